From an optimization exercise on the open Yosys and OpenROAD flow, aimed at small area, a short achievable clock period and few clock cycles per item; shortcuts taken in it are not production practice.
Only simulation tests tie the RTL to the original design; equivalence was not proved.
Runs are listed by start time; runs that overlapped did not see each other's results, and the first one shown may already differ from the original design.
The series may have gaps, and a smaller design here may also do less where the tests do not look.
Power and IR drop assume default switching activity.

===== flow/run.sh =====
#!/bin/bash
# synth_recipe.tcl (not shown) runs the flow's synth.tcl, then flattens the netlist and writes it again
# the make line also repeats each setting of config.mk as NAME=value (left out here)
make -C /OpenROAD-flow-scripts/flow DESIGN_CONFIG=/design/flow/config.mk WORK_HOME=/design/flow/orfs CLKGATE_MAP_FILE= SYNTH_SCRIPT=/design/flow/synth_recipe.tcl finish

===== flow/config.mk =====
export PLATFORM = sky130hd
export DESIGN_NAME = gt3b_sc
export DESIGN_NICKNAME = gt3b_sc
export VERILOG_FILES = /design/flow/design.v
export SDC_FILE = /design/flow/constraint.sdc
export NUM_CORES = 4
export LEC_CHECK = 0
export CAP_MARGIN = 40
export CORE_MARGIN = 2
export CORE_UTILIZATION = 40
export PLACE_DENSITY = 0.6
export SLEW_MARGIN = 30

===== flow/constraint.sdc =====
create_clock -name core_clock -period 20.0 [get_ports {clk}]
set_input_delay 4.0000 -clock core_clock [delete_from_list [all_inputs] [get_ports {clk}]]
set_output_delay 4.0000 -clock core_clock [all_outputs]
set_load 0.01 [all_outputs]

===== flow/design.v =====
module gt3b_div (
    input  wire        clk,
    input  wire        rst,
    input  wire        start,
    input  wire [31:0] dividend,
    input  wire [15:0] divisor,
    output reg         done,
    output wire [31:0] quotient
);
    reg [31:0] quo;
    reg [16:0] rem;
    reg [15:0] den;
    reg [5:0]  cnt;
    reg        busy;
    wire [16:0] rem_sh = {rem[15:0], quo[31]};
    wire        fits   = rem_sh >= {1'b0, den};
    assign quotient = quo;
    always @(posedge clk) begin
        if (rst) begin
            busy <= 1'b0;
            done <= 1'b0;
            cnt  <= 6'd0;
            quo  <= 32'd0;
            rem  <= 17'd0;
            den  <= 16'd0;
        end else begin
            done <= 1'b0;
            if (start) begin
                quo  <= dividend;
                rem  <= 17'd0;
                den  <= divisor;
                cnt  <= 6'd32;
                busy <= 1'b1;
            end else if (busy) begin
                rem <= fits ? rem_sh - {1'b0, den} : rem_sh;
                quo <= {quo[30:0], fits};
                cnt <= cnt - 6'd1;
                if (cnt == 6'd1) begin
                    busy <= 1'b0;
                    done <= 1'b1;
                end
            end
        end
    end
endmodule
module gt3b_fu (
    input  wire               clk,
    input  wire               rst,
    input  wire               start,
    input  wire [2:0]         func,
    input  wire signed [15:0] x,
    input  wire [12:0]        k,
    input  wire               k_per_5000,
    input  wire signed [7:0]  strength,
    input  wire [15:0]        cal_raw,
    input  wire [15:0]        cal_left,
    input  wire [15:0]        cal_mid,
    input  wire [15:0]        cal_right,
    input  wire [15:0]        cal_dead,
    input  wire signed [15:0] last,
    input  wire [6:0]         turn,
    input  wire [6:0]         ret,
    input  wire               force_hit,
    input  wire signed [15:0] force_val,
    input  wire signed [7:0]  trim,
    input  wire [7:0]         ep_neg,
    input  wire [7:0]         ep_pos,
    input  wire signed [7:0]  subtrim,
    input  wire               reverse,
    output reg                done,
    output reg  signed [15:0] res,
    output reg  signed [15:0] res_last
);
    localparam F_CAL   = 3'd0;
    localparam F_EXPO  = 3'd1;
    localparam F_SCALE = 3'd2;
    localparam F_SLEW  = 3'd3;
    localparam F_CHP   = 3'd4;
    localparam S_IDLE = 5'd0;
    localparam S_CAL0 = 5'd1;
    localparam S_CAL1 = 5'd2;
    localparam S_EX0  = 5'd3;
    localparam S_EX1  = 5'd4;
    localparam S_EX2  = 5'd5;
    localparam S_EX3  = 5'd6;
    localparam S_EX4  = 5'd7;
    localparam S_SC0  = 5'd8;
    localparam S_SC1  = 5'd9;
    localparam S_SL0  = 5'd10;
    localparam S_SL1  = 5'd11;
    localparam S_SL2  = 5'd12;
    localparam S_SL3  = 5'd13;
    localparam S_CH0  = 5'd14;
    localparam S_CH1  = 5'd15;
    localparam S_CH2  = 5'd16;
    reg [4:0]         st;
    reg signed [15:0] xin;
    reg               neg;       
    reg               inv;       
    reg [6:0]         e;         
    reg [12:0]        xu;        
    reg signed [33:0] acc;       
    reg signed [15:0] val;       
    reg signed [15:0] d1;
    reg signed [15:0] d2;
    reg signed [19:0] ma;
    reg signed [17:0] mb;
    wire signed [37:0] mp = ma * mb;
    reg         div_start;
    reg  [31:0] div_num;
    reg  [15:0] div_den;
    wire        div_done;
    wire [31:0] div_q;
    gt3b_div u_div (
        .clk      (clk),
        .rst      (rst),
        .start    (div_start),
        .dividend (div_num),
        .divisor  (div_den),
        .done     (div_done),
        .quotient (div_q)
    );
    wire signed [15:0] q16 = div_q[15:0];
    wire [15:0]        cal_r  = (cal_raw < cal_left)  ? cal_left  :
                                (cal_raw > cal_right) ? cal_right : cal_raw;
    wire signed [18:0] cal_lo = $signed({3'b000, cal_mid}) - $signed({3'b000, cal_dead});
    wire signed [18:0] cal_hi = $signed({3'b000, cal_mid}) + $signed({3'b000, cal_dead});
    wire signed [18:0] cal_rs = $signed({3'b000, cal_r});
    wire               cal_bad   = cal_left > cal_right;
    wire               cal_left_ramp  = cal_rs < cal_lo;
    wire               cal_right_ramp = cal_rs > cal_hi;
    wire signed [18:0] cal_dl   = cal_lo - cal_rs;                       
    wire signed [18:0] cal_dr   = cal_rs - cal_hi;                       
    wire signed [18:0] cal_denl = cal_lo - $signed({3'b000, cal_left});
    wire signed [18:0] cal_denr = $signed({3'b000, cal_right}) - cal_hi;
    wire [12:0] x_abs  = xin[15] ? -xin[12:0] : xin[12:0];
    wire [12:0] ex_xu  = strength[7] ? 13'd5000 - x_abs : x_abs;
    wire [6:0]  ex_e   = strength[7] ? -strength[6:0] : strength[6:0];
    function [15:0] maxdelta_den;    
        input [6:0] r;
        maxdelta_den = {8'd0, 8'd200 - {r, 1'b0}};
    endfunction
    wire signed [15:0] sl_diff = xin - last;
    reg         sl_turn;             
    reg signed [15:0] sl_d1;
    reg signed [15:0] sl_d2;
    always @* begin
        sl_d2 = 16'sd0;
        if (last == 16'sd0) begin
            sl_turn = 1'b1;
            sl_d1   = xin;
        end else if (last < 16'sd0) begin
            if (xin < last) begin
                sl_turn = 1'b1;
                sl_d1   = sl_diff;
            end else begin
                sl_turn = 1'b0;
                if (xin > 16'sd0) begin
                    sl_d1 = -last;
                    sl_d2 = xin;
                end else begin
                    sl_d1 = sl_diff;
                end
            end
        end else begin
            if (xin > last) begin
                sl_turn = 1'b1;
                sl_d1   = sl_diff;
            end else begin
                sl_turn = 1'b0;
                if (xin < 16'sd0) begin
                    sl_d1 = -last;
                    sl_d2 = xin;
                end else begin
                    sl_d1 = sl_diff;
                end
            end
        end
    end
    wire [6:0]  sl_rate = sl_turn ? turn : ret;
    wire [15:0] d1_abs  = d1[15] ? -d1 : d1;
    wire [15:0] d2_abs  = d2[15] ? -d2 : d2;
    wire signed [15:0] ch_v0 = force_hit ? force_val : xin;
    wire signed [15:0] ch_v  = (ch_v0 > 16'sd5000)  ? 16'sd5000  :
                               (ch_v0 < -16'sd5000) ? -16'sd5000 : ch_v0;
    wire [15:0]        val_abs = val[15] ? -val : val;
    wire signed [33:0] ch_num  = acc + mp[33:0];
    wire [33:0]        ch_mag  = ch_num[33] ? -ch_num : ch_num;
    wire signed [15:0] ch_q    = neg ? -q16 : q16;
    wire signed [15:0] ch_sub  = ch_q + {{8{subtrim[7]}}, subtrim} * 16'sd10;
    always @* begin
        ma        = 20'sd0;
        mb        = 18'sd0;
        div_start = 1'b0;
        div_num   = 32'd0;
        div_den   = 16'd1;
        case (st)
            S_CAL0: begin
                if (cal_left_ramp) begin
                    ma      = {cal_dl[18], cal_dl};
                    div_den = cal_denl[15:0];
                end else begin
                    ma      = {cal_dr[18], cal_dr};
                    div_den = cal_denr[15:0];
                end
                mb        = 18'sd5000;
                div_num   = mp[31:0];
                div_start = !cal_bad && (cal_left_ramp || cal_right_ramp);
            end
            S_EX0: begin
                ma        = {7'd0, ex_xu};
                mb        = {5'd0, ex_xu};
                div_num   = mp[31:0];
                div_den   = 16'd5000;
                div_start = !(strength == 8'sd0 || xin == 16'sd0);
            end
            S_EX1: begin
                ma = div_q[19:0];
                mb = {11'd0, e};
            end
            S_EX2: begin
                ma        = acc[19:0];
                mb        = {5'd0, xu};
                div_num   = mp[31:0];
                div_den   = 16'd5000;
                div_start = 1'b1;
            end
            S_EX3: begin
                ma        = {7'd0, xu};
                mb        = 18'sd100 - {11'd0, e};
                div_num   = div_q + mp[31:0] + 32'd50;
                div_den   = 16'd100;
                div_start = div_done;
            end
            S_SC0: begin
                ma        = {7'd0, x_abs};
                mb        = {5'd0, k};
                div_num   = mp[31:0];
                div_den   = k_per_5000 ? 16'd5000 : 16'd100;
                div_start = 1'b1;
            end
            S_SL0: begin
                div_num   = 32'd1000;
                div_den   = maxdelta_den(sl_rate);
                div_start = !(xin == last || (turn == 7'd100 && ret == 7'd100)) && sl_rate != 7'd100;
            end
            S_SL2: begin
                div_num   = 32'd1000;
                div_den   = maxdelta_den(turn);
                div_start = d2 != 16'sd0 && turn != 7'd100;
            end
            S_CH0: begin
                ma = {{4{ch_v[15]}}, ch_v} * 20'sd5;
                mb = (ch_v < 16'sd0) ? {10'd0, ep_neg} : {10'd0, ep_pos};
            end
            S_CH1: begin
                ma        = {{12{trim[7]}}, trim};
                mb        = 18'sd5000 - {2'b00, val_abs};
                div_num   = ch_mag[31:0] + 32'd250;
                div_den   = 16'd500;
                div_start = 1'b1;
            end
            default: ;
        endcase
    end
    always @(posedge clk) begin
        if (rst) begin
            st       <= S_IDLE;
            done     <= 1'b0;
            res      <= 16'sd0;
            res_last <= 16'sd0;
            xin      <= 16'sd0;
            neg      <= 1'b0;
            inv      <= 1'b0;
            e        <= 7'd0;
            xu       <= 13'd0;
            acc      <= 34'sd0;
            val      <= 16'sd0;
            d1       <= 16'sd0;
            d2       <= 16'sd0;
        end else begin
            done <= 1'b0;
            case (st)
                S_IDLE: if (start) begin
                    xin <= x;
                    case (func)
                        F_CAL:   st <= S_CAL0;
                        F_EXPO:  st <= S_EX0;
                        F_SCALE: st <= S_SC0;
                        F_SLEW:  st <= S_SL0;
                        default: st <= S_CH0;
                    endcase
                end
                S_CAL0: begin
                    neg <= cal_left_ramp;
                    if (cal_bad || !(cal_left_ramp || cal_right_ramp)) begin
                        res  <= 16'sd0;
                        done <= 1'b1;
                        st   <= S_IDLE;
                    end else begin
                        st <= S_CAL1;
                    end
                end
                S_CAL1: if (div_done) begin
                    res  <= neg ? -q16 : q16;
                    done <= 1'b1;
                    st   <= S_IDLE;
                end
                S_EX0: begin
                    if (strength == 8'sd0 || xin == 16'sd0) begin
                        res  <= xin;
                        done <= 1'b1;
                        st   <= S_IDLE;
                    end else begin
                        xu  <= ex_xu;
                        e   <= ex_e;
                        inv <= strength[7];
                        neg <= xin[15];
                        st  <= S_EX1;
                    end
                end
                S_EX1: if (div_done) begin
                    acc <= mp[33:0];
                    st  <= S_EX2;
                end
                S_EX2: st <= S_EX3;
                S_EX3: if (div_done) st <= S_EX4;
                S_EX4: if (div_done) begin
                    if (inv) begin
                        res <= neg ? q16 - 16'sd5000 : 16'sd5000 - q16;
                    end else begin
                        res <= neg ? -q16 : q16;
                    end
                    done <= 1'b1;
                    st   <= S_IDLE;
                end
                S_SC0: begin
                    neg <= xin[15];
                    st  <= S_SC1;
                end
                S_SC1: if (div_done) begin
                    res  <= neg ? -q16 : q16;
                    done <= 1'b1;
                    st   <= S_IDLE;
                end
                S_SL0: begin
                    d1  <= sl_d1;
                    d2  <= sl_d2;
                    val <= xin;
                    if (xin == last || (turn == 7'd100 && ret == 7'd100)) begin
                        res  <= xin;
                        done <= 1'b1;
                        st   <= S_IDLE;
                    end else if (sl_rate == 7'd100) begin
                        st <= S_SL2;
                    end else begin
                        st <= S_SL1;
                    end
                end
                S_SL1: if (div_done) begin
                    if ({16'd0, d1_abs} > div_q) begin
                        res  <= d1[15] ? last - q16 : last + q16;
                        done <= 1'b1;
                        st   <= S_IDLE;
                    end else begin
                        st <= S_SL2;
                    end
                end
                S_SL2: begin
                    if (d2 != 16'sd0 && turn != 7'd100) begin
                        st <= S_SL3;
                    end else begin
                        res  <= val;
                        done <= 1'b1;
                        st   <= S_IDLE;
                    end
                end
                S_SL3: if (div_done) begin
                    if ({16'd0, d2_abs} > div_q)
                        res <= d2[15] ? -q16 : q16;
                    else
                        res <= val;
                    done <= 1'b1;
                    st   <= S_IDLE;
                end
                S_CH0: begin
                    val      <= ch_v;
                    res_last <= ch_v;
                    acc      <= mp[33:0];
                    st       <= S_CH1;
                end
                S_CH1: begin
                    neg <= ch_num[33];
                    st  <= S_CH2;
                end
                S_CH2: if (div_done) begin
                    res  <= reverse ? -ch_sub : ch_sub;
                    done <= 1'b1;
                    st   <= S_IDLE;
                end
                default: st <= S_IDLE;
            endcase
        end
    end
endmodule
module gt3b_sc (
    input  wire        clk,
    input  wire        rst,
    input  wire        req_valid,
    output wire        req_ready,
    input  wire        req_write,
    input  wire [6:0]  req_addr,
    input  wire [15:0] req_wdata,
    output reg         rsp_valid,
    output reg  [15:0] rsp_rdata,
    output reg         ev_valid,
    output reg  [3:0]  ev_ch,
    output reg  [15:0] ev_val,
    output reg         ev_frame,
    output wire [3:0]  nch
);
    localparam OP_NOP   = 8'h00;
    localparam OP_FRAME = 8'h01;
    localparam OP_STEER = 8'h02;
    localparam OP_THROT = 8'h03;
    localparam OP_AUX   = 8'h04;
    localparam OP_SYNC  = 8'h05;
    localparam OP_CAL   = 8'h10;
    localparam OP_EXPO  = 8'h11;
    localparam OP_DRATE = 8'h12;
    localparam OP_SLEW  = 8'h13;
    localparam OP_ABS   = 8'h14;
    localparam OP_CHP   = 8'h15;
    localparam OP_SEED  = 8'h16;
    localparam PH_PRIM  = 3'd0;
    localparam PH_STEER = 3'd1;
    localparam PH_THROT = 3'd2;
    localparam PH_AUX   = 3'd3;
    localparam PH_SYNC  = 3'd4;
    localparam STEP_END = 5'd31;
    localparam F_CAL   = 3'd0;
    localparam F_EXPO  = 3'd1;
    localparam F_SCALE = 3'd2;
    localparam F_SLEW  = 3'd3;
    localparam F_CHP   = 3'd4;
    localparam signed [15:0] FULL          = 16'sd5000;
    localparam signed [15:0] ABS_THRESHOLD = 16'sd500;
    reg               ill;
    reg signed [15:0] acc_r;
    reg [15:0]        frameseq;
    reg [15:0]        raw_st, raw_th;
    reg [15:0]        cal_r [0:7];       
    reg [3:0]         nch_r;
    reg [7:0]         reverse_r;
    reg [3:0]         ch_4ws;
    reg [3:0]         ch_dig;
    reg               crab;
    reg signed [7:0]  mix4ws;
    reg signed [15:0] digmix;
    reg signed [7:0]  expo_r [0:2];      
    reg [6:0]         dr_r [0:2];        
    reg [6:0]         stspd_turn, stspd_ret;
    reg [1:0]         abs_type;
    reg [3:0]         force_ch;
    reg signed [15:0] force_val;
    reg signed [7:0]  trim_r [0:1];      
    reg signed [7:0]  subtrim_r [0:7];   
    reg [7:0]         ep_r [0:15];       
    reg signed [7:0]  aux_r [0:5];       
    reg signed [15:0] last_r [0:7];      
    reg [2:0]         abs_cnt;
    reg               abs_red;
    reg signed [15:0] out_r [0:7];       
    wire [7:0] mixed = (ch_4ws != 4'd0 ? (8'd1 << (ch_4ws - 4'd1)) : 8'd0) |
                       (ch_dig != 4'd0 ? (8'd1 << (ch_dig - 4'd1)) : 8'd0);
    assign nch = nch_r;
    reg               busy;
    reg               waiting;           
    reg               frame_mode;        
    reg [2:0]         phase;
    reg [4:0]         step;
    reg [7:0]         op;
    reg [3:0]         sel;
    reg [3:0]         aux_ch;
    reg signed [15:0] v_r, p_r, q_r;
    assign req_ready = !busy;
    wire accept = req_valid && !busy;
    wire [7:0] w_op  = req_wdata[15:8];
    wire [3:0] w_rsv = req_wdata[7:4];
    wire [3:0] w_sel = req_wdata[3:0];
    reg        w_legal;
    always @* begin
        w_legal = 1'b0;
        if (w_rsv == 4'd0) begin
            case (w_op)
                OP_NOP, OP_FRAME, OP_STEER, OP_THROT, OP_AUX, OP_SYNC, OP_ABS:
                    w_legal = (w_sel == 4'd0);
                OP_CAL:
                    w_legal = (w_sel <= 4'd1);
                OP_EXPO, OP_DRATE:
                    w_legal = (w_sel <= 4'd2);
                OP_SLEW, OP_CHP, OP_SEED:
                    w_legal = (w_sel >= 4'd1 && w_sel <= 4'd8);
                default:
                    w_legal = 1'b0;
            endcase
        end
    end
    wire signed [15:0] w_s = req_wdata;
    wire signed [15:0] w_sat_full = (w_s > FULL) ? FULL : (w_s < -FULL) ? -FULL : w_s;
    wire signed [7:0]  w_sat_99   = (w_s > 16'sd99)  ? 8'sd99  : (w_s < -16'sd99)  ? -8'sd99  : w_s[7:0];
    wire signed [7:0]  w_sat_100  = (w_s > 16'sd100) ? 8'sd100 : (w_s < -16'sd100) ? -8'sd100 : w_s[7:0];
    wire [6:0]         w_min_100  = (req_wdata > 16'd100) ? 7'd100 : req_wdata[6:0];
    wire [7:0]         w_min_150  = (req_wdata > 16'd150) ? 8'd150 : req_wdata[7:0];
    wire [1:0]         w_min_3    = (req_wdata > 16'd3)   ? 2'd3   : req_wdata[1:0];
    wire [3:0]         w_nch      = (req_wdata < 16'd2) ? 4'd2 : (req_wdata > 16'd8) ? 4'd8 : req_wdata[3:0];
    wire [3:0]         w_4ws      = (req_wdata[3:0] == 4'd0 || (req_wdata[3:0] >= 4'd3 && req_wdata[3:0] <= 4'd8)) ?
                                    req_wdata[3:0] : 4'd0;
    wire [3:0]         w_dig      = (req_wdata[7:4] == 4'd0 || req_wdata[7:4] == 4'd1 ||
                                     (req_wdata[7:4] >= 4'd3 && req_wdata[7:4] <= 4'd8)) ? req_wdata[7:4] : 4'd0;
    wire [3:0]         w_force_ch = (req_wdata <= 16'd8) ? req_wdata[3:0] : 4'd0;
    reg [15:0] rd;
    always @* begin
        rd = 16'd0;
        case (req_addr)
            7'h01: rd = {15'd0, ill};
            7'h02: rd = acc_r;
            7'h03: rd = frameseq;
            7'h04: rd = raw_st;
            7'h05: rd = raw_th;
            7'h08, 7'h09, 7'h0A, 7'h0B, 7'h0C, 7'h0D, 7'h0E, 7'h0F:
                   rd = cal_r[req_addr[2:0]];
            7'h10: rd = {12'd0, nch_r};
            7'h11: rd = {8'd0, reverse_r};
            7'h12: rd = {7'd0, crab, ch_dig, ch_4ws};
            7'h13: rd = {{8{mix4ws[7]}}, mix4ws};
            7'h14: rd = digmix;
            7'h15: rd = {{8{expo_r[0][7]}}, expo_r[0]};
            7'h16: rd = {{8{expo_r[1][7]}}, expo_r[1]};
            7'h17: rd = {{8{expo_r[2][7]}}, expo_r[2]};
            7'h18: rd = {9'd0, dr_r[0]};
            7'h19: rd = {9'd0, dr_r[1]};
            7'h1A: rd = {9'd0, dr_r[2]};
            7'h1B: rd = {9'd0, stspd_turn};
            7'h1C: rd = {9'd0, stspd_ret};
            7'h1D: rd = {14'd0, abs_type};
            7'h1E: rd = {12'd0, force_ch};
            7'h1F: rd = force_val;
            7'h20: rd = {{8{trim_r[0][7]}}, trim_r[0]};
            7'h21: rd = {{8{trim_r[1][7]}}, trim_r[1]};
            7'h28, 7'h29, 7'h2A, 7'h2B, 7'h2C, 7'h2D, 7'h2E, 7'h2F:
                   rd = {{8{subtrim_r[req_addr[2:0]][7]}}, subtrim_r[req_addr[2:0]]};
            7'h30, 7'h31, 7'h32, 7'h33, 7'h34, 7'h35, 7'h36, 7'h37,
            7'h38, 7'h39, 7'h3A, 7'h3B, 7'h3C, 7'h3D, 7'h3E, 7'h3F:
                   rd = {8'd0, ep_r[req_addr[3:0]]};
            7'h42, 7'h43, 7'h44, 7'h45, 7'h46, 7'h47:
                   rd = {{8{aux_r[req_addr[2:0] - 3'd2][7]}}, aux_r[req_addr[2:0] - 3'd2]};
            7'h50, 7'h51, 7'h52, 7'h53, 7'h54, 7'h55, 7'h56, 7'h57:
                   rd = last_r[req_addr[2:0]];
            7'h58: rd = {7'd0, abs_red, 5'd0, abs_cnt};
            7'h59: rd = {8'd0, mixed};
            7'h60, 7'h61, 7'h62, 7'h63, 7'h64, 7'h65, 7'h66, 7'h67:
                   rd = out_r[req_addr[2:0]];
            default: rd = 16'd0;
        endcase
    end
    wire signed [15:0] abs_in = (phase == PH_PRIM) ? acc_r : v_r;
    wire [2:0]  abs_period = (abs_type == 2'd1) ? 3'd6 : (abs_type == 2'd2) ? 3'd4 : 3'd3;
    wire [3:0]  abs_cnt_inc = {1'b0, abs_cnt} + 4'd1;
    reg  [2:0]  abs_cnt_nx;
    reg         abs_red_nx;
    reg signed [15:0] abs_out;
    always @* begin
        abs_cnt_nx = abs_cnt;
        abs_red_nx = abs_red;
        abs_out    = abs_in;
        if (abs_type != 2'd0) begin
            if (abs_in > ABS_THRESHOLD) begin
                if (abs_cnt_inc >= {1'b0, abs_period}) begin
                    abs_cnt_nx = 3'd0;
                    abs_red_nx = !abs_red;
                end else begin
                    abs_cnt_nx = abs_cnt_inc[2:0];
                end
                if (abs_red_nx)
                    abs_out = abs_in >>> 1;      
            end else begin
                abs_cnt_nx = 3'd0;
                abs_red_nx = 1'b0;
            end
        end
    end
    reg               fu_go;
    reg [2:0]         fu_func;
    reg signed [15:0] fu_x;
    reg [12:0]        fu_k;
    reg               fu_k5000;
    reg signed [7:0]  fu_s;
    reg               fu_axis;
    reg [3:0]         fu_ch;             
    wire              fu_done;
    wire signed [15:0] fu_res;
    wire signed [15:0] fu_res_last;
    wire [2:0] fu_ci = fu_ch[2:0] - 3'd1;
    gt3b_fu u_fu (
        .clk        (clk),
        .rst        (rst),
        .start      (fu_go),
        .func       (fu_func),
        .x          (fu_x),
        .k          (fu_k),
        .k_per_5000 (fu_k5000),
        .strength   (fu_s),
        .cal_raw    (fu_axis ? raw_th   : raw_st),
        .cal_left   (fu_axis ? cal_r[4] : cal_r[0]),
        .cal_mid    (fu_axis ? cal_r[5] : cal_r[1]),
        .cal_right  (fu_axis ? cal_r[6] : cal_r[2]),
        .cal_dead   (fu_axis ? cal_r[7] : cal_r[3]),
        .last       (last_r[fu_ci]),
        .turn       (stspd_turn),
        .ret        (stspd_ret),
        .force_hit  (force_ch == fu_ch),
        .force_val  (force_val),
        .trim       (fu_ch == 4'd1 ? trim_r[0] : fu_ch == 4'd2 ? trim_r[1] : 8'sd0),
        .ep_neg     (ep_r[{fu_ci, 1'b0}]),
        .ep_pos     (ep_r[{fu_ci, 1'b1}]),
        .subtrim    (subtrim_r[fu_ci]),
        .reverse    (reverse_r[fu_ci]),
        .done       (fu_done),
        .res        (fu_res),
        .res_last   (fu_res_last)
    );
    wire signed [15:0] aux_val = aux_r[aux_ch[2:0] - 3'd3] * 16'sd50;
    integer i;
    always @(posedge clk) begin
        if (rst) begin
            ill        <= 1'b0;
            acc_r      <= 16'sd0;
            frameseq   <= 16'd0;
            raw_st     <= 16'h8000;
            raw_th     <= 16'h8000;
            cal_r[0]   <= 16'h0000;
            cal_r[1]   <= 16'h8000;
            cal_r[2]   <= 16'hFFFF;
            cal_r[3]   <= 16'h0000;
            cal_r[4]   <= 16'h0000;
            cal_r[5]   <= 16'h8000;
            cal_r[6]   <= 16'hFFFF;
            cal_r[7]   <= 16'h0000;
            nch_r      <= 4'd2;
            reverse_r  <= 8'd0;
            ch_4ws     <= 4'd0;
            ch_dig     <= 4'd0;
            crab       <= 1'b0;
            mix4ws     <= 8'sd0;
            digmix     <= 16'sd0;
            for (i = 0; i < 3; i = i + 1) begin
                expo_r[i] <= 8'sd0;
                dr_r[i]   <= 7'd100;
            end
            stspd_turn <= 7'd100;
            stspd_ret  <= 7'd100;
            abs_type   <= 2'd0;
            force_ch   <= 4'd0;
            force_val  <= 16'sd0;
            trim_r[0]  <= 8'sd0;
            trim_r[1]  <= 8'sd0;
            for (i = 0; i < 8; i = i + 1) begin
                subtrim_r[i] <= 8'sd0;
                last_r[i]    <= 16'sd0;
                out_r[i]     <= 16'sd0;
            end
            for (i = 0; i < 16; i = i + 1)
                ep_r[i] <= 8'd100;
            for (i = 0; i < 6; i = i + 1)
                aux_r[i] <= 8'sd0;
            abs_cnt    <= 3'd0;
            abs_red    <= 1'b0;
            busy       <= 1'b0;
            waiting    <= 1'b0;
            frame_mode <= 1'b0;
            phase      <= PH_PRIM;
            step       <= 5'd0;
            op         <= 8'd0;
            sel        <= 4'd0;
            aux_ch     <= 4'd3;
            v_r        <= 16'sd0;
            p_r        <= 16'sd0;
            q_r        <= 16'sd0;
            fu_go      <= 1'b0;
            fu_func    <= F_CAL;
            fu_x       <= 16'sd0;
            fu_k       <= 13'd0;
            fu_k5000   <= 1'b0;
            fu_s       <= 8'sd0;
            fu_axis    <= 1'b0;
            fu_ch      <= 4'd1;
            rsp_valid  <= 1'b0;
            rsp_rdata  <= 16'd0;
            ev_valid   <= 1'b0;
            ev_ch      <= 4'd0;
            ev_val     <= 16'd0;
            ev_frame   <= 1'b0;
        end else begin
            rsp_valid <= 1'b0;
            ev_valid  <= 1'b0;
            ev_frame  <= 1'b0;
            fu_go     <= 1'b0;
            if (accept) begin
                if (!req_write) begin
                    rsp_valid <= 1'b1;
                    rsp_rdata <= rd;
                end else begin
                    case (req_addr)
                        7'h00: begin
                            if (!w_legal) begin
                                ill <= 1'b1;
                            end else if (w_op != OP_NOP) begin
                                busy       <= 1'b1;
                                waiting    <= 1'b0;
                                op         <= w_op;
                                sel        <= w_sel;
                                step       <= 5'd0;
                                aux_ch     <= 4'd3;
                                frame_mode <= (w_op == OP_FRAME);
                                case (w_op)
                                    OP_FRAME, OP_STEER: phase <= PH_STEER;
                                    OP_THROT:           phase <= PH_THROT;
                                    OP_AUX:             phase <= PH_AUX;
                                    OP_SYNC:            phase <= PH_SYNC;
                                    default:            phase <= PH_PRIM;
                                endcase
                            end
                        end
                        7'h02: acc_r     <= w_sat_full;
                        7'h04: raw_st    <= req_wdata;
                        7'h05: raw_th    <= req_wdata;
                        7'h08, 7'h09, 7'h0A, 7'h0B, 7'h0C, 7'h0D, 7'h0E, 7'h0F:
                               cal_r[req_addr[2:0]] <= req_wdata;
                        7'h10: nch_r     <= w_nch;
                        7'h11: reverse_r <= req_wdata[7:0];
                        7'h12: begin
                            ch_4ws <= w_4ws;
                            ch_dig <= w_dig;
                            crab   <= req_wdata[8];
                        end
                        7'h13: mix4ws    <= w_sat_100;
                        7'h14: digmix    <= w_sat_full;
                        7'h15: expo_r[0] <= w_sat_99;
                        7'h16: expo_r[1] <= w_sat_99;
                        7'h17: expo_r[2] <= w_sat_99;
                        7'h18: dr_r[0]   <= w_min_100;
                        7'h19: dr_r[1]   <= w_min_100;
                        7'h1A: dr_r[2]   <= w_min_100;
                        7'h1B: stspd_turn <= w_min_100;
                        7'h1C: stspd_ret  <= w_min_100;
                        7'h1D: abs_type  <= w_min_3;
                        7'h1E: force_ch  <= w_force_ch;
                        7'h1F: force_val <= w_sat_full;
                        7'h20: trim_r[0] <= w_sat_99;
                        7'h21: trim_r[1] <= w_sat_99;
                        7'h28, 7'h29, 7'h2A, 7'h2B, 7'h2C, 7'h2D, 7'h2E, 7'h2F:
                               subtrim_r[req_addr[2:0]] <= w_sat_99;
                        7'h30, 7'h31, 7'h32, 7'h33, 7'h34, 7'h35, 7'h36, 7'h37,
                        7'h38, 7'h39, 7'h3A, 7'h3B, 7'h3C, 7'h3D, 7'h3E, 7'h3F:
                               ep_r[req_addr[3:0]] <= w_min_150;
                        7'h42, 7'h43, 7'h44, 7'h45, 7'h46, 7'h47:
                               aux_r[req_addr[2:0] - 3'd2] <= w_sat_100;
                        default: ;
                    endcase
                end
            end
            if (busy && waiting) begin
                if (fu_done) begin
                    waiting <= 1'b0;
                    if (fu_func == F_CHP) begin
                        last_r[fu_ci] <= fu_res_last;
                        out_r[fu_ci]  <= fu_res;
                        ev_valid      <= 1'b1;
                        ev_ch         <= fu_ch;
                        ev_val        <= fu_res;
                    end
                    case (phase)
                        PH_PRIM: begin
                            if (op != OP_CHP)
                                acc_r <= fu_res;
                            step <= STEP_END;
                        end
                        PH_STEER: begin
                            case (step)
                                5'd0, 5'd1, 5'd2: begin
                                    v_r  <= fu_res;
                                    step <= step + 5'd1;
                                end
                                5'd4: begin              
                                    digmix <= -fu_res;
                                    step   <= STEP_END;
                                end
                                5'd10: begin p_r <= fu_res; step <= 5'd11; end
                                5'd11: begin q_r <= fu_res; step <= 5'd12; end
                                5'd12: begin p_r <= fu_res; step <= 5'd13; end
                                5'd13: begin q_r <= fu_res; step <= 5'd14; end
                                5'd14: step <= 5'd15;
                                5'd15: step <= STEP_END;
                                5'd20: begin p_r <= fu_res; step <= 5'd21; end
                                default: step <= STEP_END;
                            endcase
                        end
                        PH_THROT: begin
                            case (step)
                                5'd0, 5'd1, 5'd3: begin
                                    v_r  <= fu_res;
                                    step <= step + 5'd1;
                                end
                                5'd4: step <= STEP_END;   
                                5'd5: begin p_r <= fu_res; step <= 5'd6; end
                                5'd6: begin q_r <= fu_res; step <= 5'd7; end
                                5'd7: step <= 5'd8;
                                default: step <= STEP_END;
                            endcase
                        end
                        PH_AUX: begin
                            aux_ch <= aux_ch + 4'd1;
                        end
                        default: step <= STEP_END;
                    endcase
                end
            end else if (busy) begin
                case (phase)
                    PH_PRIM: begin
                        if (step == STEP_END) begin
                            busy <= 1'b0;
                        end else begin
                            case (op)
                                OP_CAL: begin
                                    fu_go <= 1'b1; waiting <= 1'b1;
                                    fu_func <= F_CAL; fu_axis <= sel[0];
                                end
                                OP_EXPO: begin
                                    fu_go <= 1'b1; waiting <= 1'b1;
                                    fu_func <= F_EXPO; fu_x <= acc_r; fu_s <= expo_r[sel[1:0]];
                                end
                                OP_DRATE: begin
                                    fu_go <= 1'b1; waiting <= 1'b1;
                                    fu_func <= F_SCALE; fu_x <= acc_r;
                                    fu_k <= {6'd0, dr_r[sel[1:0]]}; fu_k5000 <= 1'b0;
                                end
                                OP_SLEW: begin
                                    fu_go <= 1'b1; waiting <= 1'b1;
                                    fu_func <= F_SLEW; fu_x <= acc_r; fu_ch <= sel;
                                end
                                OP_CHP: begin
                                    fu_go <= 1'b1; waiting <= 1'b1;
                                    fu_func <= F_CHP; fu_x <= acc_r; fu_ch <= sel;
                                end
                                OP_ABS: begin
                                    acc_r   <= abs_out;
                                    abs_cnt <= abs_cnt_nx;
                                    abs_red <= abs_red_nx;
                                    step    <= STEP_END;
                                end
                                OP_SEED: begin
                                    last_r[sel[2:0] - 3'd1] <= acc_r;
                                    step <= STEP_END;
                                end
                                default: step <= STEP_END;
                            endcase
                        end
                    end
                    PH_STEER: begin
                        case (step)
                            5'd0: begin                  
                                fu_go <= 1'b1; waiting <= 1'b1;
                                fu_func <= F_CAL; fu_axis <= 1'b0;
                            end
                            5'd1: begin                  
                                fu_go <= 1'b1; waiting <= 1'b1;
                                fu_func <= F_EXPO; fu_x <= v_r; fu_s <= expo_r[0];
                            end
                            5'd2: begin                  
                                fu_go <= 1'b1; waiting <= 1'b1;
                                fu_func <= F_SCALE; fu_x <= v_r;
                                fu_k <= {6'd0, dr_r[0]}; fu_k5000 <= 1'b0;
                            end
                            5'd3: begin                  
                                if (ch_dig == 4'd1) begin
                                    last_r[0] <= -digmix;
                                    step <= 5'd4;
                                end else if (ch_4ws != 4'd0) begin
                                    p_r  <= v_r;
                                    q_r  <= crab ? -v_r : v_r;
                                    step <= 5'd10;
                                end else begin
                                    step <= 5'd20;
                                end
                            end
                            5'd4: begin                  
                                fu_go <= 1'b1; waiting <= 1'b1;
                                fu_func <= F_SLEW; fu_x <= v_r; fu_ch <= 4'd1;
                            end
                            5'd10: begin                 
                                if (mix4ws < 8'sd0) begin
                                    fu_go <= 1'b1; waiting <= 1'b1;
                                    fu_func <= F_SCALE; fu_x <= p_r;
                                    fu_k <= 13'd100 + {{5{mix4ws[7]}}, mix4ws}; fu_k5000 <= 1'b0;
                                end else begin
                                    step <= 5'd11;
                                end
                            end
                            5'd11: begin                 
                                if (mix4ws > 8'sd0) begin
                                    fu_go <= 1'b1; waiting <= 1'b1;
                                    fu_func <= F_SCALE; fu_x <= q_r;
                                    fu_k <= 13'd100 - {5'd0, mix4ws}; fu_k5000 <= 1'b0;
                                end else begin
                                    step <= 5'd12;
                                end
                            end
                            5'd12: begin
                                fu_go <= 1'b1; waiting <= 1'b1;
                                fu_func <= F_SLEW; fu_x <= p_r; fu_ch <= 4'd1;
                            end
                            5'd13: begin
                                fu_go <= 1'b1; waiting <= 1'b1;
                                fu_func <= F_SLEW; fu_x <= q_r; fu_ch <= ch_4ws;
                            end
                            5'd14: begin
                                fu_go <= 1'b1; waiting <= 1'b1;
                                fu_func <= F_CHP; fu_x <= p_r; fu_ch <= 4'd1;
                            end
                            5'd15: begin
                                fu_go <= 1'b1; waiting <= 1'b1;
                                fu_func <= F_CHP; fu_x <= q_r; fu_ch <= ch_4ws;
                            end
                            5'd20: begin                 
                                fu_go <= 1'b1; waiting <= 1'b1;
                                fu_func <= F_SLEW; fu_x <= v_r; fu_ch <= 4'd1;
                            end
                            5'd21: begin
                                fu_go <= 1'b1; waiting <= 1'b1;
                                fu_func <= F_CHP; fu_x <= p_r; fu_ch <= 4'd1;
                            end
                            default: begin               
                                if (frame_mode) begin
                                    phase <= PH_THROT;
                                    step  <= 5'd0;
                                end else begin
                                    busy <= 1'b0;
                                end
                            end
                        endcase
                    end
                    PH_THROT: begin
                        case (step)
                            5'd0: begin
                                fu_go <= 1'b1; waiting <= 1'b1;
                                fu_func <= F_CAL; fu_axis <= 1'b1;
                            end
                            5'd1: begin
                                fu_go <= 1'b1; waiting <= 1'b1;
                                fu_func <= F_EXPO; fu_x <= v_r;
                                fu_s <= (v_r < 16'sd0) ? expo_r[1] : expo_r[2];
                            end
                            5'd2: begin
                                v_r     <= abs_out;
                                abs_cnt <= abs_cnt_nx;
                                abs_red <= abs_red_nx;
                                step    <= 5'd3;
                            end
                            5'd3: begin
                                fu_go <= 1'b1; waiting <= 1'b1;
                                fu_func <= F_SCALE; fu_x <= v_r;
                                fu_k <= {6'd0, (v_r < 16'sd0) ? dr_r[1] : dr_r[2]}; fu_k5000 <= 1'b0;
                            end
                            5'd4: begin
                                if (ch_dig == 4'd0) begin
                                    fu_go <= 1'b1; waiting <= 1'b1;
                                    fu_func <= F_CHP; fu_x <= v_r; fu_ch <= 4'd2;
                                end else begin
                                    p_r  <= v_r;
                                    q_r  <= v_r;
                                    step <= 5'd5;
                                end
                            end
                            5'd5: begin                  
                                if (digmix < 16'sd0) begin
                                    fu_go <= 1'b1; waiting <= 1'b1;
                                    fu_func <= F_SCALE; fu_x <= p_r;
                                    fu_k <= 13'd5000 + digmix[12:0]; fu_k5000 <= 1'b1;
                                end else begin
                                    step <= 5'd6;
                                end
                            end
                            5'd6: begin                  
                                if (digmix > 16'sd0) begin
                                    fu_go <= 1'b1; waiting <= 1'b1;
                                    fu_func <= F_SCALE; fu_x <= q_r;
                                    fu_k <= 13'd5000 - digmix[12:0]; fu_k5000 <= 1'b1;
                                end else begin
                                    step <= 5'd7;
                                end
                            end
                            5'd7: begin
                                fu_go <= 1'b1; waiting <= 1'b1;
                                fu_func <= F_CHP; fu_x <= p_r; fu_ch <= 4'd2;
                            end
                            5'd8: begin
                                fu_go <= 1'b1; waiting <= 1'b1;
                                fu_func <= F_CHP; fu_x <= q_r; fu_ch <= ch_dig;
                            end
                            default: begin
                                if (frame_mode) begin
                                    phase  <= PH_AUX;
                                    aux_ch <= 4'd3;
                                    step   <= 5'd0;
                                end else begin
                                    busy <= 1'b0;
                                end
                            end
                        endcase
                    end
                    PH_AUX: begin
                        if (aux_ch > nch_r) begin
                            if (frame_mode) begin
                                phase <= PH_SYNC;
                                step  <= 5'd0;
                            end else begin
                                busy <= 1'b0;
                            end
                        end else if (mixed[aux_ch[2:0] - 3'd1]) begin
                            aux_ch <= aux_ch + 4'd1;
                        end else begin
                            fu_go <= 1'b1; waiting <= 1'b1;
                            fu_func <= F_CHP; fu_x <= aux_val; fu_ch <= aux_ch;
                        end
                    end
                    default: begin                       
                        frameseq <= frameseq + 16'd1;
                        ev_frame <= 1'b1;
                        busy     <= 1'b0;
                    end
                endcase
            end
        end
    end
endmodule

==> summary.txt, run 1 <==
Power and ir drop:
- The net switching power is about 4 mW.
- The portion of total power attributed to sequential cells is 29.8%.
- The leakage power of the design is 42.5 nW.
- Of the total power, the clock network draws 29.0%.
- In this run switching power makes up between 40% and 50% of total power.
- The internal cell power is 5.93 mW.
- For this design the ratio of total power to cell area is around 90 nW/um2.
- IR analysis of the VDD net gives a maximum drop of just over 0.00008 V.
- The proportion of power drawn by combinational gates is about two fifths.

Logic synthesis:
- The post-synthesis cell type with the largest combined area is edfxtp_1.
- The area fraction of the dominant cell type after synthesis is 19.4%.
- In the synthesized netlist, the cells that appear most often are 1327 x nor2_1, 1310 x nand2_1, 790 x a21oi_1.
- The count of warnings emitted by yosys is 9.
- The share of the Yosys chip area taken by registers is around a third.
- Synthesis handed over a netlist of 11200 instances.
- By area the synthesized netlist is led by edfxtp_1 19%, dfxtp_1 12%, fa_1 7.0%.
- The synthesized design contains 640 enable-type register cells.
- The flip-flop cell with the highest count after synthesis is edfxtp_1.
- Synthesis inferred 1242 register bits.
- The synthesized area is about 100000 um2.
- The total nets after synthesis is 12100.
- The number of unique standard cell types used by synthesis is 104.
- The cell with the most instances after synthesis is nor2_1.
- The share of flip-flops with an asynchronous set or reset after synthesis is 0%.
- The synthesized area per cell is 8.87 um2.

Route:
- The number of detailed-route iterations in the first pass is 10.
- Dividing the detail-routed via count by the number of cells gives between 6 and 7.
- In the routed design, unresolved DRC markers number 0.
- The detailed router placed 90800 vias in this run.
- The remaining antenna violation count after routing is 0.
- The final layout contains routed wiring with a total length of 427 mm.
- The number of DRC markers after the initial detailed-route iteration is 12100.
- Dividing the detail-routed wire length by the instance count gives 29.4 um.

STA:
- The max-slew violation count is 0.
- Of the available clock period, the critical path in the final layout requires 93.0%.
- Across all hold checks on the routed design, the worst slack comes to roughly 0.45 ns.
- The worst pin sits at a relative slew slack of about a quarter.
- For the pin with the worst max-slew slack, the measured transition is 1.14 ns.
- The number of hold-slack violations in the final timing report was 0.
- Setup violations remaining at the end of the flow were counted as 0.
- The final setup TNS is 0 ns.
- The clock period could shrink to 18.61 ns.
- The clock arrives with 0.0840 ns of skew.
- The fmax is 0.0537 GHz.
- Setup repair after global routing left no endpoint under its margin.
- Once routing completed, OpenROAD measured the worst setup slack at 1.39 ns.

Clocking:
- The cell chosen for the clock root is clkbuf_16.
- Post-CTS timing repair inserted 0 buffers for setup.
- The TritonCTS clock tree is built.
- The number of cells upsized or downsized after cts is 0.
- The depth of the CTS H-tree is 4.
- In this run the deepest clock path goes through 3 buffers.
- After clock tree synthesis, the clock-pin slew on the worst setup and hold paths is 0.06 ns.
- Buffers inserted during clock tree synthesis total approximately 150.
- The clock latency on the worst-skew pair is 0.89 ns.
- The hold buffer count at cts is 0.
- CTS saw 1242 sinks.

Die:
- The die outline height is 502 um.
- The die covers ~250000 um2.
- The overall die width is 502 um.
- The effective utilization at floorplan is 40.3%.
- The floorplan core area is 246000 um2.
- In this run the count of I/O pins placed on the die edge is 71.
- The number of rows created at floorplan is 182.

Global routing:
- The maximum number of pins on one net before global-route repair is 148.
- The initial antenna violation count is 27.
- The total congestion overflow is 0.
- The wire length of the first global-routing pass is 612 mm.
- The overall fraction of global-route tracks in use is between 30 and 40%.
- The number of global-route vias before repair came to 86500.

Worst setup path:
- The slowest cell on the critical path is xnor3_2.
- The type of the worst setup path is register to register.
- The required time of the critical path is ~21 ns.
- In this run the worst path has a maximum fanout of 39.
- The worst setup path is launched from a register.
- The endpoint arrival time on the critical path is 19.35 ns.
- The largest single stage delay on the critical path is 0.61 ns.
- The most common cell type on the critical path is a21oi_1.
- The kind of end point of the critical path is a register.

Final layout:
- Compared with the post-synthesis result, the final layout area differs by 11.0%.
- The multi-input combinational cells in the finished layout cover a total of 62900 um2.
- In the final layout, the share of cells above drive strength 1 is 10.6%.
- The register area is about 31000 um2.
- The share of the core filled with cells in the final layout is 44.7%.
- The final-stage net count is 12000.
- The number of fillers in the final layout is 24000.
- The post-layout instance area is 110000 um2.

Placed design:
- The HPWL reported at the end of detailed placement is 325 mm.
- The final weighted congestion of routability-driven global placement is around 1.0.
- Before CTS, the worst setup slack after placement is 1.51 ns.
- The total placed instance area is ~100000 um2.
- During placement, the flow inserted port buffers numbering 70.

Hold path:
- The type of the worst min-delay path is register to register.

Job:
- The number of max-capacitance violations reported is 0.

Status:
- The run finished with no timing, DRC or antenna violations.
-- critical path: cells and delay by family (launching register included) --
family	cells	cell delay (ns)
AOI/OAI and AO/OA	39	7.51
adders and majority gates	11	4.13
and+or+nand+nor	14	2.68
muxes	3	1.28
xor gates and xnor gates	4	1.15
buffers and inverters	6	1.14
DFF	1	0.55
-- state kept, by name (all words and copies together) (netlist names), 21 cells and up --
| name | count |
|---|---|
| expo_r | 24 |
| aux_r | 64 |
| u_fu.u_div.quo | 32 |
| out_r | 128 |
| u_fu.acc | 34 |
| dr_r | 21 |
| ep_r | 128 |
| last_r | 128 |
| cal_r | 128 |
| subtrim_r | 64 |
-- area by class of cell --
cell class,count,share of cell area (%)
clock inverter,73,0.898
antenna,17,0.0386
multi-input combinational,8446,57.1
timing repair buffer,457,3.50
inverter,752,2.57
sequential,1242,28.4
tap,3312,3.76
clock buffer,202,3.78
-- metrics by stage --
step,power [mW],instances
after detailed placement,6.99,14200
after global placement,6.92,14100
after global routing,10.4,14500
final,9.95,14500
after floorplan,5.76,11200
after CTS,9.88,14500
-- cell families after synthesis --
family                     after synthesis  synth area share [%]
xor gates and xnor gates               549                  4.86
adders and majority gates              898                  13.9
and+or+nand+nor                       3834                  17.3
DFF                                   1242                  31.5
buffers and inverters                 1502                  5.72
muxes                                  646                  10.2
AOI/OAI and AO/OA                     2519                  16.6
-- path summary, 6_finish.rpt --
| kind | slack, ns | startpoint | to | cells after the start |
|---|---|---|---|---|
| min reg2reg | 0.45 | u_fu.u_div.den[10] | u_fu.u_div.den[10] | 2 |
| max reg2reg | 1.39 | fu_axis | u_fu.u_div.quo[22] | 77 |
| min | 0.45 | u_fu.u_div.den[10] | u_fu.u_div.den[10] | 2 |
| max | 1.39 | fu_axis | u_fu.u_div.quo[22] | 77 |
-- cells in the final DEF, fill, tap and decap left out, types with 152 or more instances in the layout --
| cell type | instances |
|---|---|
| mux4_2 | 283 |
| a21oi_1 | 781 |
| xor2_1 | 172 |
| nand2_1 | 1306 |
| buf_4 | 322 |
| nand3_1 | 154 |
| mux2i_1 | 277 |
| nor2_1 | 1307 |
| nor3_1 | 215 |
| inv_1 | 741 |
| o21ai_0 | 403 |
| ha_1 | 544 |
| dfxtp_1 | 598 |
| clkbuf_16 | 152 |
| a211oi_1 | 224 |
| xnor2_1 | 374 |
| fa_1 | 348 |
| edfxtp_1 | 640 |
-- power by group through the flow --
| stage | logic (mW) | registers [mW] | clock network (mW) |
|---|---|---|---|
| finish | 4.10 | 2.96 | 2.89 |
| global route | 4.42 | 2.97 | 3.01 |
| CTS | 4.01 | 2.96 | 2.91 |
| detailed placement | 3.98 | 3.01 | 0 |
| global placement | 3.92 | 3.00 | 0 |
| floorplan | 2.83 | 2.92 | 0 |
-- routing by layer --
layer | wire [um] | vias to the layer above | part of all wire (%) | track usage [%]
met3 | 43900 | 1104 | 10 | 7.54
met5 | 257 | - | 0.060 | 0
met2 | 185000 | 5331 | 43 | 50.0
met4 | 30000 | 18 | 7.0 | 19.6
li1 | - | 39600 | - | -
met1 | 168000 | 44800 | 39 | 43.1
Testbench counts, summed over its fixed seeds: cycles 532,182, frames 960.
==> inputs of run 2 (changes only) <==
==> flow/design.v (replaced) <==
module gt3b_div #(
    parameter K    = 3,
    parameter ITER = 5                   
) (
    input  wire        clk,
    input  wire        rst,
    input  wire [15:0] raw,
    input  wire [15:0] cl,
    input  wire [15:0] cm,
    input  wire [15:0] cr,
    input  wire [15:0] cd,
    input  wire        wr_raw,           
    input  wire        wr_cal,           
    output wire        valid,
    output reg         neg,
    output reg  [12:0] mag
);
    localparam NB = K * ITER;
    reg [15:0]        xa;
    reg               bad;               
    reg signed [18:0] lo, hi, bl, br;
    wire [15:0] x_cl = (raw < cl) ? cl : (raw > cr) ? cr : raw;
    wire signed [18:0] lo_n = $signed({3'b000, cm}) - $signed({3'b000, cd});
    wire signed [18:0] hi_n = $signed({3'b000, cm}) + $signed({3'b000, cd});
    wire signed [18:0] xs    = $signed({3'b000, xa});
    wire               left  = !bad && (xs < lo);
    wire               right = !bad && (xs > hi);
    wire signed [18:0] al    = lo - xs;
    wire signed [18:0] ar    = xs - hi;
    wire [15:0]        a     = left ? al[15:0] : ar[15:0];
    wire [16:0]        b     = left ? bl[16:0] : br[16:0];
    wire [28:0]        num   = ({13'd0, a} << 12) + ({13'd0, a} << 10) - ({13'd0, a} << 7) + ({13'd0, a} << 3);
    reg        pend1, ld, busy, done_r;
    reg [3:0]  cnt;
    reg [16:0] rem;
    reg [16:0] den;
    reg [NB-1:0] nl;
    reg [NB-1:0] quo;
    reg        neg_r, zero_r;
    reg [16:0]   r_it;
    reg [NB-1:0] n_it, q_it;
    reg [17:0]   r_sh;
    integer j;
    always @* begin
        r_it = rem;
        n_it = nl;
        q_it = quo;
        for (j = 0; j < K; j = j + 1) begin
            r_sh = {r_it, n_it[NB-1]};
            n_it = n_it << 1;
            if (r_sh >= {1'b0, den}) begin
                r_it = r_sh[16:0] - den;
                q_it = {q_it[NB-2:0], 1'b1};
            end else begin
                r_it = r_sh[16:0];
                q_it = {q_it[NB-2:0], 1'b0};
            end
        end
    end
    assign valid = done_r && !busy && !ld && !pend1;
    always @(posedge clk) begin
        xa <= x_cl;
        bad <= cl > cr;
        lo <= lo_n;
        hi <= hi_n;
        bl <= lo_n - $signed({3'b000, cl});
        br <= $signed({3'b000, cr}) - hi_n;
        if (rst) begin
            pend1  <= 1'b1;
            ld     <= 1'b0;
            busy   <= 1'b0;
            done_r <= 1'b0;
            neg    <= 1'b0;
            mag    <= 13'd0;
        end else begin
            pend1 <= wr_cal;
            ld    <= wr_raw | pend1;
            if (ld) begin
                rem    <= {3'b000, num[28:NB]};
                nl     <= num[NB-1:0];
                den    <= b;
                quo    <= {NB{1'b0}};
                neg_r  <= left;
                zero_r <= !(left || right);
                cnt    <= ITER[3:0];
                busy   <= left || right;
                done_r <= !(left || right);
                if (!(left || right)) begin
                    neg <= 1'b0;
                    mag <= 13'd0;
                end
            end else if (busy) begin
                rem <= r_it;
                nl  <= n_it;
                quo <= q_it;
                cnt <= cnt - 4'd1;
                if (cnt == 4'd1) begin
                    busy   <= 1'b0;
                    done_r <= 1'b1;
                    neg    <= neg_r;
                    mag    <= q_it[12:0];
                end
            end
        end
    end
endmodule
module gt3b_fu (
    input  wire        clk,
    input  wire        rst,
    input  wire        go,
    input  wire        tag_in,
    input  wire        big_in,           
    input  wire [18:0] a_in,
    input  wire [12:0] b_in,
    input  wire [6:0]  e_in,
    output reg         rv,               
    output reg         rtag,
    output wire [12:0] q,
    output reg  [18:0] u
);
    reg        v1, tag1, big1;
    reg [18:0] a1;
    reg [12:0] b1;
    reg [6:0]  e1;
    reg        big2;
    reg [29:0] p2;
    wire [31:0] prod = a1 * b1 + (big1 ? 32'd249999 : 32'd0);
    always @(posedge clk) begin
        a1   <= a_in;
        b1   <= b_in;
        e1   <= e_in;
        big1 <= big_in;
        tag1 <= tag_in;
        p2   <= prod[29:0];
        big2 <= big1;
        rtag <= tag1;
        u    <= a1[12:0] * e1;
        if (rst) begin
            v1 <= 1'b0;
            rv <= 1'b0;
        end else begin
            v1 <= go;
            rv <= v1;
        end
    end
    wire [21:0] n5k   = p2[24:3];
    wire [42:0] r5k   = n5k * 21'd1717987;
    wire [24:0] n500k = p2[29:5];
    wire [50:0] r500k = n500k * 26'd35184373;
    assign q = big2 ? {1'b0, r500k[50:39]} : r5k[42:30];
endmodule
module gt3b_chp (
    input  wire        clk,
    input  wire        rst,
    input  wire        c0_v,
    input  wire        c0_ev,
    input  wire        c0_last,
    input  wire        c0_sync,
    input  wire [3:0]  c0_ch,
    input  wire signed [13:0] c0_val,
    input  wire        force_hit,
    input  wire signed [13:0] force_val,
    input  wire [7:0]  ep_neg,
    input  wire [7:0]  ep_pos,
    input  wire signed [7:0] trim,
    output reg  [3:0]  c1_ch_o,
    input  wire signed [7:0] subtrim,
    input  wire        reverse,
    output wire        fin_next,         
    output reg         c3_evv,
    output reg         c3_frame,
    output reg  [3:0]  c3_ch,
    output reg  signed [15:0] c3_val,
    output reg  signed [13:0] c3_last_val
);
    wire signed [13:0] v0 = force_hit ? force_val : c0_val;
    wire        s0   = v0[13];
    wire [12:0] m0   = s0 ? -v0[12:0] : v0[12:0];
    wire [7:0]  ep0  = s0 ? ep_neg : ep_pos;
    wire        tn0  = trim[7];
    wire [6:0]  ta0  = tn0 ? -trim[6:0] : trim[6:0];
    wire [19:0] p1_0 = m0 * ep0;
    wire [12:0] rm0  = 13'd5000 - m0;
    wire [18:0] p2_0 = ta0 * rm0;
    reg        c1_v, c1_ev, c1_last, c1_sync, c1_s, c1_tn;
    reg [19:0] c1_p1;
    reg [18:0] c1_p2;
    reg signed [13:0] c1_lv;
    wire [22:0] f5  = {1'b0, c1_p1, 2'b00} + {3'b000, c1_p1};
    wire [22:0] p2x = {4'd0, c1_p2};
    wire [22:0] sum_pp = f5 + p2x + 23'd250;
    wire [23:0] dif    = {1'b0, f5} - {1'b0, p2x};
    wire [22:0] d_pos  = dif[22:0] + 23'd250;
    wire [22:0] d_neg  = p2x - f5 + 23'd250;
    wire        same   = (c1_s == c1_tn);
    wire [22:0] n1     = same ? sum_pp : (dif[23] ? d_neg : d_pos);
    wire        sg1    = same ? c1_s : (dif[23] ? c1_tn : c1_s);
    wire signed [15:0] st10 = {{8{subtrim[7]}}, subtrim} * 16'sd10;
    wire        rev1   = reverse;
    reg        c2_v, c2_ev, c2_last, c2_sync, c2_neg;
    reg [22:0] c2_n;
    reg signed [15:0] c2_st;
    reg [3:0]  c2_ch;
    reg signed [13:0] c2_lv;
    wire [20:0] n2  = c2_n[22:2];
    wire [47:0] r2  = n2 * 27'd536871;
    wire [13:0] q2  = r2[39:26];
    assign fin_next = c2_v && c2_last;
    wire signed [15:0] val2 = c2_neg ? c2_st - $signed({2'b00, q2}) : c2_st + $signed({2'b00, q2});
    always @(posedge clk) begin
        c1_p1   <= p1_0;
        c1_p2   <= p2_0;
        c1_s    <= s0;
        c1_tn   <= tn0;
        c1_ch_o <= c0_ch;
        c1_ev   <= c0_ev;
        c1_last <= c0_last;
        c1_sync <= c0_sync;
        c1_lv   <= s0 ? -$signed({1'b0, m0}) : $signed({1'b0, m0});
        c2_n    <= n1;
        c2_neg  <= sg1 ^ rev1;
        c2_st   <= rev1 ? -st10 : st10;
        c2_ch   <= c1_ch_o;
        c2_ev   <= c1_ev;
        c2_last <= c1_last;
        c2_sync <= c1_sync;
        c2_lv   <= c1_lv;
        c3_val  <= val2;
        c3_ch   <= c2_ch;
        c3_last_val <= c2_lv;
        if (rst) begin
            c1_v     <= 1'b0;
            c2_v     <= 1'b0;
            c3_evv   <= 1'b0;
            c3_frame <= 1'b0;
        end else begin
            c1_v     <= c0_v;
            c2_v     <= c1_v;
            c3_evv   <= c2_v && c2_ev;
            c3_frame <= c2_v && c2_sync;
        end
    end
endmodule
module gt3b_slew (
    input  wire signed [13:0] t,
    input  wire signed [13:0] last,
    input  wire [8:0]  md_turn,
    input  wire        inf_turn,
    input  wire [8:0]  md_ret,
    input  wire        inf_ret,
    output reg  signed [13:0] val
);
    wire lz = (last == 14'sd0);
    wire ln = last[13];
    wire lp = !ln && !lz;
    wire tz = (t == 14'sd0);
    wire tn = t[13];
    wire tp = !tn && !tz;
    wire turn_mode = lz || (ln && (t < last)) || (lp && (t > last));
    wire opp = !turn_mode && ((ln && tp) || (lp && tn));
    wire [8:0]  md1  = turn_mode ? md_turn : md_ret;
    wire        inf1 = turn_mode ? inf_turn : inf_ret;
    wire signed [15:0] l16  = last;
    wire signed [15:0] t16  = t;
    wire signed [15:0] up   = l16 + $signed({7'd0, md1});
    wire signed [15:0] dn   = l16 - $signed({7'd0, md1});
    wire [13:0] labs = ln ? -last : last;
    wire [13:0] tabs = tn ? -t : t;
    wire c_up = opp ? (ln && ({2'b00, labs} > {7'd0, md1})) : (t16 > up);
    wire c_dn = opp ? (lp && ({2'b00, labs} > {7'd0, md1})) : (t16 < dn);
    wire c2   = opp && !inf_turn && ({2'b00, tabs} > {7'd0, md_turn});
    always @* begin
        if (!inf1 && c_up)
            val = up[13:0];
        else if (!inf1 && c_dn)
            val = dn[13:0];
        else if (c2)
            val = tn ? -$signed({5'd0, md_turn}) : $signed({5'd0, md_turn});
        else
            val = t;
    end
endmodule
module gt3b_sc (
    input  wire        clk,
    input  wire        rst,
    input  wire        req_valid,
    output wire        req_ready,
    input  wire        req_write,
    input  wire [6:0]  req_addr,
    input  wire [15:0] req_wdata,
    output reg         rsp_valid,
    output reg  [15:0] rsp_rdata,
    output wire        ev_valid,
    output wire [3:0]  ev_ch,
    output wire [15:0] ev_val,
    output wire        ev_frame,
    output wire [3:0]  nch
);
    reg               ill;
    reg signed [13:0] acc_r;
    reg [15:0]        frameseq;
    reg [15:0]        raw_st, raw_th;
    reg [15:0]        cal_r [0:7];       
    reg [3:0]         nch_r;
    reg [7:0]         reverse_r;
    reg [3:0]         ch_4ws;
    reg [3:0]         ch_dig;
    reg               crab;
    reg signed [7:0]  mix4ws;
    reg signed [13:0] digmix;
    reg signed [7:0]  expo_r [0:2];      
    reg [6:0]         dr_r [0:2];        
    reg [6:0]         stspd_turn, stspd_ret;
    reg [8:0]         md_turn, md_ret;   
    reg               inf_turn, inf_ret;
    reg [1:0]         abs_type;
    reg [3:0]         force_ch;
    reg signed [13:0] force_val;
    reg signed [7:0]  trim_r [0:1];
    reg signed [7:0]  subtrim_r [0:7];
    reg [7:0]         ep_r [0:15];       
    reg signed [7:0]  aux_r [0:5];       
    reg signed [13:0] last_r [0:7];
    reg [2:0]         abs_cnt;
    reg               abs_red;
    reg signed [14:0] out_r [0:7];
    wire [7:0] mixed = (ch_4ws != 4'd0 ? (8'd1 << (ch_4ws - 4'd1)) : 8'd0) |
                       (ch_dig != 4'd0 ? (8'd1 << (ch_dig - 4'd1)) : 8'd0);
    assign nch = nch_r;
    function [8:0] maxdelta;
        input [6:0] r;
        case (r)
            7'd0: maxdelta = 9'd5;
            7'd1: maxdelta = 9'd5;
            7'd2: maxdelta = 9'd5;
            7'd3: maxdelta = 9'd5;
            7'd4: maxdelta = 9'd5;
            7'd5: maxdelta = 9'd5;
            7'd6: maxdelta = 9'd5;
            7'd7: maxdelta = 9'd5;
            7'd8: maxdelta = 9'd5;
            7'd9: maxdelta = 9'd5;
            7'd10: maxdelta = 9'd5;
            7'd11: maxdelta = 9'd5;
            7'd12: maxdelta = 9'd5;
            7'd13: maxdelta = 9'd5;
            7'd14: maxdelta = 9'd5;
            7'd15: maxdelta = 9'd5;
            7'd16: maxdelta = 9'd5;
            7'd17: maxdelta = 9'd6;
            7'd18: maxdelta = 9'd6;
            7'd19: maxdelta = 9'd6;
            7'd20: maxdelta = 9'd6;
            7'd21: maxdelta = 9'd6;
            7'd22: maxdelta = 9'd6;
            7'd23: maxdelta = 9'd6;
            7'd24: maxdelta = 9'd6;
            7'd25: maxdelta = 9'd6;
            7'd26: maxdelta = 9'd6;
            7'd27: maxdelta = 9'd6;
            7'd28: maxdelta = 9'd6;
            7'd29: maxdelta = 9'd7;
            7'd30: maxdelta = 9'd7;
            7'd31: maxdelta = 9'd7;
            7'd32: maxdelta = 9'd7;
            7'd33: maxdelta = 9'd7;
            7'd34: maxdelta = 9'd7;
            7'd35: maxdelta = 9'd7;
            7'd36: maxdelta = 9'd7;
            7'd37: maxdelta = 9'd7;
            7'd38: maxdelta = 9'd8;
            7'd39: maxdelta = 9'd8;
            7'd40: maxdelta = 9'd8;
            7'd41: maxdelta = 9'd8;
            7'd42: maxdelta = 9'd8;
            7'd43: maxdelta = 9'd8;
            7'd44: maxdelta = 9'd8;
            7'd45: maxdelta = 9'd9;
            7'd46: maxdelta = 9'd9;
            7'd47: maxdelta = 9'd9;
            7'd48: maxdelta = 9'd9;
            7'd49: maxdelta = 9'd9;
            7'd50: maxdelta = 9'd10;
            7'd51: maxdelta = 9'd10;
            7'd52: maxdelta = 9'd10;
            7'd53: maxdelta = 9'd10;
            7'd54: maxdelta = 9'd10;
            7'd55: maxdelta = 9'd11;
            7'd56: maxdelta = 9'd11;
            7'd57: maxdelta = 9'd11;
            7'd58: maxdelta = 9'd11;
            7'd59: maxdelta = 9'd12;
            7'd60: maxdelta = 9'd12;
            7'd61: maxdelta = 9'd12;
            7'd62: maxdelta = 9'd13;
            7'd63: maxdelta = 9'd13;
            7'd64: maxdelta = 9'd13;
            7'd65: maxdelta = 9'd14;
            7'd66: maxdelta = 9'd14;
            7'd67: maxdelta = 9'd15;
            7'd68: maxdelta = 9'd15;
            7'd69: maxdelta = 9'd16;
            7'd70: maxdelta = 9'd16;
            7'd71: maxdelta = 9'd17;
            7'd72: maxdelta = 9'd17;
            7'd73: maxdelta = 9'd18;
            7'd74: maxdelta = 9'd19;
            7'd75: maxdelta = 9'd20;
            7'd76: maxdelta = 9'd20;
            7'd77: maxdelta = 9'd21;
            7'd78: maxdelta = 9'd22;
            7'd79: maxdelta = 9'd23;
            7'd80: maxdelta = 9'd25;
            7'd81: maxdelta = 9'd26;
            7'd82: maxdelta = 9'd27;
            7'd83: maxdelta = 9'd29;
            7'd84: maxdelta = 9'd31;
            7'd85: maxdelta = 9'd33;
            7'd86: maxdelta = 9'd35;
            7'd87: maxdelta = 9'd38;
            7'd88: maxdelta = 9'd41;
            7'd89: maxdelta = 9'd45;
            7'd90: maxdelta = 9'd50;
            7'd91: maxdelta = 9'd55;
            7'd92: maxdelta = 9'd62;
            7'd93: maxdelta = 9'd71;
            7'd94: maxdelta = 9'd83;
            7'd95: maxdelta = 9'd100;
            7'd96: maxdelta = 9'd125;
            7'd97: maxdelta = 9'd166;
            7'd98: maxdelta = 9'd250;
            7'd99: maxdelta = 9'd500;
            default: maxdelta = 9'd0;
        endcase
    endfunction
    reg        rdy;
    reg        s_v, s_wr;
    reg [6:0]  s_a;
    reg [15:0] s_d;
    assign req_ready = rdy;
    wire accept = req_valid && rdy;
    wire [7:0] w_op  = s_d[15:8];
    wire [3:0] w_sel = s_d[3:0];
    reg        w_legal;
    always @* begin
        w_legal = 1'b0;
        if (s_d[7:4] == 4'd0) begin
            case (w_op)
                8'h00, 8'h01, 8'h02, 8'h03, 8'h04, 8'h05, 8'h14: w_legal = (w_sel == 4'd0);
                8'h10:               w_legal = (w_sel <= 4'd1);
                8'h11, 8'h12:        w_legal = (w_sel <= 4'd2);
                8'h13, 8'h15, 8'h16: w_legal = (w_sel >= 4'd1 && w_sel <= 4'd8);
                default:             w_legal = 1'b0;
            endcase
        end
    end
    wire s_wrv  = s_v && s_wr;
    wire s_cmd  = s_wrv && (s_a == 7'h00);
    wire go     = s_cmd && w_legal && (w_op != 8'h00);
    wire signed [15:0] w_s = s_d;
    wire signed [13:0] w_sat_full = (w_s > 16'sd5000) ? 14'sd5000 : (w_s < -16'sd5000) ? -14'sd5000 : w_s[13:0];
    wire signed [7:0]  w_sat_99   = (w_s > 16'sd99)  ? 8'sd99  : (w_s < -16'sd99)  ? -8'sd99  : w_s[7:0];
    wire signed [7:0]  w_sat_100  = (w_s > 16'sd100) ? 8'sd100 : (w_s < -16'sd100) ? -8'sd100 : w_s[7:0];
    wire [6:0]         w_min_100  = (s_d > 16'd100) ? 7'd100 : s_d[6:0];
    wire [7:0]         w_min_150  = (s_d > 16'd150) ? 8'd150 : s_d[7:0];
    wire [1:0]         w_min_3    = (s_d > 16'd3)   ? 2'd3   : s_d[1:0];
    wire [3:0]         w_4ws      = (s_d[3:0] == 4'd0 || (s_d[3:0] >= 4'd3 && s_d[3:0] <= 4'd8)) ? s_d[3:0] : 4'd0;
    wire [3:0]         w_dig      = (s_d[7:4] == 4'd0 || s_d[7:4] == 4'd1 ||
                                     (s_d[7:4] >= 4'd3 && s_d[7:4] <= 4'd8)) ? s_d[7:4] : 4'd0;
    wire [3:0]         w_force_ch = (s_d <= 16'd8) ? s_d[3:0] : 4'd0;
    reg [15:0] rd;
    always @* begin
        rd = 16'd0;
        case (s_a)
            7'h01: rd = {15'd0, ill};
            7'h02: rd = {{2{acc_r[13]}}, acc_r};
            7'h03: rd = frameseq;
            7'h04: rd = raw_st;
            7'h05: rd = raw_th;
            7'h08, 7'h09, 7'h0A, 7'h0B, 7'h0C, 7'h0D, 7'h0E, 7'h0F:
                   rd = cal_r[s_a[2:0]];
            7'h10: rd = {12'd0, nch_r};
            7'h11: rd = {8'd0, reverse_r};
            7'h12: rd = {7'd0, crab, ch_dig, ch_4ws};
            7'h13: rd = {{8{mix4ws[7]}}, mix4ws};
            7'h14: rd = {{2{digmix[13]}}, digmix};
            7'h15: rd = {{8{expo_r[0][7]}}, expo_r[0]};
            7'h16: rd = {{8{expo_r[1][7]}}, expo_r[1]};
            7'h17: rd = {{8{expo_r[2][7]}}, expo_r[2]};
            7'h18: rd = {9'd0, dr_r[0]};
            7'h19: rd = {9'd0, dr_r[1]};
            7'h1A: rd = {9'd0, dr_r[2]};
            7'h1B: rd = {9'd0, stspd_turn};
            7'h1C: rd = {9'd0, stspd_ret};
            7'h1D: rd = {14'd0, abs_type};
            7'h1E: rd = {12'd0, force_ch};
            7'h1F: rd = {{2{force_val[13]}}, force_val};
            7'h20: rd = {{8{trim_r[0][7]}}, trim_r[0]};
            7'h21: rd = {{8{trim_r[1][7]}}, trim_r[1]};
            7'h28, 7'h29, 7'h2A, 7'h2B, 7'h2C, 7'h2D, 7'h2E, 7'h2F:
                   rd = {{8{subtrim_r[s_a[2:0]][7]}}, subtrim_r[s_a[2:0]]};
            7'h30, 7'h31, 7'h32, 7'h33, 7'h34, 7'h35, 7'h36, 7'h37,
            7'h38, 7'h39, 7'h3A, 7'h3B, 7'h3C, 7'h3D, 7'h3E, 7'h3F:
                   rd = {8'd0, ep_r[s_a[3:0]]};
            7'h42, 7'h43, 7'h44, 7'h45, 7'h46, 7'h47:
                   rd = {{8{aux_r[s_a[2:0] - 3'd2][7]}}, aux_r[s_a[2:0] - 3'd2]};
            7'h50, 7'h51, 7'h52, 7'h53, 7'h54, 7'h55, 7'h56, 7'h57:
                   rd = {{2{last_r[s_a[2:0]][13]}}, last_r[s_a[2:0]]};
            7'h58: rd = {7'd0, abs_red, 5'd0, abs_cnt};
            7'h59: rd = {8'd0, mixed};
            7'h60, 7'h61, 7'h62, 7'h63, 7'h64, 7'h65, 7'h66, 7'h67:
                   rd = {out_r[s_a[2:0]][14], out_r[s_a[2:0]]};
            default: rd = 16'd0;
        endcase
    end
    wire wr_raw_st = s_wrv && (s_a == 7'h04);
    wire wr_raw_th = s_wrv && (s_a == 7'h05);
    wire wr_cal_st = s_wrv && (s_a[6:2] == 5'b00010);
    wire wr_cal_th = s_wrv && (s_a[6:2] == 5'b00011);
    wire        cst_valid, cth_valid;
    wire        cst_neg, cth_neg;
    wire [12:0] cst_mag, cth_mag;
    gt3b_div u_cal_st (
        .clk(clk), .rst(rst),
        .raw(wr_raw_st ? s_d : raw_st),
        .cl(cal_r[0]), .cm(cal_r[1]), .cr(cal_r[2]), .cd(cal_r[3]),
        .wr_raw(wr_raw_st), .wr_cal(wr_cal_st),
        .valid(cst_valid), .neg(cst_neg), .mag(cst_mag)
    );
    gt3b_div u_cal_th (
        .clk(clk), .rst(rst),
        .raw(wr_raw_th ? s_d : raw_th),
        .cl(cal_r[4]), .cm(cal_r[5]), .cr(cal_r[6]), .cd(cal_r[7]),
        .wr_raw(wr_raw_th), .wr_cal(wr_cal_th),
        .valid(cth_valid), .neg(cth_neg), .mag(cth_mag)
    );
    reg signed [13:0] abs_in;
    wire [2:0]  abs_period  = (abs_type == 2'd1) ? 3'd6 : (abs_type == 2'd2) ? 3'd4 : 3'd3;
    wire [3:0]  abs_cnt_inc = {1'b0, abs_cnt} + 4'd1;
    reg  [2:0]  abs_cnt_nx;
    reg         abs_red_nx;
    reg signed [13:0] abs_out;
    always @* begin
        abs_cnt_nx = abs_cnt;
        abs_red_nx = abs_red;
        abs_out    = abs_in;
        if (abs_type != 2'd0) begin
            if (abs_in > 14'sd500) begin
                if (abs_cnt_inc >= {1'b0, abs_period}) begin
                    abs_cnt_nx = 3'd0;
                    abs_red_nx = !abs_red;
                end else begin
                    abs_cnt_nx = abs_cnt_inc[2:0];
                end
                if (abs_red_nx)
                    abs_out = abs_in >>> 1;
            end else begin
                abs_cnt_nx = 3'd0;
                abs_red_nx = 1'b0;
            end
        end
    end
    reg         s_iss, t_iss_req;
    reg  [18:0] s_ia, t_ia;
    reg  [12:0] s_ib, t_ib;
    reg  [6:0]  s_ie, t_ie;
    reg         s_ibig, t_ibig;
    wire        t_iss = t_iss_req && !s_iss;
    wire        md_rv, md_rtag;
    wire [12:0] md_q;
    wire [18:0] md_u;
    wire        md_s = md_rv && !md_rtag;      
    wire        md_t = md_rv &&  md_rtag;      
    gt3b_fu u_md (
        .clk(clk), .rst(rst),
        .go(s_iss || t_iss), .tag_in(!s_iss),
        .big_in(s_iss ? s_ibig : t_ibig),
        .a_in(s_iss ? s_ia : t_ia),
        .b_in(s_iss ? s_ib : t_ib),
        .e_in(s_iss ? s_ie : t_ie),
        .rv(md_rv), .rtag(md_rtag), .q(md_q), .u(md_u)
    );
    function [12:0] mag14;
        input signed [13:0] v;
        mag14 = v[13] ? -v[12:0] : v[12:0];
    endfunction
    function [12:0] x50;
        input [6:0] r;
        x50 = {1'b0, r, 5'd0} + {2'b0, r, 4'd0} + {5'd0, r, 1'b0};
    endfunction
    localparam K_STEER = 2'd0, K_PEXPO = 2'd1, K_PDRATE = 2'd2;
    localparam S_IDLE = 4'd0, S_WCAL = 4'd1, S_START = 4'd2, S_EXA = 4'd3, S_EXB = 4'd4,
               S_DR = 4'd5, S_MODE = 4'd6, S_MIX = 4'd7, S_SLP = 4'd8, S_SLQ = 4'd9,
               S_PSLEW = 4'd10, S_DONE = 4'd11;
    localparam T_IDLE = 4'd0, T_WCAL = 4'd1, T_EXA_I = 4'd2, T_EXA = 4'd3, T_EXB_I = 4'd4,
               T_EXB = 4'd5, T_ABS = 4'd6, T_DR = 4'd7, T_DR_W = 4'd8, T_MIX = 4'd9,
               T_MIX_W = 4'd10, T_DONE = 4'd11;
    localparam Q_IDLE = 3'd0, Q_S = 3'd1, Q_T0 = 3'd2, Q_T1 = 3'd3, Q_AUX = 3'd4,
               Q_BUB = 3'd5, Q_WAIT = 3'd6;
    reg        c_frame, c_sync;          
    reg [3:0]  c_sel;
    reg        p_cal;                    
    reg [3:0]  s_st;
    reg [1:0]  s_kind;
    reg [1:0]  s_k;
    reg        s_neg;
    reg [12:0] s_mag;
    reg signed [13:0] s_val, s_p, s_q;
    reg        s_mixp;
    reg [3:0]  t_st;
    reg        t_neg;
    reg [12:0] t_mag;
    reg signed [7:0] t_str;
    reg [12:0] t_b;
    reg [18:0] t_u;
    reg signed [13:0] t_val, t_p, t_q;
    reg        t_mixp, t_two;
    reg [2:0]  q_st;
    reg [5:0]  aux_rem;                  
    always @* abs_in = (t_st == T_ABS) ? t_val : acc_r;
    wire signed [7:0] s_str  = expo_r[(s_kind == K_STEER) ? 2'd0 : s_k];
    wire [6:0]        s_rate = dr_r[(s_kind == K_STEER) ? 2'd0 : s_k];
    wire [6:0]        s_e    = s_str[7] ? -s_str[6:0] : s_str[6:0];
    reg  signed [13:0] sl_t, sl_last;
    wire signed [13:0] sl_val;
    gt3b_slew u_slew (
        .t(sl_t), .last(sl_last),
        .md_turn(md_turn), .inf_turn(inf_turn), .md_ret(md_ret), .inf_ret(inf_ret),
        .val(sl_val)
    );
    wire [2:0] c4i = ch_4ws[2:0] - 3'd1;
    always @* begin
        sl_t    = s_val;
        sl_last = last_r[0];
        case (s_st)
            S_MODE:  begin sl_t = s_val; sl_last = (ch_dig == 4'd1) ? -digmix : last_r[0]; end
            S_SLP:   begin sl_t = s_p;   sl_last = last_r[0]; end
            S_SLQ:   begin sl_t = s_q;   sl_last = last_r[c4i]; end
            S_PSLEW: begin sl_t = acc_r; sl_last = last_r[c_sel[2:0] - 3'd1]; end
            default: ;
        endcase
    end
    reg        x_go, x_neg, x_post;
    reg [12:0] x_mag;
    always @* begin
        x_go   = 1'b0;
        x_neg  = s_neg;
        x_mag  = s_mag;
        x_post = 1'b0;
        case (s_st)
            S_WCAL:  begin x_go = cst_valid; x_neg = cst_neg; x_mag = cst_mag; end
            S_START: begin x_go = 1'b1; end
            S_EXB:   begin x_go = md_s; x_post = 1'b1;
                           x_mag = s_str[7] ? s_mag + md_q : s_mag - md_q; end
            default: ;
        endcase
    end
    wire        x_expo = !x_post && (s_str != 8'sd0) && (x_mag != 13'd0) && (s_kind != K_PDRATE);
    wire        x_dr   = (s_rate != 7'd100) && (s_kind != K_PEXPO);
    wire [12:0] x_xp   = s_str[7] ? 13'd5000 - x_mag : x_mag;
    wire signed [13:0] x_sv = x_neg ? -$signed({1'b0, x_mag}) : $signed({1'b0, x_mag});
    wire signed [13:0] md_sv_s = s_neg ? -$signed({1'b0, md_q}) : $signed({1'b0, md_q});
    wire signed [7:0] mixk = mix4ws[7] ? 8'sd100 + mix4ws : 8'sd100 - mix4ws;
    always @* begin
        s_iss  = 1'b0;
        s_ia   = {6'd0, x_xp};
        s_ib   = x_xp;
        s_ie   = s_e;
        s_ibig = 1'b0;
        case (s_st)
            S_WCAL, S_START, S_EXB: begin
                if (x_go && x_expo) begin
                    s_iss = 1'b1;
                end else if (x_go && x_dr) begin
                    s_iss = 1'b1;
                    s_ia  = {6'd0, x_mag};
                    s_ib  = x50(s_rate);
                end
            end
            S_EXA: begin
                s_iss  = md_s;
                s_ia   = md_u;
                s_ib   = 13'd5000 - md_q;
                s_ibig = 1'b1;
            end
            S_MODE: begin
                s_ia = {6'd0, mag14(s_val)};
                s_ib = x50(mixk[6:0]);
                s_iss = (ch_dig != 4'd1) && (ch_4ws != 4'd0) && (mix4ws != 8'sd0);
            end
            default: ;
        endcase
    end
    wire signed [7:0] t_str_cal = cth_neg ? expo_r[1] : expo_r[2];
    wire [6:0]  t_e    = t_str[7] ? -t_str[6:0] : t_str[6:0];
    wire [12:0] t_xp   = t_str[7] ? 13'd5000 - t_mag : t_mag;
    wire [6:0]  t_rate = t_val[13] ? dr_r[1] : dr_r[2];
    wire signed [13:0] md_sv_t = t_neg ? -$signed({1'b0, md_q}) : $signed({1'b0, md_q});
    wire [12:0] dig_k  = digmix[13] ? 13'd5000 + digmix[12:0] : 13'd5000 - digmix[12:0];
    wire        s_busy = (s_st != S_IDLE) && (s_st != S_DONE);
    always @* begin
        t_iss_req = 1'b0;
        t_ia   = {6'd0, t_xp};
        t_ib   = t_xp;
        t_ie   = t_e;
        t_ibig = 1'b0;
        case (t_st)
            T_EXA_I: t_iss_req = 1'b1;
            T_EXB_I: begin
                t_iss_req = 1'b1;
                t_ia   = t_u;
                t_ib   = t_b;
                t_ibig = 1'b1;
            end
            T_DR: begin
                t_iss_req = (t_rate != 7'd100);
                t_ia = {6'd0, mag14(t_val)};
                t_ib = x50(t_rate);
            end
            T_MIX: begin
                t_iss_req = (ch_dig != 4'd0) && !s_busy && (digmix != 14'sd0);
                t_ia = {6'd0, mag14(t_val)};
                t_ib = dig_k;
            end
            default: ;
        endcase
    end
    reg [2:0] ax_i;                      
    always @* begin
        ax_i = 3'd0;
        if      (aux_rem[0]) ax_i = 3'd0;
        else if (aux_rem[1]) ax_i = 3'd1;
        else if (aux_rem[2]) ax_i = 3'd2;
        else if (aux_rem[3]) ax_i = 3'd3;
        else if (aux_rem[4]) ax_i = 3'd4;
        else                 ax_i = 3'd5;
    end
    wire [5:0] aux_rem_nx = aux_rem & ~(6'd1 << ax_i);
    wire signed [13:0] aux_v = aux_r[ax_i] * 14'sd50;
    reg [5:0] aux_mask;
    integer ai;
    always @* begin
        for (ai = 0; ai < 6; ai = ai + 1)
            aux_mask[ai] = (ai + 3 <= nch_r) && !mixed[ai + 2];
    end
    reg        c0_v, c0_ev, c0_last, c0_sync;
    reg [3:0]  c0_ch;
    reg signed [13:0] c0_val;
    wire [3:0] c1_ch;
    wire       chp_fin;
    wire       chp_evv, chp_frame;
    wire [3:0] chp_ch;
    wire signed [15:0] chp_val;
    wire signed [13:0] chp_lv;
    wire [2:0] c0i = c0_ch[2:0] - 3'd1;
    wire [2:0] c1i = c1_ch[2:0] - 3'd1;
    gt3b_chp u_chp (
        .clk(clk), .rst(rst),
        .c0_v(c0_v), .c0_ev(c0_ev), .c0_last(c0_last), .c0_sync(c0_sync),
        .c0_ch(c0_ch), .c0_val(c0_val),
        .force_hit(force_ch == c0_ch), .force_val(force_val),
        .ep_neg(ep_r[{c0i, 1'b0}]), .ep_pos(ep_r[{c0i, 1'b1}]),
        .trim(c0_ch == 4'd1 ? trim_r[0] : c0_ch == 4'd2 ? trim_r[1] : 8'sd0),
        .c1_ch_o(c1_ch),
        .subtrim(subtrim_r[c1i]), .reverse(reverse_r[c1i]),
        .fin_next(chp_fin),
        .c3_evv(chp_evv), .c3_frame(chp_frame), .c3_ch(chp_ch),
        .c3_val(chp_val), .c3_last_val(chp_lv)
    );
    assign ev_valid = chp_evv;
    assign ev_frame = chp_frame;
    assign ev_ch    = chp_ch;
    assign ev_val   = chp_val;
    integer i;
    always @(posedge clk) begin
        s_wr <= req_write;
        s_a  <= req_addr;
        s_d  <= req_wdata;
        if (rst) begin
            rdy        <= 1'b1;
            s_v        <= 1'b0;
            rsp_valid  <= 1'b0;
            rsp_rdata  <= 16'd0;
            ill        <= 1'b0;
            acc_r      <= 14'sd0;
            frameseq   <= 16'd0;
            raw_st     <= 16'h8000;
            raw_th     <= 16'h8000;
            cal_r[0]   <= 16'h0000;
            cal_r[1]   <= 16'h8000;
            cal_r[2]   <= 16'hFFFF;
            cal_r[3]   <= 16'h0000;
            cal_r[4]   <= 16'h0000;
            cal_r[5]   <= 16'h8000;
            cal_r[6]   <= 16'hFFFF;
            cal_r[7]   <= 16'h0000;
            nch_r      <= 4'd2;
            reverse_r  <= 8'd0;
            ch_4ws     <= 4'd0;
            ch_dig     <= 4'd0;
            crab       <= 1'b0;
            mix4ws     <= 8'sd0;
            digmix     <= 14'sd0;
            for (i = 0; i < 3; i = i + 1) begin
                expo_r[i] <= 8'sd0;
                dr_r[i]   <= 7'd100;
            end
            stspd_turn <= 7'd100;
            stspd_ret  <= 7'd100;
            md_turn    <= 9'd0;
            md_ret     <= 9'd0;
            inf_turn   <= 1'b1;
            inf_ret    <= 1'b1;
            abs_type   <= 2'd0;
            force_ch   <= 4'd0;
            force_val  <= 14'sd0;
            trim_r[0]  <= 8'sd0;
            trim_r[1]  <= 8'sd0;
            for (i = 0; i < 8; i = i + 1) begin
                subtrim_r[i] <= 8'sd0;
                last_r[i]    <= 14'sd0;
                out_r[i]     <= 15'sd0;
            end
            for (i = 0; i < 16; i = i + 1)
                ep_r[i] <= 8'd100;
            for (i = 0; i < 6; i = i + 1)
                aux_r[i] <= 8'sd0;
            abs_cnt    <= 3'd0;
            abs_red    <= 1'b0;
            c_frame    <= 1'b0;
            c_sync     <= 1'b0;
            c_sel      <= 4'd0;
            p_cal      <= 1'b0;
            s_st       <= S_IDLE;
            t_st       <= T_IDLE;
            q_st       <= Q_IDLE;
            aux_rem    <= 6'd0;
            c0_v       <= 1'b0;
        end else begin
            s_v       <= accept;
            rsp_valid <= 1'b0;
            c0_v      <= 1'b0;
            c0_ev     <= 1'b1;
            c0_last   <= 1'b0;
            c0_sync   <= 1'b0;
            if (accept && req_write && req_addr == 7'h00)
                rdy <= 1'b0;
            if (accept && req_write && req_addr == 7'h10)
                nch_r <= (req_wdata[15:1] == 15'd0) ? 4'd2 :
                         (req_wdata[15:4] != 12'd0 || (req_wdata[3] && req_wdata[2:0] != 3'd0)) ? 4'd8 :
                         req_wdata[3:0];
            if (s_v && !s_wr) begin
                rsp_valid <= 1'b1;
                rsp_rdata <= rd;
            end
            if (s_wrv) begin
                case (s_a)
                    7'h00: begin
                        if (!w_legal) begin
                            ill <= 1'b1;
                            rdy <= 1'b1;
                        end else if (w_op == 8'h00) begin
                            rdy <= 1'b1;
                        end
                    end
                    7'h02: acc_r     <= w_sat_full;
                    7'h04: raw_st    <= s_d;
                    7'h05: raw_th    <= s_d;
                    7'h08, 7'h09, 7'h0A, 7'h0B, 7'h0C, 7'h0D, 7'h0E, 7'h0F:
                           cal_r[s_a[2:0]] <= s_d;
                    7'h11: reverse_r <= s_d[7:0];
                    7'h12: begin
                        ch_4ws <= w_4ws;
                        ch_dig <= w_dig;
                        crab   <= s_d[8];
                    end
                    7'h13: mix4ws    <= w_sat_100;
                    7'h14: digmix    <= w_sat_full;
                    7'h15: expo_r[0] <= w_sat_99;
                    7'h16: expo_r[1] <= w_sat_99;
                    7'h17: expo_r[2] <= w_sat_99;
                    7'h18: dr_r[0]   <= w_min_100;
                    7'h19: dr_r[1]   <= w_min_100;
                    7'h1A: dr_r[2]   <= w_min_100;
                    7'h1B: begin
                        stspd_turn <= w_min_100;
                        md_turn    <= maxdelta(w_min_100);
                        inf_turn   <= (w_min_100 == 7'd100);
                    end
                    7'h1C: begin
                        stspd_ret <= w_min_100;
                        md_ret    <= maxdelta(w_min_100);
                        inf_ret   <= (w_min_100 == 7'd100);
                    end
                    7'h1D: abs_type  <= w_min_3;
                    7'h1E: force_ch  <= w_force_ch;
                    7'h1F: force_val <= w_sat_full;
                    7'h20: trim_r[0] <= w_sat_99;
                    7'h21: trim_r[1] <= w_sat_99;
                    7'h28, 7'h29, 7'h2A, 7'h2B, 7'h2C, 7'h2D, 7'h2E, 7'h2F:
                           subtrim_r[s_a[2:0]] <= w_sat_99;
                    7'h30, 7'h31, 7'h32, 7'h33, 7'h34, 7'h35, 7'h36, 7'h37,
                    7'h38, 7'h39, 7'h3A, 7'h3B, 7'h3C, 7'h3D, 7'h3E, 7'h3F:
                           ep_r[s_a[3:0]] <= w_min_150;
                    7'h42, 7'h43, 7'h44, 7'h45, 7'h46, 7'h47:
                           aux_r[s_a[2:0] - 3'd2] <= w_sat_100;
                    default: ;
                endcase
            end
            if (go) begin
                c_frame <= (w_op == 8'h01);
                c_sync  <= (w_op == 8'h05);
                c_sel   <= w_sel;
                aux_rem <= aux_mask;
                case (w_op)
                    8'h01, 8'h02: begin
                        s_st   <= S_WCAL;
                        s_kind <= K_STEER;
                        q_st   <= Q_S;
                        if (w_op == 8'h01) t_st <= T_WCAL;
                    end
                    8'h03: begin t_st <= T_WCAL; q_st <= Q_T0; end
                    8'h04: q_st <= Q_AUX;
                    8'h05: q_st <= Q_BUB;
                    8'h10: p_cal <= 1'b1;
                    8'h11, 8'h12: begin
                        s_st   <= S_START;
                        s_kind <= (w_op == 8'h11) ? K_PEXPO : K_PDRATE;
                        s_k    <= w_sel[1:0];
                        s_neg  <= acc_r[13];
                        s_mag  <= mag14(acc_r);
                    end
                    8'h13: s_st <= S_PSLEW;
                    8'h14: begin                     
                        abs_cnt <= abs_cnt_nx;
                        abs_red <= abs_red_nx;
                        acc_r   <= abs_out;
                        rdy     <= 1'b1;
                    end
                    8'h15: begin                     
                        c0_v    <= 1'b1;
                        c0_ch   <= w_sel;
                        c0_val  <= acc_r;
                        c0_last <= 1'b1;
                        q_st    <= Q_WAIT;
                    end
                    8'h16: begin                     
                        last_r[w_sel[2:0] - 3'd1] <= acc_r;
                        rdy <= 1'b1;
                    end
                    default: ;
                endcase
            end
            if (p_cal && (c_sel[0] ? cth_valid : cst_valid)) begin
                acc_r <= c_sel[0] ? (cth_neg ? -$signed({1'b0, cth_mag}) : $signed({1'b0, cth_mag}))
                                  : (cst_neg ? -$signed({1'b0, cst_mag}) : $signed({1'b0, cst_mag}));
                p_cal <= 1'b0;
                rdy   <= 1'b1;
            end
            case (s_st)
                S_WCAL, S_START, S_EXB: begin
                    if (x_go) begin
                        s_neg <= x_neg;
                        s_mag <= x_mag;
                        if (x_expo) begin
                            s_st <= S_EXA;
                        end else if (x_dr) begin
                            s_st <= S_DR;
                        end else if (s_kind == K_STEER) begin
                            s_val <= x_sv;
                            s_st  <= S_MODE;
                        end else begin
                            acc_r <= x_sv;
                            s_st  <= S_IDLE;
                            rdy   <= 1'b1;
                        end
                    end
                end
                S_EXA: if (md_s) s_st <= S_EXB;
                S_DR: if (md_s) begin
                    if (s_kind == K_STEER) begin
                        s_val <= md_sv_s;
                        s_st  <= S_MODE;
                    end else begin
                        acc_r <= md_sv_s;
                        s_st  <= S_IDLE;
                        rdy   <= 1'b1;
                    end
                end
                S_MODE: begin
                    if (ch_dig == 4'd1) begin
                        last_r[0] <= -digmix;
                        digmix    <= -sl_val;
                        s_st      <= S_DONE;
                    end else if (ch_4ws != 4'd0) begin
                        s_p <= s_val;
                        s_q <= crab ? -s_val : s_val;
                        if (mix4ws[7]) begin
                            s_neg  <= s_val[13];
                            s_mixp <= 1'b1;
                            s_st   <= S_MIX;
                        end else if (mix4ws != 8'sd0) begin
                            s_neg  <= crab ? (s_val > 14'sd0) : s_val[13];
                            s_mixp <= 1'b0;
                            s_st   <= S_MIX;
                        end else begin
                            c0_v   <= 1'b1;
                            c0_ch  <= 4'd1;
                            c0_val <= sl_val;
                            s_st   <= S_SLQ;
                        end
                    end else begin
                        c0_v   <= 1'b1;
                        c0_ch  <= 4'd1;
                        c0_val <= sl_val;
                        s_st   <= S_DONE;
                    end
                end
                S_MIX: if (md_s) begin
                    if (s_mixp) s_p <= md_sv_s;
                    else        s_q <= md_sv_s;
                    s_st <= S_SLP;
                end
                S_SLP: begin
                    c0_v   <= 1'b1;
                    c0_ch  <= 4'd1;
                    c0_val <= sl_val;
                    s_st   <= S_SLQ;
                end
                S_SLQ: begin
                    c0_v   <= 1'b1;
                    c0_ch  <= ch_4ws;
                    c0_val <= sl_val;
                    s_st   <= S_DONE;
                end
                S_PSLEW: begin
                    acc_r <= sl_val;
                    s_st  <= S_IDLE;
                    rdy   <= 1'b1;
                end
                default: ;
            endcase
            case (t_st)
                T_WCAL: if (cth_valid) begin
                    t_neg <= cth_neg;
                    t_mag <= cth_mag;
                    t_str <= t_str_cal;
                    t_val <= cth_neg ? -$signed({1'b0, cth_mag}) : $signed({1'b0, cth_mag});
                    t_st  <= (t_str_cal != 8'sd0 && cth_mag != 13'd0) ? T_EXA_I : T_ABS;
                end
                T_EXA_I: if (t_iss) t_st <= T_EXA;
                T_EXA: if (md_t) begin
                    t_b  <= 13'd5000 - md_q;
                    t_u  <= md_u;
                    t_st <= T_EXB_I;
                end
                T_EXB_I: if (t_iss) t_st <= T_EXB;
                T_EXB: if (md_t) begin
                    t_val <= t_neg ? -$signed({1'b0, t_str[7] ? t_mag + md_q : t_mag - md_q})
                                   :  $signed({1'b0, t_str[7] ? t_mag + md_q : t_mag - md_q});
                    t_st  <= T_ABS;
                end
                T_ABS: begin
                    abs_cnt <= abs_cnt_nx;
                    abs_red <= abs_red_nx;
                    t_val   <= abs_out;
                    t_st    <= T_DR;
                end
                T_DR: begin
                    t_neg <= t_val[13];
                    if (t_rate == 7'd100) t_st <= T_MIX;
                    else if (t_iss)       t_st <= T_DR_W;
                end
                T_DR_W: if (md_t) begin
                    t_val <= md_sv_t;
                    t_st  <= T_MIX;
                end
                T_MIX: begin
                    t_p <= t_val;
                    t_q <= t_val;
                    if (ch_dig == 4'd0) begin
                        t_two <= 1'b0;
                        t_st  <= T_DONE;
                    end else if (!s_busy) begin
                        t_two  <= 1'b1;
                        t_neg  <= t_val[13];
                        t_mixp <= digmix[13];
                        if (digmix == 14'sd0) t_st <= T_DONE;
                        else if (t_iss)       t_st <= T_MIX_W;
                    end
                end
                T_MIX_W: if (md_t) begin
                    if (t_mixp) t_p <= md_sv_t;
                    else        t_q <= md_sv_t;
                    t_st <= T_DONE;
                end
                default: ;
            endcase
            case (q_st)
                Q_S: if (s_st == S_DONE) q_st <= c_frame ? Q_T0 : Q_BUB;
                Q_T0: if (t_st == T_DONE) begin
                    c0_v    <= 1'b1;
                    c0_ch   <= 4'd2;
                    c0_val  <= t_p;
                    c0_last <= c_frame && !t_two && (aux_rem == 6'd0);
                    c0_sync <= c_frame && !t_two && (aux_rem == 6'd0);
                    q_st    <= t_two ? Q_T1 : !c_frame ? Q_BUB : (aux_rem == 6'd0) ? Q_WAIT : Q_AUX;
                end
                Q_T1: begin
                    c0_v    <= 1'b1;
                    c0_ch   <= ch_dig;
                    c0_val  <= t_q;
                    c0_last <= c_frame && (aux_rem == 6'd0);
                    c0_sync <= c_frame && (aux_rem == 6'd0);
                    q_st    <= !c_frame ? Q_BUB : (aux_rem == 6'd0) ? Q_WAIT : Q_AUX;
                end
                Q_AUX: begin
                    if (aux_rem == 6'd0) begin
                        q_st <= Q_BUB;
                    end else begin
                        c0_v    <= 1'b1;
                        c0_ch   <= {1'b0, ax_i} + 4'd3;
                        c0_val  <= aux_v;
                        c0_last <= c_frame && (aux_rem_nx == 6'd0);
                        c0_sync <= c_frame && (aux_rem_nx == 6'd0);
                        aux_rem <= aux_rem_nx;
                        if (c_frame && aux_rem_nx == 6'd0) q_st <= Q_WAIT;
                    end
                end
                Q_BUB: begin
                    c0_v    <= 1'b1;
                    c0_ev   <= 1'b0;
                    c0_last <= 1'b1;
                    c0_sync <= c_sync || c_frame;
                    q_st    <= Q_WAIT;
                end
                default: ;
            endcase
            if (chp_evv) begin
                out_r[chp_ch[2:0] - 3'd1]  <= chp_val[14:0];
                last_r[chp_ch[2:0] - 3'd1] <= chp_lv;
            end
            if (chp_fin) begin
                rdy  <= 1'b1;
                q_st <= Q_IDLE;
                s_st <= S_IDLE;
                t_st <= T_IDLE;
            end
            if (chp_frame)
                frameseq <= frameseq + 16'd1;
        end
    end
endmodule
==> summary.txt, run 2 <==
Worst setup path:
- Among all stages on the critical path, the largest delay is contributed by nor3_4.
- The worst path buffer plus inverter count is 7.
- The worst flop-to-flop path endpoint is acc_r[7].
- The register-to-register setup slack is 7.42 ns.
- The kind of cell with the highest combined delay along the critical path is adder cells.
- At the worst endpoint, the arrival time is around 13 ns.
- The worst register-to-register path begins at u_md.p2[19].
- Measured in cells, the most critical reg-to-reg path has a length of 39.
- In this design, the stage delay of the slowest critical-path cell is approximately 0.64 ns.
- STA classifies the critical path startpoint as a register.
- The required time of the critical path is 20.74 ns.
- STA classifies the critical path endpoint as a register.
- The type of the worst setup path is register to register.
- Along the worst path, the maximum fanout reaches 18.

Route:
- Wires add up to 541 mm.
- Dividing the detail-routed wire length by the instance count gives approximately 25 um.
- The first routing iteration left 12700 violations.
- The number of detailed-route iterations in the first pass is 11.
- The number of vias per cell is ~5.7.
- For this block, the via count after detailed routing is 122000.
- Once detail routing completed, the nets flagged for antenna violations numbered 0.
- The final routed DRC violation total is 0.

STA:
- In the finished design, the share of the clock period the worst path needs comes to 62.9%.
- For the finished layout, the period the worst path requires is 12.58 ns.
- The max-slew violation count is 0.
- The final worst clock skew is 0.133 ns.
- At the pin with the least slew margin, the transition time is 1.08 ns.
- The fmax is 0.0795 GHz.
- In the final timing run, aggregate negative setup slack is 0 ns.
- The number of hold-slack violations in the final timing report was 0.
- The relative max-transition margin is 27.2%.
- On the final layout, the worst hold slack is 0.267 ns.
- Setup repair after global routing left no endpoint under its margin.
- Setup violations remaining at the end of the flow were counted as 0.

Logic synthesis:
- The sequential element share of the synthesized area is 28.0%.
- The netlist uses 111 different library cells.
- For this run, asynchronously set or reset flops after synthesis account for 0%.
- The cell count after synthesis came out at 16100.
- The count of warnings emitted by yosys is 11.
- The most common cell in the synthesized netlist is inv_1.
- Counting flops with a built-in enable in the synthesized netlist gives approximately 920.
- The cell area that synthesis handed to floorplanning was 152000 um2.
- The synthesized area per cell is ~9.4 um2.
- The area fraction of the dominant cell type after synthesis is 18.2%.
- The post-synthesis cell type with the largest combined area is edfxtp_1.
- When the netlist entered floorplanning its net count stood at 18700.
- In the synthesized netlist the dominant register cell turns out to be edfxtp_1.
- Sorting the synthesized cells by area gives the leading types as edfxtp_1 18%, ha_1 14%, fa_1 12%.
- After synthesis the netlist holds a flip-flop and latch count of 1663.
- Ranked by instance count, the synthesized netlist is headed by 2051 x inv_1, 1688 x ha_1, 1398 x nand2_1.

Clocking:
- The clock reaches the later pin of the worst-skew pair after 0.98 ns.
- The TritonCTS clock tree is built.
- The clock-pin transition on the worst setup and hold timing paths is 0.06 ns.
- The hold buffer count at cts is 0.
- The number of setup buffers added after CTS is 0.
- The number of cells upsized or downsized after cts is 0.
- The number of sinks on the clock net is roughly 1700.
- The depth of the CTS H-tree is 4.
- The tree is rooted in a clkbuf_16.
- The number of buffers created by CTS is 200.
- The number of buffers on the longest clock path is 4.

Die:
- The number of rows created at floorplan is roughly 230.
- The overall die width is 620 um.
- In this run the count of I/O pins placed on the die edge is 71.
- The floorplan core area is 378000 um2.
- The die area is 384000 um2.
- The floorplan step set the die height to 620 um.
- The effective utilization at floorplan is 40.1%.

Hold path:
- The type of the worst min-delay path is register to register.
- Along the worst hold path, the cell count comes to 0.
- In this run the most critical hold path is launched from u_chp.c2_lv[0].
- The endpoint of the worst hold-timing path is u_chp.c3_last_val[0].

Placed design:
- The HPWL reported at the end of detailed placement is 425 mm.
- The count of input and output buffers is 70.
- The final weighted congestion of routability-driven global placement is 1.04.

Global routing:
- In this run the most used layer during global routing was met2.
- The initial antenna violation count is 26.
- The first global-routing pass estimated 794 mm of wire.
- The number of global-route vias before repair came to approximately 120k.
- For this run, the total global-route usage over all layers was measured as 27.7%.
- The met3 global-route usage is around 5%.
- In the global route stage, met1 resource usage came out at between 30 and 40%.
- The met2 demand-to-capacity share in global routing is 43.5%.
- For this run the aggregate overflow at the end of global routing stands at 0.
- Entering global routing, the biggest net connects 97 pins.

Final layout:
- Compared with the post-synthesis result, the final layout area differs by 10.0%.
- Cells with a size suffix above 1 make up 8.58% of the layout.
- The share of the core filled with cells in the final layout is between 40 and 50%.
- The most common cell after layout, fill and taps aside is inv_1.
- In the layout the commonest cells are 2049 x inv_1, 1687 x ha_1, 1395 x nand2_1.
- The final-stage net count is 18700.
- The largest registers in the layout are cal_r (128), ep_r (128), out_r (120).

Job:
- The number of max-capacitance violations reported is 0.

Status:
- The run finished with no timing, DRC or antenna violations.
-- run 2: per-layer routing --
| layer | routed length, um | vias up |
|---|---|---|
| li1 | - | 55600 |
| met1 | 219000 | 59400 |
| met2 | 239000 | 5333 |
| met3 | 44400 | 1287 |
| met4 | 39100 | 6 |
| met5 | 40 | - |
-- run 2: stage by stage --
step / cell area [um2] / worst slack [ns] / instances
after floorplan: 152000 / 8.22 / 16100
after global placement: 159000 / 6.98 / 20800
after detailed placement: 160000 / 7.49 / 20900
after CTS: 166000 / 7.39 / 21200
after global routing: 167000 / 6.52 / 21300
final: 167000 / 7.42 / 21300
-- run 2: cell families (layout without fill, tap and decap cells) --
kind of cell	count (synthesis)	in the layout	share of synthesized area (%)
buffers and inverters	2753	2930	6.88
AND/OR/NAND/NOR	4447	4447	13.7
multiplexers	757	757	7.40
other	0	17	0
adder cells (fa/ha/maj)	2630	2630	26.4
XOR/XNOR	844	844	4.89
flip-flops	1663	1663	28.0
AO/OA/AOI/OAI	2982	2982	12.8
-- run 2: worst max path at each step --
stage           startpoint       end  slack (ns)  depth (start not counted)
6_report       u_md.p2[19]  acc_r[7]        7.42                         39
5_1_grt        u_md.p2[10]  acc_r[7]        6.52                         39
3_5_place_dp   u_md.p2[10]  acc_r[7]        7.49                         39
2_1_floorplan  u_md.p2[24]  s_val[0]        8.22                         37
4_1_cts        u_md.p2[10]  acc_r[7]        7.39                         41
3_3_place_gp   u_md.p2[13]  acc_r[7]        6.98                         36
-- run 2: cell type report --
| class | count | area, um2 |
|---|---|---|
| Tap cell | 5016 | 6280 |
| Timing Repair Buffer | 494 | 4150 |
| Clock inverter | 111 | 1270 |
| Multi-Input combinational cell | 11700 | 99300 |
| Clock buffer | 263 | 5550 |
| Fill cell | 36400 | 211000 |
| Antenna cell | 17 | 42.5 |
| Inverter | 2062 | 7750 |
| Sequential cell | 1663 | 42500 |
Testbench counts for the RTL of run 2, summed over its fixed seeds: cycles 27,832, frames 960.
Power of run 2 is left out: the tool's default activity adds up to more than one toggle a clock period on the data nets, which glitch-free logic cannot reach.
==> inputs of run 3 (changes only) <==
--- a/flow/design.v
+++ b/flow/design.v
@@ -5,10 +5,11 @@
     input  wire        clk,
     input  wire        rst,
-    input  wire [15:0] raw,
+    input  wire [15:0] raw,              
+    input  wire [15:0] raw_port,         
+    input  wire        port_raw,         
     input  wire [15:0] cl,
     input  wire [15:0] cm,
     input  wire [15:0] cr,
     input  wire [15:0] cd,
-    input  wire        wr_raw,           
     input  wire        wr_cal,           
     output wire        valid,
@@ -19,8 +20,8 @@
     reg [15:0]        xa;
     reg               bad;               
-    reg signed [18:0] lo, hi, bl, br;
-    wire [15:0] x_cl = (raw < cl) ? cl : (raw > cr) ? cr : raw;
-    wire signed [18:0] lo_n = $signed({3'b000, cm}) - $signed({3'b000, cd});
-    wire signed [18:0] hi_n = $signed({3'b000, cm}) + $signed({3'b000, cd});
+    reg signed [18:0] lo, hi;
+    wire [15:0] x_clr = (raw < cl) ? cl : (raw > cr) ? cr : raw;
+    wire [15:0] x_clp = (raw_port < cl) ? cl : (raw_port > cr) ? cr : raw_port;
+    wire [15:0] x_cl  = port_raw ? x_clp : x_clr;
     wire signed [18:0] xs    = $signed({3'b000, xa});
     wire               left  = !bad && (xs < lo);
@@ -28,4 +29,6 @@
     wire signed [18:0] al    = lo - xs;
     wire signed [18:0] ar    = xs - hi;
+    wire signed [18:0] bl    = lo - $signed({3'b000, cl});
+    wire signed [18:0] br    = $signed({3'b000, cr}) - hi;
     wire [15:0]        a     = left ? al[15:0] : ar[15:0];
     wire [16:0]        b     = left ? bl[16:0] : br[16:0];
@@ -37,8 +40,8 @@
     reg [NB-1:0] nl;
     reg [NB-1:0] quo;
-    reg        neg_r, zero_r;
+    reg        neg_r;
     reg [16:0]   r_it;
     reg [NB-1:0] n_it, q_it;
-    reg [17:0]   r_sh;
+    reg [17:0]   r_sh, r_df;
     integer j;
     always @* begin
@@ -48,22 +51,16 @@
         for (j = 0; j < K; j = j + 1) begin
             r_sh = {r_it, n_it[NB-1]};
+            r_df = r_sh - {1'b0, den};
             n_it = n_it << 1;
-            if (r_sh >= {1'b0, den}) begin
-                r_it = r_sh[16:0] - den;
-                q_it = {q_it[NB-2:0], 1'b1};
-            end else begin
-                r_it = r_sh[16:0];
-                q_it = {q_it[NB-2:0], 1'b0};
-            end
+            r_it = r_df[17] ? r_sh[16:0] : r_df[16:0];
+            q_it = {q_it[NB-2:0], !r_df[17]};
         end
     end
     assign valid = done_r && !busy && !ld && !pend1;
     always @(posedge clk) begin
-        xa <= x_cl;
+        xa  <= x_cl;
         bad <= cl > cr;
-        lo <= lo_n;
-        hi <= hi_n;
-        bl <= lo_n - $signed({3'b000, cl});
-        br <= $signed({3'b000, cr}) - hi_n;
+        lo  <= $signed({3'b000, cm}) - $signed({3'b000, cd});
+        hi  <= $signed({3'b000, cm}) + $signed({3'b000, cd});
         if (rst) begin
             pend1  <= 1'b1;
@@ -75,5 +72,5 @@
         end else begin
             pend1 <= wr_cal;
-            ld    <= wr_raw | pend1;
+            ld    <= port_raw | pend1;
             if (ld) begin
                 rem    <= {3'b000, num[28:NB]};
@@ -82,5 +79,4 @@
                 quo    <= {NB{1'b0}};
                 neg_r  <= left;
-                zero_r <= !(left || right);
                 cnt    <= ITER[3:0];
                 busy   <= left || right;
@@ -174,28 +170,16 @@
     output reg  signed [13:0] c3_last_val
 );
-    wire signed [13:0] v0 = force_hit ? force_val : c0_val;
-    wire        s0   = v0[13];
-    wire [12:0] m0   = s0 ? -v0[12:0] : v0[12:0];
-    wire [7:0]  ep0  = s0 ? ep_neg : ep_pos;
-    wire        tn0  = trim[7];
-    wire [6:0]  ta0  = tn0 ? -trim[6:0] : trim[6:0];
-    wire [19:0] p1_0 = m0 * ep0;
-    wire [12:0] rm0  = 13'd5000 - m0;
-    wire [18:0] p2_0 = ta0 * rm0;
-    reg        c1_v, c1_ev, c1_last, c1_sync, c1_s, c1_tn;
-    reg [19:0] c1_p1;
-    reg [18:0] c1_p2;
+    wire signed [13:0] v0  = force_hit ? force_val : c0_val;
+    wire signed [10:0] kn  = $signed({1'b0, ep_neg, 2'b00}) + $signed({3'b000, ep_neg}) + trim;
+    wire signed [10:0] kp  = $signed({1'b0, ep_pos, 2'b00}) + $signed({3'b000, ep_pos}) - trim;
+    wire signed [10:0] k0  = v0[13] ? kn : kp;
+    wire signed [23:0] t5k = trim * 24'sd5000;
+    wire signed [23:0] num0 = v0 * k0 + t5k;
+    reg        c1_v, c1_ev, c1_last, c1_sync;
+    reg signed [23:0] c1_num;
     reg signed [13:0] c1_lv;
-    wire [22:0] f5  = {1'b0, c1_p1, 2'b00} + {3'b000, c1_p1};
-    wire [22:0] p2x = {4'd0, c1_p2};
-    wire [22:0] sum_pp = f5 + p2x + 23'd250;
-    wire [23:0] dif    = {1'b0, f5} - {1'b0, p2x};
-    wire [22:0] d_pos  = dif[22:0] + 23'd250;
-    wire [22:0] d_neg  = p2x - f5 + 23'd250;
-    wire        same   = (c1_s == c1_tn);
-    wire [22:0] n1     = same ? sum_pp : (dif[23] ? d_neg : d_pos);
-    wire        sg1    = same ? c1_s : (dif[23] ? c1_tn : c1_s);
+    wire        sg1 = c1_num[23];
+    wire [22:0] n1  = sg1 ? 23'd250 - c1_num[22:0] : c1_num[22:0] + 23'd250;
     wire signed [15:0] st10 = {{8{subtrim[7]}}, subtrim} * 16'sd10;
-    wire        rev1   = reverse;
     reg        c2_v, c2_ev, c2_last, c2_sync, c2_neg;
     reg [22:0] c2_n;
@@ -209,16 +193,13 @@
     wire signed [15:0] val2 = c2_neg ? c2_st - $signed({2'b00, q2}) : c2_st + $signed({2'b00, q2});
     always @(posedge clk) begin
-        c1_p1   <= p1_0;
-        c1_p2   <= p2_0;
-        c1_s    <= s0;
-        c1_tn   <= tn0;
+        c1_num  <= num0;
         c1_ch_o <= c0_ch;
         c1_ev   <= c0_ev;
         c1_last <= c0_last;
         c1_sync <= c0_sync;
-        c1_lv   <= s0 ? -$signed({1'b0, m0}) : $signed({1'b0, m0});
+        c1_lv   <= v0;
         c2_n    <= n1;
-        c2_neg  <= sg1 ^ rev1;
-        c2_st   <= rev1 ? -st10 : st10;
+        c2_neg  <= sg1 ^ reverse;
+        c2_st   <= reverse ? -st10 : st10;
         c2_ch   <= c1_ch_o;
         c2_ev   <= c1_ev;
@@ -245,7 +226,12 @@
     input  wire signed [13:0] t,
     input  wire signed [13:0] last,
+    input  wire signed [14:0] up_t,      
+    input  wire signed [14:0] dn_t,      
+    input  wire signed [14:0] up_r,      
+    input  wire signed [14:0] dn_r,      
+    input  wire        lgt_t,            
+    input  wire        lgt_r,            
     input  wire [8:0]  md_turn,
     input  wire        inf_turn,
-    input  wire [8:0]  md_ret,
     input  wire        inf_ret,
     output reg  signed [13:0] val
@@ -257,17 +243,14 @@
     wire tn = t[13];
     wire tp = !tn && !tz;
+    wire signed [14:0] t15 = t;
     wire turn_mode = lz || (ln && (t < last)) || (lp && (t > last));
-    wire opp = !turn_mode && ((ln && tp) || (lp && tn));
-    wire [8:0]  md1  = turn_mode ? md_turn : md_ret;
-    wire        inf1 = turn_mode ? inf_turn : inf_ret;
-    wire signed [15:0] l16  = last;
-    wire signed [15:0] t16  = t;
-    wire signed [15:0] up   = l16 + $signed({7'd0, md1});
-    wire signed [15:0] dn   = l16 - $signed({7'd0, md1});
-    wire [13:0] labs = ln ? -last : last;
-    wire [13:0] tabs = tn ? -t : t;
-    wire c_up = opp ? (ln && ({2'b00, labs} > {7'd0, md1})) : (t16 > up);
-    wire c_dn = opp ? (lp && ({2'b00, labs} > {7'd0, md1})) : (t16 < dn);
-    wire c2   = opp && !inf_turn && ({2'b00, tabs} > {7'd0, md_turn});
+    wire opp  = !turn_mode && ((ln && tp) || (lp && tn));
+    wire inf1 = turn_mode ? inf_turn : inf_ret;
+    wire lgt1 = turn_mode ? lgt_t : lgt_r;
+    wire signed [14:0] up = turn_mode ? up_t : up_r;
+    wire signed [14:0] dn = turn_mode ? dn_t : dn_r;
+    wire c_up = opp ? (ln && lgt1) : (turn_mode ? (t15 > up_t) : (t15 > up_r));
+    wire c_dn = opp ? (lp && lgt1) : (turn_mode ? (t15 < dn_t) : (t15 < dn_r));
+    wire c2   = opp && !inf_turn && (tn ? (t15 < -$signed({6'd0, md_turn})) : (t15 > $signed({6'd0, md_turn})));
     always @* begin
         if (!inf1 && c_up)
@@ -308,5 +291,5 @@
     reg               crab;
     reg signed [7:0]  mix4ws;
-    reg signed [13:0] digmix;
+    reg signed [13:0] ndig;              
     reg signed [7:0]  expo_r [0:2];      
     reg [6:0]         dr_r [0:2];        
@@ -484,5 +467,5 @@
             7'h12: rd = {7'd0, crab, ch_dig, ch_4ws};
             7'h13: rd = {{8{mix4ws[7]}}, mix4ws};
-            7'h14: rd = {{2{digmix[13]}}, digmix};
+            7'h14: rd = -{{2{ndig[13]}}, ndig};
             7'h15: rd = {{8{expo_r[0][7]}}, expo_r[0]};
             7'h16: rd = {{8{expo_r[1][7]}}, expo_r[1]};
@@ -521,9 +504,11 @@
     wire        cst_neg, cth_neg;
     wire [12:0] cst_mag, cth_mag;
+    wire acc_wr = accept && req_write;
     gt3b_div u_cal_st (
         .clk(clk), .rst(rst),
         .raw(wr_raw_st ? s_d : raw_st),
+        .raw_port(req_wdata), .port_raw(acc_wr && req_addr == 7'h04),
         .cl(cal_r[0]), .cm(cal_r[1]), .cr(cal_r[2]), .cd(cal_r[3]),
-        .wr_raw(wr_raw_st), .wr_cal(wr_cal_st),
+        .wr_cal(wr_cal_st),
         .valid(cst_valid), .neg(cst_neg), .mag(cst_mag)
     );
@@ -531,6 +516,7 @@
         .clk(clk), .rst(rst),
         .raw(wr_raw_th ? s_d : raw_th),
+        .raw_port(req_wdata), .port_raw(acc_wr && req_addr == 7'h05),
         .cl(cal_r[4]), .cm(cal_r[5]), .cr(cal_r[6]), .cd(cal_r[7]),
-        .wr_raw(wr_raw_th), .wr_cal(wr_cal_th),
+        .wr_cal(wr_cal_th),
         .valid(cth_valid), .neg(cth_neg), .mag(cth_mag)
     );
@@ -592,5 +578,5 @@
     localparam S_IDLE = 4'd0, S_WCAL = 4'd1, S_START = 4'd2, S_EXA = 4'd3, S_EXB = 4'd4,
                S_DR = 4'd5, S_MODE = 4'd6, S_MIX = 4'd7, S_SLP = 4'd8, S_SLQ = 4'd9,
-               S_PSLEW = 4'd10, S_DONE = 4'd11;
+               S_PSLEW = 4'd10, S_DONE = 4'd11, S_PSL0 = 4'd12;
     localparam T_IDLE = 4'd0, T_WCAL = 4'd1, T_EXA_I = 4'd2, T_EXA = 4'd3, T_EXB_I = 4'd4,
                T_EXB = 4'd5, T_ABS = 4'd6, T_DR = 4'd7, T_DR_W = 4'd8, T_MIX = 4'd9,
@@ -622,43 +608,53 @@
     wire [6:0]        s_rate = dr_r[(s_kind == K_STEER) ? 2'd0 : s_k];
     wire [6:0]        s_e    = s_str[7] ? -s_str[6:0] : s_str[6:0];
-    reg  signed [13:0] sl_t, sl_last;
+    reg  signed [13:0] sl_t, nl_last;
+    reg  signed [13:0] sl_last;
+    reg  signed [14:0] sl_upt, sl_dnt, sl_upr, sl_dnr;
+    reg                sl_lgtt, sl_lgtr;
     wire signed [13:0] sl_val;
     gt3b_slew u_slew (
         .t(sl_t), .last(sl_last),
-        .md_turn(md_turn), .inf_turn(inf_turn), .md_ret(md_ret), .inf_ret(inf_ret),
+        .up_t(sl_upt), .dn_t(sl_dnt), .up_r(sl_upr), .dn_r(sl_dnr),
+        .lgt_t(sl_lgtt), .lgt_r(sl_lgtr),
+        .md_turn(md_turn), .inf_turn(inf_turn), .inf_ret(inf_ret),
         .val(sl_val)
     );
     wire [2:0] c4i = ch_4ws[2:0] - 3'd1;
     always @* begin
-        sl_t    = s_val;
-        sl_last = last_r[0];
         case (s_st)
-            S_MODE:  begin sl_t = s_val; sl_last = (ch_dig == 4'd1) ? -digmix : last_r[0]; end
-            S_SLP:   begin sl_t = s_p;   sl_last = last_r[0]; end
-            S_SLQ:   begin sl_t = s_q;   sl_last = last_r[c4i]; end
-            S_PSLEW: begin sl_t = acc_r; sl_last = last_r[c_sel[2:0] - 3'd1]; end
-            default: ;
+            S_MODE, S_SLP: nl_last = last_r[c4i];
+            S_MIX:         nl_last = last_r[0];
+            S_PSL0:        nl_last = last_r[c_sel[2:0] - 3'd1];
+            default:       nl_last = (ch_dig == 4'd1) ? ndig : last_r[0];
         endcase
-    end
-    reg        x_go, x_neg, x_post;
-    reg [12:0] x_mag;
-    always @* begin
-        x_go   = 1'b0;
-        x_neg  = s_neg;
-        x_mag  = s_mag;
-        x_post = 1'b0;
         case (s_st)
-            S_WCAL:  begin x_go = cst_valid; x_neg = cst_neg; x_mag = cst_mag; end
-            S_START: begin x_go = 1'b1; end
-            S_EXB:   begin x_go = md_s; x_post = 1'b1;
-                           x_mag = s_str[7] ? s_mag + md_q : s_mag - md_q; end
-            default: ;
+            S_SLP:   sl_t = s_p;
+            S_SLQ:   sl_t = s_q;
+            S_PSLEW: sl_t = acc_r;
+            default: sl_t = s_val;
         endcase
     end
-    wire        x_expo = !x_post && (s_str != 8'sd0) && (x_mag != 13'd0) && (s_kind != K_PDRATE);
+    wire [13:0] nl_abs = nl_last[13] ? -nl_last : nl_last;
+    always @(posedge clk) begin
+        sl_last <= nl_last;
+        sl_upt  <= nl_last + $signed({6'd0, md_turn});
+        sl_dnt  <= nl_last - $signed({6'd0, md_turn});
+        sl_upr  <= nl_last + $signed({6'd0, md_ret});
+        sl_dnr  <= nl_last - $signed({6'd0, md_ret});
+        sl_lgtt <= {1'b0, nl_abs} > {6'd0, md_turn};
+        sl_lgtr <= {1'b0, nl_abs} > {6'd0, md_ret};
+    end
+    wire        x_go   = (s_st == S_WCAL) ? cst_valid : (s_st == S_START);
+    wire        x_neg  = (s_st == S_WCAL) ? cst_neg : s_neg;
+    wire [12:0] x_mag  = (s_st == S_WCAL) ? cst_mag : s_mag;
+    wire        x_expo = (s_str != 8'sd0) && (x_mag != 13'd0) && (s_kind != K_PDRATE);
     wire        x_dr   = (s_rate != 7'd100) && (s_kind != K_PEXPO);
     wire [12:0] x_xp   = s_str[7] ? 13'd5000 - x_mag : x_mag;
     wire signed [13:0] x_sv = x_neg ? -$signed({1'b0, x_mag}) : $signed({1'b0, x_mag});
-    wire signed [13:0] md_sv_s = s_neg ? -$signed({1'b0, md_q}) : $signed({1'b0, md_q});
+    wire [12:0] y_mag  = s_str[7] ? s_mag + md_q : s_mag - md_q;
+    wire        y_qneg = s_str[7] ? s_neg : !s_neg;
+    wire signed [13:0] s_base = s_neg ? -$signed({1'b0, s_mag}) : $signed({1'b0, s_mag});
+    wire signed [13:0] y_sv = s_base + (y_qneg ? ~$signed({1'b0, md_q}) : $signed({1'b0, md_q})) + $signed({13'd0, y_qneg});
+    wire signed [13:0] md_sv_s = (s_neg ? ~$signed({1'b0, md_q}) : $signed({1'b0, md_q})) + $signed({13'd0, s_neg});
     wire signed [7:0] mixk = mix4ws[7] ? 8'sd100 + mix4ws : 8'sd100 - mix4ws;
     always @* begin
@@ -669,5 +665,5 @@
         s_ibig = 1'b0;
         case (s_st)
-            S_WCAL, S_START, S_EXB: begin
+            S_WCAL, S_START: begin
                 if (x_go && x_expo) begin
                     s_iss = 1'b1;
@@ -684,4 +680,9 @@
                 s_ibig = 1'b1;
             end
+            S_EXB: begin
+                s_iss = md_s && x_dr;
+                s_ia  = {6'd0, y_mag};
+                s_ib  = x50(s_rate);
+            end
             S_MODE: begin
                 s_ia = {6'd0, mag14(s_val)};
@@ -692,10 +693,18 @@
         endcase
     end
+    wire s_fin = (s_st == S_MODE && (ch_dig == 4'd1 || ch_4ws == 4'd0)) || (s_st == S_SLQ);
     wire signed [7:0] t_str_cal = cth_neg ? expo_r[1] : expo_r[2];
     wire [6:0]  t_e    = t_str[7] ? -t_str[6:0] : t_str[6:0];
+    wire [6:0]  t_ec   = t_str_cal[7] ? -t_str_cal[6:0] : t_str_cal[6:0];
     wire [12:0] t_xp   = t_str[7] ? 13'd5000 - t_mag : t_mag;
+    wire [12:0] t_xpc  = t_str_cal[7] ? 13'd5000 - cth_mag : cth_mag;
+    wire        t_expo = (t_str_cal != 8'sd0) && (cth_mag != 13'd0);
     wire [6:0]  t_rate = t_val[13] ? dr_r[1] : dr_r[2];
-    wire signed [13:0] md_sv_t = t_neg ? -$signed({1'b0, md_q}) : $signed({1'b0, md_q});
-    wire [12:0] dig_k  = digmix[13] ? 13'd5000 + digmix[12:0] : 13'd5000 - digmix[12:0];
+    wire [12:0] t_ymag = t_str[7] ? t_mag + md_q : t_mag - md_q;
+    wire        t_yqneg = t_str[7] ? t_neg : !t_neg;
+    wire signed [13:0] t_base = t_neg ? -$signed({1'b0, t_mag}) : $signed({1'b0, t_mag});
+    wire signed [13:0] t_ysv = t_base + (t_yqneg ? ~$signed({1'b0, md_q}) : $signed({1'b0, md_q})) + $signed({13'd0, t_yqneg});
+    wire signed [13:0] md_sv_t = (t_neg ? ~$signed({1'b0, md_q}) : $signed({1'b0, md_q})) + $signed({13'd0, t_neg});
+    wire [12:0] dig_k  = ndig[13] ? 13'd5000 + ndig[12:0] : 13'd5000 - ndig[12:0];
     wire        s_busy = (s_st != S_IDLE) && (s_st != S_DONE);
     always @* begin
@@ -706,5 +715,17 @@
         t_ibig = 1'b0;
         case (t_st)
+            T_WCAL: begin
+                t_iss_req = cth_valid && t_expo;
+                t_ia = {6'd0, t_xpc};
+                t_ib = t_xpc;
+                t_ie = t_ec;
+            end
             T_EXA_I: t_iss_req = 1'b1;
+            T_EXA: begin
+                t_iss_req = md_t;
+                t_ia   = md_u;
+                t_ib   = 13'd5000 - md_q;
+                t_ibig = 1'b1;
+            end
             T_EXB_I: begin
                 t_iss_req = 1'b1;
@@ -713,11 +734,16 @@
                 t_ibig = 1'b1;
             end
-            T_DR: begin
+            T_ABS: begin
                 t_iss_req = (t_rate != 7'd100);
+                t_ia = {6'd0, mag14(abs_out)};
+                t_ib = x50(t_rate);
+            end
+            T_DR: begin
+                t_iss_req = 1'b1;
                 t_ia = {6'd0, mag14(t_val)};
                 t_ib = x50(t_rate);
             end
             T_MIX: begin
-                t_iss_req = (ch_dig != 4'd0) && !s_busy && (digmix != 14'sd0);
+                t_iss_req = (ch_dig != 4'd0) && !s_busy && (ndig != 14'sd0);
                 t_ia = {6'd0, mag14(t_val)};
                 t_ib = dig_k;
@@ -801,5 +827,5 @@
             crab       <= 1'b0;
             mix4ws     <= 8'sd0;
-            digmix     <= 14'sd0;
+            ndig       <= 14'sd0;
             for (i = 0; i < 3; i = i + 1) begin
                 expo_r[i] <= 8'sd0;
@@ -876,5 +902,5 @@
                     end
                     7'h13: mix4ws    <= w_sat_100;
-                    7'h14: digmix    <= w_sat_full;
+                    7'h14: ndig      <= -w_sat_full;
                     7'h15: expo_r[0] <= w_sat_99;
                     7'h16: expo_r[1] <= w_sat_99;
@@ -931,5 +957,5 @@
                         s_mag  <= mag14(acc_r);
                     end
-                    8'h13: s_st <= S_PSLEW;
+                    8'h13: s_st <= S_PSL0;
                     8'h14: begin                     
                         abs_cnt <= abs_cnt_nx;
@@ -959,5 +985,5 @@
             end
             case (s_st)
-                S_WCAL, S_START, S_EXB: begin
+                S_WCAL, S_START: begin
                     if (x_go) begin
                         s_neg <= x_neg;
@@ -977,4 +1003,16 @@
                     end
                 end
+                S_EXB: if (md_s) begin
+                    if (x_dr) begin
+                        s_st <= S_DR;
+                    end else if (s_kind == K_STEER) begin
+                        s_val <= y_sv;
+                        s_st  <= S_MODE;
+                    end else begin
+                        acc_r <= y_sv;
+                        s_st  <= S_IDLE;
+                        rdy   <= 1'b1;
+                    end
+                end
                 S_EXA: if (md_s) s_st <= S_EXB;
                 S_DR: if (md_s) begin
@@ -990,6 +1028,6 @@
                 S_MODE: begin
                     if (ch_dig == 4'd1) begin
-                        last_r[0] <= -digmix;
-                        digmix    <= -sl_val;
+                        last_r[0] <= ndig;
+                        ndig      <= sl_val;
                         s_st      <= S_DONE;
                     end else if (ch_4ws != 4'd0) begin
@@ -1034,4 +1072,5 @@
                     s_st   <= S_DONE;
                 end
+                S_PSL0: s_st <= S_PSLEW;
                 S_PSLEW: begin
                     acc_r <= sl_val;
@@ -1047,5 +1086,5 @@
                     t_str <= t_str_cal;
                     t_val <= cth_neg ? -$signed({1'b0, cth_mag}) : $signed({1'b0, cth_mag});
-                    t_st  <= (t_str_cal != 8'sd0 && cth_mag != 13'd0) ? T_EXA_I : T_ABS;
+                    t_st  <= !t_expo ? T_ABS : t_iss ? T_EXA : T_EXA_I;
                 end
                 T_EXA_I: if (t_iss) t_st <= T_EXA;
@@ -1053,10 +1092,9 @@
                     t_b  <= 13'd5000 - md_q;
                     t_u  <= md_u;
-                    t_st <= T_EXB_I;
+                    t_st <= t_iss ? T_EXB : T_EXB_I;
                 end
                 T_EXB_I: if (t_iss) t_st <= T_EXB;
                 T_EXB: if (md_t) begin
-                    t_val <= t_neg ? -$signed({1'b0, t_str[7] ? t_mag + md_q : t_mag - md_q})
-                                   :  $signed({1'b0, t_str[7] ? t_mag + md_q : t_mag - md_q});
+                    t_val <= t_ysv;
                     t_st  <= T_ABS;
                 end
@@ -1065,26 +1103,26 @@
                     abs_red <= abs_red_nx;
                     t_val   <= abs_out;
-                    t_st    <= T_DR;
-                end
-                T_DR: begin
-                    t_neg <= t_val[13];
-                    if (t_rate == 7'd100) t_st <= T_MIX;
-                    else if (t_iss)       t_st <= T_DR_W;
+                    t_neg   <= abs_out[13];
+                    t_p     <= abs_out;
+                    t_q     <= abs_out;
+                    t_two   <= 1'b0;
+                    if (t_rate != 7'd100) t_st <= t_iss ? T_DR_W : T_DR;
+                    else                  t_st <= (ch_dig == 4'd0) ? T_DONE : T_MIX;
                 end
+                T_DR: if (t_iss) t_st <= T_DR_W;
                 T_DR_W: if (md_t) begin
                     t_val <= md_sv_t;
-                    t_st  <= T_MIX;
+                    t_p   <= md_sv_t;
+                    t_two <= 1'b0;
+                    t_st  <= (ch_dig == 4'd0) ? T_DONE : T_MIX;
                 end
                 T_MIX: begin
                     t_p <= t_val;
                     t_q <= t_val;
-                    if (ch_dig == 4'd0) begin
-                        t_two <= 1'b0;
-                        t_st  <= T_DONE;
-                    end else if (!s_busy) begin
+                    if (!s_busy) begin
                         t_two  <= 1'b1;
                         t_neg  <= t_val[13];
-                        t_mixp <= digmix[13];
-                        if (digmix == 14'sd0) t_st <= T_DONE;
+                        t_mixp <= !ndig[13];    
+                        if (ndig == 14'sd0) t_st <= T_DONE;
                         else if (t_iss)       t_st <= T_MIX_W;
                     end
@@ -1098,5 +1136,5 @@
             endcase
             case (q_st)
-                Q_S: if (s_st == S_DONE) q_st <= c_frame ? Q_T0 : Q_BUB;
+                Q_S: if (s_fin || s_st == S_DONE) q_st <= c_frame ? Q_T0 : Q_BUB;
                 Q_T0: if (t_st == T_DONE) begin
                     c0_v    <= 1'b1;
--- a/flow/config.mk
+++ b/flow/config.mk
@@ -6,7 +6,7 @@
 export NUM_CORES = 4
 export LEC_CHECK = 0
-export CAP_MARGIN = 40
+export CAP_MARGIN = 20
 export CORE_MARGIN = 2
 export CORE_UTILIZATION = 40
 export PLACE_DENSITY = 0.6
-export SLEW_MARGIN = 30
+export SLEW_MARGIN = 20
==> summary.txt, run 3 <==
Status:
- The run finished with no timing, DRC or antenna violations.

Worst setup path:
- The cell family contributing the most delay on the critical path is adder cells.
- STA classifies the critical path endpoint as a register.
- Setup slack on the worst reg-to-reg path comes out at 9.30 ns.
- The worst setup path is launched from a register.
- The endpoint arrival time on the critical path is 11.52 ns.
- In this run the worst path has a maximum fanout of 18.
- By startpoint and endpoint, the worst setup path is classified as register to register.
- The required time of the critical path is 20.83 ns.
- The largest individual stage delay along the critical path comes from the cell o311ai_4.
- The origin of the worst setup path is u_md.p2[13].
- The startpoint identified for the worst register-to-register timing path is u_md.p2[13].
- Measured in cells, the most critical reg-to-reg path has a length of 37.
- The maximum single-stage delay on the critical path is ~0.87 ns.
- The number of buffers and inverters on the critical path is 6.
- The number of gates on the worst path with buffers counted is 37.

Logic synthesis:
- After synthesis, the share of flip-flops with an asynchronous set or reset is 0%.
- Counting instances in the post-synthesis netlist gives the leading cell types as 2145 x inv_1, 1771 x ha_1, 1366 x nor2_1.
- The area fraction of the dominant cell type after synthesis is 17.6%.
- Counting every instance in the synthesized netlist gives about 17000.
- The post-synthesis cell type with the largest combined area is edfxtp_1.
- The number of unique standard cell types used by synthesis is 120.
- The synthesized design contains 918 enable-type register cells.
- For this run, the leading register cell type out of synthesis is edfxtp_1.
- The synthesized area is about 160000 um2.
- After synthesis the netlist holds a flip-flop and latch count of 1651.
- The sequential element share of the synthesized area is 26.9%.
- The cell with the most instances after synthesis is inv_1.
- In the post-synthesis netlist, the biggest area contributors are edfxtp_1 18%, ha_1 14%, fa_1 13%.
- Counting every net in the synthesized netlist gives 19600.
- The count of warnings emitted by yosys is 11.
- The synthesized area per cell is 9.36 um2.

Hold path:
- The worst hold path was traced through 0 stages.
- The start point of the worst hold path is u_chp.c1_ev.
- The min-delay analysis places its worst path in the category register to register.

Placed design:
- After legalization and detailed placement, the total HPWL measured 456 mm.
- The congestion estimate from routability-driven global placement came to 1.04.
- The count of input and output buffers is 70.

Clocking:
- The number of cells upsized or downsized after cts is 0.
- The post-CTS setup repair buffer count is 0.
- The TritonCTS clock tree is built.
- The clock latency on the worst-skew pair is 1.00 ns.
- The clock-pin transition on the worst setup and hold timing paths is 0.06 ns.
- Clock tree synthesis found a total of 1651 sinks.
- No sink is reached through more buffers than the 4 on the longest clock path.
- The root buffer cell chosen for the clock tree is clkbuf_16.
- The H-tree was split into 4 levels.
- The number of buffers created by CTS is roughly 200.
- The hold buffer count at cts is 0.

Die:
- The floorplan step defined a die boundary enclosing a little under 400000 um2.
- For this configuration, the core starts out at a cell density of 40.1%.
- The overall die width is 630 um.
- The number of top-level pins is 71.
- The floorplan core area is 392000 um2.
- In this run the vertical extent of the chip is ~630 um.
- The number of rows created at floorplan is 230.

Global routing:
- The total congestion overflow is 0.
- The number of global-route vias before repair was 125000.
- The overall fraction of global-route tracks in use is 28.5%.
- The first global-routing pass estimated 848 mm of wire.
- Entering global routing, the biggest net connects 111 pins.
- The initial antenna violation count was 37.

STA:
- Derived from the worst setup path, the maximum achievable clock frequency is a little over 0.09 GHz.
- The number of hold-slack violations in the final timing report is 0.
- The max-slew violation count is 0.
- The final period utilization is 53.5%.
- The final worst clock skew is 0.150 ns.
- Measured against its own limit, the worst slew margin works out to 4.84%.
- The transition time at the pin with the least slew margin is 1.41 ns.
- Setup repair after global routing left no endpoint under its margin.
- The routed design could run at a clock period as short as 10.70 ns.
- The final setup TNS is 0 ns.
- Setup violations remaining at the end of the flow were counted as 0.

Route:
- After detailed routing, the number of remaining DRC violations is 0.
- In this run the remaining antenna-violating nets after routing total 0.
- The number of DRC markers after the initial detailed-route iteration is 14500.
- Dividing the detail-routed wire length by the instance count gives 26.2 um.
- The routed design has slightly below 600 mm of wire.
- The routed layout has 129000 vias.
- After detailed routing, the number of vias per cell comes to 5.83.
- The number of detailed-route iterations in the first pass is 7.

Final layout:
- The library cells used most frequently in the layout, excluding fill and tap cells, are 2145 x inv_1, 1771 x ha_1, 1363 x nand2_1.
- The ratio of cells with drive above 1 in the final layout is 7.93%.
- The largest registers in the layout are cal_r (128), ep_r (128), out_r (120).
- The library cell used most frequently in the layout, excluding fill and tap cells, is inv_1.
- The register area is around 42000 um2.
- The final-stage net count is 19400.
- Summing all multi-input logic gate instances after layout gives 104000 um2.
- The number of fillers in the final layout is approximately 38000.
- Compared with the post-synthesis result, the final layout area differs by 9.10%.

Job:
- Across the run, the number of max-cap violations was 0.
[run 3: worst register-to-register path, delay by kind of cell, from the launching register on]
family | cells | cell delay [ns]
buffers and inverters | 6 | 0.54
XOR/XNOR | 4 | 0.69
AND/OR/NAND/NOR | 5 | 1.13
AO/OA/AOI/OAI | 13 | 3.57
adder cells (fa/ha/maj) | 9 | 4.03
flip-flops | 1 | 0.62
[run 3: cells by family after synthesis]
family | after synthesis | synth area share (%)
compound gates | 3401 | 14.2
xor+xnor | 872 | 4.87
fa+ha+maj | 2780 | 27.0
buf+inv | 2919 | 7.04
flops | 1651 | 26.9
mux | 714 | 6.83
simple gates | 4434 | 13.1
[run 3: final cells by class]
| type | instances | area share (%) |
|---|---|---|
| Sequential cell | 1651 | 24.7 |
| Clock inverter | 87 | 0.491 |
| Clock buffer | 279 | 3.39 |
| Tap cell | 5220 | 3.81 |
| Antenna cell | 19 | 0.0278 |
| Inverter | 2167 | 4.75 |
| Timing Repair Buffer | 419 | 1.97 |
| Multi-Input combinational cell | 12200 | 60.9 |
[run 3: metal layers]
metal	vias to the layer above	global-route usage, %	routed length (um)
li1	58000	-	-
met1	63500	38.5	242000
met2	5860	43.3	248000
met3	1182	6.12	55300
met4	10	13.7	32600
met5	-	0	318
[run 3: path summary, 6_finish.rpt]
| check | to |
|---|---|
| hold / removal | u_chp.c2_ev |
| hold reg to reg | u_chp.c2_ev |
| setup / recovery | u_md.a1[12] |
| setup reg to reg | u_md.a1[12] |
[run 3: per-stage QoR]
| stage | std cells | setup slack (ns) | area [um2] | util, % | hold WS, ns |
|---|---|---|---|---|---|
| finish | 22000 | 9.30 | 171000 | 43.7 | 0.324 |
| global route | 22000 | 8.48 | 171000 | 43.7 | 0.328 |
| CTS | 22000 | 9.39 | 171000 | 43.7 | 0.319 |
| detailed placement | 21700 | 9.43 | 165000 | 42.0 | 0.312 |
| global placement | 21700 | 9.57 | 164000 | 42.0 | 0.310 |
| floorplan | 16800 | 9.30 | 157000 | - | 0.310 |
Testbench counts for the RTL of run 3, summed over its fixed seeds: cycles 25,008, frames 960.
Power of run 3 is left out for the same reason.
==> inputs of run 4 (changes only) <==
--- a/flow/design.v
+++ b/flow/design.v
@@ -1,5 +1,5 @@
 module gt3b_div #(
-    parameter K    = 3,
-    parameter ITER = 5                   
+    parameter K    = 2,                  
+    parameter ITER = 4                   
 ) (
     input  wire        clk,
@@ -17,5 +17,5 @@
     output reg  [12:0] mag
 );
-    localparam NB = K * ITER;
+    localparam NB = 2 * K * ITER;
     reg [15:0]        xa;
     reg               bad;               
@@ -38,4 +38,5 @@
     reg [16:0] rem;
     reg [16:0] den;
+    reg [17:0] den3;
     reg [NB-1:0] nl;
     reg [NB-1:0] quo;
@@ -43,5 +44,5 @@
     reg [16:0]   r_it;
     reg [NB-1:0] n_it, q_it;
-    reg [17:0]   r_sh, r_df;
+    reg [18:0]   x0, x1, x2, x3;
     integer j;
     always @* begin
@@ -50,9 +51,22 @@
         q_it = quo;
         for (j = 0; j < K; j = j + 1) begin
-            r_sh = {r_it, n_it[NB-1]};
-            r_df = r_sh - {1'b0, den};
-            n_it = n_it << 1;
-            r_it = r_df[17] ? r_sh[16:0] : r_df[16:0];
-            q_it = {q_it[NB-2:0], !r_df[17]};
+            x0 = {r_it, n_it[NB-1:NB-2]};
+            x1 = x0 - {2'b00, den};
+            x2 = x0 - {1'b0, den, 1'b0};
+            x3 = x0 - {1'b0, den3};
+            n_it = n_it << 2;
+            if (!x3[18]) begin
+                r_it = x3[16:0];
+                q_it = {q_it[NB-3:0], 2'd3};
+            end else if (!x2[18]) begin
+                r_it = x2[16:0];
+                q_it = {q_it[NB-3:0], 2'd2};
+            end else if (!x1[18]) begin
+                r_it = x1[16:0];
+                q_it = {q_it[NB-3:0], 2'd1};
+            end else begin
+                r_it = x0[16:0];
+                q_it = {q_it[NB-3:0], 2'd0};
+            end
         end
     end
@@ -77,4 +91,5 @@
                 nl     <= num[NB-1:0];
                 den    <= b;
+                den3   <= {1'b0, b} + {b, 1'b0};
                 quo    <= {NB{1'b0}};
                 neg_r  <= left;
@@ -107,29 +122,32 @@
     input  wire        tag_in,
     input  wire        big_in,           
-    input  wire [18:0] a_in,
-    input  wire [12:0] b_in,
-    input  wire [6:0]  e_in,
+    input  wire signed [19:0] a_in,
+    input  wire signed [13:0] b_in,
+    input  wire [31:0] c_in,
+    input  wire signed [7:0] e_in,
     output reg         rv,               
     output reg         rtag,
     output wire [12:0] q,
-    output reg  [18:0] u
+    output reg  signed [19:0] u
 );
     reg        v1, tag1, big1;
-    reg [18:0] a1;
-    reg [12:0] b1;
-    reg [6:0]  e1;
+    reg signed [19:0] a1;
+    reg signed [13:0] b1;
+    reg [31:0] c1;
+    reg signed [7:0] e1;
     reg        big2;
-    reg [29:0] p2;
-    wire [31:0] prod = a1 * b1 + (big1 ? 32'd249999 : 32'd0);
+    reg [31:0] p2;
+    wire signed [34:0] prod = $signed({1'b0, c1}) + a1 * b1;
     always @(posedge clk) begin
         a1   <= a_in;
         b1   <= b_in;
+        c1   <= c_in;
         e1   <= e_in;
         big1 <= big_in;
         tag1 <= tag_in;
-        p2   <= prod[29:0];
+        p2   <= prod[31:0];
         big2 <= big1;
         rtag <= tag1;
-        u    <= a1[12:0] * e1;
+        u    <= $signed({1'b0, a1[12:0]}) * e1;
         if (rst) begin
             v1 <= 1'b0;
@@ -141,8 +159,12 @@
     end
     wire [21:0] n5k   = p2[24:3];
-    wire [42:0] r5k   = n5k * 21'd1717987;
-    wire [24:0] n500k = p2[29:5];
-    wire [50:0] r500k = n500k * 26'd35184373;
-    assign q = big2 ? {1'b0, r500k[50:39]} : r5k[42:30];
+    wire [25:0] r5k   = ({4'd0, n5k} << 3) - ({4'd0, n5k} << 1) + {5'd0, n5k[21:1]} + {8'd0, n5k[21:4]}
+                      - {11'd0, n5k[21:7]} - {14'd0, n5k[21:10]} - {17'd0, n5k[21:13]} + {20'd0, n5k[21:16]}
+                      - {22'd0, n5k[21:18]} + 26'd1;
+    wire [26:0] n500k = p2[31:5];
+    wire [30:0] r500k = ({4'd0, n500k} << 3) + {5'd0, n500k[26:1]} - {7'd0, n500k[26:3]} + {10'd0, n500k[26:6]}
+                      - {13'd0, n500k[26:9]} - {18'd0, n500k[26:14]} - {22'd0, n500k[26:18]}
+                      + {24'd0, n500k[26:20]} + {29'd0, n500k[26:25]} + 31'd2;
+    assign q = big2 ? r500k[29:17] : r5k[24:12];
 endmodule
 module gt3b_chp (
@@ -157,6 +179,6 @@
     input  wire        force_hit,
     input  wire signed [13:0] force_val,
-    input  wire [7:0]  ep_neg,
-    input  wire [7:0]  ep_pos,
+    input  wire signed [10:0] kn,        
+    input  wire signed [10:0] kp,        
     input  wire signed [7:0] trim,
     output reg  [3:0]  c1_ch_o,
@@ -171,12 +193,11 @@
 );
     wire signed [13:0] v0  = force_hit ? force_val : c0_val;
-    wire signed [10:0] kn  = $signed({1'b0, ep_neg, 2'b00}) + $signed({3'b000, ep_neg}) + trim;
-    wire signed [10:0] kp  = $signed({1'b0, ep_pos, 2'b00}) + $signed({3'b000, ep_pos}) - trim;
     wire signed [10:0] k0  = v0[13] ? kn : kp;
-    wire signed [23:0] t5k = trim * 24'sd5000;
-    wire signed [23:0] num0 = v0 * k0 + t5k;
+    wire signed [23:0] prod0 = v0 * k0;
     reg        c1_v, c1_ev, c1_last, c1_sync;
-    reg signed [23:0] c1_num;
+    reg signed [23:0] c1_prod;
+    reg signed [7:0]  c1_trim;
     reg signed [13:0] c1_lv;
+    wire signed [23:0] c1_num = c1_prod + c1_trim * 24'sd5000;
     wire        sg1 = c1_num[23];
     wire [22:0] n1  = sg1 ? 23'd250 - c1_num[22:0] : c1_num[22:0] + 23'd250;
@@ -188,10 +209,12 @@
     reg signed [13:0] c2_lv;
     wire [20:0] n2  = c2_n[22:2];
-    wire [47:0] r2  = n2 * 27'd536871;
-    wire [13:0] q2  = r2[39:26];
+    wire [24:0] r2  = ({4'd0, n2} << 3) + {6'd0, n2[20:2]} - {8'd0, n2[20:4]} + {12'd0, n2[20:8]}
+                    + {15'd0, n2[20:11]} + {18'd0, n2[20:13]} - {21'd0, n2[20:16]} + 25'd3;
+    wire [13:0] q2  = r2[23:10];
     assign fin_next = c2_v && c2_last;
     wire signed [15:0] val2 = c2_neg ? c2_st - $signed({2'b00, q2}) : c2_st + $signed({2'b00, q2});
     always @(posedge clk) begin
-        c1_num  <= num0;
+        c1_prod <= prod0;
+        c1_trim <= trim;
         c1_ch_o <= c0_ch;
         c1_ev   <= c0_ev;
@@ -548,12 +571,13 @@
     end
     reg         s_iss, t_iss_req;
-    reg  [18:0] s_ia, t_ia;
-    reg  [12:0] s_ib, t_ib;
-    reg  [6:0]  s_ie, t_ie;
+    reg  signed [19:0] s_ia, t_ia;
+    reg  signed [13:0] s_ib, t_ib;
+    reg  [31:0] s_ic, t_ic;
+    reg  signed [7:0] s_ie, t_ie;
     reg         s_ibig, t_ibig;
     wire        t_iss = t_iss_req && !s_iss;
     wire        md_rv, md_rtag;
     wire [12:0] md_q;
-    wire [18:0] md_u;
+    wire signed [19:0] md_u;
     wire        md_s = md_rv && !md_rtag;      
     wire        md_t = md_rv &&  md_rtag;      
@@ -564,4 +588,5 @@
         .a_in(s_iss ? s_ia : t_ia),
         .b_in(s_iss ? s_ib : t_ib),
+        .c_in(s_iss ? s_ic : t_ic),
         .e_in(s_iss ? s_ie : t_ie),
         .rv(md_rv), .rtag(md_rtag), .q(md_q), .u(md_u)
@@ -599,5 +624,5 @@
     reg signed [7:0] t_str;
     reg [12:0] t_b;
-    reg [18:0] t_u;
+    reg signed [19:0] t_u;
     reg signed [13:0] t_val, t_p, t_q;
     reg        t_mixp, t_two;
@@ -607,5 +632,6 @@
     wire signed [7:0] s_str  = expo_r[(s_kind == K_STEER) ? 2'd0 : s_k];
     wire [6:0]        s_rate = dr_r[(s_kind == K_STEER) ? 2'd0 : s_k];
-    wire [6:0]        s_e    = s_str[7] ? -s_str[6:0] : s_str[6:0];
+    wire signed [7:0] s_e    = s_str[7] ? -s_str : s_str;
+    wire signed [7:0] s_en   = -s_e;
     reg  signed [13:0] sl_t, nl_last;
     reg  signed [13:0] sl_last;
@@ -652,15 +678,18 @@
     wire [12:0] x_xp   = s_str[7] ? 13'd5000 - x_mag : x_mag;
     wire signed [13:0] x_sv = x_neg ? -$signed({1'b0, x_mag}) : $signed({1'b0, x_mag});
-    wire [12:0] y_mag  = s_str[7] ? s_mag + md_q : s_mag - md_q;
-    wire        y_qneg = s_str[7] ? s_neg : !s_neg;
-    wire signed [13:0] s_base = s_neg ? -$signed({1'b0, s_mag}) : $signed({1'b0, s_mag});
-    wire signed [13:0] y_sv = s_base + (y_qneg ? ~$signed({1'b0, md_q}) : $signed({1'b0, md_q})) + $signed({13'd0, y_qneg});
-    wire signed [13:0] md_sv_s = (s_neg ? ~$signed({1'b0, md_q}) : $signed({1'b0, md_q})) + $signed({13'd0, s_neg});
+    wire        cexb_s = (s_st == S_EXA) && md_s;
+    wire [12:0] cexb_m = cexb_s ? s_mag : t_mag;
+    wire [31:0] cexb   = {13'd0, cexb_m} * 32'd500000 +
+                         ((cexb_s ? s_str[7] : t_str[7]) ? 32'd249999 : 32'd250000);
+    wire [31:0] s_cexb = cexb;
+    wire signed [13:0] md_sv_s = s_neg ? -$signed({1'b0, md_q}) : $signed({1'b0, md_q});
+    wire signed [13:0] y_sv = md_sv_s;
     wire signed [7:0] mixk = mix4ws[7] ? 8'sd100 + mix4ws : 8'sd100 - mix4ws;
     always @* begin
         s_iss  = 1'b0;
-        s_ia   = {6'd0, x_xp};
-        s_ib   = x_xp;
-        s_ie   = s_e;
+        s_ia   = {7'd0, x_xp};
+        s_ib   = -$signed({1'b0, x_xp});
+        s_ic   = 32'd25004999;
+        s_ie   = s_str[7] ? s_e : s_en;
         s_ibig = 1'b0;
         case (s_st)
@@ -670,6 +699,7 @@
                 end else if (x_go && x_dr) begin
                     s_iss = 1'b1;
-                    s_ia  = {6'd0, x_mag};
-                    s_ib  = x50(s_rate);
+                    s_ia  = {7'd0, x_mag};
+                    s_ib  = $signed({1'b0, x50(s_rate)});
+                    s_ic  = 32'd0;
                 end
             end
@@ -677,15 +707,18 @@
                 s_iss  = md_s;
                 s_ia   = md_u;
-                s_ib   = 13'd5000 - md_q;
+                s_ib   = $signed({1'b0, md_q});
+                s_ic   = s_cexb;
                 s_ibig = 1'b1;
             end
             S_EXB: begin
                 s_iss = md_s && x_dr;
-                s_ia  = {6'd0, y_mag};
-                s_ib  = x50(s_rate);
+                s_ia  = {7'd0, md_q};
+                s_ib  = $signed({1'b0, x50(s_rate)});
+                s_ic  = 32'd0;
             end
             S_MODE: begin
-                s_ia = {6'd0, mag14(s_val)};
-                s_ib = x50(mixk[6:0]);
+                s_ia = {7'd0, mag14(s_val)};
+                s_ib = $signed({1'b0, x50(mixk[6:0])});
+                s_ic = 32'd0;
                 s_iss = (ch_dig != 4'd1) && (ch_4ws != 4'd0) && (mix4ws != 8'sd0);
             end
@@ -695,29 +728,28 @@
     wire s_fin = (s_st == S_MODE && (ch_dig == 4'd1 || ch_4ws == 4'd0)) || (s_st == S_SLQ);
     wire signed [7:0] t_str_cal = cth_neg ? expo_r[1] : expo_r[2];
-    wire [6:0]  t_e    = t_str[7] ? -t_str[6:0] : t_str[6:0];
-    wire [6:0]  t_ec   = t_str_cal[7] ? -t_str_cal[6:0] : t_str_cal[6:0];
+    wire signed [7:0] t_e  = t_str[7] ? -t_str : t_str;
+    wire signed [7:0] t_ec = t_str_cal[7] ? -t_str_cal : t_str_cal;
     wire [12:0] t_xp   = t_str[7] ? 13'd5000 - t_mag : t_mag;
     wire [12:0] t_xpc  = t_str_cal[7] ? 13'd5000 - cth_mag : cth_mag;
     wire        t_expo = (t_str_cal != 8'sd0) && (cth_mag != 13'd0);
     wire [6:0]  t_rate = t_val[13] ? dr_r[1] : dr_r[2];
-    wire [12:0] t_ymag = t_str[7] ? t_mag + md_q : t_mag - md_q;
-    wire        t_yqneg = t_str[7] ? t_neg : !t_neg;
-    wire signed [13:0] t_base = t_neg ? -$signed({1'b0, t_mag}) : $signed({1'b0, t_mag});
-    wire signed [13:0] t_ysv = t_base + (t_yqneg ? ~$signed({1'b0, md_q}) : $signed({1'b0, md_q})) + $signed({13'd0, t_yqneg});
-    wire signed [13:0] md_sv_t = (t_neg ? ~$signed({1'b0, md_q}) : $signed({1'b0, md_q})) + $signed({13'd0, t_neg});
+    wire [31:0] t_cexb = cexb;
+    wire signed [13:0] md_sv_t = t_neg ? -$signed({1'b0, md_q}) : $signed({1'b0, md_q});
+    wire signed [13:0] t_ysv = md_sv_t;
     wire [12:0] dig_k  = ndig[13] ? 13'd5000 + ndig[12:0] : 13'd5000 - ndig[12:0];
     wire        s_busy = (s_st != S_IDLE) && (s_st != S_DONE);
     always @* begin
         t_iss_req = 1'b0;
-        t_ia   = {6'd0, t_xp};
-        t_ib   = t_xp;
-        t_ie   = t_e;
+        t_ia   = {7'd0, t_xp};
+        t_ib   = -$signed({1'b0, t_xp});
+        t_ic   = 32'd25004999;
+        t_ie   = t_str[7] ? t_e : -t_e;
         t_ibig = 1'b0;
         case (t_st)
             T_WCAL: begin
                 t_iss_req = cth_valid && t_expo;
-                t_ia = {6'd0, t_xpc};
-                t_ib = t_xpc;
-                t_ie = t_ec;
+                t_ia = {7'd0, t_xpc};
+                t_ib = -$signed({1'b0, t_xpc});
+                t_ie = t_str_cal[7] ? t_ec : -t_ec;
             end
             T_EXA_I: t_iss_req = 1'b1;
@@ -725,5 +757,6 @@
                 t_iss_req = md_t;
                 t_ia   = md_u;
-                t_ib   = 13'd5000 - md_q;
+                t_ib   = $signed({1'b0, md_q});
+                t_ic   = t_cexb;
                 t_ibig = 1'b1;
             end
@@ -731,21 +764,25 @@
                 t_iss_req = 1'b1;
                 t_ia   = t_u;
-                t_ib   = t_b;
+                t_ib   = $signed({1'b0, t_b});
+                t_ic   = t_cexb;
                 t_ibig = 1'b1;
             end
             T_ABS: begin
                 t_iss_req = (t_rate != 7'd100);
-                t_ia = {6'd0, mag14(abs_out)};
-                t_ib = x50(t_rate);
+                t_ia = {7'd0, mag14(abs_out)};
+                t_ib = $signed({1'b0, x50(t_rate)});
+                t_ic = 32'd0;
             end
             T_DR: begin
                 t_iss_req = 1'b1;
-                t_ia = {6'd0, mag14(t_val)};
-                t_ib = x50(t_rate);
+                t_ia = {7'd0, mag14(t_val)};
+                t_ib = $signed({1'b0, x50(t_rate)});
+                t_ic = 32'd0;
             end
             T_MIX: begin
                 t_iss_req = (ch_dig != 4'd0) && !s_busy && (ndig != 14'sd0);
-                t_ia = {6'd0, mag14(t_val)};
-                t_ib = dig_k;
+                t_ia = {7'd0, mag14(t_val)};
+                t_ib = $signed({1'b0, dig_k});
+                t_ic = 32'd0;
             end
             default: ;
@@ -779,13 +816,33 @@
     wire signed [15:0] chp_val;
     wire signed [13:0] chp_lv;
-    wire [2:0] c0i = c0_ch[2:0] - 3'd1;
     wire [2:0] c1i = c1_ch[2:0] - 3'd1;
+    reg  [3:0] i_ch;
+    always @* begin
+        i_ch = 4'd1;
+        if (go)                 i_ch = w_sel;
+        else if (s_st == S_SLQ) i_ch = ch_4ws;
+        else if (q_st == Q_T0)  i_ch = 4'd2;
+        else if (q_st == Q_T1)  i_ch = ch_dig;
+        else if (q_st == Q_AUX) i_ch = {1'b0, ax_i} + 4'd3;
+    end
+    wire [2:0] ii = i_ch[2:0] - 3'd1;
+    wire signed [7:0] i_trim = (i_ch == 4'd1) ? trim_r[0] : (i_ch == 4'd2) ? trim_r[1] : 8'sd0;
+    wire [7:0] i_epn = ep_r[{ii, 1'b0}];
+    wire [7:0] i_epp = ep_r[{ii, 1'b1}];
+    reg signed [10:0] c0_kn, c0_kp;
+    reg signed [7:0]  c0_trim;
+    reg               c0_fh;
+    always @(posedge clk) begin
+        c0_kn   <= $signed({1'b0, i_epn, 2'b00}) + $signed({3'b000, i_epn}) + i_trim;
+        c0_kp   <= $signed({1'b0, i_epp, 2'b00}) + $signed({3'b000, i_epp}) - i_trim;
+        c0_trim <= i_trim;
+        c0_fh   <= (force_ch == i_ch);
+    end
     gt3b_chp u_chp (
         .clk(clk), .rst(rst),
         .c0_v(c0_v), .c0_ev(c0_ev), .c0_last(c0_last), .c0_sync(c0_sync),
         .c0_ch(c0_ch), .c0_val(c0_val),
-        .force_hit(force_ch == c0_ch), .force_val(force_val),
-        .ep_neg(ep_r[{c0i, 1'b0}]), .ep_pos(ep_r[{c0i, 1'b1}]),
-        .trim(c0_ch == 4'd1 ? trim_r[0] : c0_ch == 4'd2 ? trim_r[1] : 8'sd0),
+        .force_hit(c0_fh), .force_val(force_val),
+        .kn(c0_kn), .kp(c0_kp), .trim(c0_trim),
         .c1_ch_o(c1_ch),
         .subtrim(subtrim_r[c1i]), .reverse(reverse_r[c1i]),
@@ -1090,5 +1147,5 @@
                 T_EXA_I: if (t_iss) t_st <= T_EXA;
                 T_EXA: if (md_t) begin
-                    t_b  <= 13'd5000 - md_q;
+                    t_b  <= md_q;
                     t_u  <= md_u;
                     t_st <= t_iss ? T_EXB : T_EXB_I;
==> summary.txt, run 4 <==
Clocking:
- The later pin in the worst-skew pair is clocked with a latency of about 0.98 ns.
- The number of buffers created by CTS is 204.
- The post-CTS setup repair buffer count is 0.
- The number of hold buffers added after CTS was 0.
- The number of sinks on the clock net is 1761.
- The cell chosen for the clock root is clkbuf_16.
- The clock-pin transition on the worst setup and hold timing paths is 0.07 ns.
- TritonCTS built the clock tree.
- In this run, post-CTS repair resized a total of 0 instances.
- The depth of the CTS H-tree is 4.
- Counting along the longest clock path gives a buffer depth of 4.

Hold path:
- The number of cells on the worst hold path is 0.
- The startpoint identified for the worst hold timing path is u_chp.c1_lv[12].
- For hold timing, the worst endpoint is u_chp.c2_lv[12].
- In this run the worst hold path is classified as register to register.

STA:
- The max-slew violation count is 0.
- The final setup violation count is 0.
- Based on the critical path, the design can be clocked at up to around 0.12 GHz.
- Measured against its own limit, the worst slew margin works out to 11.1%.
- The number of hold-slack violations in the final timing report was 0.
- The final setup TNS is 0 ns.
- Setup repair after global routing left no endpoint under its margin.
- After layout, the worst path uses 41.9% of the clock period.
- Subtracting the final worst setup slack from the clock period gives 8.38 ns.
- For the pin with the worst max-slew slack, the measured transition is 1.33 ns.
- The final worst clock skew is 0.135 ns.

Worst setup path:
- The type of the worst setup path is register to register.
- For flop-to-flop paths, the worst setup slack is 11.62 ns.
- In this run the worst path has a maximum fanout of 21.
- The maximum single-stage delay on the critical path is 0.60 ns.
- Among the stages of the critical path, the cell type that occurs most often is a211oi_1.
- Tracing the worst setup path back leads to its startpoint at u_cal_th.nl[14].
- For the worst setup path, the data required time is approximately 21 ns.
- The worst register-to-register path ends at u_cal_th.rem[2].
- Counting cells, the worst reg-to-reg path comes to 29.
- The kind of launch point of the worst setup path is a register.
- The startpoint identified for the worst register-to-register timing path is u_cal_th.nl[14].
- The worst setup path is captured at a register.
- Among all stages on the critical path, the largest delay is contributed by a211o_1.
- At the worst endpoint, the arrival time is 9.17 ns.

Logic synthesis:
- The cell with the most instances after synthesis is inv_1.
- The count of warnings emitted by yosys is 11.
- For this run, the leading register cell type out of synthesis is edfxtp_1.
- The total nets after synthesis is around 20000.
- The flip-flop and latch count after synthesis is between 1500 and 2000.
- The netlist uses about 110 different library cells.
- The post-synthesis cell type with the largest combined area is edfxtp_1.
- Of all flip-flops after synthesis, the portion carrying an async set or reset was 0%.
- A synthesized cell averages 9.26 um2.
- The share of the Yosys chip area taken by registers is between 20% and 30%.
- The area fraction of the dominant cell type after synthesis is 18.1%.
- The synthesized area is 158000 um2.
- Sorting the synthesized cells by area gives the leading types as edfxtp_1 18%, ha_1 12%, fa_1 11%.
- After technology mapping, the gate count stands at 17100.
- The synthesized design contains 953 enable-type register cells.
- After synthesis, the most frequently instantiated cells are 1992 x inv_1, 1582 x ha_1, 1416 x nor2_1.

Placed design:
- The placed instances occupy a cell area of around 170000 um2.
- After detailed placement, the design holds a cell count of 22000.
- In this run the tool buffered the top-level ports with 70 buffer cells.
- The final weighted congestion of routability-driven global placement is around 1.0.
- Detailed placement finished with a half-perimeter wire length of 471 mm.

Final layout:
- The most common cell after layout, fill and taps aside is inv_1.
- At the end of the flow, the number of nets in the layout was 19400.
- Once layout is complete, the utilization of the core stands at about 44%.
- The library cells used most frequently in the layout, excluding fill and tap cells, are 1991 x inv_1, 1582 x ha_1, 1406 x nand2_1.
- Summing all non-filler instances in the final layout gives an area of around 170000 um2.
- The ratio of cells with drive above 1 in the final layout is 7.89%.
- The number of standard cells in the final layout excluding fillers is about 22000.
- The largest registers in the layout are cal_r (128), ep_r (128), out_r (120).
- Compared with the post-synthesis result, the final layout area differs by 9.20%.

Die:
- The number of rows created at floorplan is 231.
- The die area is between 400000 and 500000 um2.
- The die is 633 um wide.
- The number of top-level pins is between 70 and 80.
- The effective utilization at floorplan is 40.1%.
- In this run the vertical extent of the chip is 633 um.
- In this run the standard cell core region covers ~400000 um2.

Status:
- The run finished with no timing, DRC or antenna violations.

Route:
- Using the TritonRoute via totals, the vias-per-cell ratio works out to 5.92.
- After detailed routing, the average wire length per cell comes to 26.9 um.
- The final routed DRC violation total is 0.
- The wire length reported by the detailed router is just over 600 mm.
- The first detailed-routing pass took 10 iterations.
- Summing over every cut layer, the via total after detailed routing is 133000.
- The number of DRC markers after the initial detailed-route iteration is between 15000 and 20000.
- The detail route stage leaves a number of antenna-violating nets equal to 0.

Global routing:
- The initial antenna violation count is 61.
- The number of global-route vias before repair is 127000.
- The maximum number of pins on one net before global-route repair is 92.
- The first global-routing pass estimated between 800 and 900 mm of wire.
- The total congestion overflow is 0.
- Across every metal layer, demand over resource in global routing totals 29.4%.

Job:
- Across the run, the number of max-cap violations was 0.
-- run 4: per-stage QoR --
stage | hold WS [ns] | setup WS (ns)
6_report | 0.319 | 11.62
5_1_grt | 0.314 | 11.03
4_1_cts | 0.312 | 11.74
3_5_place_dp | 0.312 | 11.80
3_3_place_gp | 0.310 | 11.88
2_1_floorplan | 0.310 | 12.47
-- run 4: critical path, delay by kind of cell (launching register included) --
kind,cells,cell delay (ns)
buffers and inverters,3,0.45
xor gates and xnor gates,1,0.14
adders and majority gates,3,0.99
DFF,1,0.40
AOI/OAI and AO/OA,19,5.41
and+or+nand+nor,3,0.77
-- run 4: cell type report --
class                      count  area (um2)
antenna                       40         100
clock buffer                 259        5670
clock inverter               121        1180
fill                       38400      222000
inverter                    2003        7520
multi-input combinational  12600      104000
sequential                  1761       44800
tap                         5242        6560
timing repair buffer         428        3460
-- run 4: per-layer routing --
metal | vias to the layer above | GRT usage, % | wire length [um]
met5 | - | 0 | 132
met4 | 22 | 13.7 | 33000
met3 | 1382 | 8.73 | 72900
met2 | 6975 | 43.4 | 251000
met1 | 64900 | 39.5 | 246000
li1 | 59400 | - | -
-- run 4: logic make-up (layout without fill, tap and decap cells) --
kind of cell / after synthesis / in the layout / synth area share, %
AND/OR/NAND/NOR: 4693 / 4693 / 13.9
buffers and inverters: 2784 / 2811 / 6.64
multiplexers: 747 / 747 / 6.97
AO/OA/AOI/OAI: 3693 / 3693 / 15.2
XOR/XNOR: 967 / 967 / 5.37
adder cells (fa/ha/maj): 2462 / 2462 / 23.6
flip-flops: 1761 / 1761 / 28.3
other: 0 / 40 / 0
-- run 4: how the worst max path moves through the flow --
| stage | endpoint | slack, ns | cells after the start |
|---|---|---|---|
| global route | u_cal_th.rem[2] | 11.03 | 29 |
| detailed placement | u_cal_th.rem[2] | 11.80 | 29 |
| floorplan | t_b[0] | 12.47 | 5 |
| CTS | u_cal_th.rem[2] | 11.74 | 29 |
| global placement | u_cal_th.rem[2] | 11.88 | 29 |
| finish | u_cal_th.rem[2] | 11.62 | 29 |
Testbench counts for the RTL of run 4, summed over its fixed seeds: cycles 24,132, frames 960.
Power of run 4 is left out for the same reason.
==> inputs of run 5 (changes only) <==
--- a/flow/design.v
+++ b/flow/design.v
@@ -181,66 +181,54 @@
     input  wire signed [10:0] kn,        
     input  wire signed [10:0] kp,        
-    input  wire signed [7:0] trim,
-    output reg  [3:0]  c1_ch_o,
-    input  wire signed [7:0] subtrim,
-    input  wire        reverse,
+    input  wire [23:0] off,              
+    input  wire signed [15:0] kb,        
+    input  wire        rev,              
     output wire        fin_next,         
-    output reg         c3_evv,
-    output reg         c3_frame,
-    output reg  [3:0]  c3_ch,
-    output reg  signed [15:0] c3_val,
-    output reg  signed [13:0] c3_last_val
+    output reg         c2_evv,
+    output reg         c2_frame,
+    output reg  [3:0]  c2_ch,
+    output reg  signed [15:0] c2_val,
+    output reg  signed [13:0] c2_last_val
 );
-    wire signed [13:0] v0  = force_hit ? force_val : c0_val;
-    wire signed [10:0] k0  = v0[13] ? kn : kp;
-    wire signed [23:0] prod0 = v0 * k0;
-    reg        c1_v, c1_ev, c1_last, c1_sync;
-    reg signed [23:0] c1_prod;
-    reg signed [7:0]  c1_trim;
+    wire signed [13:0] v0 = force_hit ? force_val : c0_val;
+    wire signed [10:0] k0 = v0[13] ? kn : kp;
+    wire signed [25:0] x0 = v0 * k0 + $signed({2'b00, off});
+    reg        c1_v, c1_ev, c1_last, c1_sync, c1_rev;
+    reg [23:0] c1_x;
+    reg signed [15:0] c1_kb, c1_kbc;
+    reg [3:0]  c1_ch;
     reg signed [13:0] c1_lv;
-    wire signed [23:0] c1_num = c1_prod + c1_trim * 24'sd5000;
-    wire        sg1 = c1_num[23];
-    wire [22:0] n1  = sg1 ? 23'd250 - c1_num[22:0] : c1_num[22:0] + 23'd250;
-    wire signed [15:0] st10 = {{8{subtrim[7]}}, subtrim} * 16'sd10;
-    reg        c2_v, c2_ev, c2_last, c2_sync, c2_neg;
-    reg [22:0] c2_n;
-    reg signed [15:0] c2_st;
-    reg [3:0]  c2_ch;
-    reg signed [13:0] c2_lv;
-    wire [20:0] n2  = c2_n[22:2];
-    wire [24:0] r2  = ({4'd0, n2} << 3) + {6'd0, n2[20:2]} - {8'd0, n2[20:4]} + {12'd0, n2[20:8]}
-                    + {15'd0, n2[20:11]} + {18'd0, n2[20:13]} - {21'd0, n2[20:16]} + 25'd3;
-    wire [13:0] q2  = r2[23:10];
-    assign fin_next = c2_v && c2_last;
-    wire signed [15:0] val2 = c2_neg ? c2_st - $signed({2'b00, q2}) : c2_st + $signed({2'b00, q2});
+    wire [21:0] a1  = c1_x[23:2];
+    wire [25:0] r1  = ({4'd0, a1} << 3) + {6'd0, a1[21:2]} - {8'd0, a1[21:4]} + {12'd0, a1[21:8]}
+                    + {15'd0, a1[21:11]} + {17'd0, a1[21:13]} - {20'd0, a1[21:16]} + 26'd3;
+    wire [14:0] q1  = r1[24:10];
+    wire        m500 = (c1_x[1:0] == 2'b00) && (r1[9:3] == 7'd0);
+    wire        corr = m500 && (c1_x < 24'd4750250);
+    wire signed [15:0] qx = c1_rev ? ~$signed({1'b0, q1}) : $signed({1'b0, q1});
+    wire signed [15:0] val1a = qx + c1_kb;
+    wire signed [15:0] val1b = qx + c1_kbc;
+    wire signed [15:0] val1  = corr ? val1b : val1a;
+    assign fin_next = c1_v && c1_last;
     always @(posedge clk) begin
-        c1_prod <= prod0;
-        c1_trim <= trim;
-        c1_ch_o <= c0_ch;
+        c1_x    <= x0[23:0];
+        c1_kb   <= kb;
+        c1_kbc  <= rev ? kb + 16'sd1 : kb - 16'sd1;
+        c1_rev  <= rev;
+        c1_ch   <= c0_ch;
         c1_ev   <= c0_ev;
         c1_last <= c0_last;
         c1_sync <= c0_sync;
         c1_lv   <= v0;
-        c2_n    <= n1;
-        c2_neg  <= sg1 ^ reverse;
-        c2_st   <= reverse ? -st10 : st10;
-        c2_ch   <= c1_ch_o;
-        c2_ev   <= c1_ev;
-        c2_last <= c1_last;
-        c2_sync <= c1_sync;
-        c2_lv   <= c1_lv;
-        c3_val  <= val2;
-        c3_ch   <= c2_ch;
-        c3_last_val <= c2_lv;
+        c2_val  <= val1;
+        c2_ch   <= c1_ch;
+        c2_last_val <= c1_lv;
         if (rst) begin
             c1_v     <= 1'b0;
-            c2_v     <= 1'b0;
-            c3_evv   <= 1'b0;
-            c3_frame <= 1'b0;
+            c2_evv   <= 1'b0;
+            c2_frame <= 1'b0;
         end else begin
             c1_v     <= c0_v;
-            c2_v     <= c1_v;
-            c3_evv   <= c2_v && c2_ev;
-            c3_frame <= c2_v && c2_sync;
+            c2_evv   <= c1_v && c1_ev;
+            c2_frame <= c1_v && c1_sync;
         end
     end
@@ -810,5 +798,4 @@
     reg [3:0]  c0_ch;
     reg signed [13:0] c0_val;
-    wire [3:0] c1_ch;
     wire       chp_fin;
     wire       chp_evv, chp_frame;
@@ -816,5 +803,4 @@
     wire signed [15:0] chp_val;
     wire signed [13:0] chp_lv;
-    wire [2:0] c1i = c1_ch[2:0] - 3'd1;
     reg  [3:0] i_ch;
     always @* begin
@@ -830,13 +816,20 @@
     wire [7:0] i_epn = ep_r[{ii, 1'b0}];
     wire [7:0] i_epp = ep_r[{ii, 1'b1}];
+    wire signed [23:0] off1 = trim_r[0] * 24'sd5000 + 24'sd4750250;
+    wire signed [23:0] off2 = trim_r[1] * 24'sd5000 + 24'sd4750250;
     reg signed [10:0] c0_kn, c0_kp;
-    reg signed [7:0]  c0_trim;
+    reg [23:0]        c0_off;
     reg               c0_fh;
     always @(posedge clk) begin
         c0_kn   <= $signed({1'b0, i_epn, 2'b00}) + $signed({3'b000, i_epn}) + i_trim;
         c0_kp   <= $signed({1'b0, i_epp, 2'b00}) + $signed({3'b000, i_epp}) - i_trim;
-        c0_trim <= i_trim;
+        c0_off  <= (i_ch == 4'd1) ? off1 : (i_ch == 4'd2) ? off2 : 24'd4750250;
         c0_fh   <= (force_ch == i_ch);
     end
+    wire [2:0]  c0i    = c0_ch[2:0] - 3'd1;
+    wire signed [7:0] c0_st = subtrim_r[c0i];
+    wire        c0_rev = reverse_r[c0i];
+    wire signed [15:0] c0_st10 = {{8{c0_st[7]}}, c0_st} * 16'sd10;
+    wire signed [15:0] c0_kb = c0_rev ? 16'sd9501 - c0_st10 : c0_st10 - 16'sd9500;
     gt3b_chp u_chp (
         .clk(clk), .rst(rst),
@@ -844,10 +837,8 @@
         .c0_ch(c0_ch), .c0_val(c0_val),
         .force_hit(c0_fh), .force_val(force_val),
-        .kn(c0_kn), .kp(c0_kp), .trim(c0_trim),
-        .c1_ch_o(c1_ch),
-        .subtrim(subtrim_r[c1i]), .reverse(reverse_r[c1i]),
+        .kn(c0_kn), .kp(c0_kp), .off(c0_off), .kb(c0_kb), .rev(c0_rev),
         .fin_next(chp_fin),
-        .c3_evv(chp_evv), .c3_frame(chp_frame), .c3_ch(chp_ch),
-        .c3_val(chp_val), .c3_last_val(chp_lv)
+        .c2_evv(chp_evv), .c2_frame(chp_frame), .c2_ch(chp_ch),
+        .c2_val(chp_val), .c2_last_val(chp_lv)
     );
     assign ev_valid = chp_evv;
==> summary.txt, run 5 <==
Global routing:
- The total congestion overflow is 0.
- The wire length of the first global-routing pass is 858 mm.
- The number of global-route vias before repair is 128000.
- The initial antenna violation count is 37.
- The overall fraction of global-route tracks in use is between 20 and 30%.
- The maximum number of pins on one net before global-route repair is 73.

STA:
- The max-slew violation count was 0.
- The final setup violation count is 0.
- For the final routed database, the setup TNS stands at 0 ns.
- The fmax is around 0.12 GHz.
- The final period utilization is between 40 and 50%.
- The final worst clock skew is ~0.14 ns.
- Setup repair after global routing left no endpoint under its margin.
- Measured against its own limit, the worst slew margin works out to approximately 7.4%.
- The number of hold-slack violations in the final timing report was 0.
- The post-layout minimum cycle time is 8.18 ns.
- At the pin with the least slew margin, the transition time is 1.35 ns.
- The worst setup slack after layout is 11.82 ns.

Worst setup path:
- The kind of launch point of the worst setup path is a register.
- The type of the worst setup path is register to register.
- The endpoint arrival time on the critical path is 8.81 ns.
- On the worst path, the slowest cell contributes a delay of ~0.73 ns.
- The required time of the critical path is 20.64 ns.
- The cell family contributing the most delay on the critical path is compound AO/OA/AOI/OAI gates.
- The number of buffers and inverters on the critical path is 1.
- Of all nets on the critical path, the largest fanout is 17.
- The slowest cell on the critical path is xor2_2.
- STA classifies the critical path endpoint as a register.

Die:
- The die outline height is 636 um.
- The overall die width is 636 um.
- The die covers 405000 um2.
- The floorplan has 232 rows.
- The region available for standard cell placement spans 399000 um2.
- In this run the count of I/O pins placed on the die edge is 71.
- The effective utilization at floorplan is 40.1%.

Clocking:
- The TritonCTS clock tree is built.
- At the later pin of the worst-skew pair, clock insertion delay measures 0.99 ns.
- The clock tree synthesis step divided the H-tree into 4 levels.
- The post-CTS setup repair buffer count is 0.
- The number of buffers on the longest clock path is 4.
- Hold repair after CTS inserted 0 buffers.
- After clock tree synthesis, the repair step resized 0 gates.
- The clock-pin transition on the worst setup and hold timing paths is 0.07 ns.
- The cell chosen for the clock root is clkbuf_16.
- Counting every sink on the clock net gives 1738.
- The number of buffers created by CTS is 200.

Logic synthesis:
- Yosys mapped a number of flops with a built-in enable equal to around 950.
- After synthesis the cells add up to 160000 um2.
- After synthesis, the share of flip-flops with an asynchronous set or reset is 0%.
- In this run, synthesis produced a sequential element count of 1738.
- By instance count, the leading cell after synthesis is inv_1.
- The cell count after synthesis came out at 17200.
- Sorting the synthesized cells by how often they occur yields 2018 x inv_1, 1632 x ha_1, 1396 x nand2_1.
- The post-synthesis cell type with the largest combined area is edfxtp_1.
- The sequential element share of the synthesized area is 27.7%.
- The flip-flop cell with the highest count after synthesis is edfxtp_1.
- The number of nets in the synthesized netlist is 19800.
- By area the synthesized netlist is led by edfxtp_1 18%, ha_1 13%, fa_1 11%.
- A synthesized cell averages 9.31 um2.
- The synthesized design devotes to its leading area cell type 17.9% of total area.
- After synthesis, the netlist uses 128 different library cells.
- The count of warnings emitted by yosys is 11.

Final layout:
- Leaving out fill and tap cells, the most frequent cell in the layout is inv_1.
- Of the cells placed in the final design, the portion with a size suffix greater than 1 is 7.99%.
- The final layout contains 19600 nets.
- In the final layout, the registers with the most flip-flops are cal_r (128), ep_r (128), out_r (120).
- The top cell types in the final layout, fill and taps aside, are 2016 x inv_1, 1630 x ha_1, 1396 x nand2_1.
- The layout-stage area growth over the synthesis result is 8.85%.

Route:
- The final routed wire length divided by cell count is between 20 and 30 um.
- The final route contains 131000 vias.
- Once detail routing completed, the nets flagged for antenna violations numbered 0.
- The final layout contains routed wiring with a total length of roughly 580 mm.
- The number of vias per cell is between 5 and 6.
- The number of DRC markers after the initial detailed-route iteration is 14900.
- The first detailed-routing pass took 10 iterations.
- In the routed design, unresolved DRC markers number 0.

Hold path:
- The type of the worst min-delay path is register to register.

Placed design:
- After legalization and detailed placement, the total HPWL measured 458 mm.
- The final weighted congestion of routability-driven global placement is roughly 1.0.
- In this run the tool buffered the top-level ports with 70 buffer cells.
- The worst setup slack before clock tree synthesis is between 10 and 15 ns.

Status:
- The run finished with no timing, DRC or antenna violations.

Job:
- Across the run, the number of max-cap violations was 0.
## run 5: cell count changes after synthesis, moves of 23 or more
cell,delta
fa_1,+38
a22oi_1,+24
ha_1,+50
o211ai_1,-80
o21ai_0,+36
inv_1,+26
xnor2_1,+32
dfxtp_1,-23
xor2_1,+35
clkbuf_1,-36
a21oi_1,-57
nor2_1,-77
## run 5: worst paths after layout
kind,startpoint,endpoint,slack [ns],depth (start not counted)
setup / recovery,u_cal_th.den[1],u_cal_th.rem[0],11.82,25
hold / removal,u_chp.c1_lv[13],u_chp.c2_last_val[13],0.31,0
setup reg to reg,u_cal_th.den[1],u_cal_th.rem[0],11.82,25
hold reg to reg,u_chp.c1_lv[13],u_chp.c2_last_val[13],0.31,0
## run 5: metal layers
layer / wire length, um / global-route usage, %
met5: 231 / 0.0236
met4: 34800 / 14.1
met3: 59100 / 6.76
met2: 248000 / 42.5
met1: 242000 / 37.8
## run 5: cell families after synthesis
family          count (synthesis)  synth area share (%)
fa+ha+maj                    2549                  24.2
xor+xnor                     1035                  5.70
mux                           745                  6.95
simple gates                 4615                  13.6
flops                        1738                  27.7
compound gates               3674                  15.1
buf+inv                      2821                  6.70
## run 5: stage by stage
stage,util (%),hold slack [ns],instance area [um2],cells
6_report,43.7,0.309,174000,22500
5_1_grt,43.7,0.330,174000,22500
4_1_cts,43.6,0.323,174000,22400
3_5_place_dp,41.9,0.314,167000,22100
3_3_place_gp,41.9,0.312,167000,22100
2_1_floorplan,-,0.310,160000,17200
## run 5: cell type report
type	count	area (um2)
fill	38900	225000
tap	5265	6590
clock inverter	101	1070
antenna	24	60.1
clock buffer	267	5660
timing repair buffer	408	3280
sequential	1738	44400
multi-input combinational	12600	105000
inverter	2047	7690
Testbench counts for the RTL of run 5, summed over its fixed seeds: cycles 23,172, frames 960.
Power of run 5 is left out for the same reason.
==> inputs of run 6 (changes only) <==
--- a/flow/design.v
+++ b/flow/design.v
@@ -1,27 +1,36 @@
-module gt3b_div #(
-    parameter K    = 2,                  
-    parameter ITER = 4                   
-) (
+module gt3b_cal (
     input  wire        clk,
     input  wire        rst,
-    input  wire [15:0] raw,              
     input  wire [15:0] raw_port,         
-    input  wire        port_raw,         
-    input  wire [15:0] cl,
-    input  wire [15:0] cm,
-    input  wire [15:0] cr,
-    input  wire [15:0] cd,
-    input  wire        wr_cal,           
-    output wire        valid,
-    output reg         neg,
-    output reg  [12:0] mag
+    input  wire        port_st,          
+    input  wire        port_th,          
+    input  wire [15:0] raw_st,           
+    input  wire [15:0] raw_th,
+    input  wire [15:0] st_l, st_m, st_r, st_d,
+    input  wire [15:0] th_l, th_m, th_r, th_d,
+    input  wire        wr_cal_st,        
+    input  wire        wr_cal_th,
+    output wire        st_valid,
+    output wire        st_neg,
+    output wire [12:0] st_mag,
+    output wire        th_valid,
+    output wire        th_neg,
+    output wire [12:0] th_mag
 );
-    localparam NB = 2 * K * ITER;
-    reg [15:0]        xa;
-    reg               bad;               
-    reg signed [18:0] lo, hi;
-    wire [15:0] x_clr = (raw < cl) ? cl : (raw > cr) ? cr : raw;
-    wire [15:0] x_clp = (raw_port < cl) ? cl : (raw_port > cr) ? cr : raw_port;
-    wire [15:0] x_cl  = port_raw ? x_clp : x_clr;
+    reg [15:0]        xa_s, xa_t;
+    reg               bad_s, bad_t;
+    reg signed [18:0] lo_s, hi_s, lo_t, hi_t;
+    wire [15:0] xr_s = (raw_st < st_l) ? st_l : (raw_st > st_r) ? st_r : raw_st;
+    wire [15:0] xp_s = (raw_port < st_l) ? st_l : (raw_port > st_r) ? st_r : raw_port;
+    wire [15:0] xr_t = (raw_th < th_l) ? th_l : (raw_th > th_r) ? th_r : raw_th;
+    wire [15:0] xp_t = (raw_port < th_l) ? th_l : (raw_port > th_r) ? th_r : raw_port;
+    reg  pend_s, pend_t, ld_s, ld_t;
+    wire sel_t = !ld_s;                  
+    wire [15:0]        xa   = sel_t ? xa_t : xa_s;
+    wire               bad  = sel_t ? bad_t : bad_s;
+    wire signed [18:0] lo   = sel_t ? lo_t : lo_s;
+    wire signed [18:0] hi   = sel_t ? hi_t : hi_s;
+    wire [15:0]        cl   = sel_t ? th_l : st_l;
+    wire [15:0]        cr   = sel_t ? th_r : st_r;
     wire signed [18:0] xs    = $signed({3'b000, xa});
     wire               left  = !bad && (xs < lo);
@@ -34,5 +43,58 @@
     wire [16:0]        b     = left ? bl[16:0] : br[16:0];
     wire [28:0]        num   = ({13'd0, a} << 12) + ({13'd0, a} << 10) - ({13'd0, a} << 7) + ({13'd0, a} << 3);
-    reg        pend1, ld, busy, done_r;
+    wire               ld_go_s = ld_s;
+    wire               ld_go_t = ld_t && !ld_s;
+    always @(posedge clk) begin
+        xa_s  <= port_st ? xp_s : xr_s;
+        bad_s <= st_l > st_r;
+        lo_s  <= $signed({3'b000, st_m}) - $signed({3'b000, st_d});
+        hi_s  <= $signed({3'b000, st_m}) + $signed({3'b000, st_d});
+        xa_t  <= port_th ? xp_t : xr_t;
+        bad_t <= th_l > th_r;
+        lo_t  <= $signed({3'b000, th_m}) - $signed({3'b000, th_d});
+        hi_t  <= $signed({3'b000, th_m}) + $signed({3'b000, th_d});
+        if (rst) begin
+            pend_s <= 1'b1;
+            pend_t <= 1'b1;
+            ld_s   <= 1'b0;
+            ld_t   <= 1'b0;
+        end else begin
+            pend_s <= wr_cal_st;
+            pend_t <= wr_cal_th;
+            ld_s   <= port_st || pend_s;
+            ld_t   <= port_th || pend_t || (ld_t && ld_s);
+        end
+    end
+    wire st_done, th_done;
+    gt3b_div u_st (
+        .clk(clk), .rst(rst), .ld(ld_go_s),
+        .ld_neg(left), .ld_zero(!(left || right)), .num(num), .den_in(b),
+        .done(st_done), .neg(st_neg), .mag(st_mag)
+    );
+    gt3b_div u_th (
+        .clk(clk), .rst(rst), .ld(ld_go_t),
+        .ld_neg(left), .ld_zero(!(left || right)), .num(num), .den_in(b),
+        .done(th_done), .neg(th_neg), .mag(th_mag)
+    );
+    assign st_valid = st_done && !pend_s && !ld_s;
+    assign th_valid = th_done && !pend_t && !ld_t;
+endmodule
+module gt3b_div #(
+    parameter K    = 2,                  
+    parameter ITER = 4                   
+) (
+    input  wire        clk,
+    input  wire        rst,
+    input  wire        ld,
+    input  wire        ld_neg,
+    input  wire        ld_zero,
+    input  wire [28:0] num,
+    input  wire [16:0] den_in,
+    output wire        done,             
+    output reg         neg,
+    output reg  [12:0] mag
+);
+    localparam NB = 2 * K * ITER;
+    reg        busy, done_r;
     reg [3:0]  cnt;
     reg [16:0] rem;
@@ -71,13 +133,7 @@
         end
     end
-    assign valid = done_r && !busy && !ld && !pend1;
+    assign done = done_r && !busy;
     always @(posedge clk) begin
-        xa  <= x_cl;
-        bad <= cl > cr;
-        lo  <= $signed({3'b000, cm}) - $signed({3'b000, cd});
-        hi  <= $signed({3'b000, cm}) + $signed({3'b000, cd});
         if (rst) begin
-            pend1  <= 1'b1;
-            ld     <= 1'b0;
             busy   <= 1'b0;
             done_r <= 1'b0;
@@ -85,17 +141,15 @@
             mag    <= 13'd0;
         end else begin
-            pend1 <= wr_cal;
-            ld    <= port_raw | pend1;
             if (ld) begin
                 rem    <= {3'b000, num[28:NB]};
                 nl     <= num[NB-1:0];
-                den    <= b;
-                den3   <= {1'b0, b} + {b, 1'b0};
+                den    <= den_in;
+                den3   <= {1'b0, den_in} + {den_in, 1'b0};
                 quo    <= {NB{1'b0}};
-                neg_r  <= left;
+                neg_r  <= ld_neg;
                 cnt    <= ITER[3:0];
-                busy   <= left || right;
-                done_r <= !(left || right);
-                if (!(left || right)) begin
+                busy   <= !ld_zero;
+                done_r <= ld_zero;
+                if (ld_zero) begin
                     neg <= 1'b0;
                     mag <= 13'd0;
@@ -516,19 +570,14 @@
     wire [12:0] cst_mag, cth_mag;
     wire acc_wr = accept && req_write;
-    gt3b_div u_cal_st (
-        .clk(clk), .rst(rst),
-        .raw(wr_raw_st ? s_d : raw_st),
-        .raw_port(req_wdata), .port_raw(acc_wr && req_addr == 7'h04),
-        .cl(cal_r[0]), .cm(cal_r[1]), .cr(cal_r[2]), .cd(cal_r[3]),
-        .wr_cal(wr_cal_st),
-        .valid(cst_valid), .neg(cst_neg), .mag(cst_mag)
-    );
-    gt3b_div u_cal_th (
+    gt3b_cal u_cal (
         .clk(clk), .rst(rst),
-        .raw(wr_raw_th ? s_d : raw_th),
-        .raw_port(req_wdata), .port_raw(acc_wr && req_addr == 7'h05),
-        .cl(cal_r[4]), .cm(cal_r[5]), .cr(cal_r[6]), .cd(cal_r[7]),
-        .wr_cal(wr_cal_th),
-        .valid(cth_valid), .neg(cth_neg), .mag(cth_mag)
+        .raw_port(req_wdata),
+        .port_st(acc_wr && req_addr == 7'h04), .port_th(acc_wr && req_addr == 7'h05),
+        .raw_st(wr_raw_st ? s_d : raw_st), .raw_th(wr_raw_th ? s_d : raw_th),
+        .st_l(cal_r[0]), .st_m(cal_r[1]), .st_r(cal_r[2]), .st_d(cal_r[3]),
+        .th_l(cal_r[4]), .th_m(cal_r[5]), .th_r(cal_r[6]), .th_d(cal_r[7]),
+        .wr_cal_st(wr_cal_st), .wr_cal_th(wr_cal_th),
+        .st_valid(cst_valid), .st_neg(cst_neg), .st_mag(cst_mag),
+        .th_valid(cth_valid), .th_neg(cth_neg), .th_mag(cth_mag)
     );
     reg signed [13:0] abs_in;
--- a/flow/config.mk
+++ b/flow/config.mk
@@ -6,4 +6,5 @@
 export NUM_CORES = 4
 export LEC_CHECK = 0
+export ABC_AREA = 1
 export CAP_MARGIN = 20
 export CORE_MARGIN = 2
==> summary.txt, run 6 <==
Status:
- The flow ran to the end and the layout has no timing, DRC or antenna violations.

Global routing:
- Global routing used a little under a third of the available tracks across all layers.
- The wire length of the first global-routing pass is 927 mm.
- The maximum number of pins on one net before global-route repair is 106.
- The total congestion overflow is 0.
- The initial antenna violation count is 32.
- The number of global-route vias before repair is about 140k.

Job:
- The number of max-capacitance violations reported is 0.

Die:
- The effective utilization at floorplan is 40.1%.
- The overall die width is 630 um.
- The die outline height is 630 um.
- The die area is 397000 um2.
- Row generation in the floorplan step produced 230 rows.
- 71 I/O pins were placed.
- The region available for standard cell placement spans 391000 um2.

Final layout:
- The net count of the finished layout is 22500.
- The layout-stage area growth over the synthesis result is 8.90%.
- The top cell types in the final layout, fill and taps aside, are 3631 x nand2_1, 3374 x inv_1, 1684 x nor2_1.
- The largest registers in the layout are cal_r (128), ep_r (128), out_r (120).
- The number of standard cells in the final layout excluding fillers is 25500.
- Of the cells placed in the final design, the portion with a size suffix greater than 1 is 4.39%.
- The most common cell after layout, fill and taps aside is nand2_1.
- The post-layout instance area is 171000 um2.

Logic synthesis:
- The total nets after synthesis is 22700.
- In the synthesized netlist, the cells that appear most often are 3643 x nand2_1, 3378 x inv_1, 1703 x nor2_1.
- Averaged over all synthesized cells, the footprint is 7.74 um2.
- After synthesis, flip-flops and latches occupy 28.3% of the total area.
- Summed over all instances, the cell type with the most area after synthesis is edfxtp_1.
- Summed over its instances, the top area cell type makes up about 18% of the synthesized netlist area.
- Yosys instantiated no cell more often than nand2_1.
- The flip-flop and latch count after synthesis is 1739.
- The flip-flop cell with the highest count after synthesis is edfxtp_1.
- By area the synthesized netlist is led by edfxtp_1 18%, ha_1 12%, fa_1 11%.
- The synthesized area is between 150000 and 200000 um2.
- In this run, distinct cell masters in the synthesized netlist total 85.
- The share of flip-flops with an asynchronous set or reset after synthesis is 0%.
- Counting flops with a built-in enable in the synthesized netlist gives 953.
- For this run, the number of Yosys warnings is 12.
- After technology mapping, the gate count stands at 20300.

Route:
- The final routed DRC violation total is 0.
- Once detail routing completed, the nets flagged for antenna violations numbered 0.
- The total via count after detailed routing is between 100k and 150k.
- The number of DRC markers after the initial detailed-route iteration is 17600.
- The final routed wire length divided by cell count is 25.1 um.
- The number of detailed-route iterations in the first pass is 7.
- For this block, the routed nets add up to roughly 640 mm of wire.
- Dividing the detail-routed via count by the number of cells gives 5.69.

Worst setup path:
- Of all nets on the critical path, the largest fanout is 34.
- In this run the critical register-to-register path is launched from s_d[15].
- The type of the worst setup path is register to register.
- The worst setup path is captured at a register.
- Data on the critical path arrives at its endpoint at 9.51 ns.
- The worst flop-to-flop path endpoint is c0_kp[10].
- The slowest stage of the critical path is the inv_2 cell.
- For this run, the slowest stage of the critical path takes 0.85 ns.
- At the worst endpoint, the required time is roughly 21 ns.
- The worst setup path is launched from a register.
- Measured in cells, the most critical reg-to-reg path has a length of 37.
- The register-to-register setup slack is 11.32 ns.

Clocking:
- The clock passes through at most 4 buffers.
- The clock net in this run drives a total of about 1700 sinks.
- Clock-pin slew was measured on the worst setup and hold paths at 0.07 ns.
- The hold buffer count at cts is 0.
- In this run the number of H-tree levels came out at 4.
- The tree is rooted in a clkbuf_16.
- Once the clock tree was built, the setup fixing pass inserted 0 buffers.
- Post-CTS repair changed the size of 0 cells.
- The clock latency on the worst-skew pair is just under 1 ns.
- The TritonCTS clock tree is built.
- The number of buffers created by CTS is 205.

STA:
- The clock period could shrink to 8.68 ns.
- Based on the critical path, the design can be clocked at up to 0.115 GHz.
- For the pin with the worst max-slew slack, the measured transition is 1.34 ns.
- The number of hold-slack violations in the final timing report is 0.
- The final setup violation count is 0.
- The max-slew violation count is 0.
- Headroom to the max-slew limit came out at about a tenth.
- Setup repair after global routing left no endpoint under its margin.
- The final period utilization is 43.4%.
- In the final timing run, aggregate negative setup slack is 0 ns.
- For the final database, setup skew stands at 0.122 ns.

Hold path:
- The start point of the worst hold path is c0_sync.
- The path class of the tightest hold or removal check is register to register.
- Counting instances, the worst hold path has a depth of 0.
- For hold timing, the worst endpoint is u_chp.c1_sync.

Placed design:
- The total placed instance area is between 150000 and 200000 um2.
- The final weighted congestion of routability-driven global placement is 1.03.
- Once placement completed, the tool counted placed cells totaling 25100.
- The count of input and output buffers is 70.
- The HPWL reported at the end of detailed placement is 501 mm.
run 6: cell count changes in the layout (fill, tap and decap cells not counted), moves of 313 or more:
cell / change
nand2_1: +2235
a21oi_1: +357
inv_1: +1358
o22ai_1: +313
xnor2_1: -512
nor2_1: +364
nand3_1: +712
o21ai_0: +744
and2_1: -352
run 6: how the worst max path moves through the flow:
| stage | slack (ns) | end | cells after the start | from |
|---|---|---|---|---|
| 2_1_floorplan | 12.77 | t_p[0] | 3 | rst |
| 3_3_place_gp | 11.42 | c0_kp[10] | 37 | s_d[15] |
| 3_5_place_dp | 11.59 | c0_kp[10] | 37 | s_d[15] |
| 4_1_cts | 11.53 | c0_kp[10] | 37 | s_d[15] |
| 5_1_grt | 10.64 | c0_kp[10] | 37 | s_d[15] |
| 6_report | 11.32 | c0_kp[10] | 37 | s_d[15] |
run 6: worst max-delay path: cells and delay by family (launching register included):
kind,cells,cell delay (ns)
buffers and inverters,10,2.77
DFF,1,0.44
adders and majority gates,3,1.09
xor gates and xnor gates,1,0.12
and+or+nand+nor,17,2.44
AOI/OAI and AO/OA,6,1.65
run 6: logic make-up after synthesis:
kind of cell | Yosys count | synth area share, %
AOI/OAI and AO/OA | 4332 | 15.9
xor gates and xnor gates | 732 | 4.09
adders and majority gates | 2390 | 23.3
buffers and inverters | 4145 | 10.0
DFF | 1739 | 28.3
muxes | 38 | 0.254
and+or+nand+nor | 6885 | 18.1
run 6: stage by stage:
stage / setup slack, ns / utilization (%) / hold slack (ns)
floorplan: 12.77 / - / 0.310
CTS: 11.53 / 43.6 / 0.309
detailed placement: 11.59 / 41.8 / 0.315
global placement: 11.42 / 41.8 / 0.312
global route: 10.64 / 43.7 / 0.303
finish: 11.32 / 43.7 / 0.297
run 6: area by class of cell:
type | instances | area (um2)
inverter | 3440 | 12900
sequential | 1739 | 44400
fill | 39700 | 221000
clock inverter | 112 | 1200
clock buffer | 269 | 5860
tap | 5220 | 6530
multi-input combinational | 14400 | 97100
antenna | 17 | 42.5
timing repair buffer | 349 | 2830
run 6: routing by layer:
metal	global-route usage, %	vias up	part of all wire, %
met1	41.5	69400	40
li1	-	66700	-
met5	0	-	0.023
met4	17.2	24	6.5
met2	47.2	7652	42
met3	7.04	1530	11
Testbench counts for the RTL of run 6, summed over its fixed seeds: cycles 23,172, frames 960.
Power of run 6 is left out for the same reason.
==> inputs of run 7 (changes only) <==
--- a/flow/design.v
+++ b/flow/design.v
@@ -776,4 +776,7 @@
     wire [12:0] dig_k  = ndig[13] ? 13'd5000 + ndig[12:0] : 13'd5000 - ndig[12:0];
     wire        s_busy = (s_st != S_IDLE) && (s_st != S_DONE);
+    wire        t_fin  = (ch_dig == 4'd0) &&
+                         ((t_st == T_DR_W && md_t) || (t_st == T_ABS && t_rate == 7'd100));
+    wire signed [13:0] t_fin_val = (t_st == T_ABS) ? abs_out : md_sv_t;
     always @* begin
         t_iss_req = 1'b0;
@@ -1234,11 +1237,11 @@
             case (q_st)
                 Q_S: if (s_fin || s_st == S_DONE) q_st <= c_frame ? Q_T0 : Q_BUB;
-                Q_T0: if (t_st == T_DONE) begin
+                Q_T0: if (t_st == T_DONE || t_fin) begin
                     c0_v    <= 1'b1;
                     c0_ch   <= 4'd2;
-                    c0_val  <= t_p;
-                    c0_last <= c_frame && !t_two && (aux_rem == 6'd0);
-                    c0_sync <= c_frame && !t_two && (aux_rem == 6'd0);
-                    q_st    <= t_two ? Q_T1 : !c_frame ? Q_BUB : (aux_rem == 6'd0) ? Q_WAIT : Q_AUX;
+                    c0_val  <= t_fin ? t_fin_val : t_p;
+                    c0_last <= c_frame && (t_fin || !t_two) && (aux_rem == 6'd0);
+                    c0_sync <= c_frame && (t_fin || !t_two) && (aux_rem == 6'd0);
+                    q_st    <= (!t_fin && t_two) ? Q_T1 : !c_frame ? Q_BUB : (aux_rem == 6'd0) ? Q_WAIT : Q_AUX;
                 end
                 Q_T1: begin
--- a/flow/config.mk
+++ b/flow/config.mk
@@ -9,5 +9,5 @@
 export CAP_MARGIN = 20
 export CORE_MARGIN = 2
-export CORE_UTILIZATION = 40
-export PLACE_DENSITY = 0.6
+export CORE_UTILIZATION = 50
+export PLACE_DENSITY = 0.65
 export SLEW_MARGIN = 20
==> summary.txt, run 7 <==
Worst setup path:
- The critical path is of the register to register type.
- Of all nets on the critical path, the largest fanout is 59.
- On the critical path the largest part of the delay comes from buffers and inverters.
- The critical path contains buffers and inverters numbering 9 combined.
- Across all register-to-register paths, the minimum setup slack is 11.90 ns.
- In this design, the stage delay of the slowest critical-path cell is ~0.80 ns.
- The worst flop-to-flop path endpoint is c0_kp[10].
- The worst flop-to-flop path startpoint is s_d[5].
- The most common cell type on the critical path is inv_1.
- The worst setup path is captured at a register.
- At the worst endpoint, the required time is 20.90 ns.
- The slowest stage of the critical path belongs to the cell inv_1.
- The critical path endpoint is c0_kp[10].
- The worst register-to-register path has a depth of 32.
- Tracing the worst setup path back leads to its startpoint at s_d[5].
- STA classifies the critical path startpoint as a register.
- Counting buffers and inverters, the worst setup path is 32 cells deep.
- The endpoint arrival time on the critical path is 9.00 ns.

Global routing:
- Global routing used 52.0% of the available met1 tracks.
- The layer flagged by global routing as most heavily used is met2.
- The met3 global-route usage is 9.42%.
- The overall fraction of global-route tracks in use is 39.9%.
- The number of global-route vias before repair was around 140k.
- The total congestion overflow is 0.
- The initial antenna violation count is 47.
- The wire length of the first global-routing pass is 952 mm.
- Entering global routing, the biggest net connects 74 pins.
- The met2 demand-to-capacity share in global routing is 59.2%.

Route:
- The number of detailed-route iterations in the first pass is 7.
- For this block, the via count after detailed routing is about 150k.
- The detailed router finished its first iteration with between 15000 and 20000 violations.
- Wires add up to 657 mm.
- The final routed wire length divided by cell count is 26.3 um.
- The remaining antenna violation count after routing is 0.
- Dividing the detail-routed via count by the number of cells gives 5.93.
- For this run, design rule violations remaining after detail routing come to 0.

Hold path:
- The type of the worst min-delay path is register to register.
- The number of cells on the worst hold path is 0.

STA:
- The final setup TNS is 0 ns.
- Subtracting the final worst setup slack from the clock period gives approximately 8.1 ns.
- The max-slew violation count came to 0.
- Setup violations remaining at the end of the flow were counted as 0.
- Dividing the final minimum period by the clock period gives 40.5%.
- The number of hold-slack violations in the final timing report is 0.
- The transition time at the pin with the least slew margin is 1.29 ns.
- Derived from the worst setup path, the maximum achievable clock frequency is 0.123 GHz.
- The final worst clock skew is 0.127 ns.
- The relative max-transition margin is about 13%.
- Setup repair after global routing left no endpoint under its margin.

Clocking:
- In this run the clock root is driven by a clkbuf_16.
- The number of cells upsized or downsized after cts is 0.
- The H-tree was split into 4 levels.
- TritonCTS built the clock tree.
- The number of sinks on the clock net is approximately 1700.
- The number of buffers on the longest clock path is 4.
- The post-CTS setup repair buffer count is 0.
- Buffers inserted to repair hold after CTS numbered 0.
- Clock tree synthesis inserted a total of 210 buffers.
- The clock latency on the worst-skew pair is between 0.9 and 1 ns.
- The clock-pin transition on the worst setup and hold timing paths is 0.06 ns.

Logic synthesis:
- The cell with the most instances after synthesis is nand2_1.
- The flip-flop and latch count after synthesis is ~1700.
- Yosys printed 12 warnings.
- Of the post-synthesis cell area, the dominant cell type holds between 10% and 20%.
- Of the synthesized area, sequential elements account for between 20% and 30%.
- The total nets after synthesis is between 20000 and 25000.
- The number of enable flip-flop cells after synthesis is around 950.
- The most used flip-flop cell after synthesis is edfxtp_1.
- The synthesized area is roughly 160000 um2.
- Averaged over all synthesized cells, the footprint is 7.66 um2.
- The post-synthesis cell type with the largest combined area is edfxtp_1.
- After synthesis, the cell types taking the most area are edfxtp_1 18%, ha_1 12%, fa_1 11%.
- After technology mapping, the gate count stands at 20800.
- Counting instances in the post-synthesis netlist gives the leading cell types as 3947 x nand2_1, 3442 x inv_1, 1705 x nor2_1.
- The share of flip-flops with an asynchronous set or reset after synthesis is 0%.
- Counting distinct cell types in the post-synthesis netlist gives 92.

Placed design:
- In this run the cell area measured after placement is 164000 um2.
- The final weighted congestion of routability-driven global placement is 1.08.
- Once detailed placement completed, the half-perimeter wirelength came to 522 mm.
- The count of input and output buffers is 70.

Final layout:
- The library cells used most frequently in the layout, excluding fill and tap cells, are 3941 x nand2_1, 3439 x inv_1, 1680 x nor2_1.
- The post-route netlist has under 10% of its cells at a drive strength greater than 1.
- The number of fillers in the final layout is between 30000 and 40000.
- In the final layout, the registers with the most flip-flops are cal_r (128), ep_r (128), out_r (120).
- The post-layout instance area is 171000 um2.
- The multi-input logic area is 98700 um2.
- The most common cell after layout, fill and taps aside is nand2_1.
- At the end of the flow, the number of nets in the layout was 23000.
- The register area is about 44000 um2.
- From synthesis to final layout, the design area changed by 7.89%.

Die:
- The floorplan core area is 315000 um2.
- In this run the core area contains approximately 210 standard-cell rows.
- For this configuration, the core starts out at a cell density of 50.4%.
- The overall die width is around 570 um.
- The die area is 322000 um2.
- 71 I/O pins were placed.
- The die outline height is between 500 and 600 um.

Power and ir drop:
- The post-route total power is 27.3 mW.
- The cell area power density is 159 nW/um2.
- Summed over all cells, the static leakage comes to 80.2 nW.
- The worst supply voltage drop on vdd is 0.000772 V.

Job:
- The number of max-capacitance violations reported is 0.

Status:
- The flow ran to the end and the layout has no timing, DRC or antenna violations.
[run 7: changes by cell type after synthesis, moves of 21 or more]
cell | before | now
nand2_1 | 3643 | 3947
inv_1 | 3378 | 3442
o21ai_0 | 1515 | 1579
nand3_1 | 945 | 994
o211ai_1 | 259 | 222
clkbuf_1 | 565 | 537
buf_2 | 72 | 96
nand4_1 | 143 | 167
a211oi_1 | 57 | 79
o21ai_1 | 35 | 57
o22ai_1 | 418 | 397
[run 7: where the power goes]
| part | switching, mW | internal (mW) |
|---|---|---|
| combinational | 11.8 | 6.77 |
| sequential | 0.296 | 4.36 |
| clock | 1.73 | 2.27 |
[run 7: kinds of logic after synthesis]
group | Yosys count | synth area share [%]
AND/OR/NAND/NOR | 7311 | 19.1
AO/OA/AOI/OAI | 4303 | 15.5
buffers and inverters | 4239 | 10.2
adder cells (fa/ha/maj) | 2390 | 23.0
flip-flops | 1739 | 27.9
XOR/XNOR | 738 | 4.08
multiplexers | 38 | 0.250
[run 7: worst register-to-register path, delay by kind of cell, from the launching register on]
family          cells  cell delay (ns)
xor+xnor            1             0.13
compound gates      8             1.74
simple gates       11             1.59
buf+inv             9             2.79
flops               1             0.67
fa+ha+maj           3             1.08
[run 7: through the flow]
stage | setup slack, ns | util, % | cells | hold WS (ns)
2_1_floorplan | 12.47 | - | 20800 | 0.310
3_3_place_gp | 12.15 | 52.1 | 24600 | 0.311
3_5_place_dp | 12.05 | 52.1 | 24600 | 0.312
4_1_cts | 12.01 | 54.3 | 24900 | 0.319
5_1_grt | 11.26 | 54.3 | 24900 | 0.330
6_report | 11.90 | 54.3 | 25000 | 0.318
[run 7: per-layer routing]
layer	share of wire [%]	routed length [um]
met1	40	260000
met2	42	274000
met3	11	70800
met4	7.8	51200
met5	0.069	452
[run 7: how the worst min path moves through the flow]
| stage | start | to | slack (ns) |
|---|---|---|---|
| 4_1_cts | u_chp.c1_lv[1] | u_chp.c2_last_val[1] | 0.32 |
| 2_1_floorplan | u_chp.c1_ch[0] | u_chp.c2_ch[0] | 0.31 |
| 3_3_place_gp | u_chp.c1_lv[4] | u_chp.c2_last_val[4] | 0.31 |
| 5_1_grt | u_chp.c1_lv[1] | u_chp.c2_last_val[1] | 0.33 |
| 3_5_place_dp | u_chp.c1_ch[1] | u_chp.c2_ch[1] | 0.31 |
| 6_report | u_chp.c1_lv[1] | u_chp.c2_last_val[1] | 0.32 |
[run 7: layout make-up]
cell class,instances,share of cell area (%)
multi-input combinational,14800,57.6
sequential,1739,25.9
inverter,3515,7.70
clock buffer,293,3.50
tap,4160,3.04
timing repair buffer,363,1.70
clock inverter,95,0.594
antenna,22,0.0321
Testbench counts for the RTL of run 7, summed over its fixed seeds: cycles 23,041, frames 960.
==> inputs of run 8 (changes only) <==
--- a/flow/design.v
+++ b/flow/design.v
@@ -649,4 +649,5 @@
     reg [3:0]  c_sel;
     reg        p_cal;                    
+    reg        p_chp;                    
     reg [3:0]  s_st;
     reg [1:0]  s_kind;
@@ -858,5 +859,5 @@
     always @* begin
         i_ch = 4'd1;
-        if (go)                 i_ch = w_sel;
+        if (p_chp)              i_ch = c_sel;
         else if (s_st == S_SLQ) i_ch = ch_4ws;
         else if (q_st == Q_T0)  i_ch = 4'd2;
@@ -958,4 +959,5 @@
             c_sel      <= 4'd0;
             p_cal      <= 1'b0;
+            p_chp      <= 1'b0;
             s_st       <= S_IDLE;
             t_st       <= T_IDLE;
@@ -1065,8 +1067,5 @@
                     end
                     8'h15: begin                     
-                        c0_v    <= 1'b1;
-                        c0_ch   <= w_sel;
-                        c0_val  <= acc_r;
-                        c0_last <= 1'b1;
+                        p_chp   <= 1'b1;
                         q_st    <= Q_WAIT;
                     end
@@ -1078,4 +1077,11 @@
                 endcase
             end
+            if (p_chp) begin
+                c0_v    <= 1'b1;
+                c0_ch   <= c_sel;
+                c0_val  <= acc_r;
+                c0_last <= 1'b1;
+                p_chp   <= 1'b0;
+            end
             if (p_cal && (c_sel[0] ? cth_valid : cst_valid)) begin
                 acc_r <= c_sel[0] ? (cth_neg ? -$signed({1'b0, cth_mag}) : $signed({1'b0, cth_mag}))
--- a/flow/config.mk
+++ b/flow/config.mk
@@ -6,8 +6,7 @@
 export NUM_CORES = 4
 export LEC_CHECK = 0
-export ABC_AREA = 1
 export CAP_MARGIN = 20
 export CORE_MARGIN = 2
-export CORE_UTILIZATION = 50
-export PLACE_DENSITY = 0.65
+export CORE_UTILIZATION = 40
+export PLACE_DENSITY = 0.6
 export SLEW_MARGIN = 20
==> summary.txt, run 8 <==
Hold path:
- The tightest min-delay check is of the register to register type.

STA:
- After layout, the minimum clock period comes to 8.88 ns.
- Measured against its own limit, the worst slew margin works out to 11.7%.
- The max-slew violation count is 0.
- The number of hold-slack violations in the final timing report is 0.
- Static timing analysis puts the maximum clock frequency at ~0.11 GHz.
- The final period utilization is between 40% and 50%.
- The clock arrives with ~0.19 ns of skew.
- Setup violations remaining at the end of the flow were counted as 0.
- At the pin with the least slew margin, the transition time is roughly 1.3 ns.
- Adding up every negative setup slack in the final design gives 0 ns.
- Setup repair after global routing left no endpoint under its margin.

Die:
- The die covers 392000 um2.
- The die outline height is 626 um.
- From left edge to right edge, the die measures 626 um.
- The floorplan has 228 rows.
- The effective utilization at floorplan is 40.1%.
- The number of top-level pins is 71.
- The floorplan core area is 385000 um2.

Clocking:
- Hold repair after CTS inserted 0 buffers.
- Clock tree synthesis found a total of 1741 sinks.
- The TritonCTS clock tree is built.
- The number of cells upsized or downsized after cts is 0.
- Clock latency on the worst-skew pair, taken at its later pin, is 1.02 ns.
- The post-CTS setup repair buffer count is 0.
- The number of buffers created by CTS is 210.
- The tree is rooted in a clkbuf_16.
- The longest clock path from root to sink contains 4 buffers.
- The clock-pin transition on the worst setup and hold timing paths is 0.06 ns.
- The H-tree was split into 4 levels.

Final layout:
- The multi-input combinational cells in the finished layout cover a total of about 100000 um2.
- Fill cells in the final layout number approximately 37000.
- The number of standard cells in the final layout excluding fillers is 21800.
- Leaving out fill and tap cells, the most frequent cell in the layout is inv_1.
- The final-stage net count is roughly 19000.
- The register area is 44400 um2.
- The ratio of cells with drive above 1 in the final layout is 8.02%.
- Relative to the synthesized area, the layout overhead comes to 9.46%.
- The largest registers in the layout are cal_r (128), ep_r (128), out_r (120).
- The library cells used most frequently in the layout, excluding fill and tap cells, are 1871 x inv_1, 1496 x ha_1, 1419 x nand2_1.

Global routing:
- The wire length of the first global-routing pass is 825 mm.
- The met3 global-route usage is 7.49%.
- The total overflow left after global routing is 0.
- In this run the most used layer during global routing was met2.
- The number of global-route vias before repair was 123000.
- The initial antenna violation count is 49.
- The met1 layer usage reported by global route is 37.5%.
- Global routing consumed, over all layers together, about 28% of the routing resources.
- The met2 demand-to-capacity share in global routing is 42.5%.
- Entering global routing, the biggest net connects 87 pins.

Worst setup path:
- In this design, the stage delay of the slowest critical-path cell is 0.73 ns.
- The kind of end point of the critical path is a register.
- The type of the worst setup path is register to register.
- The largest driver fanout on the critical path is 52.
- Together, buffers and inverters on the worst path number 4.
- The kind of cell with the highest combined delay along the critical path is compound AO/OA/AOI/OAI gates.
- The required time of the critical path is 20.64 ns.
- The endpoint arrival time on the critical path is 9.52 ns.
- The slowest stage of the critical path belongs to the cell dfxtp_4.
- STA classifies the critical path startpoint as a register.

Route:
- The final routed wire length divided by cell count is 25.9 um.
- The final routed DRC violation total is 0.
- The number of vias per cell is approximately 5.8.
- The wire length reported by the detailed router is 564 mm.
- In this run the remaining antenna-violating nets after routing total 0.
- The number of DRC markers after the initial detailed-route iteration is 14500.
- Before antenna repair, the detailed router went through 10 iterations.
- For this block, the via count after detailed routing is ~130k.

Logic synthesis:
- Ranked by total cell area, the synthesized netlist is headed by edfxtp_1 18%, ha_1 12%, fa_1 12%.
- The number of enable flip-flop cells after synthesis is 953.
- The average instance in the mapped netlist occupies 9.33 um2.
- For this run, the register share of the synthesized area comes to ~29%.
- Of the post-synthesis cell area, the dominant cell type holds between 10% and 20%.
- The most common cell in the synthesized netlist is inv_1.
- The flip-flop and latch count after synthesis is 1741.
- The synthesized area is around 150000 um2.
- Sorting the synthesized cells by how often they occur yields 1873 x inv_1, 1496 x ha_1, 1420 x nand2_1.
- Synthesis handed over a netlist of 16600 instances.
- The Yosys step of the flow raised 12 warnings.
- The share of flip-flops with an asynchronous set or reset after synthesis is 0%.
- For this run, the leading register cell type out of synthesis is edfxtp_1.
- The synthesized design spends more area on one cell type than any other, namely edfxtp_1.
- The total nets after synthesis is 19000.
- The number of unique standard cell types used by synthesis is 120.

Placed design:
- Input and output buffers added on the ports amount to 70.
- The total instance count after detailed placement is roughly 21000.
- Routability-driven placement finished with a final weighted congestion of 1.02.
- The HPWL after detailed placement is approximately 440 mm.

Status:
- The run finished with no timing, DRC or antenna violations.

Job:
- The number of max-capacitance violations reported is 0.
==> run 8: final cells by class <==
type / instances / area share, %
Inverter: 1894 / 4.20
Clock buffer: 290 / 3.56
Tap cell: 5175 / 3.82
Antenna cell: 29 / 0.0429
Multi-Input combinational cell: 12200 / 59.5
Sequential cell: 1741 / 26.2
Timing Repair Buffer: 423 / 2.02
Clock inverter: 100 / 0.663
==> run 8: stage by stage <==
stage / worst slack (ns) / utilization [%] / hold WS [ns] / cell area, um2
5_1_grt: 10.54 / 43.9 / 0.328 / 169000
3_3_place_gp: 11.24 / 42.0 / 0.311 / 162000
3_5_place_dp: 11.20 / 42.1 / 0.312 / 162000
4_1_cts: 11.17 / 43.9 / 0.326 / 169000
2_1_floorplan: 12.14 / - / 0.310 / 155000
6_report: 11.12 / 43.9 / 0.327 / 169000
==> run 8: cells by family after synthesis <==
group                      after synthesis  synth area share (%)
xor gates and xnor gates               935                  5.30
buffers and inverters                 2667                  6.55
adders and majority gates             2388                  23.6
DFF                                   1741                  28.7
and+or+nand+nor                       4593                  13.9
AOI/OAI and AO/OA                     3504                  14.7
muxes                                  747                  7.22
==> run 8: path summary, 6_finish.rpt <==
kind	start	endpoint	slack (ns)	cells past startpoint
hold reg to reg	u_md.tag1	u_md.rtag	0.33	0
setup reg to reg	u_cal.ld_s	u_cal.u_st.rem[12]	11.12	30
hold / removal	u_md.tag1	u_md.rtag	0.33	0
setup / recovery	u_cal.ld_s	u_cal.u_st.rem[12]	11.12	30
==> run 8: per-layer routing <==
layer / vias to the layer above / part of all wire, %
li1: 57600 / -
met3: 1354 / 11
met4: 22 / 5.4
met2: 6228 / 43
met1: 62000 / 41
met5: - / 0.022
==> run 8: worst reg2reg max path: cells and delay by family, from the launching register on <==
family                   cells  cell delay (ns)
AO/OA/AOI/OAI               16             3.13
XOR/XNOR                     1             0.22
adder cells (fa/ha/maj)      4             1.55
buffers and inverters        4             1.31
flip-flops                   1             0.73
multiplexers                 1             0.50
AND/OR/NAND/NOR              4             1.16
Testbench counts for the RTL of run 8, summed over its fixed seeds: cycles 23,041, frames 960.
Power of run 8 is not shown: default switching activity piles up to over one toggle a cycle in this logic, so the estimate is an artifact.
==> inputs of run 9 (changes only) <==
--- a/flow/config.mk
+++ b/flow/config.mk
@@ -6,7 +6,8 @@
 export NUM_CORES = 4
 export LEC_CHECK = 0
+export ABC_AREA = 1
 export CAP_MARGIN = 20
 export CORE_MARGIN = 2
-export CORE_UTILIZATION = 40
-export PLACE_DENSITY = 0.6
+export CORE_UTILIZATION = 50
+export PLACE_DENSITY = 0.65
 export SLEW_MARGIN = 20
==> summary.txt, run 9 <==
Route:
- The final routed wire length divided by cell count is 25.7 um.
- In this run the remaining antenna-violating nets after routing total 0.
- The final routed DRC violation total is 0.
- The number of DRC markers after the initial detailed-route iteration is 20500.
- The total via count after detailed routing is 148000.
- The number of detailed-route iterations in the first pass is 7.
- The wire length reported by the detailed router is 634 mm.
- The number of vias per cell is 5.98.

Clocking:
- Post-CTS timing repair inserted 0 buffers for setup.
- The cell chosen for the clock root is clkbuf_16.
- TritonCTS built the clock tree.
- The number of cells upsized or downsized after cts is 0.
- Clock tree synthesis inserted a total of 207 buffers.
- The depth of the CTS H-tree is 4.
- The number of sinks on the clock net is 1741.
- The clock latency on the worst-skew pair is 0.98 ns.
- The hold buffer count at cts is 0.
- The number of buffers on the longest clock path is 4.
- The clock-pin transition on the worst setup and hold timing paths is 0.06 ns.

Logic synthesis:
- The synthesized area per cell is 7.72 um2.
- Synthesis instantiated 96 different standard cells from the library.
- The share of synthesized area in the top cell type comes to between 10% and 20%.
- Ranked by total cell area, the synthesized netlist is headed by edfxtp_1 18%, ha_1 12%, fa_1 11%.
- The sequential element share of the synthesized area is 28.1%.
- The total nets after synthesis is roughly 23000.
- In the post-synthesis netlist, the cell with the most instances is nand2_1.
- The synthesized design spends more area on one cell type than any other, namely edfxtp_1.
- After synthesis the cells add up to 158000 um2.
- Synthesis produced a netlist whose cell count is roughly 20000.
- The count of warnings emitted by yosys is 12.
- Of all flip-flops after synthesis, the portion carrying an async set or reset was 0%.
- The synthesized design contains 953 enable-type register cells.
- The flip-flop and latch count after synthesis is 1741.
- By count the netlist is led by 3777 x nand2_1, 3390 x inv_1, 1687 x nor2_1.
- The flip-flop cell with the highest count after synthesis is edfxtp_1.

Job:
- Max-cap violations in this run came to 0.

Final layout:
- The ratio of cells with drive above 1 in the final layout is under 10%.
- The most common cell after layout, fill and taps aside is nand2_1.
- Fill cells in the final layout number roughly 30000.
- In the layout the commonest cells are 3763 x nand2_1, 3388 x inv_1, 1673 x nor2_1.
- The largest registers in the layout are cal_r (128), ep_r (128), out_r (120).
- The final-stage net count is about 23000.
- The layout-stage area growth over the synthesis result is 7.89%.
- The post-layout instance area is 171000 um2.

Die:
- The number of top-level pins is 71.
- The floorplan step defined a die boundary enclosing 321000 um2.
- The initialized floorplan defines 206 standard-cell rows.
- From bottom edge to top edge, the die measures 566 um.
- The effective utilization at floorplan is between 50% and 60%.
- After floorplanning, the core was sized to cover approximately 310000 um2.
- From left edge to right edge, the die measures 566 um.

STA:
- The relative max-transition margin is 11.2%.
- The final setup violation count is 0.
- Setup repair after global routing left no endpoint under its margin.
- The number of hold-slack violations in the final timing report was 0.
- At the pin with the least slew margin, the transition time is approximately 1.3 ns.
- In the final timing run, aggregate negative setup slack is 0 ns.
- The max-slew violation count came to 0.
- In the finished design, the share of the clock period the worst path needs comes to 39.5%.
- Clock skew on the completed layout was measured at 0.127 ns.
- Timing would allow up to 0.127 GHz.
- The post-layout minimum cycle time is 7.90 ns.
- The worst setup slack after layout is 12.10 ns.

Placed design:
- The final weighted congestion of routability-driven global placement is 1.12.
- The HPWL reported at the end of detailed placement is 499 mm.
- In this run the tool buffered the top-level ports with 70 buffer cells.
- Timing analysis after detailed placement gives a worst setup slack of 12.13 ns.
- The total placed instance area is 163000 um2.

Global routing:
- The total congestion overflow is 0.
- The wire length of the first global-routing pass is slightly above 900 mm.
- The initial antenna violation count is 36.
- The number of global-route vias before repair came to 138000.
- The maximum number of pins on one net before global-route repair is 125.
- The overall fraction of global-route tracks in use is roughly two fifths.

Worst setup path:
- The largest driver fanout on the critical path is 17.
- The slowest cell on the critical path is nand3_1.
- The worst setup path is of the register to register kind.
- The worst setup path is launched from a register.
- For this run, the slowest stage of the critical path takes 0.62 ns.
- The endpoint arrival time on the critical path is about 8.7 ns.
- STA classifies the critical path endpoint as a register.
- For the worst setup path, the data required time is 20.80 ns.
- The most numerous cell type found on the critical path is inv_1.

Status:
- The run finished with no timing, DRC or antenna violations.

Hold path:
- In this run the worst hold path is classified as register to register.
==> run 9: changes by cell type after synthesis, moves of 187 or more <==
cell,change
and3_1,-187
mux2i_1,-308
xor2_1,+217
mux4_2,-282
o22ai_1,+315
inv_1,+1517
o21ai_0,+802
xnor2_1,-421
and2_1,-352
nand2_1,+2357
nor2_1,+308
a21oi_1,+340
nand3_1,+717
==> run 9: logic make-up (layout without fill, tap and decap cells) <==
group                      after synthesis  in the layout  share of synthesized area (%)
AOI/OAI and AO/OA                     4300           4300                           15.8
xor gates and xnor gates               731            731                           4.05
adders and majority gates             2388           2388                           23.1
buffers and inverters                 4203           4223                           10.1
DFF                                   1741           1741                           28.1
muxes                                   47             47                          0.309
other                                    0             18                              0
and+or+nand+nor                       7063           7063                           18.6
==> run 9: metrics by stage <==
| step | std cells | hold WS (ns) | utilization, % |
|---|---|---|---|
| after floorplan | 20500 | 0.310 | - |
| after global placement | 24300 | 0.311 | 51.9 |
| after detailed placement | 24300 | 0.312 | 51.9 |
| after CTS | 24700 | 0.316 | 54.2 |
| after global routing | 24700 | 0.324 | 54.2 |
| final | 24700 | 0.316 | 54.2 |
==> run 9: area by class of cell <==
type | instances | area, um2 | share of cell area, %
clock buffers | 279 | 5860 | 3.44
diodes | 18 | 45.0 | 0.0264
inverters | 3486 | 13100 | 7.68
flip-flops and latches | 1741 | 44400 | 26.0
well taps | 4160 | 5200 | 3.05
clock inverters | 108 | 1130 | 0.663
repair buffers | 350 | 2880 | 1.69
multi-input cells | 14500 | 97900 | 57.4
==> run 9: worst paths after layout <==
check,start,end,slack (ns),depth (start not counted)
worst max-delay path,u_chp.c1_x[21],u_chp.c2_val[15],12.10,35
worst min-delay path,u_chp.c1_lv[5],u_chp.c2_last_val[5],0.32,0
worst max register to register,u_chp.c1_x[21],u_chp.c2_val[15],12.10,35
worst min register to register,u_chp.c1_lv[5],u_chp.c2_last_val[5],0.32,0
==> run 9: worst max-delay path, delay by kind of cell (launching register included) <==
| kind | cells | cell delay [ns] |
|---|---|---|
| fa+ha+maj | 6 | 2.74 |
| mux | 1 | 0.53 |
| simple gates | 8 | 1.37 |
| buf+inv | 8 | 0.66 |
| flops | 1 | 0.54 |
| compound gates | 12 | 2.00 |
==> run 9: layer usage <==
metal	part of all wire (%)	GRT usage, %	up-vias
li1	-	-	67400
met1	39	51.2	69800
met2	41	56.3	8610
met3	12	9.65	1687
met4	7.4	23.1	26
met5	0.024	0	-
Power of run 9 is left out for the same reason.

==> what the ideal ports hide <==
In the flow no input, the clock included, has a driving cell. The finished layouts below were timed again as built, in two steps. Step 1 sets driving cells, clkbuf_16 on the clock port and buf_2 on the other inputs (assumed; they add their load-dependent delay and slew). Step 2 times the ports against the registers' clock, not the clock port: input delays grow and output delays shrink by t, the midpoint of the rising clock arrivals with the driver on. Three values: no drivers, after step 1, after step 2; two values: the first two.
run | shift t [ns] | setup WS [ns] | worst setup path after step 2 | worst data-port slew with drivers (ns) | cell pins on the clock port's net
run 1 | 0.953 | 1.391 / 1.391 / 1.391 | register to register | 0.13 | 1
run 2 | 1.040 | 7.423 / 7.423 / 7.423 | register to register | 0.05 | 1
run 3 | 1.049 | 9.304 / 9.304 / 9.304 | register to register | 0.11 | 1
run 4 | 1.041 | 11.615 / 11.615 / 11.615 | register to register | 0.05 | 1
run 5 | 1.034 | 11.821 / 11.821 / 11.740 | input to register | 0.05 | 1
run 6 | 1.031 | 11.321 / 11.321 / 11.321 | register to register | 0.17 | 1
run 7 | 1.042 | 11.902 / 11.902 / 11.902 | register to register | 0.10 | 1
run 8 | 1.034 | 11.122 / 11.122 / 11.122 | register to register | 0.15 | 1
run 9 | 1.026 | 12.097 / 12.097 / 12.024 | input to register | 0.10 | 1
After both steps setup and hold are still met in every run listed. For run 5, which loses most, drivers alone change the setup slack by 0.000 ns; drivers and shift together by -0.081 ns.
